What follows belongs to an exercise in optimizing a design on an open flow for small area, a short achievable clock period and few clock cycles; a production flow would make more cautious choices.
RTL that was checked went through simulation tests only; none was proved equivalent to the original.
Runs are listed by start time; runs that overlapped did not see each other's results, and the first one shown may already differ from the original design.
Some runs may be left out. An edit can pass the tests and still lose a function that they never use.
No functional check of the RTL was part of runs 7 to 13, 23 and 33.
In runs 18 to 33 the design's own scripts or RTL, not TritonCTS, make the clock network.
No driver is modelled on the clock port, so clock power and skew are understated where the tree is cut down; a real chip needs a root buffer or a tree.
Power and IR drop assume default switching activity.

## run.sh

```bash
#!/bin/bash
# synth_recipe.tcl (not shown) runs the flow's synth.tcl, then flattens the netlist and writes it again
# the make line also repeats each setting of config.mk as NAME=value (left out here)
make -C /OpenROAD-flow-scripts/flow DESIGN_CONFIG=/design/flow/config.mk WORK_HOME=/design/flow/orfs CLKGATE_MAP_FILE= SYNTH_SCRIPT=/design/flow/synth_recipe.tcl finish
```

## config.mk

```make
export PLATFORM = sky130hd
export DESIGN_NAME = rle_export
export DESIGN_NICKNAME = rle_export
export VERILOG_FILES = /design/flow/design.v
export SDC_FILE = /design/flow/constraint.sdc
export NUM_CORES = 4
export LEC_CHECK = 0
export CAP_MARGIN = 20
export CORE_MARGIN = 2
export CORE_UTILIZATION = 40
export PLACE_DENSITY = 0.6
export SLEW_MARGIN = 20
```

## constraint.sdc

```tcl
create_clock -name core_clock -period 23.0 [get_ports {clk}]
set_input_delay 4.6000 -clock core_clock [delete_from_list [all_inputs] [get_ports {clk}]]
set_output_delay 4.6000 -clock core_clock [all_outputs]
set_load 0.01 [all_outputs]
```

## design.v

```verilog
module rle_export (
    input  wire        clk,
    input  wire        rst,         
    input  wire        start,
    input  wire [15:0] cfg_w,
    input  wire [15:0] cfg_h,
    input  wire [15:0] cfg_tilew,
    input  wire [4:0]  cfg_levels,
    input  wire        cfg_invert,
    output wire        busy,
    output wire        done,
    output reg  [7:0]  errcode,
    input  wire        pix_valid,
    output wire        pix_ready,
    input  wire [23:0] pix_rgb,
    output reg         out_valid,
    input  wire        out_ready,
    output reg  [7:0]  out_byte,
    output reg         out_last
);
    localparam [1:0] S_IDLE = 2'd0,
                     S_RUN  = 2'd1,
                     S_FIN  = 2'd2;
    reg [1:0] state;
    assign busy = (state == S_RUN);
    assign done = (state == S_FIN);
    reg [15:0] w_q, h_q, tilew_q;
    reg [4:0]  levels_q;
    reg        invert_q;
    reg        in_active;
    reg [15:0] in_x, in_y, in_cend;
    wire in_last_col   = (in_x + 16'd1 == w_q);
    wire in_last_chunk = (in_x + 16'd1 == in_cend);
    wire in_last_frame = in_last_col && (in_y + 16'd1 == h_q);
    wire [16:0] next_cend = {1'b0, in_cend} + {1'b0, tilew_q};
    reg        flush_pending;    
    wire       slot_free = !out_valid || out_ready;
    wire       adv       = slot_free && !flush_pending;
    assign pix_ready = busy && in_active && adv;
    wire   pix_take  = pix_valid && pix_ready;
    reg        s1_valid;
    reg [23:0] s1_rgb;
    reg        s1_eoc, s1_eof;    
    wire [9:0]  q_sum   = {2'b00, s1_rgb[23:16]} + {2'b00, s1_rgb[15:8]} + {2'b00, s1_rgb[7:0]};
    wire [7:0]  q_inten = (q_sum + 10'd1) / 10'd3;
    wire [3:0]  q_lm1   = levels_q[3:0] - 4'd1;      
    wire [12:0] q_num   = {q_inten, 1'b0} * q_lm1 + 13'd255;
    wire [3:0]  q_level = q_num / 13'd510;
    wire [3:0]  q_lvl2  = invert_q ? (q_lm1 - q_level) : q_level;
    wire [8:0]  q_rnum  = q_lvl2 * 9'd30 + q_lm1;
    wire [3:0]  q_nib   = q_rnum / {q_lm1, 1'b0};
    reg        s2_valid;
    reg [3:0]  s2_nib;
    reg        s2_eoc, s2_eof;
    reg        run_open;
    reg [3:0]  run_val;
    reg [4:0]  run_len;          
    reg        run_eof;          
    wire       run_extend = run_open && (s2_nib == run_val) && (run_len != 5'd16);
    wire [4:0] run_len_p1 = run_len + 5'd1;
    wire cfg_bad_levels = (cfg_levels < 5'd2) || (cfg_levels > 5'd16);
    wire cfg_bad_tile   = (cfg_tilew == 16'd0);
    wire cfg_empty      = (cfg_w == 16'd0) || (cfg_h == 16'd0);
    always @(posedge clk) begin
        if (rst) begin
            state         <= S_IDLE;
            errcode       <= 8'h00;
            in_active     <= 1'b0;
            s1_valid      <= 1'b0;
            s2_valid      <= 1'b0;
            run_open      <= 1'b0;
            flush_pending <= 1'b0;
            out_valid     <= 1'b0;
            out_last      <= 1'b0;
        end else begin
            case (state)
                S_IDLE, S_FIN: begin
                    state <= S_IDLE;
                    if (start) begin
                        w_q      <= cfg_w;
                        h_q      <= cfg_h;
                        tilew_q  <= cfg_tilew;
                        levels_q <= cfg_levels;
                        invert_q <= cfg_invert;
                        in_x     <= 16'd0;
                        in_y     <= 16'd0;
                        in_cend  <= (cfg_tilew < cfg_w) ? cfg_tilew : cfg_w;
                        if (cfg_bad_levels) begin
                            errcode <= 8'h11;
                            state   <= S_FIN;
                        end else if (cfg_bad_tile) begin
                            errcode <= 8'h21;
                            state   <= S_FIN;
                        end else if (cfg_empty) begin
                            errcode <= 8'h00;
                            state   <= S_FIN;
                        end else begin
                            errcode   <= 8'h00;
                            in_active <= 1'b1;
                            state     <= S_RUN;
                        end
                    end
                end
                S_RUN: begin
                    if (out_valid && out_ready && out_last)
                        state <= S_FIN;
                end
                default: state <= S_IDLE;
            endcase
            if (pix_take) begin
                if (in_last_frame) begin
                    in_active <= 1'b0;
                end else if (in_last_col) begin
                    in_x    <= 16'd0;
                    in_y    <= in_y + 16'd1;
                    in_cend <= (tilew_q < w_q) ? tilew_q : w_q;
                end else begin
                    in_x <= in_x + 16'd1;
                    if (in_last_chunk)
                        in_cend <= (next_cend < {1'b0, w_q}) ? next_cend[15:0] : w_q;
                end
            end
            if (out_valid && out_ready)
                out_valid <= 1'b0;
            if (slot_free && flush_pending) begin
                out_valid     <= 1'b1;
                out_byte      <= {run_len[3:0] - 4'd1, run_val};
                out_last      <= run_eof;
                run_open      <= 1'b0;
                flush_pending <= 1'b0;
            end else if (adv) begin
                s1_valid <= pix_take;
                if (pix_take) begin
                    s1_rgb <= pix_rgb;
                    s1_eoc <= in_last_chunk || in_last_col;
                    s1_eof <= in_last_frame;
                end
                s2_valid <= s1_valid;
                if (s1_valid) begin
                    s2_nib <= q_nib;
                    s2_eoc <= s1_eoc;
                    s2_eof <= s1_eof;
                end
                if (s2_valid) begin
                    if (run_extend) begin
                        run_len <= run_len_p1;
                        if (s2_eoc) begin
                            out_valid <= 1'b1;
                            out_byte  <= {run_len[3:0], run_val};    
                            out_last  <= s2_eof;
                            run_open  <= 1'b0;
                        end
                    end else begin
                        if (run_open) begin
                            out_valid <= 1'b1;
                            out_byte  <= {run_len[3:0] - 4'd1, run_val};
                            out_last  <= 1'b0;
                        end
                        run_open <= 1'b1;
                        run_val  <= s2_nib;
                        run_len  <= 5'd1;
                        run_eof  <= s2_eof;
                        if (s2_eoc) begin
                            if (run_open) begin
                                flush_pending <= 1'b1;
                            end else begin
                                out_valid <= 1'b1;
                                out_byte  <= {4'd0, s2_nib};
                                out_last  <= s2_eof;
                                run_open  <= 1'b0;
                            end
                        end
                    end
                end
            end
        end
    end
endmodule
```

==> notes.md, run 1 <==
Reg2Reg Depth 108; IO Port Bufs roughly 100; Post-synth top flop edfxtp_1; Hold Path Stages 0; family with the most delay on the worst path compound AO/OA/AOI/OAI gates; Achievable Freq about 45 MHz; final setup vio count 0; Initial Util roughly two fifths; HP Start s1_eoc$_DFFE_PP_; final period utilization 96.7%; CP max-delay cell fa_1; ANT nets after route 0; Routed WL just over 40 mm; Worst Max-Slew Pin Slew between 1 and 1.5 ns; FF-to-FF Start s1_rgb[17]$_DFFE_PP_; number of antenna diodes 0; Hold EP s2_eoc$_DFFE_PP_; Area Overhead vs Synth 24.5%; Tmin final roughly 22 ns; largest net degree at the start of global routing 54; Synth area leaders edfxtp_1 30%, ha_1 12%, xnor2_1 6.1%; ratio of cells with drive above 1 in the final layout 18.9%; Arrival @ worst endpoint 22.43 ns; CTS Root Cell clkbuf_16; MaxCap Viol Count 0; Ports 104; Final Max Slew Viols 0; Hold Violations, Final 0; register area share after synthesis between 30% and 40%; Crit path required time approximately 23 ns; vias in the first global route between 10,000 and 15,000; clk_skew about 0.013 ns; Synth top area share ~30%; GPL Wtd Cong 0.903; Die ar. approximately 39,000 um^2; Hold Path Class reg2reg; worst stage delay on the critical path roughly 0.62 ns; clock-pin transition on the worst setup and hold timing paths roughly 0.070 ns; Synth Warn # 1; drc violations 0; vias per cell 5.61; Skew-Pair Late Insertion Delay 0.44 ns; Synth Register Bits 163; initial antenna violation count 1; Synth area leader edfxtp_1; post-DP HPWL roughly 30 mm; Clock Sinks 163; CTS tree built; RSZ-0062 raised after global routing yes; crit path kind reg2reg; Post-synth EDFFs around 150; FF+latch area about 4800 um^2; via count 12,900; WL per Instance 17.7 um; first-pass GRT wire length 64.1 mm; post-synthesis cell type count 97; maximum buffer depth of the clock tree 2; Global Route Usage Sum between 20 and 25%; die width 198 um; Inserted Clock Buffers 17; Hold Buf Count CTS 0; commonest cells after routing, fill and taps aside 151 x edfxtp_1, 133 x nand2_1, 132 x ha_1, 106 x buf_4, 101 x o21ai_0; die height ~200 um; r2r endpoint s2_nib[0]$_DFFE_PP_; Syn Inst Count between 1,500 and 2,000; Most common cell on crit path o21a_1; H-tree lvl count 4; DRT iter0 DRCs between 600 and 700; dpl ws -0.455 ns; TritonRoute pass-1 iters 5; Layout Nets 2,064; Synth Area per Inst about 9 um^2; # rows just over 70; Multi-input gate area ~11,000 um^2; gr ovfl total 0; synthesized cell area around 15,000 um^2; Crit. End Element flop; ys async rst share 0%; critical path buffer and inverter count 10; min setup slack post-route between 0.7 and 0.8 ns; CP max FO 7; core area ~37,000 um^2; Filler cells 3,414; commonest non-fill, non-tap cell in the layout edfxtp_1; Rel. slew slack 17.4%; status complete, no violations; CP Launch Type flop; reg2reg setup slack ~0.76 ns
## metrics by stage
step / hold slack (ns) / cells / TNS [ns] / util, % / instance area (um^2)
after floorplan: 0.400 / 1632 / 0 / - / 15100
after global placement: 0.405 / 2211 / 0 / 45.2 / 16900
after detailed placement: 0.406 / 2211 / -0.455 / 45.2 / 16900
after CTS: 0.421 / 2250 / 0 / 47.1 / 17600
after global routing: 0.438 / 2295 / -0.413 / 50.2 / 18700
final: 0.419 / 2295 / 0 / 50.2 / 18700
## logic make-up (layout without fill, tap and decap cells)
logic type                 after synthesis  after routing  synth area share (%)
adders and majority gates              175            175                  15.9
and+or+nand+nor                        495            495                  16.2
DFF                                    163            163                  31.7
AOI/OAI and AO/OA                      426            426                  19.1
buffers and inverters                  162            351                  4.33
xor gates and xnor gates               155            155                  9.07
other                                    1              5                0.0249
muxes                                   51             51                  3.57
## per-layer routing
| layer | global-route usage (%) | wire [um] | share of wire [%] |
|---|---|---|---|
| met2 | 34.7 | 19400 | 48 |
| met5 | 0 | 13 | 0.032 |
| met3 | 3.17 | 1660 | 4.1 |
| met1 | 26.5 | 18500 | 46 |
| met4 | 6.74 | 1030 | 2.5 |
## sequential cells by signal, indices dropped and copies added (netlist names), 5 cells and up, named ones only
name,flops
s1_rgb,24
h_q,16
in_cend,16
in_x,16
in_y,16
tilew_q,16
w_q,16
run_len,5
## worst max path at each step
stage / startpoint / to / slack (ns) / cells after the start
after global routing: s1_rgb[0]$_DFFE_PP_ / s2_nib[0]$_DFFE_PP_ / -0.41 / 114
after global placement: s1_rgb[1]$_DFFE_PP_ / s2_nib[0]$_DFFE_PP_ / 0.22 / 107
after floorplan: s1_rgb[1]$_DFFE_PP_ / s2_nib[0]$_DFFE_PP_ / 0.36 / 113
final: s1_rgb[17]$_DFFE_PP_ / s2_nib[0]$_DFFE_PP_ / 0.76 / 108
after detailed placement: s1_rgb[1]$_DFFE_PP_ / s2_nib[0]$_DFFE_PP_ / -0.46 / 106
after CTS: s1_rgb[1]$_DFFE_PP_ / s2_nib[0]$_DFFE_PP_ / 0.007 / 112
## what timing repair did
item                                    in CTS  in global routing
endpoints found under the setup margin       1                  2
gates resized for setup                     25                169
setup buffers                                7                 46
hold endpoints to repair                     0                  0
pin swaps                                    7                114
## worst register-to-register path: cells and delay by family, from the launching register on
| kind | cells | cell delay [ns] |
|---|---|---|
| compound gates | 43 | 7.84 |
| xor+xnor | 5 | 0.95 |
| fa+ha+maj | 19 | 6.52 |
| buf+inv | 10 | 1.17 |
| flops | 1 | 0.40 |
| mux | 3 | 0.87 |
| simple gates | 28 | 4.27 |
## cells in the mapped netlist (all sizes together) (29+ instances only)
library cell	n
edfxtp	151
mux2i	30
clkbuf	36
nor4	29
nor3	52
a21oi	87
inv	110
o21ai	122
xnor2	105
ha	145
xor2	50
nor2	101
nand3	39
nand2	142
a21o	44
## area by class of cell
class | instances | area share (%)
multi-input combinational | 1307 | 56.4
sequential | 163 | 25.5
timing repair buffer | 208 | 9.72
tap | 474 | 3.17
clock buffer | 19 | 2.42
inverter | 111 | 2.22
clock inverter | 13 | 0.621
Testbench counts, summed over its fixed seeds: cycles 64,471.
Power of run 1 is left out: the tool's default activity adds up to more than one toggle a clock period on the data nets, which glitch-free logic cannot reach.
==> inputs of run 2 (changes only) <==
==> design.v (replaced) <==
module rle_export (
    input  wire        clk,
    input  wire        rst,         
    input  wire        start,
    input  wire [15:0] cfg_w,
    input  wire [15:0] cfg_h,
    input  wire [15:0] cfg_tilew,
    input  wire [4:0]  cfg_levels,
    input  wire        cfg_invert,
    output wire        busy,
    output wire        done,
    output reg  [7:0]  errcode,
    input  wire        pix_valid,
    output wire        pix_ready,
    input  wire [23:0] pix_rgb,
    output reg         out_valid,
    input  wire        out_ready,
    output reg  [7:0]  out_byte,
    output reg         out_last
);
    reg busy_r, done_r, pix_ready_r, in_act;
    reg e11_r, e21_r, eany_r;
    assign busy      = busy_r;
    assign done      = done_r;
    assign pix_ready = pix_ready_r;
    always @(*) errcode = {2'b00, e21_r, e11_r, 3'b000, eany_r};
    wire cfg_bad_levels = (cfg_levels < 5'd2) || (cfg_levels > 5'd16);
    wire cfg_bad_tile   = (cfg_tilew == 16'd0);
    wire cfg_empty      = (cfg_w == 16'd0) || (cfg_h == 16'd0);
    wire cfg_ok         = !cfg_bad_levels && !cfg_bad_tile && !cfg_empty;
    reg [15:0] w_q, t_q;
    reg [3:0]  m_q;              
    reg        inv_q;
    reg [15:0] col, tile, row;
    wire last_col  = (col  == 16'd1);
    wire last_tile = (tile == 16'd1);
    wire last_row  = (row  == 16'd1);
    wire take = pix_valid && pix_ready_r;
    reg        skid_valid;
    wire       en = !skid_valid;
    reg        v1, eoc1, eof1;
    reg [23:0] rgb1;
    wire [9:0] q_sum = {2'b00, rgb1[23:16]} + {2'b00, rgb1[15:8]} + {2'b00, rgb1[7:0]};
    wire [9:0] q_int = ({1'b0, q_sum} + 11'd1) / 11'd3;
    reg        v2, eoc2, eof2;
    reg [7:0]  int2;
    wire [11:0] q_y   = int2 * m_q + 12'd128;
    wire [12:0] q_z   = {1'b0, q_y} + {9'd0, q_y[11:8]};
    wire [3:0]  q_lvl = q_z[11:8];
    reg        vA, eocA, eofA;
    reg [3:0]  lvlA;
    function [3:0] f_nib;        
        input [7:0] lvm;
        begin
            case (lvm)
            8'h00: f_nib = 4'd0;
            8'h01: f_nib = 4'd0;
            8'h02: f_nib = 4'd0;
            8'h03: f_nib = 4'd0;
            8'h04: f_nib = 4'd0;
            8'h05: f_nib = 4'd0;
            8'h06: f_nib = 4'd0;
            8'h07: f_nib = 4'd0;
            8'h08: f_nib = 4'd0;
            8'h09: f_nib = 4'd0;
            8'h0A: f_nib = 4'd0;
            8'h0B: f_nib = 4'd0;
            8'h0C: f_nib = 4'd0;
            8'h0D: f_nib = 4'd0;
            8'h0E: f_nib = 4'd0;
            8'h0F: f_nib = 4'd0;
            8'h10: f_nib = 4'd15;
            8'h11: f_nib = 4'd15;
            8'h12: f_nib = 4'd8;
            8'h13: f_nib = 4'd5;
            8'h14: f_nib = 4'd4;
            8'h15: f_nib = 4'd3;
            8'h16: f_nib = 4'd3;
            8'h17: f_nib = 4'd2;
            8'h18: f_nib = 4'd2;
            8'h19: f_nib = 4'd2;
            8'h1A: f_nib = 4'd2;
            8'h1B: f_nib = 4'd1;
            8'h1C: f_nib = 4'd1;
            8'h1D: f_nib = 4'd1;
            8'h1E: f_nib = 4'd1;
            8'h1F: f_nib = 4'd1;
            8'h20: f_nib = 4'd15;
            8'h21: f_nib = 4'd10;
            8'h22: f_nib = 4'd15;
            8'h23: f_nib = 4'd10;
            8'h24: f_nib = 4'd8;
            8'h25: f_nib = 4'd6;
            8'h26: f_nib = 4'd5;
            8'h27: f_nib = 4'd4;
            8'h28: f_nib = 4'd4;
            8'h29: f_nib = 4'd3;
            8'h2A: f_nib = 4'd3;
            8'h2B: f_nib = 4'd3;
            8'h2C: f_nib = 4'd3;
            8'h2D: f_nib = 4'd2;
            8'h2E: f_nib = 4'd2;
            8'h2F: f_nib = 4'd2;
            8'h30: f_nib = 4'd15;
            8'h31: f_nib = 4'd15;
            8'h32: f_nib = 4'd15;
            8'h33: f_nib = 4'd15;
            8'h34: f_nib = 4'd11;
            8'h35: f_nib = 4'd9;
            8'h36: f_nib = 4'd8;
            8'h37: f_nib = 4'd6;
            8'h38: f_nib = 4'd6;
            8'h39: f_nib = 4'd5;
            8'h3A: f_nib = 4'd5;
            8'h3B: f_nib = 4'd4;
            8'h3C: f_nib = 4'd4;
            8'h3D: f_nib = 4'd3;
            8'h3E: f_nib = 4'd3;
            8'h3F: f_nib = 4'd3;
            8'h40: f_nib = 4'd15;
            8'h41: f_nib = 4'd12;
            8'h42: f_nib = 4'd10;
            8'h43: f_nib = 4'd9;
            8'h44: f_nib = 4'd15;
            8'h45: f_nib = 4'd12;
            8'h46: f_nib = 4'd10;
            8'h47: f_nib = 4'd9;
            8'h48: f_nib = 4'd8;
            8'h49: f_nib = 4'd7;
            8'h4A: f_nib = 4'd6;
            8'h4B: f_nib = 4'd5;
            8'h4C: f_nib = 4'd5;
            8'h4D: f_nib = 4'd5;
            8'h4E: f_nib = 4'd4;
            8'h4F: f_nib = 4'd4;
            8'h50: f_nib = 4'd15;
            8'h51: f_nib = 4'd15;
            8'h52: f_nib = 4'd13;
            8'h53: f_nib = 4'd11;
            8'h54: f_nib = 4'd15;
            8'h55: f_nib = 4'd15;
            8'h56: f_nib = 4'd13;
            8'h57: f_nib = 4'd11;
            8'h58: f_nib = 4'd9;
            8'h59: f_nib = 4'd8;
            8'h5A: f_nib = 4'd8;
            8'h5B: f_nib = 4'd7;
            8'h5C: f_nib = 4'd6;
            8'h5D: f_nib = 4'd6;
            8'h5E: f_nib = 4'd5;
            8'h5F: f_nib = 4'd5;
            8'h60: f_nib = 4'd15;
            8'h61: f_nib = 4'd13;
            8'h62: f_nib = 4'd15;
            8'h63: f_nib = 4'd13;
            8'h64: f_nib = 4'd15;
            8'h65: f_nib = 4'd13;
            8'h66: f_nib = 4'd15;
            8'h67: f_nib = 4'd13;
            8'h68: f_nib = 4'd11;
            8'h69: f_nib = 4'd10;
            8'h6A: f_nib = 4'd9;
            8'h6B: f_nib = 4'd8;
            8'h6C: f_nib = 4'd8;
            8'h6D: f_nib = 4'd7;
            8'h6E: f_nib = 4'd6;
            8'h6F: f_nib = 4'd6;
            8'h70: f_nib = 4'd15;
            8'h71: f_nib = 4'd15;
            8'h72: f_nib = 4'd15;
            8'h73: f_nib = 4'd15;
            8'h74: f_nib = 4'd15;
            8'h75: f_nib = 4'd15;
            8'h76: f_nib = 4'd15;
            8'h77: f_nib = 4'd15;
            8'h78: f_nib = 4'd13;
            8'h79: f_nib = 4'd12;
            8'h7A: f_nib = 4'd11;
            8'h7B: f_nib = 4'd10;
            8'h7C: f_nib = 4'd9;
            8'h7D: f_nib = 4'd8;
            8'h7E: f_nib = 4'd8;
            8'h7F: f_nib = 4'd7;
            8'h80: f_nib = 4'd15;
            8'h81: f_nib = 4'd13;
            8'h82: f_nib = 4'd12;
            8'h83: f_nib = 4'd11;
            8'h84: f_nib = 4'd10;
            8'h85: f_nib = 4'd9;
            8'h86: f_nib = 4'd9;
            8'h87: f_nib = 4'd8;
            8'h88: f_nib = 4'd15;
            8'h89: f_nib = 4'd13;
            8'h8A: f_nib = 4'd12;
            8'h8B: f_nib = 4'd11;
            8'h8C: f_nib = 4'd10;
            8'h8D: f_nib = 4'd9;
            8'h8E: f_nib = 4'd9;
            8'h8F: f_nib = 4'd8;
            8'h90: f_nib = 4'd15;
            8'h91: f_nib = 4'd15;
            8'h92: f_nib = 4'd14;
            8'h93: f_nib = 4'd12;
            8'h94: f_nib = 4'd11;
            8'h95: f_nib = 4'd10;
            8'h96: f_nib = 4'd10;
            8'h97: f_nib = 4'd9;
            8'h98: f_nib = 4'd15;
            8'h99: f_nib = 4'd15;
            8'h9A: f_nib = 4'd14;
            8'h9B: f_nib = 4'd12;
            8'h9C: f_nib = 4'd11;
            8'h9D: f_nib = 4'd10;
            8'h9E: f_nib = 4'd10;
            8'h9F: f_nib = 4'd9;
            8'hA0: f_nib = 4'd15;
            8'hA1: f_nib = 4'd14;
            8'hA2: f_nib = 4'd15;
            8'hA3: f_nib = 4'd14;
            8'hA4: f_nib = 4'd13;
            8'hA5: f_nib = 4'd12;
            8'hA6: f_nib = 4'd11;
            8'hA7: f_nib = 4'd10;
            8'hA8: f_nib = 4'd15;
            8'hA9: f_nib = 4'd14;
            8'hAA: f_nib = 4'd15;
            8'hAB: f_nib = 4'd14;
            8'hAC: f_nib = 4'd13;
            8'hAD: f_nib = 4'd12;
            8'hAE: f_nib = 4'd11;
            8'hAF: f_nib = 4'd10;
            8'hB0: f_nib = 4'd15;
            8'hB1: f_nib = 4'd15;
            8'hB2: f_nib = 4'd15;
            8'hB3: f_nib = 4'd15;
            8'hB4: f_nib = 4'd14;
            8'hB5: f_nib = 4'd13;
            8'hB6: f_nib = 4'd12;
            8'hB7: f_nib = 4'd11;
            8'hB8: f_nib = 4'd15;
            8'hB9: f_nib = 4'd15;
            8'hBA: f_nib = 4'd15;
            8'hBB: f_nib = 4'd15;
            8'hBC: f_nib = 4'd14;
            8'hBD: f_nib = 4'd13;
            8'hBE: f_nib = 4'd12;
            8'hBF: f_nib = 4'd11;
            8'hC0: f_nib = 4'd15;
            8'hC1: f_nib = 4'd14;
            8'hC2: f_nib = 4'd13;
            8'hC3: f_nib = 4'd12;
            8'hC4: f_nib = 4'd15;
            8'hC5: f_nib = 4'd14;
            8'hC6: f_nib = 4'd13;
            8'hC7: f_nib = 4'd12;
            8'hC8: f_nib = 4'd15;
            8'hC9: f_nib = 4'd14;
            8'hCA: f_nib = 4'd13;
            8'hCB: f_nib = 4'd12;
            8'hCC: f_nib = 4'd15;
            8'hCD: f_nib = 4'd14;
            8'hCE: f_nib = 4'd13;
            8'hCF: f_nib = 4'd12;
            8'hD0: f_nib = 4'd15;
            8'hD1: f_nib = 4'd15;
            8'hD2: f_nib = 4'd14;
            8'hD3: f_nib = 4'd13;
            8'hD4: f_nib = 4'd15;
            8'hD5: f_nib = 4'd15;
            8'hD6: f_nib = 4'd14;
            8'hD7: f_nib = 4'd13;
            8'hD8: f_nib = 4'd15;
            8'hD9: f_nib = 4'd15;
            8'hDA: f_nib = 4'd14;
            8'hDB: f_nib = 4'd13;
            8'hDC: f_nib = 4'd15;
            8'hDD: f_nib = 4'd15;
            8'hDE: f_nib = 4'd14;
            8'hDF: f_nib = 4'd13;
            8'hE0: f_nib = 4'd15;
            8'hE1: f_nib = 4'd14;
            8'hE2: f_nib = 4'd15;
            8'hE3: f_nib = 4'd14;
            8'hE4: f_nib = 4'd15;
            8'hE5: f_nib = 4'd14;
            8'hE6: f_nib = 4'd15;
            8'hE7: f_nib = 4'd14;
            8'hE8: f_nib = 4'd15;
            8'hE9: f_nib = 4'd14;
            8'hEA: f_nib = 4'd15;
            8'hEB: f_nib = 4'd14;
            8'hEC: f_nib = 4'd15;
            8'hED: f_nib = 4'd14;
            8'hEE: f_nib = 4'd15;
            8'hEF: f_nib = 4'd14;
            8'hF0: f_nib = 4'd15;
            8'hF1: f_nib = 4'd15;
            8'hF2: f_nib = 4'd15;
            8'hF3: f_nib = 4'd15;
            8'hF4: f_nib = 4'd15;
            8'hF5: f_nib = 4'd15;
            8'hF6: f_nib = 4'd15;
            8'hF7: f_nib = 4'd15;
            8'hF8: f_nib = 4'd15;
            8'hF9: f_nib = 4'd15;
            8'hFA: f_nib = 4'd15;
            8'hFB: f_nib = 4'd15;
            8'hFC: f_nib = 4'd15;
            8'hFD: f_nib = 4'd15;
            8'hFE: f_nib = 4'd15;
            8'hFF: f_nib = 4'd15;
            endcase
        end
    endfunction
    wire [3:0] lv2A = inv_q ? (m_q - lvlA) : lvlA;
    wire [3:0] nibA = f_nib({lv2A, m_q});
    reg        vB, eocB, eofB;
    reg [3:0]  nibB;
    reg [3:0]  cnt;              
    wire b_proc = vB && (eocB || vA);
    wire b_ends = eocB || (cnt == 4'd15) || (nibA != nibB);
    wire b_load = !vB || eocB || vA;
    wire emit   = en && b_proc && b_ends;
    reg [7:0] skid_byte;
    reg       skid_last;
    wire out_free = !out_valid || out_ready;
    always @(posedge clk) begin
        if (!busy_r) begin
            w_q    <= cfg_w;
            t_q    <= cfg_tilew;
            m_q    <= cfg_levels[3:0] - 4'd1;
            inv_q  <= cfg_invert;
            e11_r  <= cfg_bad_levels;
            e21_r  <= !cfg_bad_levels && cfg_bad_tile;
            eany_r <= cfg_bad_levels || cfg_bad_tile;
        end
        if (!busy_r) begin
            col  <= cfg_w;
            tile <= cfg_tilew;
            row  <= cfg_h;
        end else if (take) begin
            col  <= last_col ? w_q : col - 16'd1;
            tile <= (last_col || last_tile) ? t_q : tile - 16'd1;
            if (last_col)
                row <= row - 16'd1;
        end
        if (en) begin
            rgb1 <= pix_rgb;
            eoc1 <= last_col || last_tile;
            eof1 <= last_col && last_row;
            int2 <= q_int[7:0];
            eoc2 <= eoc1;
            eof2 <= eof1;
            lvlA <= q_lvl;
            eocA <= eoc2;
            eofA <= eof2;
            if (b_load) begin
                nibB <= nibA;
                eocB <= eocA;
                eofB <= eofA;
            end
        end
        if (!skid_valid) begin
            skid_byte <= {cnt, nibB};
            skid_last <= eofB;
        end
        if (out_free) begin
            out_byte <= skid_valid ? skid_byte : {cnt, nibB};
            out_last <= skid_valid ? skid_last : eofB;
        end
        if (rst) begin
            busy_r      <= 1'b0;
            done_r      <= 1'b0;
            in_act      <= 1'b0;
            pix_ready_r <= 1'b0;
            v1          <= 1'b0;
            v2          <= 1'b0;
            vA          <= 1'b0;
            vB          <= 1'b0;
            cnt         <= 4'd0;
            out_valid   <= 1'b0;
            skid_valid  <= 1'b0;
        end else begin
            if (!busy_r) begin
                busy_r      <= start && cfg_ok;
                done_r      <= start && !cfg_ok;
                in_act      <= start && cfg_ok;
                pix_ready_r <= start && cfg_ok;
            end else begin
                done_r <= 1'b0;
                if (out_valid && out_ready && out_last) begin
                    busy_r <= 1'b0;
                    done_r <= 1'b1;
                end
                if (take && last_col && last_row)
                    in_act <= 1'b0;
                pix_ready_r <= in_act && !(take && last_col && last_row) &&
                               !(!out_free && (skid_valid || emit));
            end
            if (en) begin
                v1 <= take;
                v2 <= v1;
                vA <= v2;
                if (b_load)
                    vB <= vA;
                if (b_proc)
                    cnt <= b_ends ? 4'd0 : cnt + 4'd1;
            end
            if (out_free) begin
                out_valid  <= skid_valid || emit;
                skid_valid <= 1'b0;
            end else if (emit) begin
                skid_valid <= 1'b1;
            end
        end
    end
endmodule
==> run 2 against run 1 <==
Still clean on timing, DRC and antenna; critical endpoint is now pix_ready_r$_SDFF_PP0_; global-route usage shrank 4.1 points; non-clock buffer count shrank 102; flip-flop and latch count rose by 5; clock skew is 0.00057 ns lower; via count is 40% lower; critical path type is now in2reg; worst setup slack improved by 16 ns; sequential share of layout area increased by 13 points.
==> notes.md, run 2 <==
H-tree lvl count 4 (unchanged); post-cts sizing count 0 (-100%); leakage power about 0.0047 uW; largest net degree at the start of global routing 64 (+19%); dpl ws 16.13 ns (+16.59 ns); most frequent cell after synthesis edfxtp_1; Synth Warn # 1 (unchanged); clock-pin transition on the worst setup and hold timing paths 0.08 ns (about the same); Synth area leaders edfxtp_1 41%, ha_1 6.1%, dfxtp_1 4.3%; # rows 59 (-17%); Hold Path Class reg2reg; Largest register FFs 24 (unchanged); Area Overhead vs Synth 16.8%; vias in the first global route 7,517 (-41%); synthesized cell area 10,600 um^2 (-30%); worst-path cell chain clkdlybuf4s50_1 -> nor4_1 -> nand4_1 -> nand4_1 -> nand3b_1 -> a21oi_1 -> o211ai_1 -> o211ai_1; TritonRoute pass-1 iters 5 (unchanged); sequential power share around a third; Synth Area per Inst 10.4 um^2 (+12%); die height 167 um (-16%); CP Launch Type primary input; Post-synth top cells 145 x edfxtp_1, 95 x nand2_1, 87 x nor2_1; ANT nets after route 0 (unchanged); register area share after synthesis 45.4% (+14 points); Post-synth top flop edfxtp_1; maximum buffer depth of the clock tree 2 (unchanged); Reg with most FFs rgb1; worst stage delay on the critical path 0.47 ns (-0.15 ns); sw frac between 30% and 40%; Filler cells 2,473 (-28%); die width 167 um (-16%); Synth top area share 41.1% (+11 points); Cell Pwr Density 105 nW/um^2; GPL Wtd Cong 0.852 (-5.7%); fin cells 1,445 (-37%); ratio of cells with drive above 1 in the final layout 8.65% (-10 points); Synth Register Bits 168 (+3.1%); CTS Root Cell clkbuf_16; Hold Violations, Final 0 (unchanged); Ports 104 (unchanged); Inserted Clock Buffers 17 (unchanged); Arrival @ worst endpoint 6.68 ns (-15.75 ns); post-synthesis cell type count 82 (-15%); Clock Sinks 168 (+3.1%); MaxCap Viol Count 0 (unchanged); final setup vio count 0 (unchanged); Gate power share ~45%; Post-synth EDFFs 145 (-4.0%); gr ovfl total 0 (unchanged); vias per cell 5.35 (-4.6%); Global Route Usage Sum 16.3% (-4.1 points); VDD IR max roughly 0.056 mV; Final Max Slew Viols 0 (unchanged); Skew-Pair Late Insertion Delay 0.43 ns (about the same); post-DP HPWL 16.0 mm (-47%); Routed WL 22.6 mm (-44%); DRT iter0 DRCs 545 (-16%); Crit path required time 23.29 ns (+0.10 ns); Hold Buf Count CTS 0 (unchanged); RSZ-0062 raised after global routing no; core area 26,100 um^2 (-30%); Syn Inst Count 1,021 (-37%); Tmin final 6.39 ns (-15.85 ns); CP max FO 3 (-4); CP max-delay cell clkdlybuf4s50_1; WL per Instance 15.6 um (-12%); clock share of power around 22%; Initial Util 40.7% (+0.35 points); Synth area leader edfxtp_1; status complete, no violations; ys async rst share 0% (unchanged); Layout Nets 1,254 (-39%); commonest cells after routing, fill and taps aside 145 x edfxtp_1, 98 x clkdlybuf4s50_1, 95 x nand2_1, 87 x nor2_1, 58 x inv_1; final setup TNS 0 ns (unchanged); initial antenna violation count 0 (-1); Pint about 800 uW; min setup slack post-route 16.61 ns (+15.85 ns); Rel. slew slack 31.0% (+14 points); IO Port Bufs 98 (unchanged); CTS tree built; commonest non-fill, non-tap cell in the layout edfxtp_1; final period utilization 27.8% (-69 points); drc violations 0 (unchanged); Post-CTS Setup Bufs 0 (-7); Crit. End Element flop; number of antenna diodes 0 (unchanged); Worst Max-Slew Pin Slew 1.03 ns (-0.204 ns); final total power about 1300 uW; via count 7,734 (-40%); first-pass GRT wire length 37.0 mm (-42%); Psw between 500 and 600 uW; Post-Place Cells 1,413 (-36%); clk_skew 0.0125 ns (-0.000574 ns); Die ar. 27,800 um^2 (-29%); Achievable Freq 157 MHz (+250%); crit path kind in2reg
[run 2: routing by layer]
layer / wire [um] / global-route usage (%) / vias up / share of wire [%]
met4: 212 / 3.75 / 0 / 0.94
li1: - / - / 3889 / -
met2: 10700 / 27.0 / 185 / 47
met1: 10800 / 22.1 / 3647 / 48
met5: 0 / 0 / - / 0
met3: 884 / 3.14 / 13 / 3.9
[run 2: power groups by stage]
stage | Clock (uW) | Combinational, uW | Sequential [uW]
6_report | 291 | 593 | 421
5_1_grt | 310 | 675 | 427
4_1_cts | 300 | 597 | 421
3_5_place_dp | 0 | 592 | 428
3_3_place_gp | 0 | 584 | 426
2_1_floorplan | 0 | 471 | 422
[run 2: cell families (layout without fill, tap and decap cells)]
group / Yosys count / in the layout / synth area share (%)
AO/OA/AOI/OAI: 240 / 240 / 15.7
XOR/XNOR: 66 / 66 / 5.45
adder cells (fa/ha/maj): 74 / 74 / 10.3
buffers and inverters: 113 / 198 / 4.88
flip-flops: 168 / 168 / 45.4
multiplexers: 37 / 37 / 3.84
other: 1 / 5 / 0.0354
AND/OR/NAND/NOR: 322 / 322 / 14.4
[run 2: cell type report]
type                       instances  area, um^2  share of cell area (%)
sequential                       168        4820                    38.9
inverter                          60         225                    1.82
multi-input combinational        744        5280                    42.7
clock buffer                      17         425                    3.44
clock inverter                    15         173                    1.39
tap                              335         419                    3.39
timing repair buffer             106        1040                    8.41
[run 2: per-stage QoR]
stage,hold slack (ns),util (%),cell area [um^2]
after global routing,0.428,47.5,12400
after detailed placement,0.405,45.2,11800
after CTS,0.417,47.5,12400
after global placement,0.400,45.2,11800
final,0.418,47.5,12400
after floorplan,0.400,-,10600
[run 2: final timing paths]
check                          from  depth (start not counted)  slack (ns)                endpoint
setup / recovery       cfg_tilew[5]                          8       16.61  pix_ready_r$_SDFF_PP0_
hold / removal       eof2$_DFFE_PN_                          0        0.42          eofA$_DFFE_PN_
setup reg to reg  rgb1[1]$_DFFE_PN_                         17       17.42       int2[0]$_DFFE_PN_
hold reg to reg      eof2$_DFFE_PN_                          0        0.42          eofA$_DFFE_PN_
[run 2: worst max-delay path, delay by kind of cell]
family                 cells  cell delay, ns
buffers and inverters      1            0.47
AOI/OAI and AO/OA          3            0.38
and+or+nand+nor            4            1.24
Testbench counts for the RTL of run 2, summed over its fixed seeds: cycles 64,512.
==> inputs of run 3 (changes only) <==
--- a/design.v
+++ b/design.v
@@ -40,5 +40,8 @@
     wire       en = !skid_valid;
+    wire [7:0] in_r = pix_rgb[23:16] ^ {8{inv_q}};
+    wire [7:0] in_g = pix_rgb[15:8]  ^ {8{inv_q}};
+    wire [7:0] in_b = pix_rgb[7:0]   ^ {8{inv_q}};
     reg        v1, eoc1, eof1;
-    reg [23:0] rgb1;
-    wire [9:0] q_sum = {2'b00, rgb1[23:16]} + {2'b00, rgb1[15:8]} + {2'b00, rgb1[7:0]};
+    reg [7:0]  sum1, car1;
+    wire [9:0] q_sum = {2'b00, sum1} + {1'b0, car1, 1'b0};
     wire [9:0] q_int = ({1'b0, q_sum} + 11'd1) / 11'd3;
@@ -314,11 +317,10 @@
     endfunction
-    wire [3:0] lv2A = inv_q ? (m_q - lvlA) : lvlA;
-    wire [3:0] nibA = f_nib({lv2A, m_q});
     reg        vB, eocB, eofB;
-    reg [3:0]  nibB;
+    reg [3:0]  lvlB;
     reg [3:0]  cnt;              
     wire b_proc = vB && (eocB || vA);
-    wire b_ends = eocB || (cnt == 4'd15) || (nibA != nibB);
+    wire b_ends = eocB || (cnt == 4'd15) || (lvlA != lvlB);
     wire b_load = !vB || eocB || vA;
     wire emit   = en && b_proc && b_ends;
+    wire [7:0] byteB = {cnt, f_nib({lvlB, m_q})};
     reg [7:0] skid_byte;
@@ -332,6 +334,6 @@
             inv_q  <= cfg_invert;
-            e11_r  <= cfg_bad_levels;
-            e21_r  <= !cfg_bad_levels && cfg_bad_tile;
-            eany_r <= cfg_bad_levels || cfg_bad_tile;
         end
+        e11_r  <= !busy_r && cfg_bad_levels;
+        e21_r  <= !busy_r && !cfg_bad_levels && cfg_bad_tile;
+        eany_r <= !busy_r && (cfg_bad_levels || cfg_bad_tile);
         if (!busy_r) begin
@@ -347,3 +349,4 @@
         if (en) begin
-            rgb1 <= pix_rgb;
+            sum1 <= in_r ^ in_g ^ in_b;
+            car1 <= (in_r & in_g) | (in_r & in_b) | (in_g & in_b);
             eoc1 <= last_col || last_tile;
@@ -357,3 +360,3 @@
             if (b_load) begin
-                nibB <= nibA;
+                lvlB <= lvlA;
                 eocB <= eocA;
@@ -363,3 +366,3 @@
         if (!skid_valid) begin
-            skid_byte <= {cnt, nibB};
+            skid_byte <= byteB;
             skid_last <= eofB;
@@ -367,3 +370,3 @@
         if (out_free) begin
-            out_byte <= skid_valid ? skid_byte : {cnt, nibB};
+            out_byte <= skid_valid ? skid_byte : byteB;
             out_last <= skid_valid ? skid_last : eofB;
--- a/config.mk
+++ b/config.mk
@@ -7,2 +7,3 @@
 export LEC_CHECK = 0
+export ABC_AREA = 1
 export CAP_MARGIN = 20
==> run 3 against run 2 <==
Via count down 0.41%; register-to-register slack worse by 0.29 ns; sequential share of layout area down 1.3 points; critical path depth up 1; die area down 3.9%.
==> notes.md, run 3 <==
GPL Wtd Cong 0.821 (-3.6%); most frequent cell after synthesis nand2_1; Synth Register Bits 160 (-4.8%); Post-synth top flop edfxtp_1; VDD IR max 0.0716 mV (+29%); vias in the first global route 7,536 (+0.25%); GR Util met2 27.0% (about the same); crit path kind in2reg; die width 164 um (-2.0%); Global Route Usage Sum 16.5% (+0.22 points); GR Util met1 22.5% (+0.37 points); commonest non-fill, non-tap cell in the layout nand2_1; HP Start eofA$_DFFE_PN_; initial antenna violation count 0 (unchanged); DRT iter0 DRCs 500 (-8.3%); Reg2Reg Depth 24 (+7); TritonRoute pass-1 iters 5 (unchanged); first-pass GRT wire length 35.5 mm (-4.1%); Post-CTS Setup Bufs 0 (unchanged); Area Overhead vs Synth 18.8%; ys async rst share 0% (unchanged); ANT nets after route 0 (unchanged); Crit path required time 23.35 ns (+0.06 ns); Rel. slew slack 39.2% (+8.2 points); maximum buffer depth of the clock tree 2 (unchanged); Synth Warn # 1 (unchanged); CP max-delay cell clkdlybuf4s50_1; Hold Violations, Final 0 (unchanged); synthesized cell area 10,200 um^2 (-4.0%); # rows 58 (-1.7%); RSZ-0062 raised after global routing no; Hold Path Stages 0 (unchanged); worst-path cell chain clkdlybuf4s50_1 -> nor2_1 -> nand3_1 -> a21boi_0 -> inv_1 -> nor2_1 -> nand3_1 -> nand3b_1 -> a21oi_1; commonest cells after routing, fill and taps aside 207 x nand2_1, 163 x inv_1, 134 x edfxtp_1, 115 x nor2_1, 98 x clkdlybuf4s50_1; leakage power 0.00524 uW (+11%); via count 7,702 (-0.41%); Clock Sinks 160 (-4.8%); Tmin final 6.19 ns (-0.197 ns); Worst Max-Slew Pin Slew 0.912 ns (-0.113 ns); ratio of cells with drive above 1 in the final layout 6.86% (-1.8 points); die height 164 um (-2.0%); Arrival @ worst endpoint 6.54 ns (-0.14 ns); final total power 1530 uW (+18%); post-synthesis cell type count 52 (-37%); worst stage delay on the critical path 0.43 ns (-0.04 ns); FF-to-FF Start m_q[3]$_DFFE_PN_; critical path buffer and inverter count 2 (+1); M3 GR Usage 2.95% (-0.19 points); Die ar. 26,700 um^2 (-3.9%); Post-synth EDFFs 134 (-7.6%); Skew-Pair Late Insertion Delay 0.43 ns (about the same); start point of the critical path cfg_levels[2]; Synth area leaders edfxtp_1 40%, nand2_1 7.6%, ha_1 6.3%; Layout Nets 1,396 (+11%); Final Max Slew Viols 0 (unchanged); Synth Area per Inst 8.80 um^2 (-15%); Syn Inst Count 1,156 (+13%); Most Crowded Layer GR met2; number of antenna diodes 0 (unchanged); Crit. End Element flop; Routed WL 21.3 mm (-5.7%); Synth top area share 39.5% (-1.5 points); Synth area leader edfxtp_1; H-tree lvl count 4 (unchanged); CTS tree built; final setup TNS 0 ns (unchanged); clock-pin transition on the worst setup and hold timing paths 0.06 ns (-0.02 ns); status complete, no violations; Post-synth top cells 207 x nand2_1, 164 x inv_1, 134 x edfxtp_1; Hold Buf Count CTS 0 (unchanged); Initial Util 40.5% (-0.15 points); r2r endpoint lvlA[3]$_DFFE_PN_; CP max FO 3 (unchanged); IO Port Bufs 98 (unchanged); largest net degree at the start of global routing 78 (+22%); drc violations 0 (unchanged); Filler cells 2,463 (-0.40%); Ports 104 (unchanged); gr ovfl total 0 (unchanged); CTS Root Cell clkbuf_16; reg2reg setup slack 17.13 ns (-0.29 ns); register area share after synthesis 44.7% (-0.77 points); final setup vio count 0 (unchanged); vias per cell 4.87 (-9.1%); Hold Path Class reg2reg; family with the most delay on the worst path simple AND/OR/NAND/NOR gates; Hold EP eofB$_DFFE_PP_; WL per Instance 13.4 um (-14%); Achievable Freq 162 MHz (+3.2%); Cell Pwr Density 127 nW/um^2 (+20%); clk_skew 0.0116 ns (-0.000845 ns); final period utilization 26.9% (-0.86 points); Inserted Clock Buffers 17 (unchanged); post-cts sizing count 0 (unchanged); post-DP HPWL 15.9 mm (-0.69%); MaxCap Viol Count 0 (unchanged); core area 25,100 um^2 (-3.6%); CP Launch Type primary input
## run 3: power breakdown
part           switching (uW)  internal, uW
combinational             484           309
clock                     122           185
sequential               41.6           392
total                     648           886
## run 3: worst max-delay path by stage
stage                             endpoint  slack, ns  cells past startpoint
floorplan                 row[0]$_DFFE_PP_      16.71                      2
global placement    pix_ready_r$_SDFF_PP0_      16.35                      9
detailed placement       busy_r$_SDFF_PP0_      16.29                      9
CTS                 pix_ready_r$_SDFF_PP0_      16.73                      9
global route           in_act$_SDFFE_PP0P_      16.47                      9
finish              pix_ready_r$_SDFF_PP0_      16.81                      9
## run 3: per-layer routing
layer / vias to the layer above / wire length (um)
met4: 0 / 310
met1: 3467 / 10200
met3: 20 / 802
met5: - / 0
met2: 172 / 9930
li1: 4043 / -
## run 3: area by class of cell
type | count | area [um^2] | share of cell area [%]
flip-flops and latches | 160 | 4550 | 37.6
clock inverters | 15 | 223 | 1.84
repair buffers | 103 | 1030 | 8.49
inverters | 167 | 627 | 5.18
clock buffers | 17 | 425 | 3.52
multi-input cells | 791 | 4830 | 40.0
well taps | 330 | 413 | 3.41
## run 3: kinds of logic (layout without fill, tap and decap cells)
logic type	Yosys count	after routing	share of synthesized area, %
and+or+nand+nor	451	451	19.8
AOI/OAI and AO/OA	202	202	11.8
buffers and inverters	209	302	8.00
DFF	160	160	44.7
other	1	5	0.0369
adders and majority gates	73	73	10.6
xor gates and xnor gates	60	60	5.16
## run 3: metrics by stage
| stage | instance area (um^2) | hold slack, ns | utilization (%) | cells | setup slack [ns] |
|---|---|---|---|---|---|
| global route | 12100 | 0.432 | 48.2 | 1583 | 16.47 |
| CTS | 12100 | 0.420 | 48.1 | 1582 | 16.73 |
| floorplan | 10200 | 0.400 | - | 1160 | 16.71 |
| finish | 12100 | 0.421 | 48.2 | 1583 | 16.81 |
| global placement | 11400 | 0.403 | 45.5 | 1550 | 16.35 |
| detailed placement | 11400 | 0.405 | 45.5 | 1550 | 16.29 |
Testbench counts for the RTL of run 3, summed over its fixed seeds: cycles 64,512.
==> inputs of run 4 (changes only) <==
==> flow/run.sh (new file) <==
#!/bin/bash
# The standard layout, with the port buffers made of buf_2 cells instead
# of the slow default buffer that buffer_ports picks.
set -euo pipefail
export BUFFER_PORTS_ARGS="-buffer_cell sky130_fd_sc_hd__buf_2"
bash standard.sh > standard.log 2>&1
==> standard.sh (new file) <==
#!/bin/bash
# synth_recipe.tcl (not shown) runs the flow's synth.tcl, then flattens the netlist and writes it again
# the make line also repeats each setting of config.mk as NAME=value (left out here)
make -C /OpenROAD-flow-scripts/flow DESIGN_CONFIG=/design/flow/config.mk WORK_HOME=/design/flow/orfs CLKGATE_MAP_FILE= SYNTH_SCRIPT=/design/flow/synth_recipe.tcl "${@:-finish}"
removed: run.sh
==> run 4 against run 3 <==
Total power is 0.40% lower; fmax rose by 5.3%; still clean on timing, DRC and antenna; worst setup slack improved by 0.31 ns.
==> notes.md, run 4 <==
Post-synth EDFFs 134 (unchanged); final setup TNS 0 ns (unchanged); Routed WL 21.0 mm (-1.4%); Hold Violations, Final 0 (unchanged); number of antenna diodes 0 (unchanged); post-cts sizing count 0 (unchanged); CP max FO 3 (unchanged); MaxCap Viol Count 0 (unchanged); first-pass GRT wire length 35.8 mm (+0.85%); Inserted Clock Buffers 17 (unchanged); most frequent cell after synthesis nand2_1; Filler cells 2,500 (+1.5%); GPL Wtd Cong 0.855 (+4.1%); Achievable Freq 170 MHz (+5.3%); clk_skew 0.0206 ns (+0.00901 ns); reg2reg setup slack 17.21 ns (+0.08 ns); Post-synth top cells 207 x nand2_1, 164 x inv_1, 134 x edfxtp_1; die height 164 um (unchanged); Hold Path Class reg2reg; Post-synth top flop edfxtp_1; Reg2Reg Depth 24 (unchanged); Rel. slew slack 39.3% (+0.13 points); Synth Warn # 1 (unchanged); Layout Nets 1,397 (+0.072%); commonest non-fill, non-tap cell in the layout nand2_1; Hold EP eof2$_DFFE_PN_; commonest cells after routing, fill and taps aside 207 x nand2_1, 163 x inv_1, 134 x edfxtp_1, 115 x nor2_1, 98 x buf_2; VDD IR max 0.0879 mV (+23%); vias in the first global route 7,650 (+1.5%); Worst Max-Slew Pin Slew 0.910 ns (-0.00201 ns); Hold Path Stages 0 (unchanged); Crit. End Element flop; post-DP HPWL 15.5 mm (-2.4%); # rows 58 (unchanged); largest net degree at the start of global routing 78 (unchanged); Area Overhead vs Synth 14.1%; r2r endpoint lvlA[3]$_DFFE_PN_; H-tree lvl count 4 (unchanged); TritonRoute pass-1 iters 6 (+1); ratio of cells with drive above 1 in the final layout 14.8% (+8.0 points); final setup vio count 0 (unchanged); leakage power 0.00528 uW (+0.68%); FF-to-FF Start m_q[2]$_DFFE_PN_; Multi-input gate area 4830 um^2 (unchanged); Skew-Pair Late Insertion Delay 0.43 ns (about the same); IO Port Bufs 98 (unchanged); Crit path required time 23.36 ns (about the same); Tmin final 5.88 ns (-0.313 ns); Post-CTS Setup Bufs 0 (unchanged); synthesized cell area 10,200 um^2 (unchanged); Synth area leaders edfxtp_1 40%, nand2_1 7.6%, ha_1 6.3%; RSZ-0062 raised after global routing no; WL per Instance 13.2 um (-1.5%); Syn Inst Count 1,156 (unchanged); Cell Pwr Density 132 nW/um^2 (+3.7%); drc violations 0 (unchanged); ANT nets after route 0 (unchanged); Post-Place Cells 1,551 (+0.065%); gr ovfl total 0 (unchanged); status complete, no violations; die width 164 um (unchanged); maximum buffer depth of the clock tree 2 (unchanged); final period utilization 25.6% (-1.4 points); Die ar. 26,700 um^2 (unchanged); Initial Util 40.5% (unchanged); Synth area leader edfxtp_1; post-synthesis cell type count 52 (unchanged); register area share after synthesis 44.7% (unchanged); Arrival @ worst endpoint 6.24 ns (-0.30 ns); CP Launch Type primary input; fin cells 1,584 (+0.063%); Synth top area share 39.5% (unchanged); ys async rst share 0% (unchanged); Hold Buf Count CTS 0 (unchanged); Synth Register Bits 160 (unchanged); Ports 104 (unchanged); clock-pin transition on the worst setup and hold timing paths 0.06 ns (about the same); CTS Root Cell clkbuf_16; Clock Sinks 160 (unchanged); Final Max Slew Viols 0 (unchanged); via count 7,792 (+1.2%); initial antenna violation count 0 (unchanged); DRT iter0 DRCs 507 (+1.4%); crit path kind in2reg; Synth Area per Inst 8.80 um^2 (unchanged); CTS tree built; core area 25,100 um^2 (unchanged); vias per cell 4.92 (+1.1%); final total power 1530 uW (-0.40%); HP Start eof1$_DFFE_PN_; FF+latch area 4550 um^2 (unchanged); Global Route Usage Sum 16.5% (+0.056 points)
-- run 4: cell counts after synthesis --
No cell type changed its count.
-- run 4: worst max-delay path by stage --
stage,startpoint,depth (start not counted),to
final,cfg_levels[2],9,pix_ready_r$_SDFF_PP0_
after global routing,m_q[2]$_DFFE_PN_,24,lvlA[3]$_DFFE_PN_
after CTS,cfg_levels[2],9,pix_ready_r$_SDFF_PP0_
after detailed placement,cfg_levels[2],9,pix_ready_r$_SDFF_PP0_
after global placement,cfg_levels[2],9,pix_ready_r$_SDFF_PP0_
after floorplan,pix_valid,2,row[0]$_DFFE_PP_
-- run 4: layout make-up --
cell class / count / share of cell area [%]
Clock buffer: 17 / 3.66
Tap cell: 330 / 3.56
Clock inverter: 15 / 1.95
Inverter: 167 / 5.40
Timing Repair Buffer: 104 / 4.68
Sequential cell: 160 / 39.1
Multi-Input combinational cell: 791 / 41.6
-- run 4: cells by family (layout without fill, tap and decap cells) --
group | Yosys count | count (layout) | share of synthesized area, %
simple gates | 451 | 451 | 19.8
fa+ha+maj | 73 | 73 | 10.6
xor+xnor | 60 | 60 | 5.16
buf+inv | 209 | 303 | 8.00
flops | 160 | 160 | 44.7
compound gates | 202 | 202 | 11.8
other cells | 1 | 5 | 0.0369
-- run 4: metrics by stage --
stage	cell area (um^2)	worst slack, ns	util [%]	hold WS (ns)
final	11600	17.12	46.2	0.420
after global routing	11600	16.75	46.2	0.433
after CTS	11600	17.04	46.2	0.421
after detailed placement	10900	16.60	43.6	0.405
after global placement	10900	16.68	43.6	0.402
after floorplan	10200	16.71	-	0.400
-- run 4: routing by layer --
metal	global-route usage, %	up-vias	part of all wire [%]	routed length [um]
li1	-	4033	-	-
met3	2.69	27	3.3	691
met1	21.8	3585	48	9960
met4	4.63	0	1.2	261
met2	28.2	147	48	10100
met5	0	-	0	0
-- run 4: critical path, stage by stage --
cell and delay (ns):
buf_2 0.11, nor2_1 0.18, nand3_1 0.12, a21boi_0 0.44, inv_1 0.11, nor2_1 0.18, nand3_1 0.10, nand3b_1 0.21
a21oi_1 0.19
-- run 4: where the power goes --
| part | leakage (uW) | internal (uW) | switching, uW |
|---|---|---|---|
| Sequential | 0.00164 | 392 | 39.3 |
| Clock | 0.000320 | 186 | 127 |
| Combinational | 0.00332 | 298 | 487 |
| Total | 0.00528 | 875 | 653 |
==> inputs of run 5 (changes only) <==
==> flow/run.sh (replaced) <==
#!/bin/bash
# The standard layout, with the port buffers made of buf_2 cells instead
# of the slow default buffer that buffer_ports picks, and timing repair
# aiming for 17.35 ns of setup slack.
set -euo pipefail
export BUFFER_PORTS_ARGS="-buffer_cell sky130_fd_sc_hd__buf_2"
export SETUP_SLACK_MARGIN=17.35
bash standard.sh > standard.log 2>&1
==> run 5 against run 4 <==
Still clean on timing, DRC and antenna; die area is the same; global-route usage up 0.18 points; worst setup slack improved by 0.26 ns.
==> notes.md, run 5 <==
start point of the critical path out_last$_DFFE_PP_; Initial Util 40.5% (unchanged); Synth Warn # 1 (unchanged); Reg2Reg Depth 27 (+13%); Synth area leader edfxtp_1; ratio of cells with drive above 1 in the final layout 15.8% (+1.0 points); Global Route Usage Sum 16.7% (+0.18 points); Rel. slew slack 38.5% (-0.82 points); CP max-delay cell edfxtp_1; Pint 840 uW (-4.0%); GPL Wtd Cong 0.879 (+2.8%); clock-pin transition on the worst setup and hold timing paths 0.07 ns (about the same); Tmin final 5.62 ns (-0.258 ns); Gate power share 52.8% (+1.4 points); critical path buffer and inverter count 1 (-1); CP max FO 2 (-1); post-synthesis cell type count 52 (unchanged); Hold EP eofB$_DFFE_PP_; Hold Path Class reg2reg; CP Launch Type flop; H-tree lvl count 4 (unchanged); Worst Max-Slew Pin Slew 0.922 ns (+0.0121 ns); Multi-input gate area 4900 um^2 (+1.3%); vias per cell 4.97 (+1.0%); uppermost layer routed met4; Synth Area per Inst 8.80 um^2 (unchanged); M1 wire length 10.0 mm (+0.54%); Post-synth top flop edfxtp_1; sequential power share 28.4% (+0.2 points); Die ar. 26,700 um^2 (unchanged); Routed WL 21.5 mm (+2.5%); Post-Place Cells 1,550 (-0.064%); vias in the first global route 7,580 (-0.92%); largest net degree at the start of global routing 78 (unchanged); fin cells 1,587 (+0.19%); status complete, no violations; DRT iter0 DRCs 597 (+18%); ANT nets after route 0 (unchanged); family with the most delay on the worst path flip-flops; Inserted Clock Buffers 17 (unchanged); r2r endpoint lvlA[3]$_DFFE_PN_; final hold slack 0.422 ns (+0.00276 ns); Cell Pwr Density 130 nW/um^2 (-1.4%); Synth top area share 39.5% (unchanged); WL per Instance 13.5 um (+2.3%); Hold Buf Count CTS 0 (unchanged); FF-to-FF Start m_q[3]$_DFFE_PN_; Area Overhead vs Synth 14.5%; drc violations 0 (unchanged); most frequent cell after synthesis nand2_1; FF+latch area 4550 um^2 (unchanged); final period utilization 24.4% (-1.1 points); Cell Area, Placed 10,900 um^2 (about the same); CTS tree built; Psw 671 uW (+2.8%); Synth Register Bits 160 (unchanged); Ports 104 (unchanged); commonest cells after routing, fill and taps aside 206 x nand2_1, 163 x inv_1, 134 x edfxtp_1, 112 x nor2_1, 98 x buf_2; commonest non-fill, non-tap cell in the layout nand2_1; MaxCap Viol Count 0 (unchanged); synthesized cell area 10,200 um^2 (unchanged); Clock Sinks 160 (unchanged); worst-path cell chain buf_2; post-DP HPWL 15.7 mm (+0.99%); reg2reg setup slack 17.81 ns (+0.60 ns); Crit. End Element primary output; Achievable Freq 178 MHz (+4.6%); IO Port Bufs 98 (unchanged); RSZ-0062 raised after global routing yes; first-pass GRT wire length 35.9 mm (+0.39%); crit path kind reg2out; CTS Root Cell clkbuf_16; Synth area leaders edfxtp_1 40%, nand2_1 7.6%, ha_1 6.3%; register area share after synthesis 44.7% (unchanged); final total power 1510 uW (-1.1%); Filler cells 2,478 (-0.88%); final setup vio count 0 (unchanged); HP Start eofA$_DFFE_PN_; Post-synth top cells 207 x nand2_1, 164 x inv_1, 134 x edfxtp_1; maximum buffer depth of the clock tree 2 (unchanged); core area 25,100 um^2 (unchanged); initial antenna violation count 0 (unchanged); Syn Inst Count 1,156 (unchanged); clock share of power 18.8% (-1.6 points); Skew-Pair Late Insertion Delay 0.43 ns (about the same); Post-synth EDFFs 134 (unchanged); Hold Violations, Final 0 (unchanged); Met3 Wirelength 863 um (+25%); Arrival @ worst endpoint 1.02 ns (-5.22 ns); Hold Path Stages 0 (unchanged); # rows 58 (unchanged); leakage power 0.00530 uW (+0.50%); Layout Nets 1,400 (+0.21%); die height 164 um (unchanged); Final Max Slew Viols 0 (unchanged); die width 164 um (unchanged); Final Instance Area 11,600 um^2 (+0.30%); VDD IR max 0.0792 mV (-10%); final setup TNS 0 ns (unchanged); number of antenna diodes 0 (unchanged); sw frac 44.4% (+1.7 points); worst stage delay on the critical path 0.42 ns (-0.02 ns); Crit path required time 18.40 ns (-4.96 ns); ys async rst share 0% (unchanged); gr ovfl total 0 (unchanged); clk_skew 0.0138 ns (-0.00682 ns); met2 wire length 10.3 mm (+2.0%); via count 7,888 (+1.2%); TritonRoute pass-1 iters 5 (-1)
## run 5: cell counts after synthesis
No cell type changed its count.
## run 5: final cells by class
cell class,count,area share (%)
Tap cell,330,3.54
Multi-Input combinational cell,791,42.0
Timing Repair Buffer,107,4.95
Inverter,167,5.38
Clock inverter,15,1.40
Sequential cell,160,39.0
Clock buffer,17,3.65
## run 5: power groups by stage
| stage | clock [uW] | combinational, uW | sequential (uW) |
|---|---|---|---|
| after global placement | 0 | 774 | 436 |
| after global routing | 301 | 928 | 437 |
| final | 283 | 798 | 429 |
| after detailed placement | 0 | 791 | 437 |
| after CTS | 290 | 796 | 431 |
| after floorplan | 0 | 652 | 421 |
## run 5: worst max-delay path by stage
stage / to / slack, ns / cells past startpoint
floorplan: pix_ready_r$_SDFF_PP0_ / 17.36 / 8
global placement: pix_ready_r$_SDFF_PP0_ / 16.82 / 9
detailed placement: pix_ready_r$_SDFF_PP0_ / 16.77 / 9
CTS: out_last / 17.36 / 1
global route: busy_r$_SDFF_PP0_ / 17.30 / 9
finish: out_last / 17.38 / 1
## run 5: kinds of logic after synthesis
family / count (synthesis) / synth area share (%)
AOI/OAI and AO/OA: 202 / 11.8
xor gates and xnor gates: 60 / 5.16
adders and majority gates: 73 / 10.6
buffers and inverters: 209 / 8.00
DFF: 160 / 44.7
other: 1 / 0.0369
and+or+nand+nor: 451 / 19.8
## run 5: repair_timing
action | CTS | global route
gates resized for setup | 3 | 11
setup buffers | 1 | 3
setup endpoints to repair | 4 | 7
gates cloned | 0 | 0
pin swaps | 1 | 4
## run 5: layer usage
layer  vias to the layer above  track usage [%]
li1                       4032                -
met5                         -                0
met4                         0             4.86
met1                      3660             22.2
met3                        29             2.51
met2                       167             28.3
## run 5: stage by stage
step,util [%],setup slack (ns)
floorplan,-,17.36
global placement,43.6,16.82
detailed placement,43.6,16.77
CTS,46.0,17.36
global route,46.4,17.30
finish,46.4,17.38
==> inputs of run 6 (changes only) <==
==> flow/run.sh (replaced) <==
#!/bin/bash
# The standard layout, with the port buffers made of buf_2 cells instead
# of the slow default buffer that buffer_ports picks, and timing repair
# aiming for 16.9 ns of setup slack.
set -euo pipefail
export BUFFER_PORTS_ARGS="-buffer_cell sky130_fd_sc_hd__buf_2"
export SETUP_SLACK_MARGIN=16.9
bash standard.sh > standard.log 2>&1
==> run 6 against run 5 <==
Design area shrank 0.74%; synthesized area is the same; clock-buffer cell count is the same; first-iteration DRC count shrank 21%; clock skew shrank 0.0029 ns; clock power is essentially flat; non-clock buffer count shrank 2; still clean on timing, DRC and antenna; flip-flop and latch count is the same; core utilization shrank 0.34 points; die area is the same; hold slack gained 0.0010 ns.
==> notes.md, run 6 <==
status complete, no violations; CP Launch Type primary input; VDD IR max 0.0753 mV (-4.9%); via count 7,808 (-1.0%); Layout Nets 1,398 (-0.14%); Tmin final 5.89 ns (+0.275 ns); Skew-Pair Late Insertion Delay 0.43 ns (about the same); core area 25,100 um^2 (unchanged); commonest cells after routing, fill and taps aside 207 x nand2_1, 163 x inv_1, 134 x edfxtp_1, 115 x nor2_1, 98 x buf_2; Final Instance Area 11,600 um^2 (-0.74%); initial antenna violation count 1 (+1); MaxCap Viol Count 0 (unchanged); final period utilization 25.6% (+1.2 points); Hold Path Class reg2reg; CP max FO 3 (+1); CP max-delay cell a21boi_0; family with the most delay on the worst path simple AND/OR/NAND/NOR gates; IO Port Bufs 98 (unchanged); first-pass GRT wire length 35.5 mm (-1.2%); Inserted Clock Buffers 17 (unchanged); Hold Violations, Final 0 (unchanged); RSZ-0062 raised after global routing no; Crit. End Element flop; Stages on worst setup path 9 (+8); Global Route Usage Sum 16.5% (-0.22 points); Post-synth EDFFs 134 (unchanged); Cell Pwr Density 130 nW/um^2 (+0.22%); GPL Wtd Cong 0.853 (-2.9%); leakage power 0.00524 uW (-1.2%); Worst Max-Slew Pin Slew 0.935 ns (+0.0128 ns); Reg2Reg Depth 24 (-11%); ANT nets after route 0 (unchanged); Synth area leaders edfxtp_1 40%, nand2_1 7.6%, ha_1 6.3%; Multi-input gate area 4830 um^2 (-1.3%); Synth area leader edfxtp_1; vias per cell 4.92 (-0.95%); H-tree lvl count 4 (unchanged); clock-pin transition on the worst setup and hold timing paths 0.06 ns (about the same); Die ar. 26,700 um^2 (unchanged); Post-synth top cells 207 x nand2_1, 164 x inv_1, 134 x edfxtp_1; ys async rst share 0% (unchanged); post-DP HPWL 15.5 mm (-0.96%); WL per Instance 13.5 um (-0.64%); Crit path required time 23.35 ns (+4.95 ns); dpl ws 16.63 ns (-0.136 ns); Syn Inst Count 1,156 (unchanged); Final Max Slew Viols 0 (unchanged); Post-synth top flop edfxtp_1; maximum buffer depth of the clock tree 2 (unchanged); post-synthesis cell type count 52 (unchanged); final setup vio count 0 (unchanged); drc violations 0 (unchanged); Hold Path Stages 0 (unchanged); Synth top area share 39.5% (unchanged); vias in the first global route 7,554 (-0.34%); Routed WL 21.3 mm (-0.70%); gr ovfl total 0 (unchanged); CTS tree built; clk_skew 0.0109 ns (-0.00287 ns); worst stage delay on the critical path 0.42 ns (about the same); commonest non-fill, non-tap cell in the layout nand2_1; Achievable Freq 170 MHz (-4.7%); final setup TNS 0 ns (unchanged); # rows 58 (unchanged); die height 164 um (unchanged); register area share after synthesis 44.7% (unchanged); Synth Warn # 1 (unchanged); largest net degree at the start of global routing 65 (-17%); reg2reg setup slack 17.35 ns (-0.46 ns); Rel. slew slack 37.7% (-0.85 points); synthesized cell area 10,200 um^2 (unchanged); Synth Area per Inst 8.80 um^2 (unchanged); Ports 104 (unchanged); die width 164 um (unchanged); DRT iter0 DRCs 470 (-21%); ratio of cells with drive above 1 in the final layout 14.9% (-0.93 points); Arrival @ worst endpoint 6.25 ns (+5.23 ns); Area Overhead vs Synth 13.6%; Filler cells 2,483 (+0.20%); TritonRoute pass-1 iters 5 (unchanged); CTS Root Cell clkbuf_16; min setup slack post-route 17.11 ns (-0.275 ns); Initial Util 40.5% (unchanged); FF+latch area 4550 um^2 (unchanged); crit path kind in2reg; Synth Register Bits 160 (unchanged); critical path buffer and inverter count 2 (+1); Cell Area, Placed 10,900 um^2 (about the same); most frequent cell after synthesis nand2_1; worst-path cell chain buf_2 -> nor2_1 -> nand3_1 -> a21boi_0 -> inv_1 -> nor2_1 -> nand3_1 -> nand3b_1 -> a21oi_1; Clock Sinks 160 (unchanged)
-- run 6: cell counts after synthesis --
No cell type changed its count.
-- run 6: kinds of logic after synthesis --
kind of cell	after synthesis	share of synthesized area, %
simple gates	451	19.8
buf+inv	209	8.00
compound gates	202	11.8
flops	160	44.7
fa+ha+maj	73	10.6
xor+xnor	60	5.16
other cells	1	0.0369
-- run 6: routing by layer --
metal | wire, um | global-route usage (%) | vias to the layer above
met5 | 0 | 0 | -
met4 | 328 | 5.74 | 0
met3 | 691 | 2.39 | 24
met2 | 10100 | 27.6 | 148
met1 | 10200 | 21.9 | 3595
li1 | - | - | 4041
-- run 6: what timing repair did --
action | CTS | global route
setup buffers | 0 | 2
hold buffers | 0 | 0
setup endpoints to repair | 0 | 2
gates resized for setup | 0 | 0
-- run 6: where the power goes --
part	internal, uW	switching, uW	leakage, uW	total (uW)
clock network	154	129	0.000278	284
logic	298	490	0.00332	788
registers	392	39.7	0.00164	431
total	844	659	0.00524	1500
-- run 6: layout make-up --
type / count / share of cell area (%)
multi-input combinational: 791 / 41.8
sequential: 160 / 39.3
inverter: 167 / 5.42
timing repair buffer: 105 / 4.76
clock buffer: 17 / 3.68
tap: 330 / 3.57
clock inverter: 15 / 1.43
antenna: 1 / 0.0216
-- run 6: worst paths after layout --
path / to / from
hold reg to reg: eof2$_DFFE_PN_ / eof1$_DFFE_PN_
setup reg to reg: lvlA[3]$_DFFE_PN_ / m_q[3]$_DFFE_PN_
hold / removal: eof2$_DFFE_PN_ / eof1$_DFFE_PN_
setup / recovery: pix_ready_r$_SDFF_PP0_ / cfg_levels[2]
-- run 6: stage by stage --
step / utilization [%] / std cells / hold WS, ns / total power, uW
2_1_floorplan: - / 1160 / 0.400 / 1070
3_3_place_gp: 43.6 / 1550 / 0.401 / 1210
3_5_place_dp: 43.6 / 1550 / 0.406 / 1220
4_1_cts: 45.9 / 1582 / 0.421 / 1510
5_1_grt: 46.0 / 1586 / 0.436 / 1660
6_report: 46.0 / 1586 / 0.423 / 1500
-- run 6: worst reg2reg max path, stage by stage, from the launching register on --
cell and delay (ns):
edfxtp_1 0.71, nand2_1 0.17, fa_1 0.53, fa_1 0.55, inv_1 0.04, ha_1 0.28
ha_1 0.17, inv_1 0.06, fa_1 0.38, nor2_1 0.16, nor2_1 0.06, o21bai_1 0.16
inv_1 0.05, nor2_1 0.13, o21ai_0 0.09, nand2_1 0.10, xor2_1 0.40, inv_1 0.09
ha_1 0.29, a41oi_1 0.11, o21ai_0 0.26, nand3_1 0.18, nor2_1 0.19, nand2_1 0.09
xnor2_1 0.14
==> inputs of run 7 (changes only) <==
--- a/design.v
+++ b/design.v
@@ -40,6 +40,6 @@
     wire       en = !skid_valid;
-    wire [7:0] in_r = pix_rgb[23:16] ^ {8{inv_q}};
-    wire [7:0] in_g = pix_rgb[15:8]  ^ {8{inv_q}};
-    wire [7:0] in_b = pix_rgb[7:0]   ^ {8{inv_q}};
-    reg        v1, eoc1, eof1;
+    wire [7:0] in_r = pix_rgb[23:16];
+    wire [7:0] in_g = pix_rgb[15:8];
+    wire [7:0] in_b = pix_rgb[7:0];
+    reg [1:0]  pc1;
     reg [7:0]  sum1, car1;
@@ -47,3 +47,3 @@
     wire [9:0] q_int = ({1'b0, q_sum} + 11'd1) / 11'd3;
-    reg        v2, eoc2, eof2;
+    reg [1:0]  pc2;
     reg [7:0]  int2;
@@ -52,4 +52,7 @@
     wire [3:0]  q_lvl = q_z[11:8];
-    reg        vA, eocA, eofA;
+    reg [1:0]  pcA;
     reg [3:0]  lvlA;
+    wire       vA   = pcA != 2'b00;
+    wire       eocA = pcA[1];
+    wire       eofA = pcA == 2'b11;
     function [3:0] f_nib;        
@@ -351,10 +354,4 @@
             car1 <= (in_r & in_g) | (in_r & in_b) | (in_g & in_b);
-            eoc1 <= last_col || last_tile;
-            eof1 <= last_col && last_row;
-            int2 <= q_int[7:0];
-            eoc2 <= eoc1;
-            eof2 <= eof1;
+            int2 <= q_int[7:0] ^ {8{inv_q}};
             lvlA <= q_lvl;
-            eocA <= eoc2;
-            eofA <= eof2;
             if (b_load) begin
@@ -378,5 +375,5 @@
             pix_ready_r <= 1'b0;
-            v1          <= 1'b0;
-            v2          <= 1'b0;
-            vA          <= 1'b0;
+            pc1         <= 2'b00;
+            pc2         <= 2'b00;
+            pcA         <= 2'b00;
             vB          <= 1'b0;
@@ -403,5 +400,7 @@
             if (en) begin
-                v1 <= take;
-                v2 <= v1;
-                vA <= v2;
+                pc1 <= !take ? 2'b00 :
+                       (last_col && last_row) ? 2'b11 :
+                       (last_col || last_tile) ? 2'b10 : 2'b01;
+                pc2 <= pc1;
+                pcA <= pc2;
                 if (b_load)
==> flow/run.sh (replaced) <==
#!/bin/bash
# The standard layout, with the port buffers made of buf_2 cells instead
# of the slow default buffer that buffer_ports picks, and timing repair
# aiming for more setup slack than the clock period needs.
set -euo pipefail
export BUFFER_PORTS_ARGS="-buffer_cell sky130_fd_sc_hd__buf_2"
export SETUP_SLACK_MARGIN=17.35
bash standard.sh > standard.log 2>&1
==> run 7 against run 6 <==
Sequential power fell by 5.8%; critical path depth shrank 6; non-clock buffer count grew 16; total power decreased by 17%; synthesized cell count is 0.43% lower; via count up 1.9%; global-route usage grew 1.3 points; first-iteration DRC count grew 9.8%; sequential share of layout area down 1.0 points; routed wire length grew 2.6%; core utilization up 1.5 points; combinational power fell by 29%; critical path type unchanged.
==> notes.md, run 7 <==
Filler cells 2,327 (-6.3%); Arrival @ worst endpoint 5.68 ns (-0.57 ns); die height 161 um (-1.3%); final period utilization 24.5% (-1.2 points); crit path kind in2reg; synthesized cell area 9900 um^2 (-2.7%); vias per cell 4.98 (+1.2%); first-pass GRT wire length 37.3 mm (+5.2%); commonest cells after routing, fill and taps aside 225 x nand2_1, 164 x inv_1, 128 x edfxtp_1, 121 x nor2_1, 95 x buf_2; most frequent cell after synthesis nand2_1; final setup TNS 0 ns (unchanged); Synth area leaders edfxtp_1 39%, nand2_1 8.6%, ha_1 6.4%; maximum buffer depth of the clock tree 2 (unchanged); final setup vio count 0 (unchanged); Crit path required time 23.05 ns (-0.30 ns); CP Launch Type primary input; Achievable Freq 178 MHz (+4.8%); Cell Area, Placed 10,700 um^2 (-2.2%); die width 161 um (-1.3%); IO Port Bufs 98 (unchanged); Inserted Clock Buffers 17 (unchanged); Die ar. 26,000 um^2 (-2.7%); ratio of cells with drive above 1 in the final layout 15.8% (+0.91 points); Synth Warn # 1 (unchanged); WL per Instance 13.7 um (+1.9%); DRT iter0 DRCs 516 (+9.8%); Cell Pwr Density 108 nW/um^2 (-17%); Worst Max-Slew Pin Slew 0.965 ns (+0.0300 ns); post-synthesis cell type count 55 (+5.8%); Final Max Slew Viols 0 (unchanged); Hold Path Class reg2reg; gr ovfl total 0 (unchanged); Skew-Pair Late Insertion Delay 0.43 ns (about the same); commonest non-fill, non-tap cell in the layout nand2_1; CP max FO 16 (+13); GPL Wtd Cong 0.871 (+2.2%); Clock Sinks 157 (-1.9%); # rows 57 (-1.7%); CTS tree built; core area 24,300 um^2 (-3.1%); Syn Inst Count 1,151 (-0.43%); Hold Buf Count CTS 0 (unchanged); Synth Register Bits 157 (-1.9%); VDD IR max 0.0610 mV (-19%); Synth Area per Inst 8.60 um^2 (-2.3%); final total power 1240 uW (-17%); Rel. slew slack 35.6% (-2.0 points); initial antenna violation count 1 (unchanged); fin cells 1,596 (+0.63%); drc violations 0 (unchanged); Crit. End Element flop; post-DP HPWL 15.5 mm (+0.13%); H-tree lvl count 4 (unchanged); Post-synth EDFFs 128 (-4.5%); ANT nets after route 0 (unchanged); vias in the first global route 7,748 (+2.6%); Tmin final 5.63 ns (-0.267 ns); Layout Nets 1,414 (+1.1%); Final Instance Area 11,600 um^2 (about the same); Initial Util 40.7% (+0.17 points); Synth top area share 38.8% (-0.71 points); Post-synth top flop edfxtp_1; Post-Place Cells 1,545 (-0.32%); Synth area leader edfxtp_1; Routed WL 21.9 mm (+2.6%); clock-pin transition on the worst setup and hold timing paths 0.07 ns (about the same); CTS Root Cell clkbuf_16; Post-synth top cells 226 x nand2_1, 166 x inv_1, 128 x edfxtp_1; Area Overhead vs Synth 16.8%; clk_skew 0.0164 ns (+0.00549 ns); MaxCap Viol Count 0 (unchanged); status complete, no violations; Ports 104 (unchanged); TritonRoute pass-1 iters 5 (unchanged); largest net degree at the start of global routing 62 (-4.6%); via count 7,953 (+1.9%); leakage power 0.00532 uW (+1.6%); ys async rst share 0% (unchanged); Global Route Usage Sum 17.8% (+1.3 points); register area share after synthesis 44.7% (about the same); RSZ-0062 raised after global routing yes; Hold Violations, Final 0 (unchanged)
-- run 7: cell types whose count changed after synthesis, moves of 5 or more --
cell,previous run,this run
nor2_1,115,124
o21ai_0,85,95
nand2_2,23,13
o211ai_1,17,5
xor2_1,49,30
nand2_1,207,226
clkbuf_1,34,26
nor3_1,16,11
edfxtp_1,134,128
nand3_1,40,45
-- run 7: path summary, 6_finish.rpt --
check                            start                   end  slack, ns  cells after the start
hold / removal    skid_byte[4]$_DFF_P_  skid_byte[4]$_DFF_P_       0.46                      2
hold reg to reg   skid_byte[4]$_DFF_P_  skid_byte[4]$_DFF_P_       0.46                      2
setup / recovery             pix_valid      row[0]$_DFFE_PP_      17.37                      3
setup reg to reg     int2[0]$_DFFE_PN_     lvlA[3]$_DFFE_PN_      18.04                     25
-- run 7: repair_timing --
item                                   CTS  global route
setup buffers                            5            11
gates cloned                             2             0
pin swaps                                6             9
setup endpoints to repair                7             8
gates resized for setup                 11            11
endpoints found under the hold margin    0             0
-- run 7: final cells by class --
| cell class | count | area, um^2 | share of cell area, % |
|---|---|---|---|
| multi-input cells | 790 | 4760 | 41.2 |
| flip-flops and latches | 157 | 4430 | 38.3 |
| repair buffers | 121 | 748 | 6.47 |
| inverters | 171 | 642 | 5.55 |
| clock buffers | 19 | 454 | 3.93 |
| well taps | 324 | 405 | 3.51 |
| clock inverters | 13 | 120 | 1.04 |
| diodes | 1 | 2.50 | 0.0217 |
-- run 7: metrics by stage --
step,utilization [%],hold WS (ns),setup WS (ns)
final,47.5,0.458,17.37
after global routing,47.5,0.482,17.32
after CTS,47.0,0.463,17.34
after detailed placement,44.0,0.437,16.58
after global placement,44.0,0.439,16.59
after floorplan,-,0.418,17.25
-- run 7: routing by layer --
layer  global-route usage (%)  part of all wire (%)  wire (um)  vias up
met5                        0                     0          0        -
li1                         -                     -          -     4059
met3                     3.24                   3.6        798       38
met2                     28.7                    46      10000      182
met4                     6.37                   2.5        545        0
met1                     24.1                    48      10500     3674
-- run 7: critical path, cell delays in order --
cell     delay [ns]
buf_2          0.08
nand2_1        0.17
o21ai_2        0.82
-- run 7: cells by family after synthesis --
| family | Yosys count | synth area share, % |
|---|---|---|
| AO/OA/AOI/OAI | 207 | 12.4 |
| XOR/XNOR | 42 | 3.72 |
| adder cells (fa/ha/maj) | 73 | 10.9 |
| buffers and inverters | 208 | 8.23 |
| flip-flops | 157 | 44.7 |
| other | 1 | 0.0379 |
| AND/OR/NAND/NOR | 463 | 20.0 |
-- run 7: report_power, final --
part,switching [uW],internal (uW)
logic,337,224
registers,35.4,371
clock network,126,149
==> inputs of run 8 (changes only) <==
--- a/flow/run.sh
+++ b/flow/run.sh
@@ -6,3 +6,4 @@
 export BUFFER_PORTS_ARGS="-buffer_cell sky130_fd_sc_hd__buf_2"
-export SETUP_SLACK_MARGIN=17.35
+export SETUP_SLACK_MARGIN=17.5
+export MATCH_CELL_FOOTPRINT=0
 bash standard.sh > standard.log 2>&1
--- a/config.mk
+++ b/config.mk
@@ -10,4 +10,6 @@
 export CORE_MARGIN = 2
-export CORE_UTILIZATION = 40
-export PLACE_DENSITY = 0.6
+export CORE_UTILIZATION = 60
+export CTS_CLUSTER_DIAMETER = 150
+export CTS_CLUSTER_SIZE = 50
+export PLACE_DENSITY = 0.7
 export SLEW_MARGIN = 20
==> run 8 against run 7 <==
Design area decreased by 0.69%; core utilization grew 24 points; die area down 33%; clock skew decreased by 0.0054 ns; clock power hardly changed; register-to-register slack worse by 0.07 ns; synthesized cell count did not move; via count increased by 2.2%; total power is 1.6% higher; largest power group unchanged.
==> notes.md, run 8 <==
sequential power share 32.1% (-0.6 points); fin cells 1,485 (-7.0%); drc violations 0 (unchanged); Crit. End Element flop; CTS tree built; CP max FO 3 (-13); IO Port Bufs 98 (unchanged); clock share of power 22.0% (-0.2 points); largest net degree at the start of global routing 60 (-3.2%); gr ovfl total 0 (unchanged); worst-path cell chain buf_8 -> nor2_4 -> nand3_4 -> a21boi_4 -> inv_2 -> nor2_4 -> nand3_2 -> nand3b_1 -> buf_4 -> buf_6 -> a21oi_2; Worst Max-Slew Pin Slew 0.859 ns (-0.107 ns); die width 132 um (-18%); DRT iter0 DRCs 551 (+6.8%); Post-synth top flop edfxtp_1; initial antenna violation count 0 (-1); TritonRoute pass-1 iters 5 (unchanged); core area 16,000 um^2 (-34%); leakage power 0.00530 uW (-0.32%); Final Max Slew Viols 0 (unchanged); Synth area leader edfxtp_1; GPL Wtd Cong 0.850 (-2.4%); die height 132 um (-18%); Post-Place Cells 1,438 (-6.9%); Most common cell on crit path nor2_4; Clock Sinks 157 (unchanged); WL per Instance 14.3 um (+3.9%); Layout Nets 1,412 (-0.14%); Tmin final 5.65 ns (+0.0208 ns); post-synthesis cell type count 55 (unchanged); status complete, no violations; CTS Root Cell clkbuf_16; Synth top area share 38.8% (unchanged); worst stage delay on the critical path 0.21 ns (-0.61 ns); Achievable Freq 177 MHz (-0.37%); vias per cell 5.47 (+9.9%); commonest cells after routing, fill and taps aside 225 x nand2_1, 150 x inv_1, 128 x edfxtp_1, 121 x nor2_1, 94 x o21ai_0; Skew-Pair Late Insertion Delay 0.43 ns (about the same); Area Overhead vs Synth 16.0%; Cell Pwr Density 110 nW/um^2 (+2.3%); Synth area leaders edfxtp_1 39%, nand2_1 8.6%, ha_1 6.4%; H-tree lvl count 4 (unchanged); ratio of cells with drive above 1 in the final layout 17.6% (+1.8 points); Crit path required time 23.35 ns (+0.30 ns); via count 8,130 (+2.2%); Filler cells 1,258 (-46%); ANT nets after route 0 (unchanged); clock-pin transition on the worst setup and hold timing paths 0.07 ns (about the same); crit path kind in2reg; register area share after synthesis 44.7% (unchanged); clk_skew 0.0110 ns (-0.00545 ns); MaxCap Viol Count 0 (unchanged); most frequent cell after synthesis nand2_1; final hold slack 0.455 ns (-0.00324 ns); Synth Area per Inst 8.60 um^2 (unchanged); Die ar. 17,500 um^2 (-33%); Synth Warn # 1 (unchanged); CP Launch Type primary input; Initial Util 61.9% (+21 points); synthesized cell area 9900 um^2 (unchanged); VDD IR max 0.0652 mV (+6.9%); ys async rst share 0% (unchanged); first-pass GRT wire length 34.8 mm (-6.8%); sw frac 41.1% (+1.0 points); final period utilization 24.6% (+0.090 points); Hold Violations, Final 0 (unchanged); Global Route Usage Sum 24.3% (+6.5 points); # rows 46 (-19%); Pint 744 uW (about the same); final setup vio count 0 (unchanged); final setup TNS 0 ns (unchanged); number of antenna diodes 0 (-1); Syn Inst Count 1,151 (unchanged); maximum buffer depth of the clock tree 2 (unchanged); Post-synth top cells 226 x nand2_1, 166 x inv_1, 128 x edfxtp_1; Psw 519 uW (+4.2%); Arrival @ worst endpoint 6.00 ns (+0.32 ns); final total power 1260 uW (+1.6%); Post-synth EDFFs 128 (unchanged); commonest non-fill, non-tap cell in the layout nand2_1; RSZ-0062 raised after global routing yes; Routed WL 21.2 mm (-3.3%); Rel. slew slack 42.6% (+6.9 points); Gate power share 45.9% (+0.7 points); Multi-input gate area 4820 um^2 (+1.3%); Hold Buf Count CTS 0 (unchanged); Hold Path Class reg2reg; FF+latch area 4430 um^2 (about the same); Ports 104 (unchanged); Inserted Clock Buffers 17 (unchanged); vias in the first global route 7,521 (-2.9%); Synth Register Bits 157 (unchanged); CP max-delay cell a21boi_4; post-DP HPWL 15.2 mm (-2.5%); final core utilization 71.7% (+24 points)
[run 8: cell families (layout without fill, tap and decap cells)]
family / after synthesis / in the layout / share of synthesized area (%)
XOR/XNOR: 42 / 42 / 3.72
adder cells (fa/ha/maj): 73 / 73 / 10.9
other: 1 / 5 / 0.0379
flip-flops: 157 / 157 / 44.7
buffers and inverters: 208 / 322 / 8.23
AND/OR/NAND/NOR: 463 / 463 / 20.0
AO/OA/AOI/OAI: 207 / 207 / 12.4
[run 8: what timing repair did]
item | in CTS | in global routing
endpoints found under the setup margin | 17 | 21
pin swaps | 9 | 13
gates resized for setup | 16 | 35
setup buffers | 5 | 10
endpoints found under the hold margin | 0 | 0
[run 8: through the flow]
stage	cell area (um^2)	setup slack, ns
after detailed placement	10600	16.83
after CTS	11300	17.39
after global routing	11500	17.30
after floorplan	9950	17.25
final	11500	17.35
after global placement	10600	16.85
[run 8: routing by layer]
metal | global-route usage (%) | wire [um] | part of all wire (%) | vias to the layer above
met1 | 33.2 | 9660 | 46 | 3780
met4 | 7.71 | 417 | 2.0 | 0
met5 | 0 | 0 | 0 | -
li1 | - | - | - | 4071
met3 | 3.83 | 1060 | 5.0 | 32
met2 | 40.2 | 10000 | 47 | 247
[run 8: layout make-up]
class	instances	area share [%]
Clock buffer	17	3.71
Clock inverter	15	1.47
Inverter	171	5.64
Multi-Input combinational cell	790	42.0
Sequential cell	157	38.6
Tap cell	216	2.35
Timing Repair Buffer	119	6.27
[run 8: worst max-delay path, delay by kind of cell]
kind / cells / cell delay (ns)
buf+inv: 4 / 0.47
simple gates: 5 / 0.59
compound gates: 2 / 0.33
[run 8: worst paths after layout]
path                             start                    to  slack [ns]  cells past startpoint
setup reg to reg      m_q[2]$_DFFE_PN_     lvlA[3]$_DFFE_PN_       17.97                     26
setup / recovery         cfg_levels[2]     busy_r$_SDFF_PP0_       17.35                     11
hold / removal    skid_byte[0]$_DFF_P_  skid_byte[0]$_DFF_P_        0.45                      1
hold reg to reg   skid_byte[0]$_DFF_P_  skid_byte[0]$_DFF_P_        0.45                      1
[run 8: power by group through the flow]
stage,clock network [uW],logic (uW),registers (uW)
detailed placement,0,547,412
global placement,0,535,411
global route,293,672,413
CTS,281,559,407
floorplan,0,447,399
finish,277,580,406
==> inputs of run 9 (changes only) <==
--- a/flow/run.sh
+++ b/flow/run.sh
@@ -6,4 +6,3 @@
 export BUFFER_PORTS_ARGS="-buffer_cell sky130_fd_sc_hd__buf_2"
-export SETUP_SLACK_MARGIN=17.5
-export MATCH_CELL_FOOTPRINT=0
+export SETUP_SLACK_MARGIN=17.35
 bash standard.sh > standard.log 2>&1
--- a/config.mk
+++ b/config.mk
@@ -10,6 +10,5 @@
 export CORE_MARGIN = 2
-export CORE_UTILIZATION = 60
-export CTS_CLUSTER_DIAMETER = 150
-export CTS_CLUSTER_SIZE = 50
-export PLACE_DENSITY = 0.7
+export CORE_UTILIZATION = 40
+export CTS_BUF_LIST = sky130_fd_sc_hd__clkbuf_8
+export PLACE_DENSITY = 0.6
 export SLEW_MARGIN = 20
==> run 9 against run 8 <==
Synthesized cell count unchanged; critical path type is now reg2out; synthesized area unchanged; still clean on timing, DRC and antenna; largest cell class unchanged; critical path depth down 9; clock power decreased by 25%.
==> notes.md, run 9 <==
largest family of logic cells by synthesized area simple AND/OR/NAND/NOR gates; Routed WL 21.9 mm (+3.3%); DRT iter0 DRCs 527 (-4.4%); Post-synth top flop edfxtp_1; Clock Sinks 157 (unchanged); drc violations 0 (unchanged); CP max FO 2 (-1); Layout Nets 1,414 (+0.14%); initial antenna violation count 1 (+1); commonest cells after routing, fill and taps aside 225 x nand2_1, 164 x inv_1, 128 x edfxtp_1, 122 x nor2_1, 95 x buf_2; Cell Pwr Density 103 nW/um^2 (-6.2%); largest net degree at the start of global routing 62 (+3.3%); Compound-Gate Fraction of Synth Area 12.4% (unchanged); adder-cell share of the synthesized area 10.9% (unchanged); Achievable Freq 178 MHz (+0.29%); die width 161 um (+22%); final core utilization 46.7% (-25 points); Post-synth EDFFs 128 (unchanged); ys async rst share 0% (unchanged); CP Launch Type flop; Crit. End Element primary output; status complete, no violations; Worst Max-Slew Pin Slew 0.955 ns (+0.0966 ns); CTS tree built; Arrival @ worst endpoint 1.03 ns (-4.97 ns); most frequent cell after synthesis nand2_1; Synth Area per Inst 8.60 um^2 (unchanged); vias in the first global route 7,730 (+2.8%); post-synthesis simple-gate area fraction 20.0% (unchanged); clk_skew 0.0210 ns (+0.0100 ns); commonest non-fill, non-tap cell in the layout nand2_1; final period utilization 24.5% (-0.071 points); Ports 104 (unchanged); Rel. slew slack 36.3% (-6.3 points); via count 7,939 (-2.3%); start point of the critical path busy_r$_SDFF_PP0_; first-pass GRT wire length 37.1 mm (+6.7%); clock-pin transition on the worst setup and hold timing paths 0.09 ns (+0.02 ns); GPL Wtd Cong 0.871 (+2.5%); Skew-Pair Late Insertion Delay 0.46 ns (+0.03 ns); Initial Util 40.7% (-21 points); Crit path required time 18.40 ns (-4.95 ns); crit path kind reg2out; post-DP HPWL 15.5 mm (+2.6%); MaxCap Viol Count 0 (unchanged); Hold Path Class reg2reg; xor/xnor share of the synthesized area 3.72% (unchanged); HP Start skid_byte[4]$_DFF_P_; Die ar. 26,000 um^2 (+48%); Tmin final 5.63 ns (-0.0164 ns); Synth area leaders edfxtp_1 39%, nand2_1 8.6%, ha_1 6.4%; IO Port Bufs 98 (unchanged); final setup vio count 0 (unchanged); VDD IR max 0.0538 mV (-18%); final total power 1170 uW (-7.1%); maximum buffer depth of the clock tree 2 (unchanged); post-synthesis cell type count 55 (unchanged); register area share after synthesis 44.7% (unchanged); Synth top area share 38.8% (unchanged); Hold Violations, Final 0 (unchanged); ratio of cells with drive above 1 in the final layout 15.9% (-1.7 points); core area 24,300 um^2 (+52%); reg2reg setup slack 18.03 ns (+0.06 ns); synthesized cell area 9900 um^2 (unchanged); Area Overhead vs Synth 14.8%; Synth Register Bits 157 (unchanged); CTS Root Cell clkbuf_8; final setup TNS 0 ns (unchanged); WL per Instance 13.7 um (-3.9%); leakage power 0.00524 uW (-1.2%); Global Route Usage Sum 17.6% (-6.7 points); Synth area leader edfxtp_1; Hold Buf Count CTS 0 (unchanged); RSZ-0062 raised after global routing yes; Final Max Slew Viols 0 (unchanged); multiplexer share of the synthesized area 0% (unchanged); Post-synth top cells 226 x nand2_1, 166 x inv_1, 128 x edfxtp_1; ANT nets after route 0 (unchanged); Syn Inst Count 1,151 (unchanged); gr ovfl total 0 (unchanged); TritonRoute pass-1 iters 5 (unchanged); Synth Warn # 1 (unchanged); H-tree lvl count 4 (unchanged); # rows 57 (+24%); vias per cell 4.97 (-9.1%); die height 161 um (+22%); Inserted Clock Buffers 17 (unchanged); FF-to-FF Start int2[0]$_DFFE_PN_
run 9: cell counts after synthesis:
No cell type changed its count.
run 9: worst max-delay path, stage by stage (launching register included):
cell	delay, ns
dfxtp_4	0.36
buf_12	0.12
buf_6	0.11
run 9: routing by layer:
metal  vias to the layer above  part of all wire, %  global-route usage, %
met5                         -                    0                      0
met3                        35                  3.3                   2.49
li1                       4058                    -                      -
met2                       171                   46                   28.8
met1                      3675                   48                   23.8
met4                         0                  2.3                   6.49
run 9: area by class of cell:
type	instances	area [um^2]
fill	2352	13000
multi-input combinational	790	4740
sequential	157	4430
timing repair buffer	121	748
inverter	171	642
tap	324	405
clock buffer	17	234
clock inverter	15	154
antenna	1	2.50
run 9: final timing paths:
check / end / cells past startpoint
max reg2reg: lvlA[3]$_DFFE_PN_ / 25
min reg2reg: skid_byte[4]$_DFF_P_ / 2
min: skid_byte[4]$_DFF_P_ / 2
max: busy / 2
run 9: timing repair:
action                     in CTS  in global routing
pin swaps                       2                  6
setup endpoints to repair       7                 10
setup buffers                   5                 11
cloned                          2                  0
resized for setup               9                 13
run 9: cell families after synthesis:
kind of cell | Yosys count
simple gates | 463
buf+inv | 208
compound gates | 207
flops | 157
fa+ha+maj | 73
xor+xnor | 42
other cells | 1
run 9: where the power goes:
part | switching [uW] | internal, uW | total [uW]
Combinational | 335 | 224 | 560
Sequential | 35.3 | 370 | 406
Clock | 118 | 89.6 | 207
run 9: through the flow:
step | setup slack (ns) | hold slack, ns | instances | instance area, um^2
finish | 17.37 | 0.464 | 1596 | 11400
global route | 17.31 | 0.485 | 1596 | 11400
CTS | 17.34 | 0.467 | 1584 | 11200
detailed placement | 16.58 | 0.437 | 1545 | 10700
global placement | 16.59 | 0.439 | 1545 | 10700
floorplan | 17.25 | 0.418 | 1155 | 9940
==> inputs of run 10 (changes only) <==
--- a/design.v
+++ b/design.v
@@ -21,2 +21,3 @@
     reg busy_r, done_r, pix_ready_r, in_act;
+    reg idle;                    
     reg e11_r, e21_r, eany_r;
@@ -37,2 +38,5 @@
     wire last_row  = (row  == 16'd1);
+    wire last_pix  = last_col && last_row;
+    wire penult    = (last_row && (col == 16'd2)) ||
+                     (last_col && (w_q == 16'd1) && (row == 16'd2));
     wire take = pix_valid && pix_ready_r;
@@ -43,4 +47,5 @@
     wire [7:0] in_b = pix_rgb[7:0];
-    reg [1:0]  pc1;
+    reg        v1;
     reg [7:0]  sum1, car1;
+    wire take_last = take && (v1 ? penult : last_pix);
     wire [9:0] q_sum = {2'b00, sum1} + {1'b0, car1, 1'b0};
@@ -54,5 +59,3 @@
     reg [3:0]  lvlA;
-    wire       vA   = pcA != 2'b00;
-    wire       eocA = pcA[1];
-    wire       eofA = pcA == 2'b11;
+    wire       vA = pcA != 2'b00;
     function [3:0] f_nib;        
@@ -320,5 +323,8 @@
     endfunction
-    reg        vB, eocB, eofB;
+    reg [1:0]  pcB;
     reg [3:0]  lvlB;
     reg [3:0]  cnt;              
+    wire       vB   = pcB != 2'b00;
+    wire       eocB = pcB[1];
+    wire       eofB = pcB == 2'b11;
     wire b_proc = vB && (eocB || vA);
@@ -330,14 +336,18 @@
     reg       skid_last;
-    wire out_free = !out_valid || out_ready;
+    reg  out_empty;              
+    wire out_free = out_empty || out_ready;
+    wire busy_n = idle ? (start && cfg_ok)
+                       : !(!out_empty && out_ready && out_last);
+    wire out_valid_n = out_free ? (skid_valid || emit) : 1'b1;
     always @(posedge clk) begin
-        if (!busy_r) begin
-            w_q    <= cfg_w;
-            t_q    <= cfg_tilew;
-            m_q    <= cfg_levels[3:0] - 4'd1;
-            inv_q  <= cfg_invert;
+        if (idle) begin
+            w_q   <= cfg_w;
+            t_q   <= cfg_tilew;
+            m_q   <= cfg_levels[3:0] - 4'd1;
+            inv_q <= cfg_invert;
         end
-        e11_r  <= !busy_r && cfg_bad_levels;
-        e21_r  <= !busy_r && !cfg_bad_levels && cfg_bad_tile;
-        eany_r <= !busy_r && (cfg_bad_levels || cfg_bad_tile);
-        if (!busy_r) begin
+        e11_r  <= idle && cfg_bad_levels;
+        e21_r  <= idle && !cfg_bad_levels && cfg_bad_tile;
+        eany_r <= idle && (cfg_bad_levels || cfg_bad_tile);
+        if (idle) begin
             col  <= cfg_w;
@@ -345,3 +355,3 @@
             row  <= cfg_h;
-        end else if (take) begin
+        end else if (en && v1) begin
             col  <= last_col ? w_q : col - 16'd1;
@@ -356,7 +366,4 @@
             lvlA <= q_lvl;
-            if (b_load) begin
+            if (b_load)
                 lvlB <= lvlA;
-                eocB <= eocA;
-                eofB <= eofA;
-            end
         end
@@ -372,2 +379,3 @@
             busy_r      <= 1'b0;
+            idle        <= 1'b1;
             done_r      <= 1'b0;
@@ -375,12 +383,14 @@
             pix_ready_r <= 1'b0;
-            pc1         <= 2'b00;
+            v1          <= 1'b0;
             pc2         <= 2'b00;
             pcA         <= 2'b00;
-            vB          <= 1'b0;
+            pcB         <= 2'b00;
             cnt         <= 4'd0;
             out_valid   <= 1'b0;
+            out_empty   <= 1'b1;
             skid_valid  <= 1'b0;
         end else begin
-            if (!busy_r) begin
-                busy_r      <= start && cfg_ok;
+            busy_r <= busy_n;
+            idle   <= !busy_n;
+            if (idle) begin
                 done_r      <= start && !cfg_ok;
@@ -389,10 +399,6 @@
             end else begin
-                done_r <= 1'b0;
-                if (out_valid && out_ready && out_last) begin
-                    busy_r <= 1'b0;
-                    done_r <= 1'b1;
-                end
-                if (take && last_col && last_row)
+                done_r <= !out_empty && out_ready && out_last;
+                if (take_last)
                     in_act <= 1'b0;
-                pix_ready_r <= in_act && !(take && last_col && last_row) &&
+                pix_ready_r <= in_act && !take_last &&
                                !(!out_free && (skid_valid || emit));
@@ -400,9 +406,8 @@
             if (en) begin
-                pc1 <= !take ? 2'b00 :
-                       (last_col && last_row) ? 2'b11 :
+                v1  <= take;
+                pc2 <= !v1 ? 2'b00 : last_pix ? 2'b11 :
                        (last_col || last_tile) ? 2'b10 : 2'b01;
-                pc2 <= pc1;
                 pcA <= pc2;
                 if (b_load)
-                    vB <= vA;
+                    pcB <= pcA;
                 if (b_proc)
@@ -410,8 +415,8 @@
             end
-            if (out_free) begin
-                out_valid  <= skid_valid || emit;
+            out_valid <= out_valid_n;
+            out_empty <= !out_valid_n;
+            if (out_free)
                 skid_valid <= 1'b0;
-            end else if (emit) begin
+            else if (emit)
                 skid_valid <= 1'b1;
-            end
         end
==> run 10 against run 9 <==
Via count is 1.6% lower; worst setup slack worse by 0.053 ns; synthesized cell count is 0.87% lower; synthesized area is 0.47% lower; total power is 0.89% higher; still clean; critical path depth is 8 higher; first-iteration DRC count is 7.8% lower; critical path type is now in2reg; largest power group unchanged.
==> notes.md, run 10 <==
status complete, no violations; WL per Instance 13.4 um (-2.0%); Layout Nets 1,400 (-0.99%); Global Route Usage Sum 16.9% (-0.68 points); Area Overhead vs Synth 14.5%; Post-synth EDFFs 126 (-1.6%); CTS tree built; clock-pin transition on the worst setup and hold timing paths 0.10 ns (about the same); TritonRoute pass-1 iters 5 (unchanged); most frequent cell after synthesis nand2_1; # rows 57 (unchanged); Crit. End Element flop; die height 161 um (-0.23%); Final Max Slew Viols 0 (unchanged); IO Port Bufs 98 (unchanged); drc violations 0 (unchanged); Synth Area per Inst 8.63 um^2 (+0.40%); ANT nets after route 0 (unchanged); synthesized cell area 9850 um^2 (-0.47%); initial antenna violation count 0 (-1); Post-Place Cells 1,537 (-0.52%); Crit path required time 23.39 ns (+4.99 ns); gr ovfl total 0 (unchanged); vias per cell 4.95 (-0.51%); commonest cells after routing, fill and taps aside 252 x nand2_1, 144 x inv_1, 126 x edfxtp_1, 102 x nor2_1, 95 x buf_2; Hold Path Class reg2reg; Synth Warn # 1 (unchanged); die width 161 um (-0.23%); VDD IR max 0.0526 mV (-2.3%); Ports 104 (unchanged); Filler cells 2,333 (-0.81%); Achievable Freq 176 MHz (-0.93%); Rel. slew slack 32.8% (-3.6 points); Cell Pwr Density 105 nW/um^2 (+1.6%); clk_skew 0.0202 ns (-0.000782 ns); GPL Wtd Cong 0.867 (-0.46%); Synth area leader edfxtp_1; vias in the first global route 7,464 (-3.4%); post-DP HPWL 15.6 mm (+0.12%); largest net degree at the start of global routing 99 (+60%); Syn Inst Count 1,141 (-0.87%); Multi-input gate area 4800 um^2 (+1.1%); Worst Max-Slew Pin Slew 1.01 ns (+0.0536 ns); commonest non-fill, non-tap cell in the layout nand2_1; post-synthesis cell type count 54 (-1.8%); Arrival @ worst endpoint 6.08 ns (+5.05 ns); maximum buffer depth of the clock tree 2 (unchanged); Synth Register Bits 157 (unchanged); Initial Util 40.6% (-0.071 points); Routed WL 21.2 mm (-3.1%); Clock Sinks 157 (unchanged); ys async rst share 0% (unchanged); final core utilization 46.5% (-0.18 points); Met3 Wirelength 1.02 mm (+41%); Post-synth top cells 252 x nand2_1, 144 x inv_1, 126 x edfxtp_1; RSZ-0062 raised after global routing yes; MaxCap Viol Count 0 (unchanged); CTS Root Cell clkbuf_8; core area 24,200 um^2 (-0.29%); Post-synth top flop edfxtp_1; first-pass GRT wire length 35.5 mm (-4.4%); final setup vio count 0 (unchanged); final period utilization 24.7% (+0.23 points); final hold slack 0.456 ns (-0.00766 ns); M1 wire length 10.0 mm (-4.6%); Synth area leaders edfxtp_1 38%, nand2_1 9.6%, ha_1 6.7%; FF+latch area 4410 um^2 (-0.51%); Hold Buf Count CTS 0 (unchanged); register area share after synthesis 44.7% (about the same); Die ar. 25,900 um^2 (-0.45%); leakage power 0.00510 uW (-2.6%); fin cells 1,579 (-1.1%); CP max FO 3 (+1); crit path kind in2reg; Hold Violations, Final 0 (unchanged); Inserted Clock Buffers 17 (unchanged); number of antenna diodes 0 (-1); ratio of cells with drive above 1 in the final layout 15.6% (-0.28 points); final total power 1180 uW (+0.89%); DRT iter0 DRCs 486 (-7.8%); Skew-Pair Late Insertion Delay 0.46 ns (about the same); CP Launch Type primary input; H-tree lvl count 4 (unchanged); uppermost layer routed met4; Synth top area share 38.4% (-0.43 points); Tmin final 5.68 ns (+0.0526 ns); final setup TNS 0 ns (unchanged); met2 wire length 9.83 mm (-2.9%); via count 7,814 (-1.6%)
[run 10: cell count changes after synthesis, sizes merged, moves of 6 or more]
| cell | previous run | this run |
|---|---|---|
| xnor2 | 12 | 19 |
| a21oi | 44 | 37 |
| nor2 | 126 | 107 |
| nor4 | 12 | 20 |
| nand2 | 239 | 262 |
| o211ai | 5 | 11 |
| inv | 168 | 150 |
| o21ai | 102 | 108 |
[run 10: path summary, 6_finish.rpt]
path                   startpoint  slack [ns]  cells past startpoint                     end
max                 cfg_levels[2]       17.32                     10  pix_ready_r$_SDFF_PP0_
min          skid_byte[2]$_DFF_P_        0.46                      2    skid_byte[2]$_DFF_P_
max reg2reg      m_q[2]$_DFFE_PP_       17.82                     27       lvlA[2]$_DFFE_PN_
min reg2reg  skid_byte[2]$_DFF_P_        0.46                      2    skid_byte[2]$_DFF_P_
[run 10: area by class of cell]
class	count	share of cell area [%]
clock buffer	17	2.07
timing repair buffer	115	5.68
tap	324	3.59
inverter	152	5.06
clock inverter	15	2.01
multi-input combinational	799	42.5
sequential	157	39.1
[run 10: cell families (layout without fill, tap and decap cells)]
family          count (synthesis)  in the layout  share of synthesized area [%]
fa+ha+maj                      75             75                           11.2
xor+xnor                       46             46                           4.09
other cells                     1              5                         0.0381
compound gates                197            197                           11.6
simple gates                  476            476                           20.7
buf+inv                       189            299                           7.62
flops                         157            157                           44.7
[run 10: routing by layer]
metal / up-vias / GRT usage [%]
met4: 0 / 4.71
met5: - / 0
met2: 179 / 27.7
met3: 22 / 3.20
li1: 4017 / -
met1: 3596 / 23.0
[run 10: report_power, final]
part | internal [uW] | total, uW | switching [uW]
registers | 370 | 410 | 40.1
clock network | 123 | 240 | 117
logic | 208 | 533 | 325
total | 701 | 1180 | 482
[run 10: through the flow]
| step | instance area (um^2) | setup WS (ns) |
|---|---|---|
| after floorplan | 9890 | 17.23 |
| after global placement | 10700 | 16.65 |
| after detailed placement | 10700 | 16.62 |
| after CTS | 11200 | 17.25 |
| after global routing | 11300 | 17.18 |
| final | 11300 | 17.32 |
[run 10: timing repair]
action,CTS,global route
endpoints found under the hold margin,0,0
cloned,0,0
pin swaps,1,9
gates resized for setup,2,15
setup endpoints to repair,10,14
setup buffers,2,8
[run 10: worst max-delay path: stages]
cell,delay [ns]
buf_8,0.10
nor2_4,0.12
nand3_2,0.10
a22oi_2,0.18
nand2_1,0.11
a41oi_2,0.25
nand4_1,0.21
a21oi_2,0.23
inv_1,0.05
a31oi_1,0.12
==> inputs of run 11 (changes only) <==
--- a/flow/run.sh
+++ b/flow/run.sh
@@ -6,3 +6,3 @@
 export BUFFER_PORTS_ARGS="-buffer_cell sky130_fd_sc_hd__buf_2"
-export SETUP_SLACK_MARGIN=17.35
+export SETUP_SLACK_MARGIN=17.6
 bash standard.sh > standard.log 2>&1
==> run 11 against run 10 <==
Critical path type unchanged; highest routed layer is now met5; design area grew 1.5%; combinational power grew 1%; via count grew 1.2%; largest cell class unchanged.
==> notes.md, run 11 <==
Synth Register Bits 157 (unchanged); drc violations 0 (unchanged); Global Route Usage Sum 17.3% (+0.39 points); Layout Nets 1,417 (+1.2%); Arrival @ worst endpoint 6.01 ns (-0.07 ns); VDD IR max 0.0487 mV (-7.4%); HP Start pc2[1]$_SDFFE_PP0N_; GPL Wtd Cong 0.855 (-1.4%); die width 161 um (unchanged); post-synthesis cell type count 54 (unchanged); H-tree lvl count 4 (unchanged); Post-synth top cells 252 x nand2_1, 144 x inv_1, 126 x edfxtp_1; Hold EP pc2[1]$_SDFFE_PP0N_; Initial Util 40.6% (unchanged); first-pass GRT wire length 36.1 mm (+1.7%); largest net degree at the start of global routing 101 (+2.0%); number of antenna diodes 0 (unchanged); commonest cells after routing, fill and taps aside 247 x nand2_1, 143 x inv_1, 126 x edfxtp_1, 102 x nor2_1, 90 x o21ai_0; post-DP HPWL 15.9 mm (+1.8%); DRT iter0 DRCs 475 (-2.3%); Hold Buf Count CTS 0 (unchanged); maximum buffer depth of the clock tree 2 (unchanged); clock share of power 18.7% (-1.6 points); Hold Path Stages 2 (unchanged); register area share after synthesis 44.7% (unchanged); Reg2Reg Depth 26 (-3.7%); initial antenna violation count 1 (+1); CP max FO 2 (-1); final setup TNS 0 ns (unchanged); vias per cell 4.96 (+0.15%); Cell Area, Placed 10,700 um^2 (about the same); Synth Area per Inst 8.63 um^2 (unchanged); Syn Inst Count 1,141 (unchanged); most frequent cell after synthesis nand2_1; CTS tree built; r2r endpoint lvlA[3]$_DFFE_PN_; Achievable Freq 176 MHz (-0.15%); status complete, no violations; gr ovfl total 0 (unchanged); RSZ-0062 raised after global routing yes; final total power 1170 uW (-0.94%); Worst Max-Slew Pin Slew 1.06 ns (+0.0464 ns); CP Launch Type primary input; # rows 57 (unchanged); Routed WL 21.9 mm (+3.1%); CTS Root Cell clkbuf_8; Cell Pwr Density 102 nW/um^2 (-2.4%); Final Instance Area 11,500 um^2 (+1.5%); die height 161 um (unchanged); ys async rst share 0% (unchanged); Hold Path Class reg2reg; Psw 488 uW (+1.2%); Crit. End Element flop; Clock Sinks 157 (unchanged); Synth Warn # 1 (unchanged); FF-to-FF Start m_q[2]$_DFFE_PP_; final period utilization 24.7% (+0.037 points); reg2reg setup slack 17.92 ns (+0.10 ns); MaxCap Viol Count 0 (unchanged); Synth area leaders edfxtp_1 38%, nand2_1 9.6%, ha_1 6.7%; Hold Violations, Final 0 (unchanged); commonest non-fill, non-tap cell in the layout nand2_1; Pint 684 uW (-2.4%); clock-pin transition on the worst setup and hold timing paths 0.08 ns (-0.02 ns); sw frac 41.6% (+0.88 points); Crit path required time 23.32 ns (-0.07 ns); Gate power share 46.0% (+0.9 points); synthesized cell area 9850 um^2 (unchanged); Final Max Slew Viols 0 (unchanged); Post-synth top flop edfxtp_1; final setup vio count 0 (unchanged); Die ar. 25,900 um^2 (unchanged); leakage power 0.00518 uW (+1.5%); Post-synth EDFFs 126 (unchanged); crit path kind in2reg; ANT nets after route 0 (unchanged); clk_skew 0.0166 ns (-0.00357 ns); via count 7,910 (+1.2%); Synth top area share 38.4% (unchanged); sequential power share 35.3% (+0.6 points); Ports 104 (unchanged); ratio of cells with drive above 1 in the final layout 17.6% (+2.0 points); IO Port Bufs 98 (unchanged); Rel. slew slack 29.7% (-3.1 points); vias in the first global route 7,571 (+1.4%); Tmin final 5.69 ns (+0.00850 ns); WL per Instance 13.7 um (+2.0%); TritonRoute pass-1 iters 5 (unchanged); Skew-Pair Late Insertion Delay 0.45 ns (about the same); Inserted Clock Buffers 17 (unchanged); Area Overhead vs Synth 16.3%; core area 24,200 um^2 (unchanged); Synth area leader edfxtp_1
run 11: changes by cell type in the layout (fill, tap and decap cells not counted), moves of 4 or more:
cell,change
buf_2,-6
dfxtp_2,+5
buf_6,+8
buf_4,+13
nand2_1,-5
dfxtp_1,-5
nand2_2,+4
run 11: worst max-delay path by stage:
stage | endpoint | cells after the start | startpoint
after floorplan | pix_ready_r$_SDFF_PP0_ | 9 | cfg_levels[1]
after global routing | pix_ready_r$_SDFF_PP0_ | 10 | cfg_levels[2]
final | m_q[3]$_DFFE_PP_ | 13 | cfg_levels[2]
after detailed placement | pix_ready_r$_SDFF_PP0_ | 9 | cfg_tilew[10]
after global placement | pix_ready_r$_SDFF_PP0_ | 9 | cfg_tilew[10]
after CTS | out_last | 1 | out_last$_DFFE_PP_
run 11: per-stage QoR:
stage / util [%] / worst slack (ns) / instances / hold slack (ns)
floorplan: - / 17.23 / 1145 / 0.418
finish: 47.2 / 17.31 / 1596 / 0.461
global placement: 43.9 / 16.54 / 1535 / 0.438
detailed placement: 43.9 / 16.51 / 1535 / 0.440
global route: 47.2 / 17.28 / 1596 / 0.483
CTS: 46.7 / 17.33 / 1587 / 0.466
run 11: logic make-up after synthesis:
logic type      synth area share (%)
compound gates                  11.6
simple gates                    20.7
flops                           44.7
fa+ha+maj                       11.2
xor+xnor                        4.09
other cells                   0.0381
buf+inv                         7.62
run 11: layout make-up:
type | count | area (um^2)
Multi-Input combinational cell | 799 | 4820
Fill cell | 2402 | 12800
Inverter | 152 | 571
Sequential cell | 157 | 4410
Clock buffer | 17 | 234
Tap cell | 324 | 405
Clock inverter | 15 | 184
Timing Repair Buffer | 132 | 828
run 11: critical path, stage by stage:
cell and delay, ns:
buf_8 0.10, nor2_4 0.12, nand3_2 0.09, buf_4 0.14, buf_6 0.10, buf_4 0.12
buf_4 0.12, buf_4 0.12, buf_4 0.12, buf_4 0.12, buf_6 0.10, buf_6 0.10
nand2_2 0.04
run 11: power by group through the flow:
stage	combinational [uW]	clock, uW	sequential, uW
floorplan	421	0	401
global route	625	238	421
global placement	510	0	421
finish	539	219	414
detailed placement	519	0	422
CTS	529	227	414
run 11: repair_timing:
item	CTS	global route
pin swaps	8	10
setup endpoints to repair	27	26
resized for setup	31	12
gates cloned	0	0
setup buffers	20	9
run 11: routing by layer:
layer / wire, um / share of wire (%) / vias to the layer above / GRT usage [%]
li1: - / - / 4056 / -
met1: 10300 / 47 / 3639 / 23.4
met2: 10200 / 47 / 190 / 28.4
met3: 1040 / 4.8 / 23 / 3.46
met4: 306 / 1.4 / 2 / 4.79
met5: 11 / 0.050 / - / 0
==> inputs of run 12 (changes only) <==
--- a/design.v
+++ b/design.v
@@ -22,2 +22,3 @@
     reg idle;                    
+    reg first;                   
     reg e11_r, e21_r, eany_r;
@@ -27,6 +28,4 @@
     always @(*) errcode = {2'b00, e21_r, e11_r, 3'b000, eany_r};
-    wire cfg_bad_levels = (cfg_levels < 5'd2) || (cfg_levels > 5'd16);
-    wire cfg_bad_tile   = (cfg_tilew == 16'd0);
-    wire cfg_empty      = (cfg_w == 16'd0) || (cfg_h == 16'd0);
-    wire cfg_ok         = !cfg_bad_levels && !cfg_bad_tile && !cfg_empty;
+    reg bad_levels_q, bad_tile_q, empty_q;
+    wire cfg_ok = !bad_levels_q && !bad_tile_q && !empty_q;
     reg [15:0] w_q, t_q;
@@ -338,4 +337,4 @@
     wire out_free = out_empty || out_ready;
-    wire busy_n = idle ? (start && cfg_ok)
-                       : !(!out_empty && out_ready && out_last);
+    wire last_out = !out_empty && out_ready && out_last;
+    wire busy_n   = idle ? start : first ? cfg_ok : !last_out;
     wire out_valid_n = out_free ? (skid_valid || emit) : 1'b1;
@@ -348,5 +347,8 @@
         end
-        e11_r  <= idle && cfg_bad_levels;
-        e21_r  <= idle && !cfg_bad_levels && cfg_bad_tile;
-        eany_r <= idle && (cfg_bad_levels || cfg_bad_tile);
+        bad_levels_q <= (cfg_levels < 5'd2) || (cfg_levels > 5'd16);
+        bad_tile_q   <= (cfg_tilew == 16'd0);
+        empty_q      <= (cfg_w == 16'd0) || (cfg_h == 16'd0);
+        e11_r  <= first && bad_levels_q;
+        e21_r  <= first && !bad_levels_q && bad_tile_q;
+        eany_r <= first && (bad_levels_q || bad_tile_q);
         if (idle) begin
@@ -373,6 +375,6 @@
         end
-        if (out_free) begin
-            out_byte <= skid_valid ? skid_byte : byteB;
-            out_last <= skid_valid ? skid_last : eofB;
-        end
+        out_byte <= (out_byte & {8{!out_free}}) |
+                    ((skid_valid ? skid_byte : byteB) & {8{out_free}});
+        out_last <= (out_last & !out_free) |
+                    ((skid_valid ? skid_last : eofB) & out_free);
         if (rst) begin
@@ -380,2 +382,3 @@
             idle        <= 1'b1;
+            first       <= 1'b0;
             done_r      <= 1'b0;
@@ -394,8 +397,13 @@
             idle   <= !busy_n;
+            first <= idle && start;
             if (idle) begin
-                done_r      <= start && !cfg_ok;
-                in_act      <= start && cfg_ok;
-                pix_ready_r <= start && cfg_ok;
+                done_r      <= 1'b0;
+                in_act      <= 1'b0;
+                pix_ready_r <= 1'b0;
+            end else if (first) begin
+                done_r      <= !cfg_ok;
+                in_act      <= cfg_ok;
+                pix_ready_r <= cfg_ok;
             end else begin
-                done_r <= !out_empty && out_ready && out_last;
+                done_r <= last_out;
                 if (take_last)
--- a/flow/run.sh
+++ b/flow/run.sh
@@ -6,3 +6,3 @@
 export BUFFER_PORTS_ARGS="-buffer_cell sky130_fd_sc_hd__buf_2"
-export SETUP_SLACK_MARGIN=17.6
+export SETUP_SLACK_MARGIN=17.35
 bash standard.sh > standard.log 2>&1
==> run 12 against run 11 <==
Still clean on timing, DRC and antenna; routed wire length decreased by 2.7%; design area decreased by 2.2%; register-to-register slack got worse by 0.29 ns; hold slack got worse by 0.0053 ns; clock-buffer cell count unchanged; final cell count decreased by 1.4%; global-route usage decreased by 0.44 points; clock power about the same; core utilization decreased by 1.2 points; highest routed layer is now met4.
==> notes.md, run 12 <==
Synth area leaders edfxtp_1 38%, nand2_1 9.3%, dfxtp_1 7.1%; Inserted Clock Buffers 17 (unchanged); Skew-Pair Late Insertion Delay 0.47 ns (+0.02 ns); Synth top area share 38.1% (-0.30 points); CTS tree built; Worst Max-Slew Pin Slew 1.08 ns (+0.0276 ns); # rows 57 (unchanged); clk_skew 0.0310 ns (+0.0144 ns); IO Port Bufs 98 (unchanged); Initial Util 40.8% (+0.19 points); status complete, no violations; Post-Place Cells 1,535 (unchanged); Arrival @ worst endpoint 1.04 ns (-4.97 ns); VDD IR max 0.0458 mV (-5.9%); commonest non-fill, non-tap cell in the layout nand2_1; critical path buffer and inverter count 1 (-9); Syn Inst Count 1,143 (+0.18%); Synth Warn # 1 (unchanged); maximum buffer depth of the clock tree 2 (unchanged); drc violations 0 (unchanged); Post-synth EDFFs 126 (unchanged); Post-synth top flop edfxtp_1; Crit. End Element primary output; Final Max Slew Viols 0 (unchanged); CTS Root Cell clkbuf_8; Tmin final 5.64 ns (-0.0487 ns); Synth Register Bits 161 (+2.5%); ratio of cells with drive above 1 in the final layout 14.6% (-3.0 points); CP max FO 2 (unchanged); CP Launch Type flop; first-pass GRT wire length 35.4 mm (-1.9%); Hold Violations, Final 0 (unchanged); synthesized cell area 9930 um^2 (+0.77%); Post-synth top cells 245 x nand2_1, 137 x inv_1, 126 x edfxtp_1; dpl ws 17.48 ns (+0.964 ns); worst-path cell chain buf_2; WL per Instance 13.5 um (-1.3%); final setup vio count 0 (unchanged); Routed WL 21.3 mm (-2.7%); GPL Wtd Cong 0.807 (-5.7%); H-tree lvl count 4 (unchanged); core area 24,300 um^2 (+0.29%); crit path kind reg2out; Synth area leader edfxtp_1; largest net degree at the start of global routing 108 (+6.9%); Ports 104 (unchanged); Hold Buf Count CTS 0 (unchanged); register area share after synthesis 45.2% (+0.46 points); DRT iter0 DRCs 483 (+1.7%); Filler cells 2,375 (-1.1%); CP max-delay cell edfxtp_1; Synth Area per Inst 8.69 um^2 (+0.60%); Layout Nets 1,393 (-1.7%); vias per cell 4.95 (-0.11%); die height 162 um (+0.38%); final setup TNS 0 ns (unchanged); vias in the first global route 7,435 (-1.8%); Crit path required time 18.40 ns (-4.92 ns); worst stage delay on the critical path 0.43 ns (+0.29 ns); initial antenna violation count 2 (+1); min setup slack post-route 17.36 ns (+0.0487 ns); most frequent cell after synthesis nand2_1; Clock Sinks 161 (+2.5%); post-DP HPWL 15.7 mm (-1.0%); TritonRoute pass-1 iters 7 (+2); post-synthesis cell type count 52 (-3.7%); clock-pin transition on the worst setup and hold timing paths 0.10 ns (+0.02 ns); final hold slack 0.456 ns (-0.00525 ns); fin cells 1,574 (-1.4%); MaxCap Viol Count 0 (unchanged); commonest cells after routing, fill and taps aside 245 x nand2_1, 137 x inv_1, 126 x edfxtp_1, 115 x o21ai_0, 99 x nor2_1; leakage power 0.00503 uW (-3.0%); Hold Path Class reg2reg; die width 162 um (+0.38%); ANT nets after route 0 (unchanged); Cell Pwr Density 104 nW/um^2 (+1.6%); Global Route Usage Sum 16.9% (-0.44 points); final total power 1160 uW (-0.62%); family with the most delay on the worst path flip-flops; gr ovfl total 0 (unchanged); Rel. slew slack 27.8% (-1.8 points); Area Overhead vs Synth 12.8%; ys async rst share 0% (unchanged); via count 7,792 (-1.5%); RSZ-0062 raised after global routing yes; Achievable Freq 177 MHz (+0.86%); final period utilization 24.5% (-0.21 points); Die ar. 26,100 um^2 (+0.75%)
## run 12: changes by cell type after synthesis, sizes merged, moves of 4 or more
cell / before / now
a21oi: 37 / 44
dfxtp: 31 / 35
inv: 150 / 141
nand2: 262 / 254
nor2: 107 / 101
o211ai: 11 / 5
o21ai: 108 / 123
clkbuf: 24 / 31
nand3: 51 / 56
## run 12: repair_timing
| item | in CTS | in global routing |
|---|---|---|
| endpoints found under the setup margin | 3 | 8 |
| gates resized for setup | 0 | 2 |
| setup buffers | 1 | 4 |
## run 12: metal layers
metal  share of wire, %  global-route usage, %
met5                  0                      0
met4               0.96                   3.90
met3                4.6                   4.26
met2                 48                   28.3
met1                 46                   22.0
## run 12: cell type report
| type | count | area [um^2] | area share, % |
|---|---|---|---|
| Antenna cell | 2 | 5.00 | 0.0447 |
| Clock buffer | 17 | 234 | 2.09 |
| Clock inverter | 15 | 208 | 1.85 |
| Inverter | 144 | 541 | 4.82 |
| Multi-Input combinational cell | 801 | 4730 | 42.3 |
| Sequential cell | 161 | 4490 | 40.1 |
| Tap cell | 324 | 405 | 3.62 |
| Timing Repair Buffer | 110 | 588 | 5.25 |
## run 12: logic make-up after synthesis
family / share of synthesized area (%)
xor gates and xnor gates: 4.31
other: 0.0378
DFF: 45.2
AOI/OAI and AO/OA: 11.6
adders and majority gates: 11.1
and+or+nand+nor: 20.5
buffers and inverters: 7.30
## run 12: final timing paths
kind / start / end / slack (ns) / cells past startpoint
setup / recovery: flop / out_last / 17.36 / 1
hold / removal: pc2[1]$_SDFFE_PP0N_ / pc2[1]$_SDFFE_PP0N_ / 0.46 / 2
setup reg to reg: m_q[3]$_DFFE_PP_ / lvlA[3]$_DFFE_PN_ / 17.63 / 28
hold reg to reg: pc2[1]$_SDFFE_PP0N_ / pc2[1]$_SDFFE_PP0N_ / 0.46 / 2
## run 12: report_power, final
group	total, uW	switching [uW]	internal, uW
Combinational	529	318	211
Clock	221	126	94.8
Sequential	414	38.0	376
## run 12: through the flow
stage	util (%)	instance area, um^2
after floorplan	-	9940
final	46.1	11200
after CTS	45.9	11200
after global routing	46.0	11200
after detailed placement	44.0	10700
after global placement	44.0	10700
==> inputs of run 13 (changes only) <==
--- a/flow/run.sh
+++ b/flow/run.sh
@@ -6,3 +6,3 @@
 export BUFFER_PORTS_ARGS="-buffer_cell sky130_fd_sc_hd__buf_2"
-export SETUP_SLACK_MARGIN=17.35
+export SETUP_SLACK_MARGIN=17.5
 bash standard.sh > standard.log 2>&1
==> run 13 against run 12 <==
Final cell count is essentially flat; still clean on timing, DRC and antenna; clock skew shrank 0.010 ns; via count shrank 0.50%; die area is the same; synthesized cell count is the same; design area grew 0.66%; synthesized area is the same; largest power group unchanged; routed wire length shrank 1.7%; clock power is essentially flat; clock-buffer cell count is the same; non-clock buffer count grew 1; core utilization grew 0.30 points.
==> notes.md, run 13 <==
status complete, no violations; Tmin final 5.67 ns (+0.0294 ns); Final Max Slew Viols 0 (unchanged); H-tree lvl count 4 (unchanged); Reg2Reg Depth 27 (-3.6%); worst-path cell chain buf_2; Inserted Clock Buffers 17 (unchanged); commonest non-fill, non-tap cell in the layout nand2_1; final setup vio count 0 (unchanged); final period utilization 24.7% (+0.13 points); fin cells 1,575 (+0.064%); register area share after synthesis 45.2% (unchanged); Pint 688 uW (+0.79%); sw frac 41.7% (+0.31 points); CP Launch Type flop; final setup TNS 0 ns (unchanged); Synth top area share 38.1% (unchanged); drc violations 0 (unchanged); commonest cells after routing, fill and taps aside 244 x nand2_1, 137 x inv_1, 126 x edfxtp_1, 114 x o21ai_0, 96 x nor2_1; largest net degree at the start of global routing 59 (-45%); post-DP HPWL 15.7 mm (-0.23%); first-pass GRT wire length 36.1 mm (+1.8%); Die ar. 26,100 um^2 (unchanged); r2r endpoint lvlA[3]$_DFFE_PN_; ANT nets after route 0 (unchanged); CP max-delay cell edfxtp_1; Crit. End Element primary output; critical path buffer and inverter count 1 (unchanged); Gate power share 45.7% (+0.3 points); WL per Instance 13.3 um (-1.8%); Layout Nets 1,394 (+0.072%); ratio of cells with drive above 1 in the final layout 15.6% (+1.0 points); sequential power share 35.3% (-0.3 points); RSZ-0062 raised after global routing yes; clock-pin transition on the worst setup and hold timing paths 0.10 ns (about the same); IO Port Bufs 98 (unchanged); Post-Place Cells 1,533 (-0.13%); GPL Wtd Cong 0.813 (+0.79%); Syn Inst Count 1,143 (unchanged); MaxCap Viol Count 0 (unchanged); Rel. slew slack 35.4% (+7.6 points); worst stage delay on the critical path 0.45 ns (+0.02 ns); vias in the first global route 7,622 (+2.5%); VDD IR max 0.0499 mV (+8.9%); clock share of power 19.0% (about the same); Hold Violations, Final 0 (unchanged); # rows 57 (unchanged); die height 162 um (unchanged); Filler cells 2,390 (+0.63%); Synth Register Bits 161 (unchanged); TritonRoute pass-1 iters 4 (-3); Post-synth top flop edfxtp_1; initial antenna violation count 2 (unchanged); Achievable Freq 176 MHz (-0.52%); maximum buffer depth of the clock tree 2 (unchanged); synthesized cell area 9930 um^2 (unchanged); Met3 Wirelength 979 um (+0.31%); die width 162 um (unchanged); Synth area leaders edfxtp_1 38%, nand2_1 9.3%, dfxtp_1 7.1%; Crit path required time 18.40 ns (about the same); M1 wire length 9.69 mm (-1.8%); Global Route Usage Sum 17.0% (+0.084 points); Arrival @ worst endpoint 1.07 ns (+0.03 ns); Cell Pwr Density 105 nW/um^2 (+0.66%); reg2reg setup slack 17.74 ns (+0.11 ns); Synth area leader edfxtp_1; met2 wire length 9.92 mm (-3.0%); clk_skew 0.0208 ns (-0.0101 ns); Skew-Pair Late Insertion Delay 0.47 ns (about the same); Synth Warn # 1 (unchanged); final core utilization 46.4% (+0.30 points); Routed WL 20.9 mm (-1.7%); CP endpoint out_last; Post-synth EDFFs 126 (unchanged); most frequent cell after synthesis nand2_1; family with the most delay on the worst path flip-flops; Worst Max-Slew Pin Slew 0.966 ns (-0.116 ns); Area Overhead vs Synth 13.6%; core area 24,300 um^2 (unchanged); post-synthesis cell type count 52 (unchanged); crit path kind reg2out; Psw 492 uW (+2.1%); CTS tree built; gr ovfl total 0 (unchanged); ys async rst share 0% (unchanged); via count 7,753 (-0.50%); Stages on worst setup path 1 (unchanged); Post-synth top cells 245 x nand2_1, 137 x inv_1, 126 x edfxtp_1; uppermost layer routed met4; leakage power 0.00505 uW (+0.46%); vias per cell 4.92 (-0.56%); Synth Area per Inst 8.69 um^2 (unchanged); Ports 104 (unchanged); DRT iter0 DRCs 355 (-27%); Initial Util 40.8% (unchanged); CTS Root Cell clkbuf_8; Hold Path Class reg2reg; FF-to-FF Start m_q[3]$_DFFE_PP_; CP max FO 2 (unchanged); Clock Sinks 161 (unchanged)
-- run 13: cells by family after synthesis --
kind of cell / Yosys count / synth area share [%]
other: 1 / 0.0378
adders and majority gates: 75 / 11.1
buffers and inverters: 185 / 7.30
and+or+nand+nor: 469 / 20.5
DFF: 161 / 45.2
xor gates and xnor gates: 48 / 4.31
AOI/OAI and AO/OA: 204 / 11.6
-- run 13: how the worst min path moves through the flow --
| stage | start | to | slack, ns | cells past startpoint |
|---|---|---|---|---|
| floorplan | skid_byte[7]$_DFF_P_ | skid_byte[7]$_DFF_P_ | 0.42 | 2 |
| global placement | skid_byte[7]$_DFF_P_ | skid_byte[7]$_DFF_P_ | 0.43 | 2 |
| detailed placement | skid_byte[7]$_DFF_P_ | skid_byte[7]$_DFF_P_ | 0.44 | 2 |
| CTS | pc2[1]$_SDFFE_PP0N_ | pc2[1]$_SDFFE_PP0N_ | 0.46 | 2 |
| global route | pc2[0]$_SDFFE_PP0N_ | pc2[0]$_SDFFE_PP0N_ | 0.48 | 2 |
| finish | pc2[1]$_SDFFE_PP0N_ | pc2[1]$_SDFFE_PP0N_ | 0.46 | 2 |
-- run 13: per-stage QoR --
stage               total power (uW)  instance area [um^2]  setup WS (ns)  hold slack (ns)
floorplan                        840                  9940          17.54            0.418
global placement                 938                 10700          17.36            0.434
detailed placement               954                 10700          17.23            0.435
CTS                             1180                 11200          17.27            0.463
global route                    1300                 11300          17.27            0.482
finish                          1180                 11300          17.33            0.462
-- run 13: final cells by class --
type,count,area (um^2),area share [%]
Inverter,144,541,4.79
Antenna cell,2,5.00,0.0444
Clock inverter,15,205,1.82
Clock buffer,17,234,2.07
Sequential cell,161,4500,39.9
Multi-Input combinational cell,801,4760,42.2
Timing Repair Buffer,111,629,5.58
Tap cell,324,405,3.59
-- run 13: power by group through the flow --
stage,clock network [uW],registers (uW),logic (uW)
after floorplan,0,406,434
after global placement,0,423,514
after detailed placement,0,424,530
after CTS,231,417,533
after global routing,242,424,630
final,224,417,540
-- run 13: routing by layer --
metal,up-vias,GRT usage [%]
li1,4017,-
met1,3563,22.4
met2,150,28.3
met3,23,3.54
met4,0,4.71
met5,-,0
-- run 13: what timing repair did --
item / CTS / global route
hold buffers: 0 / 0
endpoints found under the setup margin: 19 / 20
pin swaps: 0 / 2
gates cloned: 0 / 0
gates resized for setup: 11 / 13
setup buffers: 2 / 6
==> inputs of run 14 (changes only) <==
--- a/design.v
+++ b/design.v
@@ -353,12 +353,10 @@
         eany_r <= first && (bad_levels_q || bad_tile_q);
-        if (idle) begin
-            col  <= cfg_w;
-            tile <= cfg_tilew;
-            row  <= cfg_h;
-        end else if (en && v1) begin
-            col  <= last_col ? w_q : col - 16'd1;
-            tile <= (last_col || last_tile) ? t_q : tile - 16'd1;
-            if (last_col)
-                row <= row - 16'd1;
+        if (first || (en && v1)) begin
+            col  <= (first || last_col) ? w_q : col - 16'd1;
+            tile <= (first || last_col || last_tile) ? t_q : tile - 16'd1;
         end
+        if (idle)
+            row <= cfg_h;
+        else if (en && v1 && last_col)
+            row <= row - 16'd1;
         if (en) begin
@@ -375,6 +373,6 @@
         end
-        out_byte <= (out_byte & {8{!out_free}}) |
-                    ((skid_valid ? skid_byte : byteB) & {8{out_free}});
-        out_last <= (out_last & !out_free) |
-                    ((skid_valid ? skid_last : eofB) & out_free);
+        if (out_free) begin
+            out_byte <= skid_valid ? skid_byte : byteB;
+            out_last <= skid_valid ? skid_last : eofB;
+        end
         if (rst) begin
--- a/flow/run.sh
+++ b/flow/run.sh
@@ -6,3 +6,3 @@
 export BUFFER_PORTS_ARGS="-buffer_cell sky130_fd_sc_hd__buf_2"
-export SETUP_SLACK_MARGIN=17.5
+export SETUP_SLACK_MARGIN=17.35
 bash standard.sh > standard.log 2>&1
==> run 14 against run 13 <==
Clock-buffer cell count unchanged; design area decreased by 2.9%; non-clock buffer count decreased by 5; largest cell class unchanged; synthesized area decreased by 2.3%; largest power group unchanged; still clean on timing, DRC and antenna; critical endpoint unchanged; highest routed layer unchanged; die area decreased by 2.3%; critical path type unchanged; fmax decreased by 0.74%.
==> notes.md, run 14 <==
status complete, no violations; first-pass GRT wire length 33.9 mm (-6.1%); multiplexer share of the synthesized area 0% (unchanged); CP Launch Type flop; Crit path required time 18.40 ns (about the same); FF+latch area 4490 um^2 (-0.22%); Initial Util 41.1% (+0.24 points); vias in the first global route 6,988 (-8.3%); CP max FO 2 (unchanged); commonest cells after routing, fill and taps aside 230 x nand2_1, 139 x inv_1, 126 x edfxtp_1, 104 x nor2_1, 96 x buf_2; # rows 56 (-1.8%); Synth Register Bits 161 (unchanged); final period utilization 24.8% (+0.18 points); Clock Sinks 161 (unchanged); Hold Path Class reg2reg; largest family of logic cells by synthesized area simple AND/OR/NAND/NOR gates; Hold Path Stages 2 (unchanged); Inserted Clock Buffers 17 (unchanged); Rel. slew slack 40.9% (+5.4 points); RSZ-0062 raised after global routing yes; Stages on worst setup path 1 (unchanged); Final Max Slew Viols 0 (unchanged); Post-Place Cells 1,475 (-3.8%); Ports 104 (unchanged); via count 7,319 (-5.6%); Post-synth top cells 230 x nand2_1, 139 x inv_1, 126 x edfxtp_1; min setup slack post-route 17.29 ns (-0.0421 ns); worst stage delay on the critical path 0.47 ns (+0.02 ns); Arrival @ worst endpoint 1.11 ns (+0.04 ns); maximum buffer depth of the clock tree 2 (unchanged); Skew-Pair Late Insertion Delay 0.47 ns (about the same); H-tree lvl count 4 (unchanged); Crit. End Element primary output; IO Port Bufs 98 (unchanged); Post-synth EDFFs 126 (unchanged); critical path buffer and inverter count 1 (unchanged); Synth Area per Inst 8.98 um^2 (+3.4%); DRT iter0 DRCs 415 (+17%); clock-pin transition on the worst setup and hold timing paths 0.10 ns (about the same); worst-path cell chain buf_2; Post-synth top flop edfxtp_1; ANT nets after route 0 (unchanged); Compound-Gate Fraction of Synth Area 9.61% (-1.9 points); Hold Buf Count CTS 0 (unchanged); die height 160 um (-1.1%); Synth area leaders edfxtp_1 39%, nand2_1 8.9%, dfxtp_1 7.2%; MaxCap Viol Count 0 (unchanged); HP Start pc2[1]$_SDFFE_PP0N_; FF-to-FF Start m_q[2]$_DFFE_PP_; Syn Inst Count 1,080 (-5.5%); Reg2Reg Depth 27 (unchanged); family with the most delay on the worst path flip-flops; commonest non-fill, non-tap cell in the layout nand2_1; Die ar. 25,500 um^2 (-2.3%); Synth area leader edfxtp_1; Worst Max-Slew Pin Slew 0.884 ns (-0.0825 ns); TritonRoute pass-1 iters 5 (+1); Routed WL 20.0 mm (-4.6%); gr ovfl total 0 (unchanged); drc violations 0 (unchanged); CP max-delay cell edfxtp_1; start point of the critical path out_last$_DFFE_PP_; Achievable Freq 175 MHz (-0.74%); Multi-input gate area 4530 um^2 (-4.8%); initial antenna violation count 1 (-1); GPL Wtd Cong 0.834 (+2.6%); ys async rst share 0% (unchanged); final setup vio count 0 (unchanged); ratio of cells with drive above 1 in the final layout 15.8% (+0.17 points); post-DP HPWL 14.9 mm (-4.6%); CTS Root Cell clkbuf_8; Layout Nets 1,336 (-4.2%); Synth Warn # 1 (unchanged); Tmin final 5.71 ns (+0.0421 ns); dpl ws 17.53 ns (+0.294 ns); post-synthesis simple-gate area fraction 21.0% (+0.48 points); Cell Pwr Density 103 nW/um^2 (-1.7%); CTS tree built; clk_skew 0.0182 ns (-0.00261 ns); fin cells 1,511 (-4.1%); adder-cell share of the synthesized area 11.4% (+0.27 points); Global Route Usage Sum 16.3% (-0.66 points); VDD IR max 0.0545 mV (+9.3%); synthesized cell area 9700 um^2 (-2.3%); register area share after synthesis 46.3% (+1.1 points); Hold Violations, Final 0 (unchanged); largest net degree at the start of global routing 62 (+5.1%); Filler cells 2,325 (-2.7%); WL per Instance 13.2 um (-0.55%); Area Overhead vs Synth 13.0%; core area 23,600 um^2 (-2.9%); vias per cell 4.84 (-1.6%); crit path kind reg2out; post-synthesis cell type count 53 (+1.9%); xor/xnor share of the synthesized area 4.52% (+0.21 points); leakage power 0.00488 uW (-3.4%); die width 160 um (-1.1%); final setup TNS 0 ns (unchanged); most frequent cell after synthesis nand2_1; Synth top area share 39.0% (+0.91 points)
==> run 14: cell count changes after synthesis, moves of 5 or more <==
cell      change
nor2_1        +5
o21ai_0      -43
nand2_2      +10
nand3_1      -16
a21oi_1      -11
nand2_1      -15
clkbuf_1     -10
==> run 14: worst register-to-register path: cells and delay by family, from the launching register on <==
kind            cells  cell delay (ns)
xor+xnor            2             0.33
compound gates      5             0.69
flops               1             0.33
buf+inv             5             0.51
simple gates        9             1.01
fa+ha+maj           6             2.14
==> run 14: metal layers <==
metal  up-vias  global-route usage (%)  wire [um]
met1      3339                    23.2       9850
met4         0                    3.60        196
met2       170                    25.3       8890
li1       3797                       -          -
met5         -                       0          0
met3        13                    3.90       1010
==> run 14: final cells by class <==
type	count	share of cell area, %
multi-input cells	746	41.4
clock inverters	15	1.70
inverters	146	5.00
diodes	1	0.0228
well taps	319	3.64
repair buffers	106	5.17
flip-flops and latches	161	40.9
clock buffers	17	2.14
==> run 14: kinds of logic (layout without fill, tap and decap cells) <==
logic type      after synthesis  in the layout
xor+xnor                     50             50
compound gates              158            158
simple gates                458            458
buf+inv                     177            284
flops                       161            161
other cells                   1              6
fa+ha+maj                    75             75
==> run 14: what timing repair did <==
action	4_1_cts	5_1_grt
setup buffers	0	3
setup endpoints to repair	9	11
pin swaps	0	0
resized for setup	0	3
==> run 14: worst paths after layout <==
| check | endpoint | slack [ns] |
|---|---|---|
| worst max-delay path | out_last | 17.29 |
| worst min-delay path | pc2[1]$_SDFFE_PP0N_ | 0.46 |
| worst max register to register | lvlA[3]$_DFFE_PN_ | 17.73 |
| worst min register to register | pc2[1]$_SDFFE_PP0N_ | 0.46 |
==> run 14: report_power, final <==
| group | internal [uW] | total [uW] | switching, uW |
|---|---|---|---|
| clock | 83.8 | 211 | 127 |
| sequential | 371 | 407 | 35.9 |
| combinational | 205 | 509 | 304 |
==> run 14: per-stage QoR <==
step | total power, uW | hold WS, ns | cell area, um^2 | util [%]
2_1_floorplan | 809 | 0.418 | 9710 | -
3_3_place_gp | 916 | 0.432 | 10500 | 44.4
3_5_place_dp | 920 | 0.438 | 10500 | 44.4
4_1_cts | 1140 | 0.462 | 10900 | 46.2
5_1_grt | 1240 | 0.496 | 11000 | 46.4
6_report | 1130 | 0.458 | 11000 | 46.4
Testbench counts for the RTL of run 14, summed over its fixed seeds: cycles 64,768.
==> inputs of run 15 (changes only) <==
--- a/design.v
+++ b/design.v
@@ -53,3 +53,7 @@
     reg [7:0]  int2;
-    wire [11:0] q_y   = int2 * m_q + 12'd128;
+    wire [11:0] q_p0  = m_q[0] ? {4'd0, int2}       : 12'd0;
+    wire [11:0] q_p1  = m_q[1] ? {3'd0, int2, 1'b0} : 12'd0;
+    wire [11:0] q_p2  = m_q[2] ? {2'd0, int2, 2'b0} : 12'd0;
+    wire [11:0] q_p3  = m_q[3] ? {1'd0, int2, 3'b0} : 12'd0;
+    wire [11:0] q_y   = q_p0 + q_p1 + q_p2 + q_p3 + 12'd128;
     wire [12:0] q_z   = {1'b0, q_y} + {9'd0, q_y[11:8]};
==> run 15 against run 14 <==
Synthesized cell count fell by 1.3%; hold slack got worse by 0.0015 ns; clock skew rose by 0.0050 ns; clock-buffer cell count did not move; sequential power barely moved; flip-flop and latch count did not move; final cell count fell by 1.3%; critical path type unchanged.
==> notes.md, run 15 <==
die height 158 um (-0.80%); Final Max Slew Viols 0 (unchanged); gr ovfl total 0 (unchanged); most frequent cell after synthesis nand2_1; CTS tree built; Ports 104 (unchanged); post-DP HPWL 14.1 mm (-5.4%); Initial Util 40.6% (-0.43 points); status complete, no violations; Crit path required time 18.40 ns (about the same); Clock Sinks 161 (unchanged); ANT nets after route 0 (unchanged); Pint 680 uW (+3.2%); Worst Max-Slew Pin Slew 0.807 ns (-0.0766 ns); Skew-Pair Late Insertion Delay 0.46 ns (about the same); Cell Area, Placed 10,300 um^2 (-1.7%); Die ar. 25,100 um^2 (-1.6%); Cell Pwr Density 104 nW/um^2 (+1.6%); largest net degree at the start of global routing 63 (+1.6%); Final Instance Area 10,800 um^2 (-1.8%); post-cts sizing count 0 (unchanged); Crit. End Element primary output; Inserted Clock Buffers 17 (unchanged); Post-synth top cells 247 x nand2_1, 134 x inv_1, 126 x edfxtp_1; via count 7,189 (-1.8%); final setup TNS 0 ns (unchanged); clk_skew 0.0232 ns (+0.00497 ns); worst-path cell chain buf_2; vias in the first global route 6,686 (-4.3%); maximum buffer depth of the clock tree 2 (unchanged); final setup vio count 0 (unchanged); crit path kind reg2out; Layout Nets 1,315 (-1.6%); final period utilization 24.3% (-0.54 points); Synth top area share 39.7% (+0.65 points); Psw 444 uW (-5.0%); clock share of power 20.4% (+1.7 points); Synth Register Bits 161 (unchanged); Gate power share 43.5% (-1.7 points); Routed WL 18.9 mm (-5.4%); DRT iter0 DRCs 455 (+9.6%); critical path buffer and inverter count 1 (unchanged); commonest non-fill, non-tap cell in the layout nand2_1; Tmin final 5.59 ns (-0.124 ns); sequential power share 36.1% (about the same); CP Launch Type flop; worst stage delay on the critical path 0.39 ns (-0.08 ns); Synth area leaders edfxtp_1 40%, nand2_1 9.7%, dfxtp_1 7.3%; register area share after synthesis 47.0% (+0.77 points); post-synthesis cell type count 48 (-9.4%); MaxCap Viol Count 0 (unchanged); core area 23,500 um^2 (-0.59%); CTS Root Cell clkbuf_8; Rel. slew slack 46.2% (+5.3 points); Post-synth top flop edfxtp_1; # rows 56 (unchanged); IO Port Bufs 98 (unchanged); Post-synth EDFFs 126 (unchanged); Hold Violations, Final 0 (unchanged); vias per cell 4.82 (-0.46%); ratio of cells with drive above 1 in the final layout 14.0% (-1.8 points); Arrival @ worst endpoint 0.99 ns (-0.12 ns); clock-pin transition on the worst setup and hold timing paths 0.10 ns (about the same); ys async rst share 0% (unchanged); Global Route Usage Sum 15.9% (-0.37 points); WL per Instance 12.7 um (-4.1%); first-pass GRT wire length 31.9 mm (-5.9%); Synth Area per Inst 8.95 um^2 (-0.35%); leakage power 0.00478 uW (-2.1%); die width 158 um (-0.80%); H-tree lvl count 4 (unchanged); CP max-delay cell edfxtp_1; Synth area leader edfxtp_1; sw frac 39.5% (-2.0 points); Achievable Freq 179 MHz (+2.2%); GPL Wtd Cong 0.863 (+3.5%); drc violations 0 (unchanged); number of antenna diodes 0 (-1); CP max FO 2 (unchanged); RSZ-0062 raised after global routing no; Area Overhead vs Synth 12.8%; TritonRoute pass-1 iters 5 (unchanged); Synth Warn # 1 (unchanged); Hold Path Class reg2reg; family with the most delay on the worst path flip-flops; commonest cells after routing, fill and taps aside 247 x nand2_1, 135 x inv_1, 126 x edfxtp_1, 100 x nor2_1, 98 x buf_2; synthesized cell area 9540 um^2 (-1.6%); initial antenna violation count 0 (-1); Syn Inst Count 1,066 (-1.3%); VDD IR max 0.0576 mV (+5.6%)
[run 15: metrics by stage]
step	std cells	hold slack, ns	power [uW]	util (%)	setup slack (ns)
5_1_grt	1491	0.473	1240	45.8	17.35
3_5_place_dp	1458	0.437	904	44.0	17.51
2_1_floorplan	1070	0.418	804	-	17.69
6_report	1491	0.457	1120	45.8	17.41
4_1_cts	1490	0.459	1140	45.8	17.38
3_3_place_gp	1458	0.438	893	44.0	17.52
[run 15: area by class of cell]
class	count	area [um^2]
clock buffers	17	234
clock inverters	15	200
fillers	2298	12700
inverters	138	518
multi-input cells	738	4390
flip-flops and latches	161	4490
well taps	319	399
repair buffers	103	528
[run 15: layer usage]
metal  up-vias  global-route usage, %  share of wire (%)
li1       3744                      -                  -
met1      3288                   22.5                 50
met4         0                   4.76                1.5
met2       132                   25.3                 46
met3        25                   2.48                2.9
met5         -                      0                  0
[run 15: worst paths after layout]
| check | startpoint | end | slack, ns | depth (start not counted) |
|---|---|---|---|---|
| worst min-delay path | skid_byte[6]$_DFF_P_ | skid_byte[6]$_DFF_P_ | 0.46 | 2 |
| worst min register to register | skid_byte[6]$_DFF_P_ | skid_byte[6]$_DFF_P_ | 0.46 | 2 |
| worst max register to register | m_q[1]$_DFFE_PP_ | lvlA[3]$_DFFE_PN_ | 17.86 | 25 |
| worst max-delay path | out_last$_DFFE_PP_ | out_last | 17.41 | 1 |
[run 15: power groups by stage]
stage          clock (uW)  sequential, uW  combinational (uW)
3_5_place_dp            0             413                 492
3_3_place_gp            0             412                 481
6_report              229             406                 489
2_1_floorplan           0             398                 406
4_1_cts               236             406                 496
5_1_grt               247             412                 576
[run 15: kinds of logic (layout without fill, tap and decap cells)]
logic type	Yosys count	in the layout	share of synthesized area [%]
buffers and inverters	171	273	7.06
adder cells (fa/ha/maj)	73	73	11.4
other	1	5	0.0393
AO/OA/AOI/OAI	158	158	9.74
AND/OR/NAND/NOR	452	452	20.2
flip-flops	161	161	47.0
XOR/XNOR	50	50	4.59
[run 15: what timing repair did]
action | CTS | global route
setup buffers | 0 | 1
hold buffers | 0 | 0
endpoints found under the setup margin | 0 | 1
Testbench counts for the RTL of run 15, summed over its fixed seeds: cycles 64,768.
==> inputs of run 16 (changes only) <==
==> flow/run.sh (replaced) <==
#!/bin/bash
# The standard layout, with the port buffers made of buf_1 cells instead
# of the slow default buffer that buffer_ports picks, and timing repair
# aiming for more setup slack than the clock period needs.
set -euo pipefail
export BUFFER_PORTS_ARGS="-buffer_cell sky130_fd_sc_hd__buf_1"
export SETUP_SLACK_MARGIN=17.35
bash standard.sh > standard.log 2>&1
==> run 16 against run 15 <==
Still clean; clock power down 2%; total power down 0.43%; clock-buffer cell count unchanged; critical path depth unchanged; die area unchanged; critical path type unchanged; critical endpoint unchanged; largest cell class unchanged.
==> notes.md, run 16 <==
commonest non-fill, non-tap cell in the layout nand2_1; worst stage delay on the critical path 0.39 ns (about the same); CP Launch Type flop; TritonRoute pass-1 iters 4 (-1); critical path buffer and inverter count 1 (unchanged); maximum buffer depth of the clock tree 2 (unchanged); Achievable Freq 179 MHz (about the same); Inserted Clock Buffers 17 (unchanged); commonest cells after routing, fill and taps aside 247 x nand2_1, 134 x inv_1, 126 x edfxtp_1, 100 x nor2_1, 93 x buf_1; gr ovfl total 0 (unchanged); post-DP HPWL 14.1 mm (about the same); Clock Sinks 161 (unchanged); Multi-input gate area 4390 um^2 (unchanged); CTS tree built; Initial Util 40.6% (unchanged); first-pass GRT wire length 31.8 mm (-0.30%); final setup vio count 0 (unchanged); Hold Path Class reg2reg; Syn Inst Count 1,066 (unchanged); Cell Pwr Density 105 nW/um^2 (+0.73%); CP max-delay cell edfxtp_1; Final Max Slew Viols 0 (unchanged); number of antenna diodes 0 (unchanged); # rows 56 (unchanged); synthesized cell area 9540 um^2 (unchanged); Synth Area per Inst 8.95 um^2 (unchanged); Synth Register Bits 161 (unchanged); Post-synth EDFFs 126 (unchanged); final setup TNS 0 ns (unchanged); IO Port Bufs 98 (unchanged); family with the most delay on the worst path flip-flops; Skew-Pair Late Insertion Delay 0.47 ns (about the same); ratio of cells with drive above 1 in the final layout 6.23% (-7.8 points); reg2reg setup slack 17.85 ns (about the same); Hold EP pc2[1]$_SDFFE_PP0N_; DRT iter0 DRCs 391 (-14%); core area 23,500 um^2 (unchanged); Die ar. 25,100 um^2 (unchanged); crit path kind reg2out; clk_skew 0.0171 ns (-0.00604 ns); Synth area leader edfxtp_1; die width 158 um (unchanged); ANT nets after route 0 (unchanged); CTS Root Cell clkbuf_8; final total power 1120 uW (-0.43%); start point of the critical path out_last$_DFFE_PP_; clock-pin transition on the worst setup and hold timing paths 0.10 ns (about the same); register area share after synthesis 47.0% (unchanged); drc violations 0 (unchanged); final period utilization 24.3% (about the same); Reg2Reg Depth 25 (unchanged); Hold Violations, Final 0 (unchanged); Synth Warn # 1 (unchanged); Worst Max-Slew Pin Slew 0.809 ns (+0.00165 ns); Rel. slew slack 46.1% (-0.11 points); H-tree lvl count 4 (unchanged); ys async rst share 0% (unchanged); Layout Nets 1,315 (unchanged); via count 7,262 (+1.0%); FF-to-FF Start m_q[0]$_DFFE_PP_; Post-synth top flop edfxtp_1; VDD IR max 0.0492 mV (-15%); Synth top area share 39.7% (unchanged); die height 158 um (unchanged); Global Route Usage Sum 16.0% (+0.026 points); vias per cell 4.87 (+1.0%); most frequent cell after synthesis nand2_1; vias in the first global route 6,787 (+1.5%); HP Start pc2[1]$_SDFFE_PP0N_; FF+latch area 4490 um^2 (about the same); status complete, no violations; post-synthesis cell type count 48 (unchanged); Hold Path Stages 2 (unchanged); worst-path cell chain clkbuf_2; Tmin final 5.59 ns (-0.00170 ns); Crit path required time 18.40 ns (about the same); Crit. End Element primary output; Arrival @ worst endpoint 0.99 ns (about the same); Synth area leaders edfxtp_1 40%, nand2_1 9.7%, dfxtp_1 7.3%; Filler cells 2,322 (+1.0%); Area Overhead vs Synth 11.5%; MaxCap Viol Count 0 (unchanged); WL per Instance 12.7 um (+0.60%); Routed WL 19.0 mm (+0.60%); GPL Wtd Cong 0.859 (-0.42%); Ports 104 (unchanged); initial antenna violation count 0 (unchanged); largest net degree at the start of global routing 63 (unchanged); RSZ-0062 raised after global routing yes; r2r endpoint lvlA[3]$_DFFE_PN_; leakage power 0.00450 uW (-5.8%); CP max FO 2 (unchanged); Post-synth top cells 247 x nand2_1, 134 x inv_1, 126 x edfxtp_1
==> run 16: changes by cell type in the layout (fill, tap and decap cells not counted), sizes merged <==
cell and delta:
buf -3, bufinv -1, inv +1, clkbuf +3
==> run 16: layout make-up <==
cell class | instances | share of cell area (%)
Tap cell | 319 | 3.75
Sequential cell | 161 | 42.2
Inverter | 138 | 4.87
Timing Repair Buffer | 103 | 3.87
Clock buffer | 17 | 2.20
Multi-Input combinational cell | 738 | 41.3
Clock inverter | 15 | 1.80
==> run 16: cells by family after synthesis <==
group           after synthesis  share of synthesized area [%]
buf+inv                     171                           7.06
flops                       161                           47.0
fa+ha+maj                    73                           11.4
xor+xnor                     50                           4.59
simple gates                452                           20.2
compound gates              158                           9.74
other cells                   1                         0.0393
==> run 16: power by group <==
group / total, uW / internal, uW / switching, uW / leakage, uW
combinational: 488 / 195 / 292 / 0.00272
sequential: 406 / 370 / 35.4 / 0.00157
clock: 225 / 102 / 123 / 0.000215
total: 1120 / 668 / 451 / 0.00450
==> run 16: routing by layer <==
metal	GRT usage, %	wire (um)	vias to the layer above
met5	0	0	-
met4	5.75	263	0
met3	2.42	655	22
met2	25.6	8760	142
met1	22.0	9320	3364
li1	-	-	3734
==> run 16: per-stage QoR <==
stage / utilization, % / setup slack [ns] / cells / hold WS [ns] / cell area (um^2)
3_3_place_gp: 43.4 / 17.52 / 1458 / 0.440 / 10200
6_report: 45.3 / 17.41 / 1491 / 0.459 / 10600
4_1_cts: 45.3 / 17.36 / 1490 / 0.459 / 10600
2_1_floorplan: - / 17.69 / 1070 / 0.418 / 9550
3_5_place_dp: 43.4 / 17.47 / 1458 / 0.442 / 10200
5_1_grt: 45.3 / 17.34 / 1491 / 0.488 / 10600
==> run 16: what timing repair did <==
item	in CTS	in global routing
hold buffers	0	0
endpoints found under the setup margin	2	6
resized for setup	2	4
setup buffers	0	1
==> run 16: how the worst max path moves through the flow <==
stage / to / depth (start not counted)
floorplan: sum1[0]$_DFFE_PN_ / 1
global placement: pix_ready_r$_SDFF_PP0_ / 5
detailed placement: pix_ready_r$_SDFF_PP0_ / 5
CTS: out_last / 1
global route: out_last / 1
finish: out_last / 1
==> inputs of run 17 (changes only) <==
==> flow/run.sh (replaced) <==
#!/bin/bash
# The standard layout with three changes in how it is made:
#  - the port buffers are buf_1 cells (repair upsizes the ones on critical
#    paths) instead of the slow default buffer that buffer_ports picks;
#  - timing repair aims for more setup slack than the clock period needs;
#  - the clock tree is a balanced two-level tree built by flow/cts_manual.tcl
#    in place of TritonCTS (the clock port drives 4 buffers).
set -euo pipefail
export BUFFER_PORTS_ARGS="-buffer_cell sky130_fd_sc_hd__buf_1"
export SETUP_SLACK_MARGIN=17.45
export PRE_CTS_TCL="$PWD/flow/cts_manual.tcl"
bash standard.sh > standard.log 2>&1
==> flow/cts_manual.tcl (new file) <==
# Sourced by ORFS's cts.tcl before its clock_tree_synthesis call (PRE_CTS_TCL).
# Replaces TritonCTS with a shallow, balanced two-level tree: the clock port
# drives NR root buffers, each root drives a contiguous group of the NB leaf
# buffers, and each leaf buffer drives one cluster of flip-flops, the
# clusters found by capacitated k-means on the flip-flops' positions.
# All registers see the same number of buffers between the port and their
# clock pin.

set cts_nb 8
set cts_nr 4
set cts_leaf sky130_fd_sc_hd__clkbuf_16
set cts_root sky130_fd_sc_hd__clkbuf_16

proc manual_leaves {nb master_name} {
  set db [ord::get_db]
  set block [ord::get_db_block]
  set clk [$block findNet clk]
  set master [$db findMaster $master_name]
  set sinks {}
  foreach it [$clk getITerms] {
    if {[[$it getMTerm] getName] eq "CLK"} { lappend sinks $it }
  }
  set pts {}
  foreach it $sinks {
    set bb [[$it getInst] getBBox]
    lappend pts [list [expr {([$bb xMin]+[$bb xMax])/2}] [expr {([$bb yMin]+[$bb yMax])/2}]]
  }
  set n [llength $pts]
  set die [$block getDieArea]
  set W [$die dx]; set H [$die dy]
  set g [expr {int(ceil(sqrt($nb)))}]
  set rows [expr {($nb + $g - 1) / $g}]
  set cents {}
  for {set k 0} {$k < $nb} {incr k} {
    lappend cents [list [expr {($k % $g + 0.5) * $W / $g}] [expr {(int($k / $g) + 0.5) * $H / $rows}]]
  }
  set cap [expr {int(ceil(double($n) / $nb)) + 2}]
  for {set iter 0} {$iter < 30} {incr iter} {
    set pairs {}
    for {set i 0} {$i < $n} {incr i} {
      lassign [lindex $pts $i] x y
      for {set k 0} {$k < $nb} {incr k} {
        lassign [lindex $cents $k] cx cy
        lappend pairs [list [expr {abs($x-$cx)+abs($y-$cy)}] $i $k]
      }
    }
    set pairs [lsort -real -index 0 $pairs]
    set assign [lrepeat $n -1]
    set cnt [lrepeat $nb 0]
    foreach p $pairs {
      lassign $p d i k
      if {[lindex $assign $i] >= 0} continue
      if {[lindex $cnt $k] >= $cap} continue
      lset assign $i $k
      lset cnt $k [expr {[lindex $cnt $k] + 1}]
    }
    set sx [lrepeat $nb 0.0]; set sy [lrepeat $nb 0.0]
    for {set i 0} {$i < $n} {incr i} {
      set k [lindex $assign $i]
      lassign [lindex $pts $i] x y
      lset sx $k [expr {[lindex $sx $k] + $x}]
      lset sy $k [expr {[lindex $sy $k] + $y}]
    }
    for {set k 0} {$k < $nb} {incr k} {
      set c [lindex $cnt $k]
      if {$c > 0} { lset cents $k [list [expr {[lindex $sx $k]/$c}] [expr {[lindex $sy $k]/$c}]] }
    }
  }
  for {set k 0} {$k < $nb} {incr k} {
    set net [odb::dbNet_create $block "clknet_leaf_$k"]
    $net setSigType CLOCK
    set inst [odb::dbInst_create $block $master "clkbuf_leaf_$k"]
    lassign [lindex $cents $k] cx cy
    $inst setLocation [expr {int($cx)}] [expr {int($cy)}]
    $inst setPlacementStatus PLACED
    $inst setSourceType TIMING
    [$inst findITerm A] connect $clk
    [$inst findITerm X] connect $net
    set nets($k) $net
  }
  for {set i 0} {$i < $n} {incr i} {
    set it [lindex $sinks $i]
    $it disconnect
    $it connect $nets([lindex $assign $i])
  }
  puts "manual clock tree: $n sinks in $nb clusters of $cnt"
}

proc manual_roots {nr master_name} {
  set db [ord::get_db]
  set block [ord::get_db_block]
  set clk [$block findNet clk]
  set master [$db findMaster $master_name]
  set lx {}
  foreach it [$clk getITerms] {
    set bb [[$it getInst] getBBox]
    lappend lx [list [$bb xMin] [$bb yMin] $it]
  }
  set lx [lsort -integer -index 0 $lx]
  set nl [llength $lx]
  set per [expr {int(ceil(double($nl) / $nr))}]
  for {set r 0} {$r < $nr} {incr r} {
    set grp [lrange $lx [expr {$r * $per}] [expr {($r + 1) * $per - 1}]]
    if {[llength $grp] == 0} continue
    set sx 0; set sy 0
    foreach e $grp { set sx [expr {$sx + [lindex $e 0]}]; set sy [expr {$sy + [lindex $e 1]}] }
    set net [odb::dbNet_create $block "clknet_root_$r"]
    $net setSigType CLOCK
    set inst [odb::dbInst_create $block $master "clkbuf_root_$r"]
    $inst setLocation [expr {$sx / [llength $grp]}] [expr {$sy / [llength $grp]}]
    $inst setPlacementStatus PLACED
    $inst setSourceType TIMING
    [$inst findITerm A] connect $clk
    [$inst findITerm X] connect $net
    foreach e $grp { set it [lindex $e 2]; $it disconnect; $it connect $net }
  }
  puts "manual clock tree: $nl leaf buffers under $nr root buffers"
}

rename clock_tree_synthesis orfs_clock_tree_synthesis
proc clock_tree_synthesis {args} {
  global cts_nb cts_nr cts_leaf cts_root
  manual_leaves $cts_nb $cts_leaf
  manual_roots $cts_nr $cts_root
  [ord::get_db_block] findNet clk
  set_propagated_clock [all_clocks]
}
==> run 17 against run 16 <==
The run now fails in clock tree synthesis (4_1_cts); synthesized area stayed put; synthesized cell count unchanged.
==> notes.md, run 17 <==
# rows 56 (unchanged); most frequent cell after synthesis nand2_1; Last stage clock tree synthesis (4_1_cts); Synth Warn # 1 (unchanged); post-synthesis cell type count 48 (unchanged); synthesized cell area 9540 um^2 (unchanged); IO Port Bufs 98 (unchanged); Initial Util 40.6% (unchanged); Post-synth EDFFs 126 (unchanged); Synth Area per Inst 8.95 um^2 (unchanged); status aborted with a tool error; register area share after synthesis 47.0% (unchanged); Run Error Error: cts.tcl, 36 can't read "cts_nb": no such variable; GPL Wtd Cong 0.859 (unchanged); Syn Inst Count 1,066 (unchanged); Post-synth top flop edfxtp_1; Synth Register Bits 161 (unchanged); Ports 104 (unchanged); die height 158 um (unchanged); post-DP HPWL 14.1 mm (unchanged); Post-synth top cells 247 x nand2_1, 134 x inv_1, 126 x edfxtp_1; die width 158 um (unchanged); ys async rst share 0% (unchanged); Synth top area share 39.7% (unchanged); Synth area leaders edfxtp_1 40%, nand2_1 9.7%, dfxtp_1 7.3%; Synth area leader edfxtp_1
-- run 17: cell counts after synthesis --
No cell type changed its count.
-- run 17: kinds of logic after synthesis --
| group | after synthesis | synth area share, % |
|---|---|---|
| xor+xnor | 50 | 4.59 |
| buf+inv | 171 | 7.06 |
| flops | 161 | 47.0 |
| other cells | 1 | 0.0393 |
| simple gates | 452 | 20.2 |
| fa+ha+maj | 73 | 11.4 |
| compound gates | 158 | 9.74 |
-- run 17: worst max path at each step --
stage / from / end / slack, ns / cells after the start
after floorplan: pix_rgb[0] / sum1[0]$_DFFE_PN_ / 17.69 / 1
after global placement: rst / pix_ready_r$_SDFF_PP0_ / 17.52 / 5
after detailed placement: rst / pix_ready_r$_SDFF_PP0_ / 17.47 / 5
-- run 17: metrics by stage --
stage	hold slack, ns	area (um^2)	util, %	cells	worst slack, ns
after detailed placement	0.442	10200	43.4	1458	17.47
after global placement	0.440	10200	43.4	1458	17.52
after floorplan	0.418	9550	-	1070	17.69
==> inputs of run 18 (changes only) <==
--- a/flow/cts_manual.tcl
+++ b/flow/cts_manual.tcl
@@ -8,6 +8,6 @@
 
-set cts_nb 8
-set cts_nr 4
-set cts_leaf sky130_fd_sc_hd__clkbuf_16
-set cts_root sky130_fd_sc_hd__clkbuf_16
+set ::cts_nb 8
+set ::cts_nr 4
+set ::cts_leaf sky130_fd_sc_hd__clkbuf_16
+set ::cts_root sky130_fd_sc_hd__clkbuf_16
 
@@ -124,3 +124,2 @@
   manual_roots $cts_nr $cts_root
-  [ord::get_db_block] findNet clk
   set_propagated_clock [all_clocks]
==> run 18 against run 17 <==
Now clean on timing, DRC and antenna; synthesized cell count stayed put; synthesized area unchanged.
==> notes.md, run 18 <==
reg2reg setup slack 17.95 ns; Compound-Gate Fraction of Synth Area 9.73% (unchanged); via count 7,173; Synth Register Bits 161 (unchanged); Gate power share 45.5%; commonest cells after routing, fill and taps aside 247 x nand2_1, 134 x inv_1, 126 x edfxtp_1, 100 x nor2_1, 98 x buf_1; min setup slack post-route about 18 ns; Post-synth top flop edfxtp_1; synthesized cell area 9540 um^2 (unchanged); Post-synth top cells 247 x nand2_1, 134 x inv_1, 126 x edfxtp_1; post-synthesis simple-gate area fraction 20.2% (unchanged); GPL Wtd Cong 0.859 (unchanged); DRT iter0 DRCs 270; CP Launch Type flop; core area 23,500 um^2; most frequent cell after synthesis nand2_1; FF-to-FF Start m_q[2]$_DFFE_PP_; die height 158 um (unchanged); Tmin final 5.46 ns; number of antenna diodes 0; commonest non-fill, non-tap cell in the layout nand2_1; final setup TNS 0 ns; Syn Inst Count 1,066 (unchanged); Synth area leaders edfxtp_1 40%, nand2_1 9.7%, dfxtp_1 7.3%; sequential power share between 30% and 40%; # rows 56 (unchanged); Post-synth EDFFs 126 (unchanged); Achievable Freq between 150 and 200 MHz; IO Port Bufs 98 (unchanged); r2r endpoint lvlA[3]$_DFFE_PN_; Die ar. ~25,000 um^2; CP max FO 3; Filler cells ~2,300; leakage power between 0.004 and 0.005 uW; largest family of logic cells by synthesized area simple AND/OR/NAND/NOR gates; Psw 416 uW; register area share after synthesis 47.0% (unchanged); crit path kind reg2out; die width 158 um (unchanged); Synth area leader edfxtp_1; critical path buffer and inverter count 1; Routed WL ~19 mm; ratio of cells with drive above 1 in the final layout under 10%; Area Overhead vs Synth 10.5%; Skew-Pair Late Insertion Delay a little under 0.3 ns; worst-path cell chain buf_1; adder-cell share of the synthesized area 11.4% (unchanged); Arrival @ worst endpoint between 0.8 and 0.9 ns; MaxCap Viol Count 0; Layout Nets approximately 1,300; dpl ws 17.47 ns (unchanged); Pint roughly 660 uW; CP max-delay cell dfxtp_1; sw frac approximately two fifths; vias per cell 4.86; xor/xnor share of the synthesized area 4.59% (unchanged); status complete, no violations; Final Max Slew Viols 0; Rel. slew slack between 40% and 50%; clock-pin transition on the worst setup and hold timing paths approximately 0.08 ns; clk_skew between 0.02 and 0.025 ns; ANT nets after route 0; TritonRoute pass-1 iters 4; Synth Warn # 1 (unchanged); first-pass GRT wire length between 30 and 40 mm; Multi-input gate area around 4400 um^2; RSZ-0062 raised after global routing no; multiplexer share of the synthesized area 0% (unchanged); family with the most delay on the worst path flip-flops; Global Route Usage Sum 15.0%; VDD IR max between 0.04 and 0.05 mV; post-cts sizing count 0; Ports 104 (unchanged); worst stage delay on the critical path around 0.36 ns; Hold Violations, Final 0; initial antenna violation count 0; Crit. End Element primary output; final period utilization a little under a quarter; post-DP HPWL 14.1 mm (unchanged); gr ovfl total 0; start point of the critical path pix_ready_r$_SDFF_PP0_; Initial Util 40.6% (unchanged); largest net degree at the start of global routing between 60 and 70; FF+latch area approximately 4500 um^2; drc violations 0; post-synthesis cell type count 48 (unchanged); WL per Instance around 13 um; Synth top area share 39.7% (unchanged); vias in the first global route 6,748; Synth Area per Inst 8.95 um^2 (unchanged); ys async rst share 0% (unchanged); Cell Pwr Density between 100 and 150 nW/um^2; clock share of power between 10% and 20%; final setup vio count 0; Reg2Reg Depth 25; CP endpoint pix_ready; Stages on worst setup path 1; Worst Max-Slew Pin Slew 0.805 ns; Hold Path Class reg2reg; Crit path required time approximately 18 ns; Cell Area, Placed 10,200 um^2 (unchanged); Final Instance Area roughly 11,000 um^2
==> run 18: kinds of logic (layout without fill, tap and decap cells) <==
family	count (synthesis)	after routing
AOI/OAI and AO/OA	158	158
xor gates and xnor gates	50	50
adders and majority gates	73	73
buffers and inverters	171	258
DFF	161	161
other	1	5
and+or+nand+nor	452	452
==> run 18: worst min path at each step <==
stage / cells past startpoint / end / start / slack, ns
after floorplan: 2 / skid_byte[7]$_DFF_P_ / skid_byte[7]$_DFF_P_ / 0.42
after global placement: 2 / skid_byte[1]$_DFF_P_ / skid_byte[1]$_DFF_P_ / 0.44
after detailed placement: 2 / skid_byte[6]$_DFF_P_ / skid_byte[6]$_DFF_P_ / 0.44
after CTS: 2 / pc2[1]$_SDFFE_PP0N_ / pc2[1]$_SDFFE_PP0N_ / 0.46
after global routing: 0 / lvlB[2]$_DFFE_PP_ / lvlA[2]$_DFFE_PN_ / 0.48
final: 2 / pc2[1]$_SDFFE_PP0N_ / pc2[1]$_SDFFE_PP0N_ / 0.46
==> run 18: cell type report, clock buffers not listed <==
class                           count  share of cell area [%]
Sequential cell                   161                    42.6
Multi-Input combinational cell    738                    41.7
Inverter                          138                    4.91
Timing Repair Buffer              108                    4.20
Tap cell                          319                    3.79
==> run 18: per-layer routing <==
layer	GRT usage, %	up-vias	wire, um
met5	0	-	0
met1	21.3	3288	9140
met3	0.789	29	659
met2	25.5	137	8690
li1	-	3719	-
met4	3.00	0	431
==> run 18: power by group through the flow <==
stage / combinational (uW) / clock (uW) / sequential (uW)
after floorplan: 406 / 0 / 398
after global placement: 478 / 0 / 413
after detailed placement: 489 / 0 / 413
after CTS: 491 / 188 / 406
after global routing: 571 / 197 / 411
final: 490 / 181 / 405
==> run 18: stage by stage <==
step	hold WS, ns	instances	power, uW	utilization, %
3_5_place_dp	0.442	1458	902	43.4
5_1_grt	0.484	1476	1180	44.9
2_1_floorplan	0.418	1070	804	-
3_3_place_gp	0.440	1458	890	43.4
6_report	0.458	1476	1080	44.9
4_1_cts	0.457	1470	1090	44.7
==> run 18: repair_timing <==
action | in CTS | in global routing
endpoints found under the hold margin | 0 | 0
setup buffers | 0 | 6
hold buffers | 0 | 0
setup endpoints to repair | 0 | 2
==> inputs of run 19 (changes only) <==
--- a/flow/run.sh
+++ b/flow/run.sh
@@ -9,3 +9,3 @@
 export BUFFER_PORTS_ARGS="-buffer_cell sky130_fd_sc_hd__buf_1"
-export SETUP_SLACK_MARGIN=17.45
+export SETUP_SLACK_MARGIN=17.7
 export PRE_CTS_TCL="$PWD/flow/cts_manual.tcl"
==> run 19 against run 18 <==
Die area unchanged; critical endpoint is now out_last; final cell count increased by 0.27%; critical path type unchanged; largest power group unchanged; register-to-register slack improved by 0.14 ns.
==> notes.md, run 19 <==
status complete, no violations; Cell Area, Placed 10,200 um^2 (unchanged); Global Route Usage Sum 14.9% (-0.075 points); ratio of cells with drive above 1 in the final layout 6.72% (+2.2 points); vias per cell 4.84 (-0.31%); Synth Area per Inst 8.95 um^2 (unchanged); family with the most delay on the worst path flip-flops; RSZ-0062 raised after global routing yes; TritonRoute pass-1 iters 4 (unchanged); Synth area leader edfxtp_1; Post-synth EDFFs 126 (unchanged); number of antenna diodes 0 (unchanged); clk_skew 0.0293 ns (+0.00800 ns); most frequent cell after synthesis nand2_1; IO Port Bufs 98 (unchanged); DRT iter0 DRCs 308 (+14%); drc violations 0 (unchanged); Synth top area share 39.7% (unchanged); Initial Util 40.6% (unchanged); leakage power 0.00452 uW (+1.9%); CP max FO 2 (-1); Crit path required time 18.40 ns (about the same); crit path kind reg2out; GPL Wtd Cong 0.868 (+0.98%); Hold Path Class reg2reg; Post-synth top flop edfxtp_1; ys async rst share 0% (unchanged); initial antenna violation count 0 (unchanged); vias in the first global route 6,922 (+2.6%); final setup vio count 0 (unchanged); VDD IR max 0.0509 mV (+8.5%); Crit. End Element primary output; Syn Inst Count 1,066 (unchanged); Ports 104 (unchanged); gr ovfl total 0 (unchanged); die width 158 um (unchanged); Post-Place Cells 1,458 (unchanged); register area share after synthesis 47.0% (unchanged); synthesized cell area 9540 um^2 (unchanged); worst stage delay on the critical path 0.39 ns (+0.03 ns); first-pass GRT wire length 31.3 mm (-0.13%); Layout Nets 1,319 (+0.30%); final setup TNS 0 ns (unchanged); commonest cells after routing, fill and taps aside 247 x nand2_1, 134 x inv_1, 126 x edfxtp_1, 100 x nor2_1, 81 x buf_1; Final Max Slew Viols 0 (unchanged); worst-path cell chain clkbuf_2; Multi-input gate area 4390 um^2 (unchanged); Synth Warn # 1 (unchanged); post-synthesis cell type count 48 (unchanged); Cell Pwr Density 102 nW/um^2 (about the same); Worst Max-Slew Pin Slew 0.799 ns (-0.00629 ns); Hold Violations, Final 0 (unchanged); Filler cells 2,298 (-2.0%); MaxCap Viol Count 0 (unchanged); Tmin final 5.41 ns (-0.0452 ns); ANT nets after route 0 (unchanged); # rows 56 (unchanged); Synth Register Bits 161 (unchanged); critical path buffer and inverter count 1 (unchanged); Die ar. 25,100 um^2 (unchanged); CP max-delay cell edfxtp_1; WL per Instance 12.7 um (-0.65%); final hold slack 0.459 ns (+0.00153 ns); Skew-Pair Late Insertion Delay 0.29 ns (about the same); fin cells 1,480 (+0.27%); Area Overhead vs Synth 11.5%; FF+latch area 4490 um^2 (+0.14%); final core utilization 45.3% (+0.38 points); final period utilization 23.5% (-0.20 points); clock-pin transition on the worst setup and hold timing paths 0.08 ns (about the same); Synth area leaders edfxtp_1 40%, nand2_1 9.7%, dfxtp_1 7.3%; Rel. slew slack 46.7% (+0.42 points); commonest non-fill, non-tap cell in the layout nand2_1; Post-synth top cells 247 x nand2_1, 134 x inv_1, 126 x edfxtp_1; Arrival @ worst endpoint 0.81 ns (-0.05 ns); CP Launch Type flop; largest net degree at the start of global routing 63 (unchanged); post-DP HPWL 14.2 mm (+0.94%); die height 158 um (unchanged); Achievable Freq 185 MHz (+0.84%); Final Instance Area 10,600 um^2 (+0.84%); via count 7,170 (-0.042%); Routed WL 18.8 mm (-0.38%); core area 23,500 um^2 (unchanged)
[run 19: cell count changes in the layout (fill, tap and decap cells not counted), sizes merged]
| cell | change |
|---|---|
| clkbuf | +10 |
| buf | -6 |
[run 19: what timing repair did]
| action | in CTS | in global routing |
|---|---|---|
| endpoints found under the setup margin | 18 | 22 |
| hold buffers | 0 | 0 |
| pin swaps | 0 | 1 |
| setup buffers | 1 | 9 |
| resized for setup | 16 | 14 |
[run 19: routing by layer]
metal | wire length (um) | vias to the layer above | track usage (%)
met3 | 593 | 34 | 0.817
met2 | 8680 | 131 | 25.4
met5 | 0 | - | 0
met4 | 471 | 0 | 3.69
li1 | - | 3730 | -
met1 | 9100 | 3275 | 20.8
[run 19: layout make-up, clock buffers not listed]
class                      count  share of cell area, %
sequential                   161                   42.3
multi-input combinational    738                   41.3
tap                          319                   3.76
inverter                     138                   4.87
timing repair buffer         112                   4.94
[run 19: worst min-delay path: stages (launching register included)]
cell and delay (ns):
dfxtp_1 0.32, nand2_1 0.05, nand2_1 0.07
[run 19: final timing paths]
check                       start                   end  slack (ns)  cells after the start
max            out_last$_DFFE_PP_              out_last       17.59                      1
min reg2reg  skid_byte[7]$_DFF_P_  skid_byte[7]$_DFF_P_        0.46                      2
min          skid_byte[7]$_DFF_P_  skid_byte[7]$_DFF_P_        0.46                      2
max reg2reg      m_q[0]$_DFFE_PP_     lvlA[3]$_DFFE_PN_       18.09                     25
[run 19: through the flow]
| stage | setup WS [ns] | total power [uW] |
|---|---|---|
| after floorplan | 17.69 | 804 |
| after global placement | 17.52 | 890 |
| after detailed placement | 17.49 | 905 |
| after CTS | 17.57 | 1090 |
| after global routing | 17.55 | 1190 |
| final | 17.59 | 1080 |
[run 19: power by group]
group	internal, uW	leakage [uW]	switching (uW)	total (uW)
Sequential	370	0.00157	33.4	404
Combinational	204	0.00281	297	501
Clock	93.3	0.000148	86.2	180
[run 19: logic make-up after synthesis]
| logic type | count (synthesis) | share of synthesized area (%) |
|---|---|---|
| adders and majority gates | 73 | 11.4 |
| xor gates and xnor gates | 50 | 4.59 |
| and+or+nand+nor | 452 | 20.2 |
| buffers and inverters | 171 | 7.06 |
| DFF | 161 | 47.0 |
| AOI/OAI and AO/OA | 158 | 9.74 |
| other | 1 | 0.0393 |
==> inputs of run 20 (changes only) <==
--- a/flow/run.sh
+++ b/flow/run.sh
@@ -9,3 +9,3 @@
 export BUFFER_PORTS_ARGS="-buffer_cell sky130_fd_sc_hd__buf_1"
-export SETUP_SLACK_MARGIN=17.7
+export SETUP_SLACK_MARGIN=17.6
 export PRE_CTS_TCL="$PWD/flow/cts_manual.tcl"
==> run 20 against run 19 <==
Still clean on timing, DRC and antenna; register-to-register slack better by 0.04 ns; first-iteration DRC count is 4.2% lower; routed wire length is 0.35% higher; largest power group unchanged.
==> notes.md, run 20 <==
post-synthesis cell type count 48 (unchanged); Die ar. 25,100 um^2 (unchanged); DRT iter0 DRCs 295 (-4.2%); worst stage delay on the critical path 0.38 ns (about the same); # rows 56 (unchanged); Post-synth top cells 247 x nand2_1, 134 x inv_1, 126 x edfxtp_1; most frequent cell after synthesis nand2_1; Post-synth EDFFs 126 (unchanged); Synth top area share 39.7% (unchanged); status complete, no violations; initial antenna violation count 0 (unchanged); ANT nets after route 0 (unchanged); Routed WL 18.9 mm (+0.35%); number of antenna diodes 0 (unchanged); gr ovfl total 0 (unchanged); synthesized cell area 9540 um^2 (unchanged); post-DP HPWL 14.1 mm (-0.93%); Skew-Pair Late Insertion Delay 0.29 ns (about the same); leakage power 0.00450 uW (-0.56%); clock share of power 16.8% (+0.2 points); commonest non-fill, non-tap cell in the layout nand2_1; IO Port Bufs 98 (unchanged); Psw 415 uW (-0.33%); Global Route Usage Sum 15.0% (+0.075 points); Synth Warn # 1 (unchanged); sequential power share 37.5% (+0.2 points); family with the most delay on the worst path flip-flops; Syn Inst Count 1,066 (unchanged); GPL Wtd Cong 0.859 (-0.97%); commonest cells after routing, fill and taps aside 247 x nand2_1, 134 x inv_1, 126 x edfxtp_1, 100 x nor2_1, 85 x buf_1; Worst Max-Slew Pin Slew 0.801 ns (+0.00255 ns); Initial Util 40.6% (unchanged); VDD IR max 0.0474 mV (-7.0%); first-pass GRT wire length 31.3 mm (+0.13%); FF-to-FF Start m_q[0]$_DFFE_PP_; clock-pin transition on the worst setup and hold timing paths 0.09 ns (about the same); RSZ-0062 raised after global routing yes; Final Instance Area 10,600 um^2 (-0.40%); HP Start pc2[1]$_SDFFE_PP0N_; ys async rst share 0% (unchanged); Final Max Slew Viols 0 (unchanged); CP Launch Type flop; sw frac 38.5% (+0.11 points); MaxCap Viol Count 0 (unchanged); vias in the first global route 6,748 (-2.5%); Ports 104 (unchanged); crit path kind reg2out; Cell Pwr Density 102 nW/um^2 (-0.23%); Synth area leaders edfxtp_1 40%, nand2_1 9.7%, dfxtp_1 7.3%; Hold Violations, Final 0 (unchanged); Pint 662 uW (-0.81%); die height 158 um (unchanged); start point of the critical path out_last$_DFFE_PP_; Arrival @ worst endpoint 0.81 ns (about the same); Synth Register Bits 161 (unchanged); TritonRoute pass-1 iters 6 (+2); Gate power share 45.7% (-0.5 points); worst-path cell chain clkbuf_2; Synth area leader edfxtp_1; Crit path required time 18.40 ns (about the same); largest net degree at the start of global routing 63 (unchanged); Rel. slew slack 46.5% (-0.17 points); WL per Instance 12.8 um (+0.42%); drc violations 0 (unchanged); clk_skew 0.0211 ns (-0.00817 ns); ratio of cells with drive above 1 in the final layout 6.03% (-0.68 points); die width 158 um (unchanged); final setup vio count 0 (unchanged); critical path buffer and inverter count 1 (unchanged); Post-synth top flop edfxtp_1; Synth Area per Inst 8.95 um^2 (unchanged); vias per cell 4.87 (+0.44%); Layout Nets 1,318 (-0.076%); via count 7,197 (+0.38%); Cell Area, Placed 10,200 um^2 (unchanged); CP max FO 2 (unchanged); final period utilization 23.5% (about the same); Tmin final 5.41 ns (-0.00290 ns); final setup TNS 0 ns (unchanged); CP max-delay cell edfxtp_1; core area 23,500 um^2 (unchanged); Crit. End Element primary output; Hold Path Class reg2reg; Area Overhead vs Synth 11.0%; Achievable Freq 185 MHz (about the same); final hold slack 0.458 ns (-0.00157 ns); register area share after synthesis 47.0% (unchanged)
[run 20: path summary, 6_finish.rpt]
kind | endpoint | slack, ns | cells after the start
worst max-delay path | out_last | 17.59 | 1
worst min register to register | pc2[1]$_SDFFE_PP0N_ | 0.46 | 2
worst max register to register | lvlA[3]$_DFFE_PN_ | 18.13 | 25
worst min-delay path | pc2[1]$_SDFFE_PP0N_ | 0.46 | 2
[run 20: routing by layer]
layer	share of wire, %	vias up	track usage (%)	wire (um)
met5	0	-	0	0
met4	2.3	0	3.00	431
met3	3.4	29	0.789	645
met2	46	140	25.5	8720
met1	48	3307	21.3	9110
li1	-	3721	-	-
[run 20: timing repair]
action                     in CTS  in global routing
gates resized for setup         4                 13
hold endpoints to repair        0                  0
setup endpoints to repair       6                 16
setup buffers                   0                  9
hold buffers                    0                  0
[run 20: cells by family (layout without fill, tap and decap cells)]
family	after synthesis	after routing	synth area share, %
AO/OA/AOI/OAI	158	158	9.74
XOR/XNOR	50	50	4.59
adder cells (fa/ha/maj)	73	73	11.4
buffers and inverters	171	261	7.06
flip-flops	161	161	47.0
other	1	5	0.0393
AND/OR/NAND/NOR	452	452	20.2
[run 20: final cells by class, clock buffers not listed]
cell class | count | area (um^2)
multi-input cells | 738 | 4390
well taps | 319 | 399
fillers | 2335 | 12900
flip-flops and latches | 161 | 4490
inverters | 138 | 518
repair buffers | 111 | 487
[run 20: per-stage QoR]
stage / std cells / total power, uW / setup slack, ns / utilization (%)
after floorplan: 1070 / 804 / 17.69 / -
after global placement: 1458 / 890 / 17.52 / 43.4
after detailed placement: 1458 / 902 / 17.47 / 43.4
after CTS: 1470 / 1090 / 17.58 / 44.7
after global routing: 1479 / 1180 / 17.55 / 45.1
final: 1479 / 1080 / 17.59 / 45.1
[run 20: power by group through the flow]
stage                     sequential [uW]  combinational (uW)  clock (uW)
after floorplan                       398                 406           0
after CTS                             406                 491         188
after global routing                  411                 574         197
after detailed placement              413                 489           0
final                                 404                 492         181
after global placement                413                 478           0
==> inputs of run 21 (changes only) <==
--- a/config.mk
+++ b/config.mk
@@ -10,5 +10,5 @@
 export CORE_MARGIN = 2
-export CORE_UTILIZATION = 40
+export CORE_UTILIZATION = 55
 export CTS_BUF_LIST = sky130_fd_sc_hd__clkbuf_8
-export PLACE_DENSITY = 0.6
+export PLACE_DENSITY = 0.7
 export SLEW_MARGIN = 20
==> run 21 against run 20 <==
Die area decreased by 27%; critical path depth unchanged; critical path type unchanged; synthesized area unchanged.
==> notes.md, run 21 <==
CP Launch Type flop; clk_skew 0.0254 ns (+0.00435 ns); Post-Place Cells 1,364 (-6.4%); commonest non-fill, non-tap cell in the layout nand2_1; via count 7,298 (+1.4%); Synth top area share 39.7% (unchanged); die height 136 um (-14%); Hold EP skid_byte[1]$_DFF_P_; Layout Nets 1,319 (+0.076%); Reg2Reg Depth 25 (unchanged); IO Port Bufs 98 (unchanged); worst stage delay on the critical path 0.40 ns (+0.02 ns); Hold Path Class reg2reg; Area Overhead vs Synth 9.83%; Arrival @ worst endpoint 0.83 ns (+0.02 ns); Post-synth top flop edfxtp_1; GPL Wtd Cong 0.877 (+2.1%); Routed WL 18.7 mm (-1.3%); Crit. End Element primary output; Synth Register Bits 161 (unchanged); final setup vio count 0 (unchanged); Ports 104 (unchanged); synthesized cell area 9540 um^2 (unchanged); core area 17,100 um^2 (-27%); Achievable Freq 184 MHz (-0.33%); Cell Pwr Density 103 nW/um^2 (+1.0%); die width 136 um (-14%); Crit path required time 18.40 ns (about the same); Hold Path Stages 2 (unchanged); final setup TNS 0 ns (unchanged); Synth Area per Inst 8.95 um^2 (unchanged); register area share after synthesis 47.0% (unchanged); DRT iter0 DRCs 598 (+100%); final total power 1080 uW (about the same); largest family of logic cells by synthesized area simple AND/OR/NAND/NOR gates; Filler cells 1,498 (-36%); status complete, no violations; Post-synth EDFFs 126 (unchanged); reg2reg setup slack 18.04 ns (-0.09 ns); Tmin final 5.43 ns (+0.0178 ns); # rows 48 (-14%); Synth area leaders edfxtp_1 40%, nand2_1 9.7%, dfxtp_1 7.3%; r2r endpoint lvlA[3]$_DFFE_PN_; worst-path cell chain clkbuf_2; critical path buffer and inverter count 1 (unchanged); crit path kind reg2out; Rel. slew slack 46.5% (about the same); RSZ-0062 raised after global routing yes; Initial Util 55.7% (+15 points); post-synthesis cell type count 48 (unchanged); VDD IR max 0.0532 mV (+12%); Die ar. 18,400 um^2 (-27%); final period utilization 23.6% (+0.077 points); min setup slack post-route 17.57 ns (-0.0178 ns); Global Route Usage Sum 20.3% (+5.4 points); TritonRoute pass-1 iters 5 (-1); most frequent cell after synthesis nand2_1; leakage power 0.00449 uW (-0.21%); Psw 414 uW (-0.39%); fin cells 1,386 (-6.3%); dpl ws 17.44 ns (-0.0222 ns); xor/xnor share of the synthesized area 4.59% (unchanged); Post-synth top cells 247 x nand2_1, 134 x inv_1, 126 x edfxtp_1; first-pass GRT wire length 31.2 mm (-0.33%); CP max-delay cell edfxtp_1; clock-pin transition on the worst setup and hold timing paths 0.09 ns (about the same); family with the most delay on the worst path flip-flops; Compound-Gate Fraction of Synth Area 9.73% (unchanged); adder-cell share of the synthesized area 11.4% (unchanged); post-DP HPWL 13.7 mm (-2.9%); FF-to-FF Start m_q[0]$_DFFE_PP_; MaxCap Viol Count 0 (unchanged); largest net degree at the start of global routing 63 (unchanged); sw frac 38.4% (-0.13 points); clock share of power 16.4% (-0.4 points); CP max FO 2 (unchanged); Final Max Slew Viols 0 (unchanged); Synth Warn # 1 (unchanged); Hold Buf Count CTS 0 (unchanged); ys async rst share 0% (unchanged); ratio of cells with drive above 1 in the final layout 5.77% (-0.26 points); Synth area leader edfxtp_1; vias per cell 5.27 (+8.2%); sequential power share 37.6% (about the same); number of antenna diodes 0 (unchanged); HP Start skid_byte[1]$_DFF_P_; ANT nets after route 0 (unchanged); Syn Inst Count 1,066 (unchanged); WL per Instance 13.5 um (+5.3%); multiplexer share of the synthesized area 0% (unchanged); Hold Violations, Final 0 (unchanged); gr ovfl total 0 (unchanged); vias in the first global route 6,895 (+2.2%); drc violations 0 (unchanged); Worst Max-Slew Pin Slew 0.802 ns (+0.000724 ns); final hold slack 0.464 ns (+0.00638 ns); post-synthesis simple-gate area fraction 20.2% (unchanged); Gate power share 46.0% (+0.3 points); Pint 663 uW (+0.17%); commonest cells after routing, fill and taps aside 247 x nand2_1, 134 x inv_1, 126 x edfxtp_1, 100 x nor2_1, 89 x buf_1; start point of the critical path out_last$_DFFE_PP_; Skew-Pair Late Insertion Delay 0.28 ns (about the same); initial antenna violation count 0 (unchanged)
## run 21: cell counts after synthesis
No cell type changed its count.
## run 21: cell type report, clock buffers not listed
class,instances,area [um^2],share of cell area [%]
Inverter,138,518,4.95
Multi-Input combinational cell,738,4400,42.0
Sequential cell,161,4490,42.8
Tap cell,225,282,2.69
Timing Repair Buffer,112,487,4.65
## run 21: worst max-delay path by stage
stage | to | cells after the start | slack [ns]
after detailed placement | empty_q$_DFF_P_ | 4 | 17.44
after global routing | out_last | 1 | 17.52
final | out_last | 1 | 17.57
after global placement | empty_q$_DFF_P_ | 4 | 17.45
after CTS | out_last | 1 | 17.58
after floorplan | sum1[0]$_DFFE_PN_ | 1 | 17.69
## run 21: what timing repair did
action                     CTS  global route
pin swaps                    0             0
setup buffers                0            10
gates resized for setup      2            10
setup endpoints to repair    2            16
## run 21: cell families after synthesis
| kind of cell | Yosys count |
|---|---|
| AND/OR/NAND/NOR | 452 |
| buffers and inverters | 171 |
| flip-flops | 161 |
| AO/OA/AOI/OAI | 158 |
| adder cells (fa/ha/maj) | 73 |
| XOR/XNOR | 50 |
| other | 1 |
## run 21: through the flow
step | util, % | area (um^2)
2_1_floorplan | - | 9550
6_report | 61.2 | 10500
5_1_grt | 61.2 | 10500
3_5_place_dp | 58.9 | 10100
4_1_cts | 60.6 | 10400
3_3_place_gp | 58.9 | 10100
## run 21: power by group through the flow
| stage | Clock [uW] | Combinational, uW | Sequential, uW |
|---|---|---|---|
| CTS | 180 | 496 | 406 |
| global placement | 0 | 474 | 412 |
| detailed placement | 0 | 492 | 412 |
| floorplan | 0 | 406 | 398 |
| global route | 191 | 580 | 411 |
| finish | 176 | 495 | 405 |
## run 21: routing by layer
layer	share of wire, %	GRT usage, %	wire (um)	vias to the layer above
met4	1.7	3.59	319	0
met2	47	34.6	8840	182
met3	4.1	1.50	766	27
met5	0	0	0	-
li1	-	-	-	3729
met1	47	29.1	8740	3360
==> inputs of run 22 (changes only) <==
--- a/flow/cts_manual.tcl
+++ b/flow/cts_manual.tcl
@@ -11,3 +11,3 @@
 set ::cts_leaf sky130_fd_sc_hd__clkbuf_16
-set ::cts_root sky130_fd_sc_hd__clkbuf_16
+set ::cts_root sky130_fd_sc_hd__clkbuf_8
 
--- a/config.mk
+++ b/config.mk
@@ -10,5 +10,5 @@
 export CORE_MARGIN = 2
-export CORE_UTILIZATION = 55
+export CORE_UTILIZATION = 40
 export CTS_BUF_LIST = sky130_fd_sc_hd__clkbuf_8
-export PLACE_DENSITY = 0.7
+export PLACE_DENSITY = 0.6
 export SLEW_MARGIN = 20
==> run 22 against run 21 <==
Via count fell by 1.2%; clock skew fell by 0.0015 ns; combinational power barely moved; global-route usage fell by 5.4 points; largest cell class unchanged; largest power group unchanged.
==> notes.md, run 22 <==
Area Overhead vs Synth 10.6%; GPL Wtd Cong 0.859 (-2.0%); CP max FO 2 (unchanged); crit path kind reg2out; # rows 56 (+17%); Hold Path Class reg2reg; clk_skew 0.0240 ns (-0.00147 ns); Post-synth top flop edfxtp_1; final core utilization 44.9% (-16 points); TritonRoute pass-1 iters 4 (-1); synthesized cell area 9540 um^2 (unchanged); commonest non-fill, non-tap cell in the layout nand2_1; Synth area leaders edfxtp_1 40%, nand2_1 9.7%, dfxtp_1 7.3%; initial antenna violation count 0 (unchanged); Post-Place Cells 1,458 (+6.9%); die height 158 um (+17%); Syn Inst Count 1,066 (unchanged); first-pass GRT wire length 31.3 mm (+0.18%); drc violations 0 (unchanged); CP max-delay cell edfxtp_1; final period utilization 23.6% (-0.038 points); Post-synth EDFFs 126 (unchanged); Skew-Pair Late Insertion Delay 0.31 ns (+0.03 ns); Hold Buf Count CTS 0 (unchanged); largest net degree at the start of global routing 63 (unchanged); vias in the first global route 6,738 (-2.3%); core area 23,500 um^2 (+37%); final setup vio count 0 (unchanged); ratio of cells with drive above 1 in the final layout 6.12% (+0.35 points); Layout Nets 1,318 (-0.076%); status complete, no violations; CP Launch Type flop; Crit path required time 18.40 ns (about the same); final hold slack 0.458 ns (-0.00647 ns); Crit. End Element primary output; Filler cells 2,334 (+56%); Die ar. 25,100 um^2 (+36%); Synth Register Bits 161 (unchanged); critical path buffer and inverter count 1 (unchanged); post-synthesis cell type count 48 (unchanged); fin cells 1,479 (+6.7%); DRT iter0 DRCs 288 (-52%); Tmin final 5.42 ns (-0.00880 ns); MaxCap Viol Count 0 (unchanged); IO Port Bufs 98 (unchanged); via count 7,208 (-1.2%); Global Route Usage Sum 14.9% (-5.4 points); Final Instance Area 10,600 um^2 (+0.73%); Post-synth top cells 247 x nand2_1, 134 x inv_1, 126 x edfxtp_1; VDD IR max 0.0468 mV (-12%); Worst Max-Slew Pin Slew 0.798 ns (-0.00357 ns); RSZ-0062 raised after global routing yes; Synth Warn # 1 (unchanged); Ports 104 (unchanged); Final Max Slew Viols 0 (unchanged); worst stage delay on the critical path 0.38 ns (-0.02 ns); leakage power 0.00448 uW (-0.13%); clock-pin transition on the worst setup and hold timing paths 0.09 ns (about the same); Routed WL 18.9 mm (+1.2%); post-DP HPWL 14.1 mm (+3.0%); WL per Instance 12.8 um (-5.2%); commonest cells after routing, fill and taps aside 247 x nand2_1, 134 x inv_1, 126 x edfxtp_1, 100 x nor2_1, 84 x buf_1; vias per cell 4.87 (-7.4%); Cell Area, Placed 10,200 um^2 (+1.2%); number of antenna diodes 0 (unchanged); Hold Violations, Final 0 (unchanged); Synth Area per Inst 8.95 um^2 (unchanged); Arrival @ worst endpoint 0.82 ns (about the same); Rel. slew slack 46.7% (+0.16 points); Synth area leader edfxtp_1; family with the most delay on the worst path flip-flops; Initial Util 40.6% (-15 points); final setup TNS 0 ns (unchanged); Cell Pwr Density 101 nW/um^2 (-2.1%); register area share after synthesis 47.0% (unchanged); ys async rst share 0% (unchanged); Synth top area share 39.7% (unchanged); most frequent cell after synthesis nand2_1; worst-path cell chain clkbuf_2; ANT nets after route 0 (unchanged); Achievable Freq 185 MHz (+0.16%); die width 158 um (+17%); gr ovfl total 0 (unchanged)
## run 22: cell counts after synthesis
No cell type changed its count.
## run 22: what timing repair did
item                                   CTS  global route
gates resized for setup                  4            16
setup buffers                            0             9
setup endpoints to repair               10            17
endpoints found under the hold margin    0             0
## run 22: logic make-up after synthesis
| group | share of synthesized area, % |
|---|---|
| buf+inv | 7.06 |
| flops | 47.0 |
| simple gates | 20.2 |
| xor+xnor | 4.59 |
| compound gates | 9.74 |
| other cells | 0.0393 |
| fa+ha+maj | 11.4 |
## run 22: routing by layer
metal / GRT usage (%) / part of all wire (%) / vias up
li1: - / - / 3723
met1: 21.3 / 48 / 3315
met2: 25.3 / 46 / 142
met3: 0.762 / 3.5 / 28
met4: 3.05 / 2.3 / 0
met5: 0 / 0 / -
## run 22: worst register-to-register path, cell delays in order (launching register included)
cell and delay (ns):
edfxtp_1 0.47, buf_4 0.17, nand2_1 0.07, fa_1 0.53, inv_1 0.05, fa_1 0.47, ha_1 0.31, ha_1 0.32
inv_1 0.08, nor2_1 0.04, o21ai_0 0.16, nand2_1 0.08, nand2_1 0.08, nand2_1 0.05, a21oi_1 0.15, xor2_1 0.29
inv_1 0.09, ha_1 0.30, nand2_1 0.05, o21ai_0 0.17, a21o_1 0.15, nand2_1 0.05, nor2_1 0.18, nand2_1 0.11
nor2_1 0.13, xor2_1 0.08
## run 22: where the power goes
group          internal (uW)  total [uW]  switching, uW
Sequential               371         404           33.8
Clock                   78.3         165           87.2
Combinational            198         492            294
Total                    647        1060            415
## run 22: cell type report, clock buffers not listed
cell class / count / area (um^2) / share of cell area (%)
Sequential cell: 161 / 4490 / 42.5
Multi-Input combinational cell: 738 / 4390 / 41.7
Inverter: 138 / 518 / 4.91
Timing Repair Buffer: 111 / 495 / 4.70
Tap cell: 319 / 399 / 3.78
## run 22: path summary, 6_finish.rpt
kind                    endpoint                 from  depth (start not counted)  slack, ns
max                     out_last   out_last$_DFFE_PP_                          1      17.58
max reg2reg    lvlA[3]$_DFFE_PN_     m_q[0]$_DFFE_PP_                         25      18.12
min          pc2[1]$_SDFFE_PP0N_  pc2[1]$_SDFFE_PP0N_                          2       0.46
min reg2reg  pc2[1]$_SDFFE_PP0N_  pc2[1]$_SDFFE_PP0N_                          2       0.46
## run 22: per-stage QoR
step / power, uW / setup slack [ns]
2_1_floorplan: 804 / 17.69
3_3_place_gp: 890 / 17.52
3_5_place_dp: 902 / 17.47
4_1_cts: 1070 / 17.56
5_1_grt: 1170 / 17.53
6_report: 1060 / 17.58
==> inputs of run 23 (changes only) <==
--- a/design.v
+++ b/design.v
@@ -377,6 +377,2 @@
         end
-        if (out_free) begin
-            out_byte <= skid_valid ? skid_byte : byteB;
-            out_last <= skid_valid ? skid_last : eofB;
-        end
         if (rst) begin
@@ -395,2 +391,4 @@
             out_empty   <= 1'b1;
+            out_byte    <= 8'h00;
+            out_last    <= 1'b0;
             skid_valid  <= 1'b0;
@@ -427,2 +425,6 @@
             out_empty <= !out_valid_n;
+            if (out_free) begin
+                out_byte <= skid_valid ? skid_byte : byteB;
+                out_last <= skid_valid ? skid_last : eofB;
+            end
             if (out_free)
--- a/flow/cts_manual.tcl
+++ b/flow/cts_manual.tcl
@@ -11,3 +11,3 @@
 set ::cts_leaf sky130_fd_sc_hd__clkbuf_16
-set ::cts_root sky130_fd_sc_hd__clkbuf_8
+set ::cts_root sky130_fd_sc_hd__clkbuf_16
 
==> run 23 against run 22 <==
Sequential share of layout area is 1.6 points lower; via count is 3.1% higher; design area is 1.9% higher; still clean on timing, DRC and antenna; largest cell class is now multi-input gates; flip-flop and latch count stayed put; worst setup slack better by 0.048 ns; hold slack worse by 0.0011 ns; synthesized cell count is 3.1% higher; clock power is 8% higher; core utilization is 0.60 points higher; first-iteration DRC count is 52% higher; final cell count is 1.9% higher.
==> notes.md, run 23 <==
worst-path cell chain buf_4; Crit path required time 18.40 ns (about the same); IO Port Bufs 98 (unchanged); Synth area leaders edfxtp_1 36%, dfxtp_1 9.1%, nand2_1 8.7%; vias in the first global route 7,107 (+5.5%); final setup TNS 0 ns (unchanged); Cell Pwr Density 101 nW/um^2 (+0.67%); post-synthesis cell type count 52 (+8.3%); final period utilization 23.4% (-0.21 points); reg2reg setup slack 18.10 ns (-0.02 ns); leakage power 0.00452 uW (+0.89%); Hold Violations, Final 0 (unchanged); final hold slack 0.457 ns (-0.00110 ns); Hold EP skid_last$_DFF_P_; HP Start skid_last$_DFF_P_; MaxCap Viol Count 0 (unchanged); via count 7,434 (+3.1%); register area share after synthesis 45.4% (-1.6 points); WL per Instance 13.2 um (+3.2%); Reg2Reg Depth 26 (+4.0%); TritonRoute pass-1 iters 5 (+1); Skew-Pair Late Insertion Delay 0.29 ns (-0.02 ns); Area Overhead vs Synth 11.2%; die height 160 um (+0.69%); Synth Warn # 1 (unchanged); Synth Register Bits 161 (unchanged); post-DP HPWL 15.1 mm (+6.7%); synthesized cell area 9670 um^2 (+1.4%); r2r endpoint lvlA[3]$_DFFE_PN_; Final Max Slew Viols 0 (unchanged); commonest non-fill, non-tap cell in the layout nand2_1; DRT iter0 DRCs 438 (+52%); Tmin final 5.37 ns (-0.0481 ns); CP Launch Type flop; Post-Place Cells 1,491 (+2.3%); clock-pin transition on the worst setup and hold timing paths 0.08 ns (about the same); worst stage delay on the critical path 0.34 ns (-0.04 ns); Initial Util 41.0% (+0.34 points); Hold Path Class reg2reg; Synth Area per Inst 8.80 um^2 (-1.6%); largest net degree at the start of global routing 60 (-4.8%); CP max FO 2 (unchanged); crit path kind reg2out; Filler cells 2,311 (-0.99%); CP max-delay cell dfxtp_2; final setup vio count 0 (unchanged); Rel. slew slack 50.0% (+3.3 points); family with the most delay on the worst path flip-flops; status complete, no violations; Global Route Usage Sum 15.2% (+0.26 points); die width 160 um (+0.69%); Synth area leader edfxtp_1; Hold Buf Count CTS 0 (unchanged); Achievable Freq 186 MHz (+0.90%); gr ovfl total 0 (unchanged); Routed WL 19.9 mm (+5.1%); ratio of cells with drive above 1 in the final layout 8.59% (+2.5 points); most frequent cell after synthesis nand2_1; Crit. End Element primary output; # rows 56 (unchanged); Worst Max-Slew Pin Slew 0.750 ns (-0.0483 ns); FF-to-FF Start m_q[2]$_DFFE_PP_; final core utilization 45.5% (+0.60 points); VDD IR max 0.0448 mV (-4.3%); critical path buffer and inverter count 1 (unchanged); Post-synth top flop edfxtp_1; Hold Path Stages 2 (unchanged); ANT nets after route 0 (unchanged); Syn Inst Count 1,099 (+3.1%); initial antenna violation count 0 (unchanged); first-pass GRT wire length 33.2 mm (+6.1%); GPL Wtd Cong 0.838 (-2.4%); final total power 1090 uW (+2.6%); Layout Nets 1,346 (+2.1%); Post-synth top cells 223 x nand2_1, 132 x inv_1, 117 x edfxtp_1; commonest cells after routing, fill and taps aside 223 x nand2_1, 131 x inv_1, 117 x edfxtp_1, 114 x nor2_1, 84 x o21ai_0; Die ar. 25,400 um^2 (+1.4%); core area 23,600 um^2 (+0.60%); ys async rst share 0% (unchanged); clk_skew 0.0160 ns (-0.00792 ns); vias per cell 4.93 (+1.2%); Synth top area share 36.3% (-3.4 points); Post-synth EDFFs 117 (-7.1%); RSZ-0062 raised after global routing yes; number of antenna diodes 0 (unchanged); Ports 104 (unchanged); drc violations 0 (unchanged); Arrival @ worst endpoint 0.77 ns (-0.05 ns); fin cells 1,507 (+1.9%)
-- run 23: worst max path at each step --
stage,slack [ns],start,cells after the start,to
after floorplan,17.62,out_ready,5,out_byte[6]$_SDFFE_PP0P_
after global placement,17.20,rst,5,pix_ready_r$_SDFF_PP0_
after detailed placement,17.16,rst,5,pix_ready_r$_SDFF_PP0_
after CTS,17.60,out_byte[3]$_SDFFE_PP0P_,1,out_byte[3]
after global routing,17.56,m_q[2]$_DFFE_PP_,26,lvlA[3]$_DFFE_PN_
final,17.63,out_byte[4]$_SDFFE_PP0P_,1,out_byte[4]
-- run 23: cell families after synthesis --
kind of cell,synth area share [%]
flip-flops,45.4
AO/OA/AOI/OAI,9.83
buffers and inverters,6.98
other,0.0388
adder cells (fa/ha/maj),11.2
AND/OR/NAND/NOR,22.1
XOR/XNOR,4.35
-- run 23: area by class of cell, clock buffers not listed --
cell class              count  area, um^2  area share (%)
flip-flops and latches    161        4410            41.0
well taps                 319         399            3.71
inverters                 136         510            4.75
multi-input cells         772        4630            43.0
repair buffers            107         510            4.75
-- run 23: report_power, final --
| part | leakage [uW] | internal (uW) | switching, uW | total (uW) |
|---|---|---|---|---|
| Sequential | 0.00154 | 367 | 33.0 | 400 |
| Combinational | 0.00284 | 208 | 304 | 512 |
| Clock | 0.000148 | 93.3 | 85.3 | 179 |
-- run 23: repair_timing --
action,4_1_cts,5_1_grt
endpoints found under the setup margin,23,19
gates resized for setup,21,16
cloned,0,0
setup buffers,0,4
-- run 23: stage by stage --
step / setup WS (ns) / cell area [um^2]
2_1_floorplan: 17.62 / 9690
3_3_place_gp: 17.20 / 10300
3_5_place_dp: 17.16 / 10300
4_1_cts: 17.60 / 10700
5_1_grt: 17.56 / 10800
6_report: 17.63 / 10800
-- run 23: worst register-to-register path, cell delays in order (launching register included) --
cell and delay [ns]:
edfxtp_1 0.34, buf_4 0.27, nand2_1 0.13, fa_1 0.49, inv_1 0.05, fa_1 0.47, ha_1 0.31, ha_1 0.22
inv_1 0.07, fa_1 0.19, nor2_1 0.05, o21ai_0 0.14, nand2_1 0.08, nand2_1 0.08, nand2_1 0.05, a21oi_1 0.15
xor2_1 0.27, inv_1 0.09, ha_1 0.30, nand2_1 0.05, o21ai_0 0.15, a21o_1 0.14, nand2_1 0.05, nor2_1 0.18
nand2_1 0.11, nor2_1 0.12, xor2_1 0.07
-- run 23: layer usage --
metal,up-vias,routed length [um],global-route usage (%)
met2,154,9100,25.8
li1,3836,-,-
met5,-,0,0
met1,3415,9670,21.4
met4,0,366,3.18
met3,29,720,1.12
==> inputs of run 24 (changes only) <==
--- a/design.v
+++ b/design.v
@@ -377,2 +377,6 @@
         end
+        if (out_free) begin
+            out_byte <= skid_valid ? skid_byte : byteB;
+            out_last <= skid_valid ? skid_last : eofB;
+        end
         if (rst) begin
@@ -391,4 +395,2 @@
             out_empty   <= 1'b1;
-            out_byte    <= 8'h00;
-            out_last    <= 1'b0;
             skid_valid  <= 1'b0;
@@ -425,6 +427,2 @@
             out_empty <= !out_valid_n;
-            if (out_free) begin
-                out_byte <= skid_valid ? skid_byte : byteB;
-                out_last <= skid_valid ? skid_last : eofB;
-            end
             if (out_free)
--- a/flow/cts_manual.tcl
+++ b/flow/cts_manual.tcl
@@ -11,3 +11,3 @@
 set ::cts_leaf sky130_fd_sc_hd__clkbuf_16
-set ::cts_root sky130_fd_sc_hd__clkbuf_16
+set ::cts_root sky130_fd_sc_hd__clkbuf_8
 
--- a/config.mk
+++ b/config.mk
@@ -8,3 +8,3 @@
 export ABC_AREA = 1
-export CAP_MARGIN = 20
+export CAP_MARGIN = 0
 export CORE_MARGIN = 2
@@ -13,2 +13,2 @@
 export PLACE_DENSITY = 0.6
-export SLEW_MARGIN = 20
+export SLEW_MARGIN = 0
==> run 24 against run 23 <==
Critical path depth unchanged; clock skew increased by 0.0079 ns; final cell count decreased by 1.9%; combinational power decreased by 4%; fmax decreased by 0.89%; synthesized cell count decreased by 3.0%; total power decreased by 2.6%; register-to-register slack improved by 0.02 ns; critical path type unchanged; largest power group unchanged.
==> notes.md, run 24 <==
Hold Path Class reg2reg; Initial Util 40.6% (-0.34 points); M1 wire length 9.11 mm (-5.8%); RSZ-0062 raised after global routing yes; sequential power share 38.1% (+1.4 points); WL per Instance 12.8 um (-3.1%); TritonRoute pass-1 iters 4 (-1); met2 wire length 8.69 mm (-4.5%); VDD IR max 0.0468 mV (+4.5%); Cell Area, Placed 10,200 um^2 (-1.3%); Skew-Pair Late Insertion Delay 0.31 ns (+0.02 ns); core area 23,500 um^2 (-0.59%); Met3 Wirelength 652 um (-9.4%); Post-synth top cells 247 x nand2_1, 134 x inv_1, 126 x edfxtp_1; uppermost layer routed met4; Syn Inst Count 1,066 (-3.0%); synthesized cell area 9540 um^2 (-1.4%); Hold Path Stages 2 (unchanged); sw frac 39.1% (+0.31 points); CP max-delay cell edfxtp_1; Layout Nets 1,318 (-2.1%); family with the most delay on the worst path flip-flops; dpl ws 17.47 ns (+0.302 ns); largest net degree at the start of global routing 63 (+5.0%); clk_skew 0.0240 ns (+0.00792 ns); final period utilization 23.6% (+0.21 points); Gate power share 46.4% (-0.6 points); worst stage delay on the critical path 0.38 ns (+0.04 ns); Post-Place Cells 1,458 (-2.2%); register area share after synthesis 47.0% (+1.6 points); crit path kind reg2out; IO Port Bufs 98 (unchanged); via count 7,208 (-3.0%); ANT nets after route 0 (unchanged); ratio of cells with drive above 1 in the final layout 6.12% (-2.5 points); Die ar. 25,100 um^2 (-1.4%); clock-pin transition on the worst setup and hold timing paths 0.09 ns (about the same); Crit. End Element primary output; Hold EP pc2[1]$_SDFFE_PP0N_; CP max FO 2 (unchanged); vias in the first global route 6,738 (-5.2%); Achievable Freq 185 MHz (-0.89%); Psw 415 uW (-1.8%); vias per cell 4.87 (-1.2%); Tmin final 5.42 ns (+0.0481 ns); MaxCap Viol Count 0 (unchanged); leakage power 0.00448 uW (-0.88%); Rel. slew slack 46.7% (-3.3 points); Reg2Reg Depth 25 (-3.8%); status complete, no violations; Global Route Usage Sum 14.9% (-0.26 points); Worst Max-Slew Pin Slew 0.798 ns (+0.0483 ns); post-synthesis cell type count 48 (-7.7%); post-DP HPWL 14.1 mm (-6.3%); Synth area leader edfxtp_1; gr ovfl total 0 (unchanged); Arrival @ worst endpoint 0.82 ns (+0.05 ns); worst-path cell chain clkbuf_2; commonest non-fill, non-tap cell in the layout nand2_1; Final Max Slew Viols 0 (unchanged); Synth top area share 39.7% (+3.4 points); commonest cells after routing, fill and taps aside 247 x nand2_1, 134 x inv_1, 126 x edfxtp_1, 100 x nor2_1, 84 x buf_1; fin cells 1,479 (-1.9%); Post-synth EDFFs 126 (+7.7%); Pint 647 uW (-3.0%); Synth Area per Inst 8.95 um^2 (+1.6%); Hold Buf Count CTS 0 (unchanged); Synth Warn # 1 (unchanged); final setup TNS 0 ns (unchanged); Routed WL 18.9 mm (-4.9%); die height 158 um (-0.69%); DRT iter0 DRCs 288 (-34%); Final Instance Area 10,600 um^2 (-1.9%); number of antenna diodes 0 (unchanged); FF-to-FF Start m_q[0]$_DFFE_PP_; Crit path required time 18.40 ns (about the same); drc violations 0 (unchanged); HP Start pc2[1]$_SDFFE_PP0N_; Post-synth top flop edfxtp_1; Cell Pwr Density 101 nW/um^2 (-0.67%); final core utilization 44.9% (-0.60 points); CP Launch Type flop; Synth area leaders edfxtp_1 40%, nand2_1 9.7%, dfxtp_1 7.3%; Area Overhead vs Synth 10.6%; ys async rst share 0% (unchanged); # rows 56 (unchanged); Hold Violations, Final 0 (unchanged); most frequent cell after synthesis nand2_1; clock share of power 15.6% (-0.8 points); reg2reg setup slack 18.12 ns (+0.02 ns); Synth Register Bits 161 (unchanged); min setup slack post-route 17.58 ns (-0.0481 ns); first-pass GRT wire length 31.3 mm (-5.7%); r2r endpoint lvlA[3]$_DFFE_PN_; die width 158 um (-0.69%); GPL Wtd Cong 0.859 (+2.5%); critical path buffer and inverter count 1 (unchanged); final setup vio count 0 (unchanged); Ports 104 (unchanged); initial antenna violation count 0 (unchanged)
[run 24: how the worst max path moves through the flow]
stage	startpoint	end	slack [ns]	cells after the start
3_3_place_gp	rst	pix_ready_r$_SDFF_PP0_	17.52	5
2_1_floorplan	pix_rgb[0]	sum1[0]$_DFFE_PN_	17.69	1
6_report	out_last$_DFFE_PP_	out_last	17.58	1
5_1_grt	out_byte[4]$_DFFE_PP_	out_byte[4]	17.53	1
4_1_cts	pix_ready_r$_SDFF_PP0_	pix_ready	17.56	1
3_5_place_dp	rst	pix_ready_r$_SDFF_PP0_	17.47	5
[run 24: power groups by stage]
stage	combinational [uW]	clock [uW]	sequential, uW
floorplan	406	0	398
global placement	478	0	413
detailed placement	489	0	413
CTS	491	173	406
global route	574	181	411
finish	492	165	404
[run 24: layout make-up, clock buffers not listed]
type	count	area, um^2
Inverter	138	518
Multi-Input combinational cell	738	4390
Fill cell	2334	12900
Timing Repair Buffer	111	495
Tap cell	319	399
Sequential cell	161	4490
[run 24: cell families after synthesis]
logic type	count (synthesis)	share of synthesized area, %
AOI/OAI and AO/OA	158	9.74
xor gates and xnor gates	50	4.59
adders and majority gates	73	11.4
buffers and inverters	171	7.06
DFF	161	47.0
other	1	0.0393
and+or+nand+nor	452	20.2
[run 24: timing repair]
item | in CTS | in global routing
resized for setup | 4 | 16
setup buffers | 0 | 9
pin swaps | 0 | 0
endpoints found under the setup margin | 10 | 17
[run 24: metrics by stage]
step / hold WS [ns] / total power [uW]
4_1_cts: 0.457 / 1070
3_3_place_gp: 0.440 / 890
5_1_grt: 0.489 / 1170
3_5_place_dp: 0.442 / 902
6_report: 0.458 / 1060
2_1_floorplan: 0.418 / 804
[run 24: routing by layer]
metal | vias to the layer above | global-route usage (%)
met3 | 28 | 0.762
li1 | 3723 | -
met5 | - | 0
met2 | 142 | 25.3
met1 | 3315 | 21.3
met4 | 0 | 3.05
Testbench counts for the RTL of run 24, summed over its fixed seeds: cycles 64,768.
==> inputs of run 25 (changes only) <==
--- a/flow/run.sh
+++ b/flow/run.sh
@@ -1,3 +1,6 @@
 #!/bin/bash
-# The standard layout with three changes in how it is made:
+# The standard layout with four changes in how it is made:
+#  - synthesis is the standard synthesis script, run with ORFS's scripts
+#    except for ABC's area script (flow/abc_area.script, an area-recovering
+#    mapping); registers are mapped before ABC runs, so they are the same;
 #  - the port buffers are buf_1 cells (repair upsizes the ones on critical
@@ -11,2 +14,6 @@
 export PRE_CTS_TCL="$PWD/flow/cts_manual.tcl"
+rm -rf scripts_abc
+cp -r "$FLOW_HOME/scripts" scripts_abc
+cp flow/abc_area.script scripts_abc/abc_area.script
+SCRIPTS_DIR="$PWD/scripts_abc" bash standard.sh synth > synth.log 2>&1
 bash standard.sh > standard.log 2>&1
==> flow/abc_area.script (new file) <==
&get -n
&st
&dch
&nf -a -R 1000
&put
topo
--- a/config.mk
+++ b/config.mk
@@ -8,3 +8,3 @@
 export ABC_AREA = 1
-export CAP_MARGIN = 0
+export CAP_MARGIN = 20
 export CORE_MARGIN = 2
@@ -13,2 +13,2 @@
 export PLACE_DENSITY = 0.6
-export SLEW_MARGIN = 0
+export SLEW_MARGIN = 20
==> run 25 against run 24 <==
Still clean; clock power about the same; critical endpoint unchanged; sequential share of layout area up 1.3 points; final cell count down 16%; flip-flop and latch count unchanged; fmax up 0.12%; first-iteration DRC count down 9.7%; clock skew up 0.0047 ns.
==> notes.md, run 25 <==
Rel. slew slack 41.1% (-5.6 points); final setup vio count 0 (unchanged); CP max-delay cell edfxtp_1; Synth Register Bits 161 (unchanged); r2r endpoint int2[0]$_DFFE_PN_; Arrival @ worst endpoint 0.81 ns (about the same); RSZ-0062 raised after global routing yes; clock-pin transition on the worst setup and hold timing paths 0.08 ns (about the same); synthesized cell area 8960 um^2 (-6.0%); Synth top area share 42.2% (+2.5 points); core area 21,900 um^2 (-6.7%); number of antenna diodes 0 (unchanged); Area Overhead vs Synth 14.3%; ANT nets after route 0 (unchanged); Post-synth EDFFs 126 (unchanged); Post-synth top cells 126 x edfxtp_1, 89 x nand2_1, 85 x nor2_1; commonest cells after routing, fill and taps aside 126 x edfxtp_1, 86 x nand2_1, 86 x buf_1, 83 x nor2_1, 68 x a21oi_1; Synth area leader edfxtp_1; final core utilization 46.8% (+1.9 points); MaxCap Viol Count 0 (unchanged); die height 154 um (-3.0%); Routed WL 17.9 mm (-5.2%); ys async rst share 0% (unchanged); Hold Path Stages 1 (-1); Crit path required time 18.40 ns (about the same); VDD IR max 0.0821 mV (+75%); final setup TNS 0 ns (unchanged); worst stage delay on the critical path 0.38 ns (about the same); final period utilization 23.5% (-0.029 points); Layout Nets 1,120 (-15%); clk_skew 0.0286 ns (+0.00467 ns); status complete, no violations; Die ar. 23,600 um^2 (-5.9%); Most Crowded Layer GR met2; start point of the critical path out_last$_DFFE_PP_; reg2reg setup slack 17.76 ns (-0.36 ns); CP max FO 2 (unchanged); most frequent cell after synthesis edfxtp_1; FF-to-FF Start car1[0]$_DFFE_PN_; commonest non-fill, non-tap cell in the layout edfxtp_1; Skew-Pair Late Insertion Delay 0.31 ns (about the same); CP Launch Type flop; Cell Pwr Density 122 nW/um^2 (+21%); Crit. End Element primary output; Hold Path Class reg2reg; post-DP HPWL 12.8 mm (-9.4%); Global Route Usage Sum 14.6% (-0.28 points); post-synthesis cell type count 53 (+10%); critical path buffer and inverter count 1 (unchanged); Ports 104 (unchanged); GPL Wtd Cong 0.790 (-8.0%); # rows 54 (-3.6%); Achievable Freq 185 MHz (+0.12%); Cell Area, Placed 9680 um^2 (-5.0%); Hold Violations, Final 0 (unchanged); Tmin final 5.41 ns (-0.00670 ns); Final Instance Area 10,200 um^2 (-2.9%); Worst Max-Slew Pin Slew 0.884 ns (+0.0855 ns); leakage power 0.00373 uW (-17%); die width 154 um (-3.0%); largest net degree at the start of global routing 73 (+16%); Synth Area per Inst 10.8 um^2 (+20%); GR Util met1 21.4% (+0.091 points); Initial Util 40.9% (+0.31 points); HP Start skid_byte[5]$_DFF_P_; worst-path cell chain buf_1; Syn Inst Count 833 (-22%); first-pass GRT wire length 29.5 mm (-5.6%); final total power 1250 uW (+17%); Hold Buf Count CTS 0 (unchanged); gr ovfl total 0 (unchanged); IO Port Bufs 98 (unchanged); Synth Warn # 1 (unchanged); WL per Instance 14.4 um (+13%); family with the most delay on the worst path flip-flops; initial antenna violation count 0 (unchanged); Final Max Slew Viols 0 (unchanged); crit path kind reg2out; drc violations 0 (unchanged); Filler cells 2,107 (-9.7%); register area share after synthesis 50.0% (+3.0 points); GR Util met2 24.4% (-0.90 points); Hold EP skid_byte[5]$_DFF_P_; Reg2Reg Depth 28 (+12%); DRT iter0 DRCs 260 (-9.7%); TritonRoute pass-1 iters 4 (unchanged); Synth area leaders edfxtp_1 42%, dfxtp_1 7.8%, ha_1 7.0%; M3 GR Usage 1.13% (+0.37 points); vias per cell 5.15 (+5.7%); via count 6,401 (-11%); vias in the first global route 6,023 (-11%); ratio of cells with drive above 1 in the final layout 8.00% (+1.9 points); Post-synth top flop edfxtp_1
[run 25: final cells by class, clock buffers not listed]
| type | count | area, um^2 | area share, % |
|---|---|---|---|
| inverter | 42 | 158 | 1.54 |
| multi-input combinational | 626 | 4430 | 43.2 |
| sequential | 161 | 4490 | 43.8 |
| tap | 280 | 350 | 3.42 |
| timing repair buffer | 121 | 568 | 5.54 |
[run 25: per-layer routing]
layer / routed length [um] / up-vias
met3: 545 / 25
met1: 8670 / 3008
li1: - / 3258
met4: 311 / 0
met2: 8370 / 110
met5: 0 / -
[run 25: metrics by stage]
step	instances	hold WS (ns)	setup WS [ns]
5_1_grt	1242	0.494	17.34
3_5_place_dp	1213	0.454	17.28
2_1_floorplan	837	0.408	17.67
6_report	1242	0.471	17.59
3_3_place_gp	1213	0.444	17.44
4_1_cts	1226	0.473	17.57
[run 25: worst max path at each step]
stage	endpoint	slack (ns)	depth (start not counted)
floorplan	out_empty$_SDFF_PP1_	17.67	3
global placement	busy_r$_SDFF_PP0_	17.44	4
detailed placement	int2[0]$_DFFE_PN_	17.28	29
CTS	out_last	17.57	1
global route	int2[0]$_DFFE_PN_	17.34	28
finish	out_last	17.59	1
[run 25: logic make-up (layout without fill, tap and decap cells)]
kind of cell,count (synthesis),count (layout),share of synthesized area [%]
AO/OA/AOI/OAI,172,172,11.1
XOR/XNOR,80,80,7.82
adder cells (fa/ha/maj),73,73,12.1
buffers and inverters,50,175,2.43
flip-flops,161,161,50.0
multiplexers,14,14,1.79
other,1,5,0.0418
AND/OR/NAND/NOR,282,282,14.7
[run 25: what timing repair did]
action                                  4_1_cts  5_1_grt
gates resized for setup                      13       38
setup buffers                                 1       16
pin swaps                                     0       13
endpoints found under the setup margin       14       21
cloned                                        0        0
[run 25: report_power, final]
part	internal (uW)	switching [uW]	leakage [uW]	total (uW)
clock network	78.2	84.4	0.000127	163
registers	381	46.0	0.00157	427
logic	313	344	0.00203	657
total	772	475	0.00373	1250
==> inputs of run 26 (changes only) <==
==> flow/abc_area.script (replaced) <==
&get -n
&st
&dch
&nf -a
&put
topo
==> run 26 against run 25 <==
Die area increased by 0.41%; fmax down 0.44%; sequential share of layout area increased by 0.40 points; core utilization down 0.57 points; first-iteration DRC count rose by 47%; clock power about the same; clock skew rose by 0.0027 ns; global-route usage shrank 0.16 points; routed wire length down 2.1%; register-to-register slack gained 0.12 ns; critical path depth unchanged; still clean on timing, DRC and antenna; total power decreased by 6.1%.
==> notes.md, run 26 <==
post-synthesis cell type count 57 (+7.5%); ratio of cells with drive above 1 in the final layout 6.02% (-2.0 points); leakage power 0.00371 uW (-0.49%); Layout Nets 1,122 (+0.18%); status complete, no violations; fin cells 1,244 (+0.16%); sequential power share 36.4% (+2.1 points); DRT iter0 DRCs 383 (+47%); Synth Warn # 1 (unchanged); ys async rst share 0% (unchanged); Worst Max-Slew Pin Slew 0.914 ns (+0.0303 ns); RSZ-0062 raised after global routing yes; Achievable Freq 184 MHz (-0.44%); CP max FO 2 (unchanged); Cell Area, Placed 9720 um^2 (+0.41%); via count 6,418 (+0.27%); Hold Violations, Final 0 (unchanged); crit path kind reg2out; Post-synth EDFFs 126 (unchanged); sw frac 38.0% (-0.047 points); commonest non-fill, non-tap cell in the layout edfxtp_1; vias per cell 5.16 (+0.10%); number of antenna diodes 0 (unchanged); TritonRoute pass-1 iters 4 (unchanged); Hold Path Class reg2reg; Synth top area share 42.0% (-0.18 points); critical path buffer and inverter count 1 (unchanged); core area 22,000 um^2 (+0.31%); MaxCap Viol Count 0 (unchanged); final setup TNS 0 ns (unchanged); Global Route Usage Sum 14.5% (-0.16 points); VDD IR max 0.0675 mV (-18%); Filler cells 2,047 (-2.8%); reg2reg setup slack 17.88 ns (+0.12 ns); Routed WL 17.5 mm (-2.1%); Synth area leader edfxtp_1; Synth area leaders edfxtp_1 42%, dfxtp_1 7.8%, ha_1 7.0%; final hold slack 0.474 ns (+0.00282 ns); drc violations 0 (unchanged); Synth Register Bits 161 (unchanged); IO Port Bufs 98 (unchanged); Crit. End Element primary output; die height 154 um (+0.20%); most frequent cell after synthesis edfxtp_1; initial antenna violation count 0 (unchanged); Ports 104 (unchanged); Post-Place Cells 1,219 (+0.49%); family with the most delay on the worst path flip-flops; Psw 445 uW (-6.2%); Final Instance Area 10,200 um^2 (-0.90%); Area Overhead vs Synth 12.8%; Hold Buf Count CTS 0 (unchanged); Rel. slew slack 39.0% (-2.0 points); Arrival @ worst endpoint 0.84 ns (+0.03 ns); clk_skew 0.0313 ns (+0.00266 ns); largest net degree at the start of global routing 73 (unchanged); Tmin final 5.44 ns (+0.0238 ns); WL per Instance 14.1 um (-2.2%); register area share after synthesis 49.8% (-0.21 points); Synth Area per Inst 10.7 um^2 (-0.30%); GPL Wtd Cong 0.768 (-2.8%); Gate power share 49.8% (-2.9 points); die width 154 um (+0.20%); CP max-delay cell edfxtp_1; CP Launch Type flop; Skew-Pair Late Insertion Delay 0.30 ns (about the same); Crit path required time 18.40 ns (about the same); Post-synth top cells 126 x edfxtp_1, 89 x nand2_1, 84 x nor2_1; commonest cells after routing, fill and taps aside 126 x edfxtp_1, 89 x nand2_1, 85 x buf_1, 82 x nor2_1, 72 x a21oi_1; ANT nets after route 0 (unchanged); Post-synth top flop edfxtp_1; final period utilization 23.6% (+0.10 points); post-DP HPWL 12.8 mm (about the same); Final Max Slew Viols 0 (unchanged); gr ovfl total 0 (unchanged); vias in the first global route 6,083 (+1.0%); clock share of power 13.8% (+0.8 points); Cell Pwr Density 115 nW/um^2 (-5.2%); Pint 726 uW (-6.0%); Initial Util 41.0% (+0.045 points); Die ar. 23,700 um^2 (+0.41%); final setup vio count 0 (unchanged); worst stage delay on the critical path 0.40 ns (+0.02 ns); # rows 54 (unchanged); first-pass GRT wire length 29.2 mm (-0.96%); synthesized cell area 9000 um^2 (+0.42%); worst-path cell chain clkbuf_2; clock-pin transition on the worst setup and hold timing paths 0.09 ns (about the same); Syn Inst Count 839 (+0.72%)
[run 26: cell count changes after synthesis, moves of 2 or more]
cell | previous run | this run
xnor2_1 | 44 | 40
a21boi_0 | 4 | 1
a21o_1 | 4 | 7
a21oi_1 | 72 | 74
nand4_1 | 5 | 3
o21a_1 | 2 | 4
xor2_1 | 36 | 38
[run 26: final timing paths]
check                      from                 to  cells after the start
max          out_last$_DFFE_PP_           out_last                      1
min           lvlA[2]$_DFFE_PN_  lvlB[2]$_DFFE_PP_                      0
max reg2reg   sum1[0]$_DFFE_PN_  int2[0]$_DFFE_PN_                     21
min reg2reg   lvlA[2]$_DFFE_PN_  lvlB[2]$_DFFE_PP_                      0
[run 26: kinds of logic after synthesis]
kind of cell    Yosys count  share of synthesized area (%)
compound gates          180                           11.7
xor+xnor                 78                           7.59
fa+ha+maj                73                           12.1
buf+inv                  51                           2.46
flops                   161                           49.8
mux                      13                           1.67
other cells               1                         0.0417
simple gates            282                           14.6
[run 26: layer usage]
layer  wire [um]  share of wire, %  global-route usage, %
met5           0                 0                      0
met4         304               1.7                   2.36
met3         647               3.7                  0.902
met2        7850                45                   23.9
met1        8720                50                   21.5
[run 26: layout make-up, clock buffers not listed]
class / count / area [um^2] / share of cell area (%)
flip-flops and latches: 161 / 4490 / 44.2
multi-input cells: 631 / 4350 / 42.8
repair buffers: 117 / 549 / 5.41
well taps: 280 / 350 / 3.45
inverters: 43 / 161 / 1.59
[run 26: per-stage QoR]
stage / setup WS, ns / util, % / power [uW]
floorplan: 17.67 / - / 865
finish: 17.56 / 46.2 / 1170
detailed placement: 17.41 / 44.3 / 973
global placement: 17.41 / 44.3 / 965
CTS: 17.55 / 45.6 / 1140
global route: 17.38 / 46.2 / 1280
[run 26: timing repair]
action                                  in CTS  in global routing
resized for setup                           13                 18
setup buffers                                1                 12
pin swaps                                    1                  5
endpoints found under the setup margin      10                 16
hold endpoints to repair                     0                  0
[run 26: power by group through the flow]
stage / Sequential, uW / Clock [uW] / Combinational [uW]
final: 426 / 162 / 583
after global routing: 434 / 178 / 671
after CTS: 429 / 168 / 548
after detailed placement: 436 / 0 / 538
after global placement: 435 / 0 / 530
after floorplan: 426 / 0 / 439
==> inputs of run 27 (changes only) <==
--- a/config.mk
+++ b/config.mk
@@ -12,3 +12,3 @@
 export CTS_BUF_LIST = sky130_fd_sc_hd__clkbuf_8
-export PLACE_DENSITY = 0.6
+export PLACE_DENSITY = 0.75
 export SLEW_MARGIN = 20
==> run 27 against run 26 <==
Still clean; sequential power hardly changed; clock skew increased by 0.0016 ns; critical path depth did not move; combinational power fell by 2%; die area stayed put; first-iteration DRC count increased by 11%; routed wire length is 2.0% lower; fmax down 0.22%; worst setup slack worse by 0.012 ns; hold slack got worse by 0.00054 ns; sequential share of layout area up 0.38 points; synthesized cell count unchanged; largest power group unchanged; highest routed layer unchanged.
==> notes.md, run 27 <==
Reg2Reg Depth 21 (unchanged); Rel. slew slack 39.1% (about the same); status complete, no violations; Hold Buf Count CTS 0 (unchanged); final period utilization 23.7% (+0.051 points); Syn Inst Count 839 (unchanged); r2r endpoint int2[0]$_DFFE_PN_; crit path kind reg2out; CP max FO 2 (unchanged); family with the most delay on the worst path flip-flops; register area share after synthesis 49.8% (unchanged); commonest non-fill, non-tap cell in the layout edfxtp_1; Synth Warn # 1 (unchanged); MaxCap Viol Count 0 (unchanged); worst-path cell chain clkbuf_2; gr ovfl total 0 (unchanged); Synth Register Bits 161 (unchanged); VDD IR max 0.0833 mV (+23%); start point of the critical path out_last$_DFFE_PP_; Synth top area share 42.0% (unchanged); largest net degree at the start of global routing 73 (unchanged); via count 6,496 (+1.2%); synthesized cell area 9000 um^2 (unchanged); Arrival @ worst endpoint 0.85 ns (about the same); core area 22,000 um^2 (unchanged); Hold Path Class reg2reg; Hold Violations, Final 0 (unchanged); post-synthesis cell type count 57 (unchanged); post-DP HPWL 12.6 mm (-1.2%); WL per Instance 13.9 um (-1.1%); CP max-delay cell edfxtp_1; most frequent cell after synthesis edfxtp_1; final setup TNS 0 ns (unchanged); critical path buffer and inverter count 1 (unchanged); Gate power share 49.3% (-0.5 points); Synth Area per Inst 10.7 um^2 (unchanged); Post-Place Cells 1,216 (-0.25%); TritonRoute pass-1 iters 5 (+1); Crit. End Element primary output; leakage power 0.00366 uW (-1.4%); DRT iter0 DRCs 427 (+11%); Synth area leader edfxtp_1; Final Max Slew Viols 0 (unchanged); number of antenna diodes 0 (unchanged); sequential power share 36.6% (+0.2 points); RSZ-0062 raised after global routing yes; Global Route Usage Sum 13.9% (-0.55 points); Worst Max-Slew Pin Slew 0.913 ns (-0.00137 ns); CP Launch Type flop; Cell Pwr Density 116 nW/um^2 (+0.21%); Die ar. 23,700 um^2 (unchanged); IO Port Bufs 98 (unchanged); FF-to-FF Start sum1[0]$_DFFE_PN_; clk_skew 0.0329 ns (+0.00163 ns); first-pass GRT wire length 28.3 mm (-3.1%); Post-synth top cells 126 x edfxtp_1, 89 x nand2_1, 84 x nor2_1; die height 154 um (unchanged); commonest cells after routing, fill and taps aside 126 x edfxtp_1, 89 x nand2_1, 84 x buf_1, 83 x nor2_1, 72 x a21oi_1; Tmin final 5.45 ns (+0.0118 ns); die width 154 um (unchanged); Psw 445 uW (about the same); vias per cell 5.27 (+2.1%); reg2reg setup slack 17.91 ns (+0.03 ns); Ports 104 (unchanged); vias in the first global route 6,031 (-0.85%); Area Overhead vs Synth 11.8%; fin cells 1,233 (-0.88%); ANT nets after route 0 (unchanged); GPL Wtd Cong 0.834 (+8.6%); Initial Util 41.0% (unchanged); initial antenna violation count 0 (unchanged); clock-pin transition on the worst setup and hold timing paths 0.09 ns (about the same); drc violations 0 (unchanged); Post-synth top flop edfxtp_1; Stages on worst setup path 1 (unchanged); sw frac 38.3% (+0.25 points); Crit path required time 18.40 ns (about the same); Synth area leaders edfxtp_1 42%, dfxtp_1 7.8%, ha_1 7.0%; # rows 54 (unchanged); worst stage delay on the critical path 0.41 ns (about the same); ys async rst share 0% (unchanged); Pint 718 uW (-1.1%); Layout Nets 1,111 (-0.98%); clock share of power 14.1% (+0.3 points); Post-synth EDFFs 126 (unchanged); ratio of cells with drive above 1 in the final layout 4.72% (-1.3 points); Routed WL 17.2 mm (-2.0%); final setup vio count 0 (unchanged); CP endpoint out_last; Achievable Freq 184 MHz (-0.22%); Skew-Pair Late Insertion Delay 0.31 ns (about the same)
-- run 27: cell counts after synthesis --
No cell type changed its count.
-- run 27: layer usage --
metal	wire (um)	part of all wire [%]	GRT usage (%)	up-vias
met5	0	0	0	-
met3	837	4.9	1.07	23
met1	8130	47	20.3	3070
met4	342	2.0	2.54	0
met2	7860	46	23.1	149
li1	-	-	-	3254
-- run 27: worst min-delay path by stage --
| stage | from | end | slack, ns | cells past startpoint |
|---|---|---|---|---|
| 2_1_floorplan | bad_levels_q$_DFF_P_ | e21_r$_DFF_P_ | 0.41 | 1 |
| 3_3_place_gp | skid_byte[6]$_DFF_P_ | skid_byte[6]$_DFF_P_ | 0.45 | 1 |
| 3_5_place_dp | lvlA[2]$_DFFE_PN_ | lvlB[2]$_DFFE_PP_ | 0.46 | 0 |
| 4_1_cts | lvlA[0]$_DFFE_PN_ | lvlB[0]$_DFFE_PP_ | 0.47 | 0 |
| 5_1_grt | lvlA[0]$_DFFE_PN_ | lvlB[0]$_DFFE_PP_ | 0.48 | 0 |
| 6_report | lvlA[0]$_DFFE_PN_ | lvlB[0]$_DFFE_PP_ | 0.47 | 0 |
-- run 27: area by class of cell, clock buffers not listed --
cell class | count | area [um^2]
Fill cell | 2001 | 11900
Inverter | 43 | 163
Multi-Input combinational cell | 631 | 4350
Sequential cell | 161 | 4490
Tap cell | 280 | 350
Timing Repair Buffer | 106 | 458
-- run 27: kinds of logic after synthesis --
kind of cell,share of synthesized area (%)
AND/OR/NAND/NOR,14.6
buffers and inverters,2.46
adder cells (fa/ha/maj),12.1
XOR/XNOR,7.59
other,0.0417
flip-flops,49.8
AO/OA/AOI/OAI,11.7
multiplexers,1.67
-- run 27: through the flow --
step / area, um^2 / util, % / setup WS (ns) / hold slack (ns) / total power (uW)
CTS: 9960 / 45.4 / 17.54 / 0.473 / 1140
floorplan: 9010 / - / 17.67 / 0.408 / 865
global placement: 9700 / 44.2 / 17.44 / 0.446 / 952
finish: 10100 / 45.8 / 17.55 / 0.474 / 1160
detailed placement: 9700 / 44.2 / 17.41 / 0.456 / 975
global route: 10100 / 45.8 / 17.50 / 0.484 / 1270
-- run 27: repair_timing --
action,in CTS,in global routing
gates resized for setup,4,24
setup buffers,0,5
setup endpoints to repair,8,18
pin swaps,0,5
-- run 27: power by group through the flow --
stage / clock (uW) / sequential [uW] / combinational, uW
floorplan: 0 / 426 / 439
global placement: 0 / 433 / 519
detailed placement: 0 / 435 / 540
CTS: 168 / 428 / 545
global route: 177 / 434 / 657
finish: 164 / 426 / 574
==> inputs of run 28 (changes only) <==
--- a/flow/cts_manual.tcl
+++ b/flow/cts_manual.tcl
@@ -8,5 +8,5 @@
 
-set ::cts_nb 8
+set ::cts_nb 12
 set ::cts_nr 4
-set ::cts_leaf sky130_fd_sc_hd__clkbuf_16
+set ::cts_leaf sky130_fd_sc_hd__clkbuf_8
 set ::cts_root sky130_fd_sc_hd__clkbuf_8
--- a/config.mk
+++ b/config.mk
@@ -12,3 +12,3 @@
 export CTS_BUF_LIST = sky130_fd_sc_hd__clkbuf_8
-export PLACE_DENSITY = 0.75
+export PLACE_DENSITY = 0.6
 export SLEW_MARGIN = 20
==> run 28 against run 27 <==
Still clean; first-iteration DRC count fell by 11%; flip-flop and latch count is the same; via count down 1.8%; design area up 0.52%; fmax grew 0.16%; critical path depth unchanged; clock skew grew 0.0091 ns; hold slack gained 0.00085 ns; combinational power grew 2%; core utilization is 0.24 points higher.
==> notes.md, run 28 <==
post-synthesis cell type count 57 (unchanged); commonest non-fill, non-tap cell in the layout edfxtp_1; Hold Violations, Final 0 (unchanged); fin cells 1,248 (+1.2%); Layout Nets 1,126 (+1.4%); gr ovfl total 0 (unchanged); commonest cells after routing, fill and taps aside 126 x edfxtp_1, 89 x nand2_1, 86 x buf_1, 82 x nor2_1, 72 x a21oi_1; Hold Path Class reg2reg; synthesized cell area 9000 um^2 (unchanged); most frequent cell after synthesis edfxtp_1; Initial Util 41.0% (unchanged); uppermost layer routed met4; register area share after synthesis 49.8% (unchanged); initial antenna violation count 0 (unchanged); Post-synth top cells 126 x edfxtp_1, 89 x nand2_1, 84 x nor2_1; Crit. End Element primary output; post-DP HPWL 12.8 mm (+1.2%); MaxCap Viol Count 0 (unchanged); final period utilization 23.6% (-0.039 points); RSZ-0062 raised after global routing yes; die width 154 um (unchanged); Rel. slew slack 38.9% (-0.19 points); Tmin final 5.44 ns (-0.00890 ns); Routed WL 17.6 mm (+2.7%); Synth Register Bits 161 (unchanged); ys async rst share 0% (unchanged); clock-pin transition on the worst setup and hold timing paths 0.09 ns (about the same); crit path kind reg2out; Final Instance Area 10,100 um^2 (+0.52%); largest net degree at the start of global routing 73 (unchanged); GPL Wtd Cong 0.768 (-7.9%); final setup TNS 0 ns (unchanged); Achievable Freq 184 MHz (+0.16%); Die ar. 23,700 um^2 (unchanged); met2 wire length 7.85 mm (-0.11%); via count 6,379 (-1.8%); Synth area leader edfxtp_1; vias in the first global route 6,097 (+1.1%); Syn Inst Count 839 (unchanged); Post-Place Cells 1,219 (+0.25%); TritonRoute pass-1 iters 5 (unchanged); DRT iter0 DRCs 381 (-11%); clk_skew 0.0420 ns (+0.00910 ns); first-pass GRT wire length 29.4 mm (+3.8%); Area Overhead vs Synth 12.4%; Cell Area, Placed 9720 um^2 (+0.25%); family with the most delay on the worst path flip-flops; CP max FO 2 (unchanged); leakage power 0.00369 uW (+0.95%); Arrival @ worst endpoint 0.84 ns (about the same); worst-path cell chain clkbuf_2; Crit path required time 18.40 ns (about the same); status complete, no violations; final setup vio count 0 (unchanged); die height 154 um (unchanged); worst stage delay on the critical path 0.41 ns (about the same); Cell Pwr Density 114 nW/um^2 (-1.0%); CP max-delay cell edfxtp_1; Synth Area per Inst 10.7 um^2 (unchanged); Hold Buf Count CTS 0 (unchanged); vias per cell 5.11 (-3.0%); Synth top area share 42.0% (unchanged); ANT nets after route 0 (unchanged); Synth Warn # 1 (unchanged); Final Max Slew Viols 0 (unchanged); final total power 1160 uW (-0.48%); # rows 54 (unchanged); VDD IR max 0.0655 mV (-21%); Post-synth EDFFs 126 (unchanged); Worst Max-Slew Pin Slew 0.917 ns (+0.00410 ns); Ports 104 (unchanged); core area 22,000 um^2 (unchanged); WL per Instance 14.1 um (+1.5%); Met3 Wirelength 590 um (-30%); Global Route Usage Sum 14.6% (+0.63 points); M1 wire length 8.85 mm (+8.8%); Synth area leaders edfxtp_1 42%, dfxtp_1 7.8%, ha_1 7.0%; number of antenna diodes 0 (unchanged); critical path buffer and inverter count 1 (unchanged); IO Port Bufs 98 (unchanged); Post-synth top flop edfxtp_1; drc violations 0 (unchanged); ratio of cells with drive above 1 in the final layout 6.30% (+1.6 points); Skew-Pair Late Insertion Delay 0.31 ns (about the same); CP Launch Type flop
run 28: cell counts after synthesis:
Identical to the previous run, type by type.
run 28: final cells by class, clock buffers not listed:
type,instances,area [um^2]
fillers,2055,11800
inverters,43,161
flip-flops and latches,161,4490
repair buffers,117,548
well taps,280,350
multi-input cells,631,4350
run 28: final timing paths:
check | from | end | slack [ns] | cells after the start
max | out_last$_DFFE_PP_ | out_last | 17.56 | 1
min | pc2[0]$_SDFFE_PP0N_ | pc2[0]$_SDFFE_PP0N_ | 0.47 | 2
max reg2reg | sum1[0]$_DFFE_PN_ | int2[0]$_DFFE_PN_ | 17.90 | 21
min reg2reg | pc2[0]$_SDFFE_PP0N_ | pc2[0]$_SDFFE_PP0N_ | 0.47 | 2
run 28: routing by layer:
layer  track usage [%]  up-vias
li1                  -     3285
met4              2.67        0
met2              24.1      113
met3             0.846       18
met1              21.4     2963
met5                 0        -
run 28: where the power goes:
| part | total (uW) | internal [uW] | switching, uW |
|---|---|---|---|
| logic | 583 | 266 | 317 |
| registers | 426 | 382 | 44.7 |
| clock network | 148 | 63.1 | 85.2 |
| total | 1160 | 711 | 447 |
run 28: what timing repair did:
item,4_1_cts,5_1_grt
resized for setup,11,19
setup endpoints to repair,8,16
gates cloned,0,0
setup buffers,1,12
pin swaps,1,5
run 28: stage by stage:
step | hold slack, ns | utilization [%] | worst slack, ns
final | 0.474 | 46.1 | 17.56
after global routing | 0.483 | 46.1 | 17.37
after CTS | 0.478 | 45.4 | 17.56
after detailed placement | 0.455 | 44.3 | 17.41
after global placement | 0.451 | 44.3 | 17.41
after floorplan | 0.408 | - | 17.67
run 28: kinds of logic (layout without fill, tap and decap cells):
family,after synthesis,after routing,share of synthesized area [%]
compound gates,180,180,11.7
xor+xnor,78,78,7.59
fa+ha+maj,73,73,12.1
buf+inv,51,176,2.46
flops,161,161,49.8
mux,13,13,1.67
other cells,1,5,0.0417
simple gates,282,282,14.6
==> inputs of run 29 (changes only) <==
--- a/config.mk
+++ b/config.mk
@@ -12,3 +12,3 @@
 export CTS_BUF_LIST = sky130_fd_sc_hd__clkbuf_8
-export PLACE_DENSITY = 0.6
+export PLACE_DENSITY = 0.75
 export SLEW_MARGIN = 20
==> run 29 against run 28 <==
Fmax fell by 0.20%; hold slack got worse by 0.0042 ns; critical path depth stayed put; routed wire length down 2.3%; highest routed layer unchanged; sequential power barely moved.
==> notes.md, run 29 <==
Area Overhead vs Synth 11.4%; Rel. slew slack 36.4% (-2.5 points); CP max-delay cell edfxtp_1; ys async rst share 0% (unchanged); commonest non-fill, non-tap cell in the layout edfxtp_1; crit path kind reg2out; Crit path required time 18.40 ns (about the same); Syn Inst Count 839 (unchanged); Hold Buf Count CTS 0 (unchanged); Global Route Usage Sum 14.0% (-0.61 points); FF-to-FF Start sum1[0]$_DFFE_PN_; clk_skew 0.0438 ns (+0.00181 ns); Synth Warn # 1 (unchanged); family with the most delay on the worst path flip-flops; synthesized cell area 9000 um^2 (unchanged); number of antenna diodes 0 (unchanged); Worst Max-Slew Pin Slew 0.953 ns (+0.0362 ns); Die ar. 23,700 um^2 (unchanged); reg2reg setup slack 17.90 ns (about the same); Synth top area share 42.0% (unchanged); Hold Path Class reg2reg; Stages on worst setup path 1 (unchanged); r2r endpoint int2[0]$_DFFE_PN_; Psw 444 uW (-0.62%); post-synthesis cell type count 57 (unchanged); via count 6,505 (+2.0%); most frequent cell after synthesis edfxtp_1; Tmin final 5.45 ns (+0.0108 ns); Hold Violations, Final 0 (unchanged); post-DP HPWL 12.6 mm (-1.2%); Final Instance Area 10,000 um^2 (-0.93%); ratio of cells with drive above 1 in the final layout 5.12% (-1.2 points); commonest cells after routing, fill and taps aside 126 x edfxtp_1, 89 x nand2_1, 84 x buf_1, 83 x nor2_1, 72 x a21oi_1; Final Max Slew Viols 0 (unchanged); worst-path cell chain clkbuf_2; vias per cell 5.26 (+2.9%); CP endpoint out_last; RSZ-0062 raised after global routing yes; status complete, no violations; final setup TNS 0 ns (unchanged); final total power 1150 uW (-0.88%); first-pass GRT wire length 28.3 mm (-3.6%); largest net degree at the start of global routing 73 (unchanged); vias in the first global route 6,028 (-1.1%); leakage power 0.00364 uW (-1.3%); Synth Area per Inst 10.7 um^2 (unchanged); core area 22,000 um^2 (unchanged); initial antenna violation count 0 (unchanged); register area share after synthesis 49.8% (unchanged); IO Port Bufs 98 (unchanged); gr ovfl total 0 (unchanged); sequential power share 37.2% (+0.4 points); Cell Pwr Density 114 nW/um^2 (about the same); Ports 104 (unchanged); GPL Wtd Cong 0.834 (+8.6%); Synth Register Bits 161 (unchanged); clock share of power 12.8% (about the same); sw frac 38.7% (+0.10 points); # rows 54 (unchanged); final setup vio count 0 (unchanged); worst stage delay on the critical path 0.41 ns (about the same); Crit. End Element primary output; drc violations 0 (unchanged); ANT nets after route 0 (unchanged); Gate power share 50.0% (-0.4 points); Post-synth EDFFs 126 (unchanged); die width 154 um (unchanged); MaxCap Viol Count 0 (unchanged); Initial Util 41.0% (unchanged); final core utilization 45.7% (-0.43 points); Routed WL 17.2 mm (-2.3%); DRT iter0 DRCs 408 (+7.1%); Filler cells 2,012 (-2.1%); Post-synth top flop edfxtp_1; WL per Instance 13.9 um (-1.5%); critical path buffer and inverter count 1 (unchanged); Post-synth top cells 126 x edfxtp_1, 89 x nand2_1, 84 x nor2_1; Reg2Reg Depth 21 (unchanged); Layout Nets 1,115 (-0.98%); Arrival @ worst endpoint 0.85 ns (about the same); CP Launch Type flop; start point of the critical path out_last$_DFFE_PP_; Synth area leaders edfxtp_1 42%, dfxtp_1 7.8%, ha_1 7.0%; die height 154 um (unchanged); final period utilization 23.7% (+0.047 points); Skew-Pair Late Insertion Delay 0.31 ns (about the same); TritonRoute pass-1 iters 5 (unchanged); Achievable Freq 183 MHz (-0.20%); Synth area leader edfxtp_1; CP max FO 2 (unchanged); clock-pin transition on the worst setup and hold timing paths 0.09 ns (about the same); VDD IR max 0.0886 mV (+35%); Cell Area, Placed 9700 um^2 (-0.24%); Pint 703 uW (-1.0%)
## run 29: final cells by class, clock buffers not listed
type                    instances  area (um^2)  share of cell area, %
repair buffers                106          454                   4.53
multi-input cells             631         4350                   43.4
well taps                     280          350                   3.49
inverters                      43          163                   1.62
flip-flops and latches        161         4490                   44.8
## run 29: layer usage
layer  GRT usage [%]  wire, um  vias up
li1                -         -     3259
met1            20.2      8290     3064
met3           0.846       670       23
met2            23.3      7880      159
met5               0         0        -
met4            2.80       391        0
## run 29: worst min-delay path by stage
stage                                    start                   end  cells past startpoint
after floorplan           bad_levels_q$_DFF_P_         e21_r$_DFF_P_                      1
after global placement    skid_byte[6]$_DFF_P_  skid_byte[6]$_DFF_P_                      1
after detailed placement     lvlA[2]$_DFFE_PN_     lvlB[2]$_DFFE_PP_                      0
after CTS                 skid_byte[7]$_DFF_P_  skid_byte[7]$_DFF_P_                      1
after global routing         lvlA[2]$_DFFE_PN_     lvlB[2]$_DFFE_PP_                      0
final                     skid_byte[7]$_DFF_P_  skid_byte[7]$_DFF_P_                      1
## run 29: power groups by stage
stage | combinational, uW | sequential [uW] | clock [uW]
global placement | 519 | 433 | 0
finish | 574 | 426 | 147
CTS | 545 | 428 | 151
detailed placement | 540 | 435 | 0
floorplan | 439 | 426 | 0
global route | 657 | 434 | 160
## run 29: metrics by stage
step | setup slack (ns) | instances | hold slack [ns]
after floorplan | 17.67 | 843 | 0.408
after global placement | 17.44 | 1216 | 0.446
after detailed placement | 17.41 | 1216 | 0.456
after CTS | 17.54 | 1232 | 0.476
after global routing | 17.48 | 1237 | 0.487
final | 17.55 | 1237 | 0.470
## run 29: kinds of logic after synthesis
kind of cell    share of synthesized area (%)
simple gates                             14.6
compound gates                           11.7
flops                                    49.8
xor+xnor                                 7.59
fa+ha+maj                                12.1
buf+inv                                  2.46
mux                                      1.67
other cells                            0.0417
## run 29: timing repair
| action | in CTS | in global routing |
|---|---|---|
| setup buffers | 0 | 5 |
| resized for setup | 2 | 24 |
| setup endpoints to repair | 5 | 20 |
| pin swaps | 0 | 5 |
==> inputs of run 30 (changes only) <==
--- a/config.mk
+++ b/config.mk
@@ -12,3 +12,3 @@
 export CTS_BUF_LIST = sky130_fd_sc_hd__clkbuf_8
-export PLACE_DENSITY = 0.75
+export PLACE_DENSITY = 0.85
 export SLEW_MARGIN = 20
==> run 30 against run 29 <==
Final cell count grew 0.73%; fmax increased by 0.94%; design area up 0.87%; sequential share of layout area is 0.39 points lower; critical path type unchanged.
==> notes.md, run 30 <==
IO Port Bufs 98 (unchanged); clk_skew 0.0285 ns (-0.0153 ns); Layout Nets 1,124 (+0.81%); start point of the critical path out_last$_DFFE_PP_; r2r endpoint int2[0]$_DFFE_PN_; ANT nets after route 0 (unchanged); Worst Max-Slew Pin Slew 0.907 ns (-0.0465 ns); sequential power share 36.5% (-0.7 points); VDD IR max 0.0780 mV (-12%); register area share after synthesis 49.8% (unchanged); sw frac 39.0% (+0.31 points); CP Launch Type flop; CP max-delay cell edfxtp_1; post-synthesis simple-gate area fraction 14.6% (unchanged); vias in the first global route 6,394 (+6.1%); drc violations 0 (unchanged); Syn Inst Count 839 (unchanged); Pint 709 uW (+0.77%); most frequent cell after synthesis edfxtp_1; ratio of cells with drive above 1 in the final layout 5.90% (+0.78 points); HP Start skid_byte[7]$_DFF_P_; GPL Wtd Cong 0.837 (+0.36%); Cell Pwr Density 115 nW/um^2 (+0.41%); post-synthesis cell type count 57 (unchanged); xor/xnor share of the synthesized area 7.59% (unchanged); Synth area leaders edfxtp_1 42%, dfxtp_1 7.8%, ha_1 7.0%; Post-synth EDFFs 126 (unchanged); FF-to-FF Start sum1[0]$_DFFE_PN_; Global Route Usage Sum 14.2% (+0.29 points); Hold Buf Count CTS 0 (unchanged); Rel. slew slack 39.5% (+3.1 points); worst stage delay on the critical path 0.38 ns (-0.03 ns); Hold Violations, Final 0 (unchanged); family with the most delay on the worst path flip-flops; Post-synth top cells 126 x edfxtp_1, 89 x nand2_1, 84 x nor2_1; Skew-Pair Late Insertion Delay 0.31 ns (about the same); min setup slack post-route 17.60 ns (+0.0506 ns); Area Overhead vs Synth 12.4%; Cell Area, Placed 9710 um^2 (+0.14%); crit path kind reg2out; Achievable Freq 185 MHz (+0.94%); dpl ws 17.43 ns (+0.0244 ns); final total power 1160 uW (+1.3%); Hold Path Class reg2reg; Synth Warn # 1 (unchanged); Synth Register Bits 161 (unchanged); Compound-Gate Fraction of Synth Area 11.7% (unchanged); final setup vio count 0 (unchanged); commonest non-fill, non-tap cell in the layout edfxtp_1; Psw 454 uW (+2.1%); largest net degree at the start of global routing 73 (unchanged); die height 154 um (unchanged); first-pass GRT wire length 29.1 mm (+2.6%); status complete, no violations; Gate power share 51.0% (+1.0 points); Post-synth top flop edfxtp_1; RSZ-0062 raised after global routing yes; critical path buffer and inverter count 1 (unchanged); commonest cells after routing, fill and taps aside 126 x edfxtp_1, 89 x nand2_1, 87 x buf_1, 83 x nor2_1, 71 x a21oi_1; gr ovfl total 0 (unchanged); vias per cell 5.33 (+1.4%); reg2reg setup slack 17.90 ns (about the same); core area 22,000 um^2 (unchanged); final period utilization 23.5% (-0.22 points); final hold slack 0.473 ns (+0.00292 ns); Arrival @ worst endpoint 0.80 ns (-0.05 ns); TritonRoute pass-1 iters 5 (unchanged); CP max FO 2 (unchanged); Initial Util 41.0% (unchanged); DRT iter0 DRCs 483 (+18%); Crit path required time 18.40 ns (about the same); Die ar. 23,700 um^2 (unchanged); Synth area leader edfxtp_1; Reg2Reg Depth 22 (+4.8%); Hold EP skid_byte[7]$_DFF_P_; Synth top area share 42.0% (unchanged); via count 6,645 (+2.2%); Filler cells 1,990 (-1.1%); clock share of power 12.5% (-0.3 points); final setup TNS 0 ns (unchanged); Crit. End Element primary output; largest family of logic cells by synthesized area simple AND/OR/NAND/NOR gates; Routed WL 17.7 mm (+2.5%); multiplexer share of the synthesized area 1.67% (unchanged); clock-pin transition on the worst setup and hold timing paths 0.08 ns (about the same); leakage power 0.00369 uW (+1.1%); Synth Area per Inst 10.7 um^2 (unchanged); MaxCap Viol Count 0 (unchanged); adder-cell share of the synthesized area 12.1% (unchanged); ys async rst share 0% (unchanged); post-DP HPWL 13.0 mm (+3.0%); initial antenna violation count 0 (unchanged); Ports 104 (unchanged); worst-path cell chain clkbuf_2; # rows 54 (unchanged); die width 154 um (unchanged); WL per Instance 14.2 um (+1.8%); synthesized cell area 9000 um^2 (unchanged); number of antenna diodes 0 (unchanged); Hold Path Stages 1 (unchanged); Final Instance Area 10,100 um^2 (+0.87%); Final Max Slew Viols 0 (unchanged); Tmin final 5.40 ns (-0.0506 ns)
==> run 30: worst max-delay path by stage <==
stage                                 endpoint  slack (ns)  depth (start not counted)
after floorplan           out_empty$_SDFF_PP1_       17.67                          3
after global placement       busy_r$_SDFF_PP0_       17.46                          4
after detailed placement     busy_r$_SDFF_PP0_       17.43                          4
after CTS                             out_last       17.59                          1
after global routing         int2[0]$_DFFE_PN_       17.49                         23
final                                 out_last       17.60                          1
==> run 30: metal layers <==
layer	track usage, %	share of wire [%]	up-vias
met3	1.04	4.4	29
met5	0	0	-
met1	19.5	46	3144
li1	-	-	3281
met2	24.7	48	191
met4	3.43	2.4	0
==> run 30: repair_timing <==
item	CTS	global route
setup buffers	2	10
pin swaps	2	5
endpoints found under the setup margin	5	17
gates resized for setup	7	20
==> run 30: layout make-up, clock buffers not listed <==
| class | instances | area [um^2] | area share (%) |
|---|---|---|---|
| sequential | 161 | 4490 | 44.4 |
| multi-input combinational | 631 | 4370 | 43.2 |
| tap | 280 | 350 | 3.46 |
| inverter | 43 | 161 | 1.60 |
| timing repair buffer | 115 | 528 | 5.22 |
==> run 30: power groups by stage <==
stage          Clock [uW]  Combinational, uW  Sequential (uW)
2_1_floorplan           0                439              426
3_3_place_gp            0                519              430
3_5_place_dp            0                550              433
4_1_cts               150                565              426
5_1_grt               158                678              431
6_report              145                593              424
==> run 30: cells by family (layout without fill, tap and decap cells) <==
group,after synthesis,in the layout
mux,13,13
buf+inv,51,174
other cells,1,5
flops,161,161
simple gates,282,282
compound gates,180,180
fa+ha+maj,73,73
xor+xnor,78,78
==> run 30: metrics by stage <==
stage / std cells / util [%]
3_3_place_gp: 1218 / 44.2
4_1_cts: 1236 / 45.4
6_report: 1246 / 46.1
2_1_floorplan: 843 / -
3_5_place_dp: 1218 / 44.2
5_1_grt: 1246 / 46.1
==> inputs of run 31 (changes only) <==
--- a/flow/run.sh
+++ b/flow/run.sh
@@ -12,3 +12,3 @@
 export BUFFER_PORTS_ARGS="-buffer_cell sky130_fd_sc_hd__buf_1"
-export SETUP_SLACK_MARGIN=17.6
+export SETUP_SLACK_MARGIN=17.7
 export PRE_CTS_TCL="$PWD/flow/cts_manual.tcl"
==> run 31 against run 30 <==
Clock skew up 0.00082 ns; worst setup slack got worse by 0.017 ns; synthesized area did not move; routed wire length grew 2.6%; final cell count is the same; die area is the same; clock power about the same; hold slack improved by 0.00088 ns; via count stayed put; synthesized cell count stayed put; critical path depth is the same; combinational power up 2%; critical path type unchanged; largest cell class unchanged.
==> notes.md, run 31 <==
final setup TNS 0 ns (unchanged); Tmin final 5.42 ns (+0.0173 ns); Die ar. 23,700 um^2 (unchanged); post-synthesis cell type count 57 (unchanged); Achievable Freq 185 MHz (-0.32%); ys async rst share 0% (unchanged); Filler cells 1,986 (-0.20%); most frequent cell after synthesis edfxtp_1; WL per Instance 14.5 um (+2.6%); Layout Nets 1,124 (unchanged); FF+latch area 4490 um^2 (+0.14%); synthesized cell area 9000 um^2 (unchanged); # rows 54 (unchanged); number of antenna diodes 0 (unchanged); leakage power 0.00371 uW (+0.72%); CP max-delay cell edfxtp_1; initial antenna violation count 1 (+1); Multi-input gate area 4360 um^2 (-0.20%); critical path buffer and inverter count 1 (unchanged); family with the most delay on the worst path flip-flops; Synth Area per Inst 10.7 um^2 (unchanged); crit path kind reg2out; gr ovfl total 0 (unchanged); clk_skew 0.0293 ns (+0.000817 ns); ANT nets after route 0 (unchanged); final period utilization 23.6% (+0.075 points); IO Port Bufs 98 (unchanged); post-DP HPWL 13.3 mm (+2.1%); Crit path required time 18.40 ns (about the same); Synth top area share 42.0% (unchanged); final core utilization 46.2% (+0.13 points); Cell Pwr Density 116 nW/um^2 (+0.65%); Worst Max-Slew Pin Slew 0.920 ns (+0.0132 ns); ratio of cells with drive above 1 in the final layout 6.52% (+0.62 points); via count 6,645 (unchanged); Area Overhead vs Synth 12.7%; die height 154 um (unchanged); Hold Path Class reg2reg; MaxCap Viol Count 0 (unchanged); Arrival @ worst endpoint 0.82 ns (+0.02 ns); register area share after synthesis 49.8% (unchanged); reg2reg setup slack 17.79 ns (-0.11 ns); Post-synth EDFFs 126 (unchanged); Hold Violations, Final 0 (unchanged); core area 22,000 um^2 (unchanged); Synth area leaders edfxtp_1 42%, dfxtp_1 7.8%, ha_1 7.0%; DRT iter0 DRCs 455 (-5.8%); Synth Warn # 1 (unchanged); Syn Inst Count 839 (unchanged); worst-path cell chain clkbuf_2; Synth area leader edfxtp_1; CP Launch Type flop; first-pass GRT wire length 29.3 mm (+0.76%); CP max FO 2 (unchanged); VDD IR max 0.0727 mV (-6.7%); Crit. End Element primary output; TritonRoute pass-1 iters 5 (unchanged); drc violations 0 (unchanged); Skew-Pair Late Insertion Delay 0.30 ns (about the same); Global Route Usage Sum 14.4% (+0.18 points); RSZ-0062 raised after global routing yes; Initial Util 41.0% (unchanged); clock-pin transition on the worst setup and hold timing paths 0.08 ns (about the same); final setup vio count 0 (unchanged); Rel. slew slack 38.7% (-0.80 points); Ports 104 (unchanged); Synth Register Bits 161 (unchanged); worst stage delay on the critical path 0.39 ns (about the same); Post-synth top flop edfxtp_1; Post-synth top cells 126 x edfxtp_1, 89 x nand2_1, 84 x nor2_1; Routed WL 18.1 mm (+2.6%); commonest cells after routing, fill and taps aside 126 x edfxtp_1, 89 x nand2_1, 84 x nor2_1, 83 x buf_1, 72 x a21oi_1; vias in the first global route 6,401 (+0.11%); Final Max Slew Viols 0 (unchanged); GPL Wtd Cong 0.839 (+0.26%); largest net degree at the start of global routing 73 (unchanged); vias per cell 5.33 (unchanged); status complete, no violations; die width 154 um (unchanged); commonest non-fill, non-tap cell in the layout edfxtp_1
[run 31: cell counts after synthesis]
Identical to the previous run, type by type.
[run 31: cell families after synthesis]
group / count (synthesis) / synth area share, %
and+or+nand+nor: 282 / 14.6
AOI/OAI and AO/OA: 180 / 11.7
DFF: 161 / 49.8
xor gates and xnor gates: 78 / 7.59
adders and majority gates: 73 / 12.1
buffers and inverters: 51 / 2.46
muxes: 13 / 1.67
other: 1 / 0.0417
[run 31: what timing repair did]
item	4_1_cts	5_1_grt
resized for setup	13	23
setup buffers	3	8
hold buffers	0	0
endpoints found under the setup margin	18	24
pin swaps	2	4
[run 31: layout make-up, clock buffers not listed]
type / count / share of cell area, %
Sequential cell: 161 / 44.3
Multi-Input combinational cell: 631 / 43.0
Timing Repair Buffer: 115 / 5.52
Tap cell: 280 / 3.45
Inverter: 43 / 1.59
[run 31: metrics by stage]
step	cell area (um^2)	cells	worst slack (ns)	total power, uW	hold WS, ns
global placement	9710	1218	17.45	949	0.447
detailed placement	9740	1219	17.42	981	0.457
global route	10100	1246	17.45	1270	0.506
finish	10100	1246	17.58	1170	0.474
CTS	10000	1238	17.57	1140	0.480
floorplan	9020	843	17.69	865	0.408
[run 31: where the power goes]
part	switching (uW)	internal [uW]	total, uW	leakage [uW]
combinational	334	268	602	0.00203
clock	82.7	63.0	146	0.000115
sequential	43.5	382	425	0.00157
total	460	713	1170	0.00371
[run 31: per-layer routing]
| metal | global-route usage, % | routed length (um) |
|---|---|---|
| met5 | 0 | 0 |
| met4 | 3.29 | 376 |
| met3 | 1.10 | 803 |
| met2 | 25.7 | 8830 |
| met1 | 19.2 | 8110 |
[run 31: path summary, 6_finish.rpt]
kind | from | end | cells after the start
hold reg to reg | skid_byte[7]$_DFF_P_ | skid_byte[7]$_DFF_P_ | 1
setup reg to reg | sum1[0]$_DFFE_PN_ | int2[0]$_DFFE_PN_ | 22
setup / recovery | out_last$_DFFE_PP_ | out_last | 1
hold / removal | skid_byte[7]$_DFF_P_ | skid_byte[7]$_DFF_P_ | 1
==> inputs of run 32 (changes only) <==
--- a/flow/run.sh
+++ b/flow/run.sh
@@ -12,3 +12,3 @@
 export BUFFER_PORTS_ARGS="-buffer_cell sky130_fd_sc_hd__buf_1"
-export SETUP_SLACK_MARGIN=17.7
+export SETUP_SLACK_MARGIN=17.8
 export PRE_CTS_TCL="$PWD/flow/cts_manual.tcl"
==> run 32 against run 31 <==
Final cell count increased by 0.16%; routed wire length decreased by 0.76%; worst setup slack got worse by 0.0052 ns; critical path type unchanged; largest power group unchanged; still clean on timing, DRC and antenna; core utilization increased by 0.31 points; clock skew decreased by 0.0039 ns; flip-flop and latch count unchanged; first-iteration DRC count decreased by 12%; clock power about the same.
==> notes.md, run 32 <==
largest net degree at the start of global routing 74 (+1.4%); Hold Buf Count CTS 0 (unchanged); CP max-delay cell edfxtp_1; commonest non-fill, non-tap cell in the layout edfxtp_1; die width 154 um (unchanged); Filler cells 1,973 (-0.65%); Routed WL 18.0 mm (-0.76%); Syn Inst Count 839 (unchanged); dpl ws 17.35 ns (-0.0687 ns); ANT nets after route 0 (unchanged); Skew-Pair Late Insertion Delay 0.30 ns (about the same); FF+latch area 4490 um^2 (about the same); worst-path cell chain clkbuf_2; Synth Warn # 1 (unchanged); WL per Instance 14.4 um (-0.92%); gr ovfl total 0 (unchanged); ratio of cells with drive above 1 in the final layout 8.47% (+1.9 points); vias in the first global route 6,480 (+1.2%); Tmin final 5.42 ns (+0.00520 ns); worst stage delay on the critical path 0.39 ns (about the same); ys async rst share 0% (unchanged); drc violations 0 (unchanged); Initial Util 41.0% (unchanged); DRT iter0 DRCs 401 (-12%); VDD IR max 0.0845 mV (+16%); family with the most delay on the worst path flip-flops; Final Max Slew Viols 0 (unchanged); IO Port Bufs 98 (unchanged); min setup slack post-route 17.58 ns (-0.00520 ns); number of antenna diodes 0 (unchanged); RSZ-0062 raised after global routing yes; Post-synth top cells 126 x edfxtp_1, 89 x nand2_1, 84 x nor2_1; first-pass GRT wire length 29.9 mm (+2.1%); core area 22,000 um^2 (unchanged); Synth Area per Inst 10.7 um^2 (unchanged); Post-synth top flop edfxtp_1; GPL Wtd Cong 0.831 (-0.95%); Hold Violations, Final 0 (unchanged); Crit. End Element primary output; CP Launch Type flop; most frequent cell after synthesis edfxtp_1; Synth area leader edfxtp_1; # rows 54 (unchanged); Synth area leaders edfxtp_1 42%, dfxtp_1 7.8%, ha_1 7.0%; die height 154 um (unchanged); post-DP HPWL 13.2 mm (-0.50%); Ports 104 (unchanged); Crit path required time 18.40 ns (about the same); Die ar. 23,700 um^2 (unchanged); CP max FO 2 (unchanged); final setup vio count 0 (unchanged); clk_skew 0.0254 ns (-0.00390 ns); post-synthesis cell type count 57 (unchanged); TritonRoute pass-1 iters 4 (-1); leakage power 0.00372 uW (+0.34%); Multi-input gate area 4410 um^2 (+1.2%); Area Overhead vs Synth 13.4%; final period utilization 23.6% (about the same); register area share after synthesis 49.8% (unchanged); Global Route Usage Sum 14.7% (+0.28 points); vias per cell 5.29 (-0.78%); Cell Pwr Density 116 nW/um^2 (+0.37%); via count 6,604 (-0.62%); Rel. slew slack 38.7% (about the same); Achievable Freq 184 MHz (about the same); status complete, no violations; Post-synth EDFFs 126 (unchanged); crit path kind reg2out; Hold Path Class reg2reg; final hold slack 0.470 ns (-0.00370 ns); Worst Max-Slew Pin Slew 0.920 ns (-0.000348 ns); Arrival @ worst endpoint 0.82 ns (about the same); commonest cells after routing, fill and taps aside 126 x edfxtp_1, 89 x nand2_1, 84 x nor2_1, 82 x buf_1, 69 x a21oi_1; initial antenna violation count 0 (-1); Synth Register Bits 161 (unchanged); synthesized cell area 9000 um^2 (unchanged); Synth top area share 42.0% (unchanged); MaxCap Viol Count 0 (unchanged); final setup TNS 0 ns (unchanged); Cell Area, Placed 9770 um^2 (+0.32%); Layout Nets 1,126 (+0.18%); critical path buffer and inverter count 1 (unchanged); Final Instance Area 10,200 um^2 (+0.67%); clock-pin transition on the worst setup and hold timing paths 0.09 ns (about the same)
## run 32: cell counts after synthesis
Identical to the previous run, type by type.
## run 32: what timing repair did
action / in CTS / in global routing
pin swaps: 0 / 4
setup buffers: 2 / 12
resized for setup: 16 / 24
setup endpoints to repair: 21 / 23
gates cloned: 0 / 0
## run 32: metrics by stage
step	power, uW	cells	utilization, %
6_report	1190	1248	46.5
5_1_grt	1290	1248	46.5
4_1_cts	1140	1236	45.7
3_5_place_dp	986	1218	44.5
3_3_place_gp	950	1217	44.4
2_1_floorplan	865	843	-
## run 32: power by group
| group | internal [uW] | switching [uW] |
|---|---|---|
| Sequential | 382 | 45.3 |
| Clock | 63.0 | 83.1 |
| Combinational | 274 | 338 |
| Total | 719 | 466 |
## run 32: layer usage
| layer | track usage [%] | vias to the layer above | wire length [um] |
|---|---|---|---|
| met1 | 19.8 | 3128 | 8020 |
| li1 | - | 3282 | - |
| met3 | 1.30 | 31 | 717 |
| met4 | 3.47 | 0 | 464 |
| met2 | 25.8 | 163 | 8780 |
| met5 | 0 | - | 0 |
## run 32: worst paths after layout
check                           cells past startpoint              endpoint  slack [ns]            startpoint
worst min-delay path                                1  skid_byte[6]$_DFF_P_        0.47  skid_byte[6]$_DFF_P_
worst max-delay path                                1              out_last       17.58    out_last$_DFFE_PP_
worst max register to register                     22     int2[0]$_DFFE_PN_       17.80     sum1[0]$_DFFE_PN_
worst min register to register                      1  skid_byte[6]$_DFF_P_        0.47  skid_byte[6]$_DFF_P_
## run 32: final cells by class, clock buffers not listed
class | count | share of cell area, %
sequential | 161 | 44.0
multi-input combinational | 631 | 43.2
timing repair buffer | 117 | 5.64
tap | 280 | 3.43
inverter | 43 | 1.61
## run 32: cell families after synthesis
| group | count (synthesis) | share of synthesized area (%) |
|---|---|---|
| xor+xnor | 78 | 7.59 |
| mux | 13 | 1.67 |
| fa+ha+maj | 73 | 12.1 |
| flops | 161 | 49.8 |
| buf+inv | 51 | 2.46 |
| other cells | 1 | 0.0417 |
| compound gates | 180 | 11.7 |
| simple gates | 282 | 14.6 |
==> inputs of run 33 (changes only) <==
--- a/design.v
+++ b/design.v
@@ -339,3 +339,3 @@
     reg       skid_last;
-    reg  out_empty;              
+    wire out_empty = !out_valid;
     wire out_free = out_empty || out_ready;
@@ -394,3 +394,2 @@
             out_valid   <= 1'b0;
-            out_empty   <= 1'b1;
             skid_valid  <= 1'b0;
@@ -426,3 +425,2 @@
             out_valid <= out_valid_n;
-            out_empty <= !out_valid_n;
             if (out_free)
--- a/flow/run.sh
+++ b/flow/run.sh
@@ -12,3 +12,3 @@
 export BUFFER_PORTS_ARGS="-buffer_cell sky130_fd_sc_hd__buf_1"
-export SETUP_SLACK_MARGIN=17.8
+export SETUP_SLACK_MARGIN=17.6
 export PRE_CTS_TCL="$PWD/flow/cts_manual.tcl"
==> run 33 against run 32 <==
Critical path depth stayed put; core utilization fell by 0.64 points; sequential power is 3% lower; largest cell class unchanged; die area is essentially flat; routed wire length fell by 0.34%; via count up 0.32%; final cell count is 1.3% lower.
==> notes.md, run 33 <==
RSZ-0062 raised after global routing yes; Ports 104 (unchanged); Initial Util 41.0% (about the same); clock share of power 13.5% (+1.2 points); die height 154 um (about the same); Die ar. 23,700 um^2 (about the same); first-pass GRT wire length 29.9 mm (unchanged); drc violations 0 (unchanged); CP max FO 2 (unchanged); largest family of logic cells by synthesized area simple AND/OR/NAND/NOR gates; final setup TNS 0 ns (unchanged); vias in the first global route 6,437 (-0.66%); Filler cells 1,960 (-0.66%); synthesized cell area 9010 um^2 (about the same); ratio of cells with drive above 1 in the final layout 5.15% (-3.3 points); Hold EP skid_byte[4]$_DFF_P_; worst stage delay on the critical path 0.41 ns (+0.02 ns); Synth area leaders edfxtp_1 42%, dfxtp_1 7.6%, ha_1 6.9%; FF-to-FF Start sum1[0]$_DFFE_PN_; initial antenna violation count 0 (unchanged); # rows 54 (unchanged); Compound-Gate Fraction of Synth Area 12.8% (+1.1 points); die width 154 um (about the same); CP max-delay cell edfxtp_1; Synth Register Bits 160 (-0.62%); MaxCap Viol Count 0 (unchanged); critical path buffer and inverter count 1 (unchanged); Post-synth top flop edfxtp_1; TritonRoute pass-1 iters 5 (+1); IO Port Bufs 98 (unchanged); Post-Place Cells 1,209 (-0.74%); WL per Instance 14.5 um (+0.95%); final setup vio count 0 (unchanged); Crit. End Element primary output; Synth top area share 42.0% (about the same); worst-path cell chain clkbuf_2; Hold Violations, Final 0 (unchanged); Pint 666 uW (-7.3%); Worst Max-Slew Pin Slew 0.877 ns (-0.0427 ns); status complete, no violations; multiplexer share of the synthesized area 1.54% (-0.13 points); Routed WL 17.9 mm (-0.34%); Synth Area per Inst 10.9 um^2 (+1.2%); Final Max Slew Viols 0 (unchanged); Stages on worst setup path 1 (unchanged); fin cells 1,232 (-1.3%); post-DP HPWL 13.2 mm (about the same); core area 22,000 um^2 (unchanged); sw frac 38.5% (-0.87 points); Gate power share 48.3% (-3.3 points); Psw 417 uW (-11%); Cell Pwr Density 108 nW/um^2 (-7.3%); family with the most delay on the worst path flip-flops; min setup slack post-route 17.55 ns (-0.0242 ns); commonest non-fill, non-tap cell in the layout edfxtp_1; Hold Path Class reg2reg; most frequent cell after synthesis edfxtp_1; Crit path required time 18.40 ns (about the same); Hold Path Stages 1 (unchanged); Skew-Pair Late Insertion Delay 0.30 ns (about the same); Global Route Usage Sum 14.8% (+0.068 points); CP Launch Type flop; clock-pin transition on the worst setup and hold timing paths 0.10 ns (about the same); Area Overhead vs Synth 11.8%; clk_skew 0.0319 ns (+0.00651 ns); dpl ws 17.39 ns (+0.0423 ns); Reg2Reg Depth 21 (-4.5%); Tmin final 5.45 ns (+0.0242 ns); leakage power 0.00364 uW (-2.4%); number of antenna diodes 0 (unchanged); via count 6,625 (+0.32%); commonest cells after routing, fill and taps aside 126 x edfxtp_1, 89 x buf_1, 84 x nand2_1, 71 x nor2_1, 63 x a21oi_1; ANT nets after route 0 (unchanged); reg2reg setup slack 17.86 ns (+0.06 ns); Post-synth EDFFs 126 (unchanged); adder-cell share of the synthesized area 12.1% (about the same); r2r endpoint int2[0]$_DFFE_PN_; gr ovfl total 0 (unchanged); crit path kind reg2out; Rel. slew slack 41.5% (+2.8 points); largest net degree at the start of global routing 75 (+1.4%); Synth area leader edfxtp_1; Arrival @ worst endpoint 0.85 ns (+0.03 ns); vias per cell 5.38 (+1.6%); post-synthesis simple-gate area fraction 13.9% (-0.69 points); Achievable Freq 184 MHz (-0.44%); Syn Inst Count 830 (-1.1%); post-synthesis cell type count 57 (unchanged); GPL Wtd Cong 0.868 (+4.4%); VDD IR max 0.0717 mV (-15%); final period utilization 23.7% (+0.11 points); Post-synth top cells 126 x edfxtp_1, 84 x nand2_1, 72 x nor2_1; sequential power share 38.2% (+2.2 points); DRT iter0 DRCs 415 (+3.5%); register area share after synthesis 49.6% (-0.27 points); xor/xnor share of the synthesized area 7.58% (about the same); HP Start skid_byte[4]$_DFF_P_; ys async rst share 0% (unchanged); Synth Warn # 1 (unchanged); Layout Nets 1,110 (-1.4%); final hold slack 0.473 ns (+0.00272 ns)
==> run 33: cell types whose count changed after synthesis, sizes merged, moves of 3 or more <==
cell	delta
o211ai	+3
nor2	-12
a21oi	-10
nand4	+3
a21o	+3
nand2	-5
o311ai	-3
a32oi	+3
nor3	-4
a31o	+3
==> run 33: power groups by stage <==
| stage | sequential (uW) | combinational, uW | clock [uW] |
|---|---|---|---|
| after floorplan | 413 | 409 | 0 |
| final | 414 | 523 | 146 |
| after global routing | 420 | 605 | 160 |
| after global placement | 419 | 481 | 0 |
| after detailed placement | 422 | 508 | 0 |
| after CTS | 415 | 515 | 150 |
==> run 33: worst max path at each step <==
stage,startpoint,endpoint,slack [ns]
after detailed placement,out_ready,pix_ready_r$_SDFF_PP0_,17.39
after global placement,out_ready,pix_ready_r$_SDFF_PP0_,17.44
after CTS,out_last$_DFFE_PN_,out_last,17.54
final,out_last$_DFFE_PN_,out_last,17.55
after floorplan,out_ready,pix_ready_r$_SDFF_PP0_,17.61
after global routing,sum1[0]$_DFFE_PN_,int2[0]$_DFFE_PN_,17.40
==> run 33: layout make-up, clock buffers not listed <==
type | count | area [um^2] | area share (%)
Sequential cell | 160 | 4470 | 44.4
Timing Repair Buffer | 110 | 485 | 4.82
Multi-Input combinational cell | 623 | 4380 | 43.5
Inverter | 43 | 161 | 1.60
Tap cell | 280 | 350 | 3.48
==> run 33: per-stage QoR <==
step	power [uW]	utilization [%]	area, um^2
floorplan	822	-	9020
global placement	901	44.3	9720
detailed placement	929	44.3	9720
CTS	1080	45.4	9980
global route	1190	45.8	10100
finish	1080	45.8	10100
==> run 33: per-layer routing <==
metal | part of all wire [%] | global-route usage [%] | vias up | routed length [um]
met5 | 0 | 0 | - | 0
met4 | 2.4 | 3.43 | 0 | 431
met3 | 4.4 | 1.21 | 31 | 788
met2 | 48 | 25.9 | 169 | 8550
met1 | 45 | 20.0 | 3157 | 8150
li1 | - | - | 3268 | -
==> run 33: timing repair <==
item	4_1_cts	5_1_grt
hold buffers	0	0
setup buffers	0	7
gates resized for setup	12	13
endpoints found under the setup margin	11	18
==> run 33: logic make-up (layout without fill, tap and decap cells) <==
kind of cell	Yosys count	in the layout
adders and majority gates	73	73
buffers and inverters	51	169
AOI/OAI and AO/OA	190	190
DFF	160	160
and+or+nand+nor	265	265
muxes	12	12
other	1	5
xor gates and xnor gates	78	78

-- re-timing with driven ports --
No port has a modelled driver above. Below, the same layouts with a new extraction and two added sets of constraints. Step 1: set_driving_cell puts a clkbuf_16 on clk and a buf_2 on each other input, an assumption about the parent block. Step 2, shift: input delay + t, output delay - t, t = (earliest + latest rising clock arrival at the registers) / 2. This alone moves slack from input paths to output paths. Three values: ideal, step 1, step 2; two values: the first two.
run	t (ns)	setup slack, ns	clock arrival spread, ns
run 1	0.489	0.759 / 0.759 / 0.759	0.015 / 0.015
run 2	0.469	16.612 / 16.639 / 16.170	0.015 / 0.015
run 3	0.469	16.809 / 16.834 / 16.365	0.016 / 0.015
run 4	0.467	17.123 / 17.144 / 16.677	0.023 / 0.023
run 5	0.469	17.381 / 17.339 / 16.986	0.017 / 0.017
run 6	0.465	17.106 / 17.129 / 16.665	0.013 / 0.013
run 7	0.471	17.374 / 17.353 / 16.902	0.020 / 0.021
run 8	0.469	17.353 / 17.358 / 16.889	0.015 / 0.016
run 9	0.487	17.369 / 17.331 / 16.914	0.029 / 0.029
run 10	0.495	17.317 / 17.320 / 16.824	0.027 / 0.027
run 11	0.489	17.308 / 17.309 / 16.820	0.024 / 0.024
run 12	0.493	17.357 / 17.320 / 17.481	0.031 / 0.031
run 13	0.496	17.328 / 17.287 / 17.470	0.022 / 0.021
run 14	0.500	17.285 / 17.243 / 17.506	0.021 / 0.020
run 15	0.486	17.409 / 17.370 / 17.492	0.023 / 0.024
run 16	0.496	17.411 / 17.373 / 17.429	0.018 / 0.017
run 18	0.366	17.542 / 17.456 / 17.427	0.026 / 0.026
run 19	0.365	17.587 / 17.499 / 17.525	0.031 / 0.032
run 20	0.365	17.590 / 17.505 / 17.421	0.025 / 0.025
run 21	0.364	17.572 / 17.476 / 17.457	0.026 / 0.027
run 22	0.366	17.581 / 17.508 / 17.425	0.029 / 0.028
run 23	0.374	17.629 / 17.533 / 17.413	0.017 / 0.017
run 24	0.366	17.581 / 17.508 / 17.425	0.029 / 0.028
run 25	0.364	17.588 / 17.515 / 17.456	0.030 / 0.029
run 26	0.356	17.564 / 17.494 / 17.390	0.034 / 0.034
run 27	0.369	17.552 / 17.480 / 17.346	0.034 / 0.034
run 28	0.358	17.561 / 17.496 / 17.377	0.042 / 0.043
run 29	0.361	17.550 / 17.480 / 17.403	0.043 / 0.044
run 30	0.360	17.601 / 17.531 / 17.448	0.028 / 0.029
run 31	0.354	17.583 / 17.518 / 17.510	0.030 / 0.030
run 32	0.355	17.578 / 17.513 / 17.539	0.026 / 0.025
run 33	0.360	17.554 / 17.482 / 17.411	0.034 / 0.034
After both steps setup and hold are still met in every run listed. For run 10, which loses most, drivers alone change the setup slack by +0.003 ns; drivers and shift together by -0.493 ns.
